Background: an optimization exercise with open tools, aiming at small area, a short achievable clock period and few clock cycles per item. Do not read the settings as production practice.
Function was checked by simulation only, so behaviour that the tests miss may differ from the original.
Order is by start time. A run may have started before the one above it ended, and the first run may already hold edits.
Not every run is shown, and edits may drop behaviour that the tests do not exercise.
Power figures rest on the tool's default switching activity, not on a simulated workload.

===== flow/design.v =====
module bitpacker (
    input  wire        clk,
    input  wire        rst,           
    input  wire        cmd_valid,
    output wire        cmd_ready,
    input  wire [79:0] cmd_word,
    input  wire        pay_valid,
    output wire        pay_ready,
    input  wire [7:0]  pay_data,
    output reg         rsp_valid,
    output reg  [73:0] rsp_word,
    output reg         dst_we,
    output reg  [31:0] dst_addr,
    output reg  [7:0]  dst_data
);
    localparam [3:0] OP_INIT  = 4'h1, OP_INITH = 4'h2, OP_RESET = 4'h3,
                     OP_PUT   = 4'h4, OP_PUT64 = 4'h5, OP_FLUSH = 4'h6,
                     OP_WRB   = 4'h7, OP_POS   = 4'h8, OP_REM   = 4'h9,
                     OP_TAIL  = 4'hA;
    localparam [1:0] ST_OK = 2'd0, ST_OVERFLOW = 2'd1, ST_UNDERFLOW = 2'd2,
                     ST_ILLEGAL = 2'd3;
    localparam [2:0] S_IDLE  = 3'd0,    
                     S_EXEC  = 3'd1,    
                     S_DRAIN = 3'd2,    
                     S_FLUSH = 3'd3,    
                     S_COPY  = 3'd4,    
                     S_SKIP  = 3'd5,    
                     S_RESP  = 3'd6;    
    reg [2:0]  state;
    reg [63:0] cache;
    reg [6:0]  fill;
    reg [31:0] index;
    reg [31:0] len;
    reg [79:0] cw;
    reg        step;        
    reg [1:0]  dcnt;        
    reg        drain_ok;    
    reg [31:0] pay_left;    
    reg [31:0] copied;      
    reg [1:0]  r_st;
    reg [35:0] r_v0;
    reg [35:0] r_v1;
    wire [3:0]  opc   = cw[79:76];
    wire        e_sel = cw[75];
    wire [2:0]  zf    = cw[74:72];
    wire [7:0]  cnt   = cw[71:64];
    wire [31:0] datah = cw[63:32];
    wire [31:0] datal = cw[31:0];
    reg legal;
    always @(*) begin
        case (opc)
            OP_INIT, OP_WRB:
                legal = !e_sel && zf == 3'd0 && cnt == 8'd0 && datah == 32'd0;
            OP_INITH:
                legal = !e_sel && zf == 3'd0 && cnt == 8'd0;
            OP_RESET, OP_FLUSH, OP_POS, OP_REM, OP_TAIL:
                legal = !e_sel && zf == 3'd0 && cnt == 8'd0 && datah == 32'd0 && datal == 32'd0;
            OP_PUT:
                legal = zf == 3'd0 && cnt <= 8'd32 && datah == 32'd0;
            OP_PUT64:
                legal = zf == 3'd0 && cnt <= 8'd64;
            default:
                legal = 1'b0;
        endcase
    end
    reg [5:0]  ins_n;       
    reg [31:0] ins_v;
    reg        ins_last;    
    wire [7:0] cnt_m32 = cnt - 8'd32;
    always @(*) begin
        ins_last = 1'b1;
        ins_n    = cnt[5:0];
        ins_v    = datal;
        if (opc == OP_PUT64 && cnt > 8'd32) begin
            ins_last = step;
            if (!e_sel) begin
                ins_n = step ? 6'd32 : cnt_m32[5:0];
                ins_v = step ? datal : datah;
            end else begin
                ins_n = step ? cnt_m32[5:0] : 6'd32;
                ins_v = step ? datah : datal;
            end
        end
    end
    function [31:0] mask32;
        input [5:0] n;
        begin
            mask32 = (n >= 6'd32) ? 32'hFFFF_FFFF : ((32'd1 << n) - 32'd1);
        end
    endfunction
    function [31:0] le32;
        input [5:0]  n;
        input [31:0] v;
        reg   [31:0] m, s, hi, lo;
        reg   [5:0]  a;
        reg   [2:0]  r;
        begin
            m  = v & mask32(n);
            s  = {m[7:0], m[15:8], m[23:16], m[31:24]};
            a  = {n[5:3], 3'b000};
            r  = n[2:0];
            hi = (a == 6'd0) ? 32'd0 : (s >> (6'd32 - a));
            lo = (r == 3'd0) ? 32'd0 : ((s >> (6'd24 - a)) & mask32({3'b000, r}));
            le32 = (hi << r) | lo;
        end
    endfunction
    wire [31:0] ins_m   = e_sel ? le32(ins_n, ins_v) : (ins_v & mask32(ins_n));
    wire [7:0]  fill_n  = {1'b0, fill} + {2'b00, ins_n};
    wire        need_drain = fill_n > 8'd64;
    wire [6:0]  ins_sh  = 7'd64 - fill - {1'b0, ins_n};
    wire [63:0] ins_cache = cache | ({32'd0, ins_m} << ins_sh);
    wire        can_flush_byte = (fill >= 7'd8) && (index < len);
    wire [32:0] flush_end = {1'b0, index} + {29'd0, fill[6:3]} + {32'd0, |fill[2:0]};
    wire [1:0]  flush_st  = (flush_end > {1'b0, len}) ? ST_OVERFLOW :
                            (fill != 7'd0)            ? ST_UNDERFLOW : ST_OK;
    wire [35:0] pos     = {index, 3'b000} + {29'd0, fill};
    wire [35:0] len_b   = {1'b0, len, 3'b000};
    wire [35:0] rem_b   = len_b - ((pos < len_b) ? pos : len_b);
    wire [32:0] cons    = {1'b0, index} + {29'd0, fill[6:3]};
    wire [31:0] tail_c  = (cons < {1'b0, len}) ? cons[31:0] : len;
    wire [31:0] tail_l  = len - tail_c;
    wire [32:0] drain_end = {1'b0, index} + 33'd4;
    assign cmd_ready = (state == S_IDLE);
    assign pay_ready = (state == S_COPY || state == S_SKIP) && (pay_left != 32'd0);
    always @(posedge clk) begin
        if (rst) begin
            state     <= S_IDLE;
            cache     <= 64'd0;
            fill      <= 7'd0;
            index     <= 32'd0;
            len       <= 32'd0;
            cw        <= 80'd0;
            step      <= 1'b0;
            dcnt      <= 2'd0;
            drain_ok  <= 1'b0;
            pay_left  <= 32'd0;
            copied    <= 32'd0;
            r_st      <= ST_OK;
            r_v0      <= 36'd0;
            r_v1      <= 36'd0;
            rsp_valid <= 1'b0;
            rsp_word  <= 74'd0;
            dst_we    <= 1'b0;
            dst_addr  <= 32'd0;
            dst_data  <= 8'd0;
        end else begin
            rsp_valid <= 1'b0;
            dst_we    <= 1'b0;
            case (state)
                S_IDLE: begin
                    if (cmd_valid) begin
                        cw    <= cmd_word;
                        step  <= 1'b0;
                        state <= S_EXEC;
                    end
                end
                S_EXEC: begin
                    r_st <= ST_OK;
                    r_v0 <= 36'd0;
                    r_v1 <= 36'd0;
                    if (!legal) begin
                        r_st  <= ST_ILLEGAL;
                        state <= S_RESP;
                    end else begin
                        case (opc)
                            OP_INIT, OP_INITH: begin
                                cache <= 64'd0;
                                fill  <= 7'd0;
                                index <= 32'd0;
                                len   <= datal;
                                state <= S_RESP;
                            end
                            OP_RESET: begin
                                cache <= 64'd0;
                                fill  <= 7'd0;
                                index <= 32'd0;
                                state <= S_RESP;
                            end
                            OP_PUT, OP_PUT64: begin
                                if (need_drain) begin
                                    dcnt     <= 2'd0;
                                    drain_ok <= drain_end <= {1'b0, len};
                                    state    <= S_DRAIN;
                                end else begin
                                    cache <= ins_cache;
                                    fill  <= fill_n[6:0];
                                    if (ins_last)
                                        state <= S_RESP;
                                    else
                                        step <= 1'b1;
                                end
                            end
                            OP_FLUSH, OP_WRB: begin
                                state <= S_FLUSH;
                            end
                            OP_POS: begin
                                r_v0  <= pos;
                                state <= S_RESP;
                            end
                            OP_REM: begin
                                r_v0  <= rem_b;
                                state <= S_RESP;
                            end
                            OP_TAIL: begin
                                r_v0  <= {4'd0, tail_c};
                                r_v1  <= {4'd0, tail_l};
                                state <= S_RESP;
                            end
                            default: state <= S_RESP;
                        endcase
                    end
                end
                S_DRAIN: begin
                    if (drain_ok) begin
                        dst_we   <= 1'b1;
                        dst_addr <= index;
                        dst_data <= cache[63:56];
                        index    <= index + 32'd1;
                        cache    <= {cache[55:0], 8'd0};
                        fill     <= fill - 7'd8;
                        dcnt     <= dcnt + 2'd1;
                        if (dcnt == 2'd3)
                            state <= S_EXEC;
                    end else begin
                        index <= index + 32'd4;
                        cache <= {cache[31:0], 32'd0};
                        fill  <= fill - 7'd32;
                        state <= S_EXEC;
                    end
                end
                S_FLUSH: begin
                    if (can_flush_byte) begin
                        dst_we   <= 1'b1;
                        dst_addr <= index;
                        dst_data <= cache[63:56];
                        index    <= index + 32'd1;
                        cache    <= {cache[55:0], 8'd0};
                        fill     <= fill - 7'd8;
                    end else if (opc == OP_FLUSH) begin
                        r_st  <= flush_st;
                        state <= S_RESP;
                    end else begin
                        pay_left <= datal;
                        copied   <= 32'd0;
                        if (flush_st != ST_OK) begin
                            r_st  <= flush_st;
                            state <= S_SKIP;
                        end else begin
                            state <= S_COPY;
                        end
                    end
                end
                S_COPY: begin
                    if (pay_left == 32'd0) begin
                        r_st  <= (copied == datal) ? ST_OK : ST_OVERFLOW;
                        r_v0  <= {4'd0, copied};
                        state <= S_RESP;
                    end else if (pay_valid) begin
                        if (index < len) begin
                            dst_we   <= 1'b1;
                            dst_addr <= index;
                            dst_data <= pay_data;
                            copied   <= copied + 32'd1;
                        end
                        index    <= index + 32'd1;
                        pay_left <= pay_left - 32'd1;
                    end
                end
                S_SKIP: begin
                    if (pay_left == 32'd0)
                        state <= S_RESP;
                    else if (pay_valid)
                        pay_left <= pay_left - 32'd1;
                end
                S_RESP: begin
                    rsp_valid <= 1'b1;
                    rsp_word  <= {r_st, r_v1, r_v0};
                    state     <= S_IDLE;
                end
                default: state <= S_IDLE;
            endcase
        end
    end
endmodule

===== flow/run.sh =====
#!/bin/bash
# synth_recipe.tcl (not shown) runs the flow's synth.tcl, then flattens the netlist and writes it again
# the make line also repeats each setting of config.mk as NAME=value (left out here)
make -C /OpenROAD-flow-scripts/flow DESIGN_CONFIG=/design/flow/config.mk WORK_HOME=/design/flow/orfs CLKGATE_MAP_FILE= SYNTH_SCRIPT=/design/flow/synth_recipe.tcl finish

===== flow/config.mk =====
export PLATFORM = sky130hd
export DESIGN_NAME = bitpacker
export DESIGN_NICKNAME = bitpacker
export VERILOG_FILES = /design/flow/design.v
export SDC_FILE = /design/flow/constraint.sdc
export NUM_CORES = 4
export LEC_CHECK = 0
export CAP_MARGIN = 20
export CORE_MARGIN = 2
export CORE_UTILIZATION = 40
export SLEW_MARGIN = 20

===== flow/constraint.sdc =====
create_clock -name core_clock -period 10.0 [get_ports {clk}]
set_input_delay 2.0000 -clock core_clock [delete_from_list [all_inputs] [get_ports {clk}]]
set_output_delay 2.0000 -clock core_clock [all_outputs]
set_load 0.01 [all_outputs]

==> impl_metrics.toml, run 1 <==
[route]
viasPerCell = 6.43
drc = 0
drtPass1Iterations = 9
ant_nets = 0
wl_um = 169000
vias = 40900
drt_iter0_markers = 5516
wire_per_inst_um = 26.6

[cells_and_area]
syn2layout_area_growth_pct = 13.8
fillCellCount = 9467
final_common_cell = "nand2_1"
diodes = 0
multi_input_area_um2 = 25800
nets = 5424
drive_above_1_share_pct = 6.76
regArea_um2 = 9370
final_cell_mix = "nand2_1 (823), a21oi_1 (567), nor2_1 (495)"

[sta]
fin_skew_ns = 0.0495
maxSlewViolCount = 0
setup_tns_ns = 0
relSlewSlack_pct = 20.0
fmax_mhz = 126
hold_violations = 0
rsz0062_at_grt = "false"
fin_crit_sh_pct = 79.4
setup_ws_ns = 2.06
fin_crit_ns = 7.94
setup_violations = 0
worst_pin_slew_ns = 1.20

[worst_hold_path]
min_from = "r_v0[20]"
hold_path_class = "reg2reg"
min_path_cells = 2
hold_end = "rsp_word[20]"

[clock_tree]
post_cts_resized = 0
cts.path.max_buffers = 3
cts_tree = "built"
clk-insertion-delay-late_ns = 0.69
cts_sinks = 468
holdBufCountCts = 0
root_buffer = "clkbuf_16"
clk_pin_slew_worst_paths_ns = 0.06
cts_made_buffers = 54
cts_setup_buffers = 0
htreeDepth = 2

[critical_path]
rr_worst_depth = 22
r2r-end = "cache[44]"
worst_setup_path_end_kind = "flop"
cp-start-kind = "flop"
startpoint = "cw[76]"
worstSetupPathType = "reg2reg"
crit_arrival_ns = 8.49
rrSetupSlack_ns = 2.06
r2r_start = "cw[76]"
cp_max_fo = 28
crit_required_ns = 10.55

[synthesis]
syn_avg_cell_area_um2 = 7.19
synthesis.instances = 5135
yosysSeqAreaShare_pct = 25.4
async_flop_share_pct = 0
synth-edff-count = 0
ys_warn_count = 1
netlist_area_um2 = 36900
synth_seq_cells = 468
ys.flop_type = "dfxtp_1"
ys_types = 110

[floorplanning]
initial_core_util_pct = 40.3
io_pins = 210
dieArea_um2 = 94700
die_h_um = 308
die-width_um = 308
rows = 111
core_area_um2 = 91500

[power]
p_leak_nw = 15.0
vdd_drop_max_v = 0.000425
finalPower_mw = 13.4
powerDensity_nw_per_um2 = 319

[global_routing]
grt_pass1_wl_um = 249000
grt_max_degree = 178
grt-ovfl-total = 0
antenna_found_initial = 2
track_usage_pct = 34.5
grt_pass1_vias = 37800

[job]
max-cap-violations = 0

[placed_design]
place.gp.congestion = 1.07
post-place-ws_ns = 1.92
dp_hpwl_um = 125000
port_buffers = 205

[outcome]
status = "timing/DRC/antenna clean"
-- power breakdown --
group	switching (mW)	internal, mW	leakage [nW]
clock network	0.892	1.35	0.966
registers	0.227	2.04	3.79
logic	6.21	2.67	10.3
-- cell families (layout without fill, tap and decap cells) --
| kind of cell | after synthesis | after routing | synth area share (%) |
|---|---|---|---|
| adder cells (fa/ha/maj) | 198 | 198 | 6.82 |
| other | 1 | 4 | 0.0102 |
| multiplexers | 142 | 142 | 4.56 |
| AND/OR/NAND/NOR | 1989 | 1989 | 24.2 |
| flip-flops | 468 | 468 | 25.4 |
| XOR/XNOR | 231 | 231 | 5.50 |
| AO/OA/AOI/OAI | 1599 | 1599 | 28.2 |
| buffers and inverters | 507 | 548 | 5.37 |
-- worst max path at each step --
| stage | end | slack [ns] | depth (start not counted) |
|---|---|---|---|
| 5_1_grt | r_v0[17] | 1.36 | 31 |
| 3_3_place_gp | r_v0[17] | 2.22 | 31 |
| 2_1_floorplan | r_v1[30] | 3.45 | 33 |
| 6_report | cache[44] | 2.06 | 22 |
| 3_5_place_dp | r_v0[17] | 1.92 | 31 |
| 4_1_cts | r_v0[17] | 1.89 | 31 |
-- critical path, cell delays in order, from the launching register on --
cell      delay [ns]
dfxtp_1         0.82
and4bb_2        0.43
o21ai_2         0.07
buf_4           0.27
o31ai_4         0.41
inv_2           0.07
nor2_1          0.21
nand2_1         0.15
ha_1            0.37
nand2_1         0.27
o21ai_0         0.19
a21oi_1         0.42
o21ai_0         0.29
o21ai_1         0.82
o21ai_0         0.48
a221oi_1        0.47
a41oi_1         0.30
and2_1          0.26
o31ai_1         0.38
mux2i_1         0.20
mux2_2          0.36
a221oi_1        0.41
o31ai_1         0.10
-- per-layer routing --
metal	share of wire (%)	track usage, %	up-vias
met3	9.1	6.51	542
met2	44	54.2	2318
met5	0.015	0	-
met1	40	44.0	19400
li1	-	-	18700
met4	6.7	20.1	4
-- state kept, by name (all words and copies together) (netlist names), 36 cells and up --
name      count
cw           80
rsp_word     70
r_v0         36
cache        64
-- layout make-up --
cell class | count | share of cell area (%)
clock inverters | 29 | 1.09
inverters | 129 | 1.15
repair buffers | 318 | 6.95
flip-flops and latches | 468 | 22.3
clock buffers | 72 | 3.62
multi-input cells | 4163 | 61.3
well taps | 1186 | 3.53
-- per-stage QoR --
step           area [um2]  hold WS, ns  std cells  utilization, %
3_3_place_gp        40000        0.441       6264            43.7
6_report            42000        0.439       6365            45.9
5_1_grt             42000        0.469       6365            45.9
3_5_place_dp        40000        0.447       6264            43.7
2_1_floorplan       36900        0.431       5138               -
4_1_cts             42000        0.431       6365            45.9
-- cell usage after synthesis (49+ instances only) --
master / n / share of area [%]
o21ai_0: 226 / 3.1
nor3_1: 175 / 2.4
o22ai_1: 49 / 0.83
a21oi_1: 567 / 7.7
nor4_1: 60 / 1.0
dfxtp_1: 468 / 25
a21o_1: 84 / 1.7
a22oi_1: 78 / 1.6
xnor2_1: 150 / 3.6
a31oi_1: 78 / 1.3
ha_1: 193 / 6.5
inv_1: 121 / 1.2
mux2i_1: 107 / 2.9
a211oi_1: 74 / 1.5
clkbuf_1: 318 / 3.2
nand3_1: 109 / 1.5
nor2_1: 504 / 5.1
nand4_1: 88 / 1.5
nand2_1: 825 / 8.4
xor2_1: 80 / 1.9
Testbench counts, summed over its fixed seeds: cycles 127,107, cmds 24,000.
==> run 2, diff against run 1 <==
==> flow/design.v (replaced) <==
module bitpacker (
    input  wire        clk,
    input  wire        rst,           
    input  wire        cmd_valid,
    output wire        cmd_ready,
    input  wire [79:0] cmd_word,
    input  wire        pay_valid,
    output wire        pay_ready,
    input  wire [7:0]  pay_data,
    output reg         rsp_valid,
    output wire [73:0] rsp_word,
    output reg         dst_we,
    output wire [31:0] dst_addr,
    output wire [7:0]  dst_data
);
    localparam [1:0] ST_OK = 2'd0, ST_OVERFLOW = 2'd1, ST_UNDERFLOW = 2'd2,
                     ST_ILLEGAL = 2'd3;
    wire [3:0]  i_opc = cmd_word[79:76];
    wire        i_e   = cmd_word[75];
    wire [2:0]  i_z   = cmd_word[74:72];
    wire [7:0]  i_cnt = cmd_word[71:64];
    wire [31:0] i_dh  = cmd_word[63:32];
    wire [31:0] i_dl  = cmd_word[31:0];
    wire i_z0    = (i_z == 3'd0);
    wire i_dh0   = (i_dh == 32'd0);
    wire i_dl0   = (i_dl == 32'd0);
    wire i_base  = !i_e && i_z0 && (i_cnt == 8'd0);
    wire i_le32  = (i_cnt <= 8'd32);
    wire i_le64  = (i_cnt <= 8'd64);
    wire i_init  = ((i_opc == 4'h1) && i_base && i_dh0) || ((i_opc == 4'h2) && i_base);
    wire i_reset = (i_opc == 4'h3) && i_base && i_dh0 && i_dl0;
    wire i_put   = ((i_opc == 4'h4) && i_z0 && i_le32 && i_dh0) ||
                   ((i_opc == 4'h5) && i_z0 && i_le64);
    wire i_flush = (i_opc == 4'h6) && i_base && i_dh0 && i_dl0;
    wire i_wrb   = (i_opc == 4'h7) && i_base && i_dh0;
    wire i_pos   = (i_opc == 4'h8) && i_base && i_dh0 && i_dl0;
    wire i_rem   = (i_opc == 4'h9) && i_base && i_dh0 && i_dl0;
    wire i_tail  = (i_opc == 4'hA) && i_base && i_dh0 && i_dl0;
    wire i_ill   = !(i_init || i_reset || i_put || i_flush || i_wrb || i_pos || i_rem || i_tail);
    wire       i_big = (i_opc == 4'h5) && !i_le32;
    wire [5:0] i_nhi = (i_cnt[6]) ? 6'd32 : {1'b0, i_cnt[4:0]};    
    wire [5:0] i_n0  = i_big ? (i_e ? 6'd32 : i_nhi) : i_cnt[5:0];
    wire [5:0] i_n1  = i_e ? i_nhi : 6'd32;
    wire       i_swp = i_big && !i_e;
    reg [63:0] cache;
    reg [6:0]  fill;
    reg [31:0] index;
    reg [31:0] len;
    reg        c_valid;
    reg        c_init, c_reset, c_put, c_flush, c_wrb, c_pos, c_rem, c_tail, c_ill;
    reg        c_e, c_big;
    reg [5:0]  c_n, c_n2;
    reg [31:0] c_dl, c_dh;
    reg [1:0]  c_ph;         
    reg [2:0]  fcnt;         
    reg        c_skip;       
    reg [31:0] db;
    reg [1:0]  wcnt;         
    reg        adv;          
    reg [1:0]  st;
    reg        gv0, gv1;
    reg [2:0]  npend;        
    reg [2:0]  nbefore;      
    assign dst_addr = index;
    assign dst_data = db[31:24];
    assign rsp_word = {st, 4'd0, c_dl & {32{gv1}}, c_n[3:0] & {4{gv0}}, c_dh & {32{gv0}}};
    function [31:0] mask32;
        input [5:0] n;
        begin
            mask32 = (n >= 6'd32) ? 32'hFFFF_FFFF : ((32'd1 << n) - 32'd1);
        end
    endfunction
    function [31:0] le32;
        input [5:0]  n;
        input [31:0] v;
        reg   [31:0] m, s, hi, lo;
        reg   [5:0]  a;
        reg   [2:0]  r;
        begin
            m  = v & mask32(n);
            s  = {m[7:0], m[15:8], m[23:16], m[31:24]};
            a  = {n[5:3], 3'b000};
            r  = n[2:0];
            hi = (a == 6'd0) ? 32'd0 : (s >> (6'd32 - a));
            lo = (r == 3'd0) ? 32'd0 : ((s >> (6'd24 - a)) & mask32({3'b000, r}));
            le32 = (hi << r) | lo;
        end
    endfunction
    wire [32:0] room   = {1'b0, len} - {1'b0, index} - {32'd0, adv};
    wire        r_neg  = room[32];
    wire [31:0] ins_m  = c_e ? le32(c_n, c_dl) : (c_dl & mask32(c_n));
    wire [6:0]  fsum   = fill + {1'b0, c_n};
    wire        drain  = fsum > 7'd64;
    wire [6:0]  ins_sh = (drain ? 7'd96 : 7'd64) - fsum;
    wire [63:0] ins_c  = (drain ? {cache[31:0], 32'd0} : cache) | ({32'd0, ins_m} << ins_sh);
    wire        dok    = !r_neg && (room[31:2] != 30'd0);
    wire [3:0]  f8     = fill[6:3];
    wire        fpart  = (fill[2:0] != 3'd0);
    wire        r_big  = (room[31:4] != 28'd0);
    wire        f_ovf  = r_neg || (!r_big && (room[3:0] < f8 + {3'd0, fpart}));
    wire [3:0]  f_nb   = r_neg ? 4'd0 : (!r_big && room[3:0] < f8) ? room[3:0] : f8;
    wire [1:0]  f_st   = f_ovf ? ST_OVERFLOW : fpart ? ST_UNDERFLOW : ST_OK;
    wire [31:0] cons   = index + {28'd0, f8} + {31'd0, adv};
    wire [35:0] pos    = {cons, fill[2:0]};
    wire [32:0] rmf    = room - {29'd0, f8};
    wire [35:0] rem8   = {rmf, 3'b000} - {33'd0, fill[2:0]};
    wire [35:0] rem_v  = rem8[35] ? 36'd0 : rem8;
    wire        t_clip = rmf[32];
    wire [31:0] tail_c = t_clip ? len : cons;
    wire [31:0] tail_l = t_clip ? 32'd0 : rmf[31:0];
    wire quiet    = (wcnt == 2'd0);
    wire idle_rsp = (npend == 3'd0);
    wire p_go     = c_valid && c_put && (!drain || quiet) && (c_big || npend != 3'd7);
    wire p_ld     = p_go && drain && dok;
    wire p_done   = p_go && !c_big;
    wire g_init   = c_valid && (c_init || c_reset) && quiet && npend != 3'd7;
    wire g_q      = c_valid && (c_pos || c_rem || c_tail || c_ill) && quiet && idle_rsp;
    wire g_fw     = c_valid && (c_flush || c_wrb) && quiet && idle_rsp;
    wire f_start  = g_fw && (c_ph == 2'd0);
    wire f_move   = (f_start && f_nb != 4'd0) || (g_fw && c_ph == 2'd1);
    wire f_last   = (f_start && f_nb <= 4'd1) || (g_fw && c_ph == 2'd1 && fcnt == 3'd1);
    wire pay_ph   = g_fw && (c_ph == 2'd2);
    wire pay_any  = (c_dl != 32'd0);
    assign pay_ready = pay_ph && pay_any;
    wire take     = pay_ready && pay_valid;
    wire wr_ok    = !r_neg && (room[31:0] != 32'd0);
    wire w_done   = pay_ph && (!pay_any || (take && c_dl == 32'd1));
    wire fl_done  = c_flush && f_last;
    wire wr_end   = w_done;
    wire triv     = p_done || g_init;
    wire c_done   = p_done || g_init || g_q || (g_fw && (fl_done || w_done));
    wire c_holds  = c_pos || c_rem || c_tail || c_wrb;
    assign cmd_ready = !c_valid || (c_done && !c_holds);
    wire accept   = cmd_valid && cmd_ready;
    wire [3:0] tot   = {1'b0, npend} + {3'd0, triv};
    wire       rel   = p_ld ? (npend != 3'd0)
                            : (tot != 4'd0) && (nbefore != 3'd0 || wcnt <= 2'd1);
    always @(posedge clk) begin
        if (rst) begin
            cache   <= 64'd0;
            fill    <= 7'd0;
            index   <= 32'd0;
            len     <= 32'd0;
            c_valid <= 1'b0;
            c_ph    <= 2'd0;
            wcnt    <= 2'd0;
            adv     <= 1'b0;
            dst_we  <= 1'b0;
            rsp_valid <= 1'b0;
            npend   <= 3'd0;
            nbefore <= 3'd0;
            gv0     <= 1'b0;
            gv1     <= 1'b0;
            st      <= ST_OK;
        end else begin
            rsp_valid <= 1'b0;
            gv0 <= 1'b0;
            gv1 <= 1'b0;
            npend <= tot[2:0] - {2'd0, rel};
            if (p_ld)
                nbefore <= npend - {2'd0, rel};
            else if (rel && nbefore != 3'd0)
                nbefore <= nbefore - 3'd1;
            if (rel) begin
                rsp_valid <= 1'b1;
                st <= ST_OK;
            end
            adv    <= 1'b0;
            dst_we <= 1'b0;
            if (p_ld) begin
                db     <= cache[63:32];
                wcnt   <= 2'd3;
                adv    <= 1'b1;
                dst_we <= 1'b1;
            end else if (wcnt != 2'd0) begin
                db     <= {db[23:0], 8'd0};
                wcnt   <= wcnt - 2'd1;
                adv    <= 1'b1;
                dst_we <= 1'b1;
            end else if (f_move) begin
                db[31:24] <= cache[63:56];
                adv    <= 1'b1;
                dst_we <= 1'b1;
            end else if (take && !c_skip) begin
                db[31:24] <= pay_data;
                adv    <= 1'b1;
                dst_we <= wr_ok;
            end
            index <= index + {31'd0, adv} + ((p_go && drain && !dok) ? 32'd4 : 32'd0);
            if (p_go) begin
                cache <= ins_c;
                fill  <= drain ? fsum - 7'd32 : fsum;
                if (c_big) begin
                    c_big <= 1'b0;
                    c_n   <= c_n2;
                    c_dl  <= c_dh;
                end
            end
            if (g_init) begin
                cache <= 64'd0;
                fill  <= 7'd0;
                index <= 32'd0;
                if (c_init)
                    len <= c_dl;
            end
            if (g_q) begin
                rsp_valid <= 1'b1;
                st  <= c_ill ? ST_ILLEGAL : ST_OK;
                gv0 <= !c_ill;
                gv1 <= c_tail;
                if (c_pos) begin
                    c_dh <= pos[31:0];
                    c_n[3:0] <= pos[35:32];
                end
                if (c_rem) begin
                    c_dh <= rem_v[31:0];
                    c_n[3:0] <= rem_v[35:32];
                end
                if (c_tail) begin
                    c_dh <= tail_c;
                    c_dl <= tail_l;
                    c_n[3:0] <= 4'd0;
                end
            end
            if (f_start) begin
                st <= f_st;
                c_skip <= (f_st != ST_OK);
                fcnt <= f_nb[2:0] - 3'd1;
            end
            if (f_move) begin
                cache <= {cache[55:0], 8'd0};
                fill  <= fill - 7'd8;
                if (!f_start)
                    fcnt <= fcnt - 3'd1;
            end
            if (g_fw && c_ph == 2'd0)
                c_ph <= f_last ? 2'd2 : 2'd1;
            else if (g_fw && c_ph == 2'd1 && fcnt == 3'd1)
                c_ph <= 2'd2;
            if (fl_done) begin
                rsp_valid <= 1'b1;
                if (f_start)
                    st <= f_st;
            end
            if (take) begin
                c_dl <= c_dl - 32'd1;
                if (!c_skip && wr_ok)
                    c_dh <= c_dh + 32'd1;
                if (!c_skip && !wr_ok)
                    st <= ST_OVERFLOW;
            end
            if (w_done) begin
                rsp_valid <= 1'b1;
                gv0 <= 1'b1;
            end
            if (c_done)
                c_valid <= 1'b0;
            if (accept) begin
                c_valid <= 1'b1;
                c_init  <= i_init;
                c_reset <= i_reset;
                c_put   <= i_put;
                c_flush <= i_flush;
                c_wrb   <= i_wrb;
                c_pos   <= i_pos;
                c_rem   <= i_rem;
                c_tail  <= i_tail;
                c_ill   <= i_ill;
                c_e     <= i_e;
                c_big   <= i_put && i_big;
                c_n     <= i_n0;
                c_n2    <= i_n1;
                c_dl    <= i_swp ? i_dh : i_dl;
                c_dh    <= i_swp ? i_dl : i_dh;
                c_ph    <= 2'd0;
            end
        end
    end
endmodule
==> run 2 against run 1 <==
Worst hold slack better by 0.020 ns. Core utilization down 0.21 points. Synthesized cell count down 16%. Critical endpoint is now cmd_ready. Sequential power down 22%. Power down 11%. Largest power group unchanged. Flip-flop and latch count down 192. Non-clock buffer count down 7. Sequential share of layout area down 3.2 points. First-iteration DRC count down 17%. Cell count down 15%. Worst setup slack worse by 1.5 ns.
==> impl_metrics.toml, run 2 <==
[sta]
worst_pin_slew_ns = 1.32
fin_skew_ns = 0.0340
relSlewSlack_pct = 12.0
fmax_mhz = 106
hold_violations = 0
setup_violations = 0
maxSlewViolCount = 0
fin_crit_ns = 9.45
fin_crit_sh_pct = 94.5
setup_tns_ns = 0
rsz0062_at_grt = "false"

[critical_path]
cp-start-kind = "flop"
cp_max_fo = 7
rr_worst_depth = 24
worstSetupPathType = "reg2out"
crit_required_ns = 8.00
crit_arrival_ns = 7.45
worst_setup_path_end_kind = "output port"

[clock_tree]
cts.path.max_buffers = 3
holdBufCountCts = 0
clk-insertion-delay-late_ns = 0.60
cts_tree = "built"
root_buffer = "clkbuf_16"
cts_made_buffers = 36
htreeDepth = 2
cts_sinks = 276
clk_pin_slew_worst_paths_ns = 0.06
post_cts_resized = 0
cts_setup_buffers = 0

[power]
p_leak_nw = 13.0
vdd_drop_max_v = 0.000250
powerDensity_nw_per_um2 = 335
finalPower_mw = 11.9

[global_routing]
grt_pass1_vias = 33200
antenna_found_initial = 3
grt-ovfl-total = 0
track_usage_pct = 35.6
grt_pass1_wl_um = 220000
grt_max_degree = 69

[cells_and_area]
largest_register_ffs = 64
final_common_cell = "nand2_1"
regMostFlops = "cache"
fin_area_um2 = 35400
syn2layout_area_growth_pct = 13.0
final_cell_mix = "nand2_1 (587), nor2_1 (355), a21oi_1 (260)"
drive_above_1_share_pct = 7.56
nets = 4531

[synthesis]
synth_seq_cells = 276
async_flop_share_pct = 0
ys_types = 115
synth-edff-count = 123
syn_avg_cell_area_um2 = 7.24
synth_area_leaders = "edfxtp_1 (12%), dfxtp_1 (9.8%), nand2_1 (7.0%)"
netlist_area_um2 = 31400
synth_area_leader_cell = "edfxtp_1"
ys.flop_type = "dfxtp_1"
ys_warn_count = 1
yosys-top-cells-count = "nand2_1 (588), nor2_1 (356), clkbuf_1 (290)"
synth_most_common_cell = "nand2_1"
synth_top_area_share_pct = 11.8
synthesis.instances = 4328
yosysSeqAreaShare_pct = 21.5

[placed_design]
port_buffers = 205
placed_area_um2 = 34300
dp_hpwl_um = 113000
place.gp.congestion = 1.02

[floorplanning]
dieArea_um2 = 80600
die_h_um = 284
core_area_um2 = 77600
rows = 102
initial_core_util_pct = 40.4
io_pins = 210
die-width_um = 284

[outcome]
status = "timing/DRC/antenna clean"

[route]
wire_per_inst_um = 27.9
viasPerCell = 6.64
drt_iter0_markers = 4578
drc = 0
vias = 35800
ant_nets = 0
drtPass1Iterations = 9
wl_um = 150000

[worst_hold_path]
min_path_cells = 2
hold_path_class = "reg2reg"

[job]
max-cap-violations = 0
## run 2: cell types whose count changed in the layout (fill, tap and decap cells not counted), moves of 100 or more
cell and change:
and2_1 +100, a21oi_1 -307, nand2_1 -236, nor2_1 -140, dfxtp_1 -314, edfxtp_1 +123
## run 2: per-layer routing
| metal | vias to the layer above | global-route usage, % | share of wire (%) |
|---|---|---|---|
| met5 | - | 0 | 0 |
| met4 | 0 | 23.4 | 7.7 |
| met3 | 484 | 5.53 | 8.6 |
| met2 | 2063 | 57.5 | 45 |
| met1 | 17200 | 43.8 | 38 |
| li1 | 16000 | - | - |
## run 2: cell families after synthesis
family	count (synthesis)	synth area share (%)
AND/OR/NAND/NOR	1739	27.0
AO/OA/AOI/OAI	1324	29.1
buffers and inverters	530	6.63
flip-flops	276	21.5
XOR/XNOR	183	5.11
multiplexers	158	5.77
adder cells (fa/ha/maj)	117	4.81
other	1	0.0120
## run 2: area by class of cell
cell class	instances	area, um2
clock inverter	9	90.1
clock buffer	56	1090
sequential	276	6760
fill	8148	42200
timing repair buffer	311	2850
antenna	3	7.51
multi-input combinational	3525	22700
tap	1040	1300
inverter	172	647
## run 2: critical path: stages (launching register included)
cell and delay (ns):
dfxtp_1 0.36, inv_1 0.11, fa_1 0.58, inv_1 0.05, ha_1 0.19, o21ai_1 0.35
nand2_1 0.11, xor2_1 0.30, ha_1 0.36, o21ai_0 0.14, or3b_2 0.55, a2111oi_2 0.30
buf_4 0.20, nand2_1 0.10, or4_1 0.57, nor3_1 0.25, and4_2 0.42, nand2_1 0.09
o211ai_1 0.15, ha_1 0.32, nor2_1 0.10, nor3_1 0.19, o21ai_0 0.17, nand2b_1 0.13
and2_1 0.22, clkdlybuf4s50_1 0.56
## run 2: per-stage QoR
| stage | worst slack [ns] | instances | util [%] | hold slack, ns |
|---|---|---|---|---|
| floorplan | 2.34 | 4331 | - | 0.436 |
| global placement | 1.31 | 5324 | 44.1 | 0.446 |
| detailed placement | 1.18 | 5324 | 44.1 | 0.448 |
| CTS | 0.532 | 5389 | 45.7 | 0.456 |
| global route | 0.0666 | 5389 | 45.7 | 0.479 |
| finish | 0.550 | 5392 | 45.7 | 0.459 |
## run 2: final timing paths
check | to | start | slack (ns)
max | cmd_ready | index[0] | 0.55
min | len[22] | len[22] | 0.46
max reg2reg | cache[31] | index[0] | 1.90
min reg2reg | len[22] | len[22] | 0.46
## run 2: power breakdown
| group | switching [mW] | internal, mW | leakage [nW] | total [mW] |
|---|---|---|---|---|
| registers | 0.325 | 1.45 | 2.42 | 1.78 |
| logic | 5.89 | 2.85 | 10.0 | 8.74 |
| clock network | 0.586 | 0.756 | 0.568 | 1.34 |
Testbench counts for the RTL of run 2, summed over its fixed seeds: cycles 55,261, cmds 24,000.
==> run 3, diff against run 2 <==
--- a/flow/design.v
+++ b/flow/design.v
@@ -46,6 +46,7 @@
     reg [6:0]  fill;
     reg [31:0] index;
     reg [31:0] len;
+    reg [32:0] room;
     reg        c_valid;
     reg        c_init, c_reset, c_put, c_flush, c_wrb, c_pos, c_rem, c_tail, c_ill;
     reg        c_e, c_big;
@@ -86,35 +87,34 @@
             le32 = (hi << r) | lo;
         end
     endfunction
-    wire [32:0] room   = {1'b0, len} - {1'b0, index} - {32'd0, adv};
     wire        r_neg  = room[32];
+    wire        r_big  = (room[31:4] != 28'd0);
     wire [31:0] ins_m  = c_e ? le32(c_n, c_dl) : (c_dl & mask32(c_n));
     wire [6:0]  fsum   = fill + {1'b0, c_n};
     wire        drain  = fsum > 7'd64;
     wire [6:0]  ins_sh = (drain ? 7'd96 : 7'd64) - fsum;
     wire [63:0] ins_c  = (drain ? {cache[31:0], 32'd0} : cache) | ({32'd0, ins_m} << ins_sh);
-    wire        dok    = !r_neg && (room[31:2] != 30'd0);
+    wire        dok    = !r_neg && (room[31:2] != 30'd0);    
     wire [3:0]  f8     = fill[6:3];
     wire        fpart  = (fill[2:0] != 3'd0);
-    wire        r_big  = (room[31:4] != 28'd0);
-    wire        f_ovf  = r_neg || (!r_big && (room[3:0] < f8 + {3'd0, fpart}));
+    wire [3:0]  c8     = f8 + {3'd0, fpart};
+    wire        f_ovf  = r_neg || (!r_big && (room[3:0] < c8));
     wire [3:0]  f_nb   = r_neg ? 4'd0 : (!r_big && room[3:0] < f8) ? room[3:0] : f8;
     wire [1:0]  f_st   = f_ovf ? ST_OVERFLOW : fpart ? ST_UNDERFLOW : ST_OK;
-    wire [31:0] cons   = index + {28'd0, f8} + {31'd0, adv};
+    wire [32:0] cons   = {1'b0, index} + {29'd0, f8};
+    wire [32:0] sub    = room - {29'd0, (c_rem ? c8 : f8)};
+    wire        s_neg  = sub[32];
     wire [35:0] pos    = {cons, fill[2:0]};
-    wire [32:0] rmf    = room - {29'd0, f8};
-    wire [35:0] rem8   = {rmf, 3'b000} - {33'd0, fill[2:0]};
-    wire [35:0] rem_v  = rem8[35] ? 36'd0 : rem8;
-    wire        t_clip = rmf[32];
-    wire [31:0] tail_c = t_clip ? len : cons;
-    wire [31:0] tail_l = t_clip ? 32'd0 : rmf[31:0];
+    wire [35:0] rem_v  = s_neg ? 36'd0 : {sub, 3'd0 - fill[2:0]};
+    wire [31:0] tail_c = s_neg ? len : cons[31:0];
+    wire [31:0] tail_l = s_neg ? 32'd0 : sub[31:0];
     wire quiet    = (wcnt == 2'd0);
     wire idle_rsp = (npend == 3'd0);
     wire p_go     = c_valid && c_put && (!drain || quiet) && (c_big || npend != 3'd7);
     wire p_ld     = p_go && drain && dok;
     wire p_done   = p_go && !c_big;
     wire g_init   = c_valid && (c_init || c_reset) && quiet && npend != 3'd7;
-    wire g_q      = c_valid && (c_pos || c_rem || c_tail || c_ill) && quiet && idle_rsp;
+    wire g_q      = c_valid && (c_pos || c_rem || c_tail || c_ill) && quiet && idle_rsp && !adv;
     wire g_fw     = c_valid && (c_flush || c_wrb) && quiet && idle_rsp;
     wire f_start  = g_fw && (c_ph == 2'd0);
     wire f_move   = (f_start && f_nb != 4'd0) || (g_fw && c_ph == 2'd1);
@@ -123,7 +123,7 @@
     wire pay_any  = (c_dl != 32'd0);
     assign pay_ready = pay_ph && pay_any;
     wire take     = pay_ready && pay_valid;
-    wire wr_ok    = !r_neg && (room[31:0] != 32'd0);
+    wire wr_ok    = !r_neg && (room[31:0] != 32'd0);      
     wire w_done   = pay_ph && (!pay_any || (take && c_dl == 32'd1));
     wire fl_done  = c_flush && f_last;
     wire wr_end   = w_done;
@@ -141,6 +141,7 @@
             fill    <= 7'd0;
             index   <= 32'd0;
             len     <= 32'd0;
+            room    <= 33'd0;
             c_valid <= 1'b0;
             c_ph    <= 2'd0;
             wcnt    <= 2'd0;
@@ -187,6 +188,10 @@
                 dst_we <= wr_ok;
             end
             index <= index + {31'd0, adv} + ((p_go && drain && !dok) ? 32'd4 : 32'd0);
+            if (p_go && drain)
+                room <= room - 33'd4;
+            else if (f_move || (take && !c_skip))
+                room <= room - 33'd1;
             if (p_go) begin
                 cache <= ins_c;
                 fill  <= drain ? fsum - 7'd32 : fsum;
@@ -200,8 +205,11 @@
                 cache <= 64'd0;
                 fill  <= 7'd0;
                 index <= 32'd0;
-                if (c_init)
-                    len <= c_dl;
+                if (c_init) begin
+                    len  <= c_dl;
+                    room <= {1'b0, c_dl};
+                end else
+                    room <= {1'b0, len};
             end
             if (g_q) begin
                 rsp_valid <= 1'b1;
--- a/flow/config.mk
+++ b/flow/config.mk
@@ -5,6 +5,7 @@
 export SDC_FILE = /design/flow/constraint.sdc
 export NUM_CORES = 4
 export LEC_CHECK = 0
+export ABC_AREA = 1
 export CAP_MARGIN = 20
 export CORE_MARGIN = 2
 export CORE_UTILIZATION = 40
==> run 3 against run 2 <==
Still clean on timing, DRC and antenna. Critical endpoint unchanged. Die area decreased by 5.7%. Clock-buffer cell count is 2 lower. Combinational power down 21%. Flip-flop and latch count is 33 higher.
==> impl_metrics.toml, run 3 <==
[route]
wire_per_inst_um = 23.9
ant_nets = 0
wl_um = 139000
drt_iter0_markers = 4183
viasPerCell = 5.99
vias = 34900
drtPass1Iterations = 19
drc = 0

[clock_tree]
cts_sinks = 309
clk_pin_slew_worst_paths_ns = 0.06
cts.path.max_buffers = 3
htreeDepth = 2
cts_setup_buffers = 0
clk-insertion-delay-late_ns = 0.60
cts_made_buffers = 39
post_cts_resized = 0
root_buffer = "clkbuf_16"
cts_tree = "built"
holdBufCountCts = 0

[cells_and_area]
largest_register_ffs = 64
final_cell_mix = "nand2_1 (1111), nand3_1 (668), inv_1 (493)"
largestRegisters = "cache x64, room x33"
multi_input_area_um2 = 18900
final_cells = 5838
drive_above_1_share_pct = 5.17
fillCellCount = 7821
nets = 4998
regMostFlops = "cache"
regArea_um2 = 7420
final_common_cell = "nand2_1"
syn2layout_area_growth_pct = 12.6

[power]
finalPower_mw = 10.4
powerDensity_nw_per_um2 = 312
vdd_drop_max_v = 0.000269
p_leak_nw = 14.2

[critical_path]
crit_required_ns = 8.00
worst_setup_path_end_kind = "output port"
cp_max_fo = 69
cp-start-kind = "flop"
worstSetupPathType = "reg2out"
crit_arrival_ns = 5.11

[sta]
maxSlewViolCount = 0
hold_violations = 0
fin_crit_sh_pct = 71.1
rsz0062_at_grt = "false"
setup_violations = 0
fmax_mhz = 141
fin_skew_ns = 0.0413
relSlewSlack_pct = 26.2
worst_pin_slew_ns = 1.11
setup_tns_ns = 0
fin_crit_ns = 7.11

[synthesis]
synth_most_common_cell = "nand2_1"
synth-edff-count = 123
yosys-top-cells-count = "nand2_1 (1112), nand3_1 (668), inv_1 (495)"
synth_area_leader_cell = "nand2_1"
async_flop_share_pct = 0
synth_top_area_share_pct = 14.1
synthesis.instances = 4843
synth_seq_cells = 309
ys_types = 67
synth_area_leaders = "nand2_1 (14%), dfxtp_1 (13%), edfxtp_1 (13%)"
netlist_area_um2 = 29500
ys_warn_count = 1
syn_avg_cell_area_um2 = 6.10
yosysSeqAreaShare_pct = 25.1
ys.flop_type = "dfxtp_1"

[floorplanning]
core_area_um2 = 73100
dieArea_um2 = 76100
die-width_um = 276
rows = 99
io_pins = 210
die_h_um = 276
initial_core_util_pct = 40.4

[global_routing]
track_usage_pct = 35.8
grt_max_degree = 79
grt-ovfl-total = 0
grt_pass1_wl_um = 206000
grt_pass1_vias = 32500
antenna_found_initial = 2

[placed_design]
place.gp.congestion = 0.999
port_buffers = 205
dp_cells = 5764
dp_hpwl_um = 106000

[outcome]
status = "timing/DRC/antenna clean"

[job]
max-cap-violations = 0

[worst_hold_path]
hold_path_class = "reg2reg"
[run 3: cell types whose count changed after synthesis, sizes merged, moves of 55 or more]
cell and delta:
clkbuf -98, xor2 +56, mux2i -108, nand2 +548, inv +347, ha -55, o21ai +223, and3 -78
and2 -121, nor2 +76, xnor2 -89, a211oi -59, nand3 +515
[run 3: routing by layer]
metal | vias to the layer above | share of wire [%] | global-route usage, % | routed length (um)
li1 | 16400 | - | - | -
met1 | 16500 | 40 | 44.4 | 55200
met3 | 421 | 7.5 | 5.29 | 10500
met4 | 2 | 6.8 | 20.9 | 9520
met2 | 1660 | 46 | 59.0 | 64200
met5 | - | 0.0093 | 0 | 13
[run 3: where the power goes]
part | switching (mW) | total (mW) | internal (mW)
sequential | 0.386 | 2.02 | 1.63
combinational | 4.87 | 6.91 | 2.05
clock | 0.631 | 1.44 | 0.805
[run 3: cells by family (layout without fill, tap and decap cells)]
kind of cell / count (synthesis) / count (layout) / share of synthesized area (%)
adders and majority gates: 59 / 59 / 2.57
muxes: 3 / 3 / 0.102
buffers and inverters: 830 / 862 / 11.2
AOI/OAI and AO/OA: 1020 / 1020 / 19.7
DFF: 309 / 309 / 25.1
xor gates and xnor gates: 150 / 150 / 4.45
other: 1 / 5 / 0.0127
and+or+nand+nor: 2471 / 2471 / 36.8
[run 3: path summary, 6_finish.rpt]
kind                                from   endpoint  slack, ns  cells after the start
worst min-delay path            cache[7]   cache[7]       0.47                      2
worst max-delay path              c_n[0]  cmd_ready       2.89                     14
worst min register to register  cache[7]   cache[7]       0.47                      2
worst max register to register   fill[1]   c_dh[27]       3.48                     27
[run 3: final cells by class]
class	instances	area share, %
Clock inverter	18	0.323
Inverter	525	5.94
Sequential cell	309	22.3
Tap cell	959	3.61
Antenna cell	1	0.00752
Clock buffer	54	3.45
Timing Repair Buffer	265	7.57
Multi-Input combinational cell	3707	56.8
[run 3: worst max-delay path, cell delays in order (launching register included)]
cell and delay [ns]:
edfxtp_1 0.38, ha_1 0.28, buf_4 0.25, inv_1 0.79, ha_1 0.39, nand3_1 0.13
nor2_1 0.29, a21oi_4 0.09, buf_4 0.33, nand2_1 0.13, nand2_1 0.15, o21ai_1 0.28
nor3_2 0.11, o31ai_4 0.28, clkdlybuf4s50_1 0.60
[run 3: metrics by stage]
| stage | hold slack (ns) | cell area, um2 | setup slack [ns] | util (%) |
|---|---|---|---|---|
| 2_1_floorplan | 0.445 | 29600 | 4.88 | - |
| 3_3_place_gp | 0.458 | 32000 | 3.54 | 43.8 |
| 3_5_place_dp | 0.460 | 32000 | 3.53 | 43.8 |
| 4_1_cts | 0.469 | 33200 | 2.89 | 45.5 |
| 5_1_grt | 0.489 | 33300 | 2.58 | 45.5 |
| 6_report | 0.472 | 33300 | 2.89 | 45.5 |
Testbench counts for the RTL of run 3, summed over its fixed seeds: cycles 55,663, cmds 24,000.
==> run 4, diff against run 3 <==
--- a/flow/design.v
+++ b/flow/design.v
@@ -53,6 +53,7 @@
     reg [5:0]  c_n, c_n2;
     reg [31:0] c_dl, c_dh;
     reg [1:0]  c_ph;         
+    reg [7:0]  sh;           
     reg [2:0]  fcnt;         
     reg        c_skip;       
     reg [31:0] db;
@@ -91,8 +92,8 @@
     wire        r_big  = (room[31:4] != 28'd0);
     wire [31:0] ins_m  = c_e ? le32(c_n, c_dl) : (c_dl & mask32(c_n));
     wire [6:0]  fsum   = fill + {1'b0, c_n};
-    wire        drain  = fsum > 7'd64;
-    wire [6:0]  ins_sh = (drain ? 7'd96 : 7'd64) - fsum;
+    wire        drain  = sh[7];
+    wire [6:0]  ins_sh = drain ? {2'b00, sh[4:0]} : sh[6:0];
     wire [63:0] ins_c  = (drain ? {cache[31:0], 32'd0} : cache) | ({32'd0, ins_m} << ins_sh);
     wire        dok    = !r_neg && (room[31:2] != 30'd0);    
     wire [3:0]  f8     = fill[6:3];
@@ -101,18 +102,23 @@
     wire        f_ovf  = r_neg || (!r_big && (room[3:0] < c8));
     wire [3:0]  f_nb   = r_neg ? 4'd0 : (!r_big && room[3:0] < f8) ? room[3:0] : f8;
     wire [1:0]  f_st   = f_ovf ? ST_OVERFLOW : fpart ? ST_UNDERFLOW : ST_OK;
-    wire [32:0] cons   = {1'b0, index} + {29'd0, f8};
-    wire [32:0] sub    = room - {29'd0, (c_rem ? c8 : f8)};
+    wire        q_any  = c_pos || c_rem || c_tail;
+    wire        q_idx  = c_valid && q_any && !adv;
+    wire [3:0]  xi     = q_idx ? f8 : {1'b0, nw_drain, 1'b0, adv};
+    wire [32:0] idx_s  = {1'b0, index} + {29'd0, xi};
+    wire [3:0]  yr     = q_any ? (c_rem ? c8 : f8) : (p_go && drain) ? 4'd4 : 4'd1;
+    wire [32:0] sub    = room - {29'd0, yr};
     wire        s_neg  = sub[32];
-    wire [35:0] pos    = {cons, fill[2:0]};
+    wire [35:0] pos    = {idx_s, fill[2:0]};
     wire [35:0] rem_v  = s_neg ? 36'd0 : {sub, 3'd0 - fill[2:0]};
-    wire [31:0] tail_c = s_neg ? len : cons[31:0];
+    wire [31:0] tail_c = s_neg ? len : idx_s[31:0];
     wire [31:0] tail_l = s_neg ? 32'd0 : sub[31:0];
     wire quiet    = (wcnt == 2'd0);
     wire idle_rsp = (npend == 3'd0);
     wire p_go     = c_valid && c_put && (!drain || quiet) && (c_big || npend != 3'd7);
     wire p_ld     = p_go && drain && dok;
     wire p_done   = p_go && !c_big;
+    wire nw_drain = p_go && drain && !dok;
     wire g_init   = c_valid && (c_init || c_reset) && quiet && npend != 3'd7;
     wire g_q      = c_valid && (c_pos || c_rem || c_tail || c_ill) && quiet && idle_rsp && !adv;
     wire g_fw     = c_valid && (c_flush || c_wrb) && quiet && idle_rsp;
@@ -132,6 +138,10 @@
     wire c_holds  = c_pos || c_rem || c_tail || c_wrb;
     assign cmd_ready = !c_valid || (c_done && !c_holds);
     wire accept   = cmd_valid && cmd_ready;
+    wire [6:0] fill_nx = g_init ? 7'd0 :
+                         p_go   ? (drain ? fsum - 7'd32 : fsum) :
+                         f_move ? fill - 7'd8 : fill;
+    wire [5:0] n_nx    = accept ? i_n0 : (p_go && c_big) ? c_n2 : c_n;
     wire [3:0] tot   = {1'b0, npend} + {3'd0, triv};
     wire       rel   = p_ld ? (npend != 3'd0)
                             : (tot != 4'd0) && (nbefore != 3'd0 || wcnt <= 2'd1);
@@ -139,6 +149,7 @@
         if (rst) begin
             cache   <= 64'd0;
             fill    <= 7'd0;
+            sh      <= 8'd64;
             index   <= 32'd0;
             len     <= 32'd0;
             room    <= 33'd0;
@@ -154,6 +165,7 @@
             gv1     <= 1'b0;
             st      <= ST_OK;
         end else begin
+            sh <= 8'd64 - {1'b0, fill_nx} - {2'b00, n_nx};
             rsp_valid <= 1'b0;
             gv0 <= 1'b0;
             gv1 <= 1'b0;
@@ -187,11 +199,10 @@
                 adv    <= 1'b1;
                 dst_we <= wr_ok;
             end
-            index <= index + {31'd0, adv} + ((p_go && drain && !dok) ? 32'd4 : 32'd0);
-            if (p_go && drain)
-                room <= room - 33'd4;
-            else if (f_move || (take && !c_skip))
-                room <= room - 33'd1;
+            if (!q_idx)
+                index <= idx_s[31:0];
+            if ((p_go && drain) || f_move || (take && !c_skip))
+                room <= sub;
             if (p_go) begin
                 cache <= ins_c;
                 fill  <= drain ? fsum - 7'd32 : fsum;
==> run 4 against run 3 <==
Flip-flop and latch count grew 8. Clock skew fell by 0.011 ns. Fmax down 3.9%. Clock-buffer cell count down 5. Critical path type unchanged. Core utilization is 0.066 points higher. Synthesized cell count fell by 3.3%.
==> impl_metrics.toml, run 4 <==
[cells_and_area]
largest_register_ffs = 64
final_cell_mix = "nand2_1 (1044), nand3_1 (612), inv_1 (573)"
fin_area_um2 = 32600
largestRegisters = "cache x64, room x33"
fillCellCount = 7563
diodes = 0
nets = 4828
syn2layout_area_growth_pct = 12.7
final_common_cell = "nand2_1"
regMostFlops = "cache"
drive_above_1_share_pct = 5.62
final_cells = 5651

[synthesis]
synthesis.instances = 4681
yosysSeqAreaShare_pct = 26.2
synth_area_leader_cell = "nand2_1"
synth_mux_area_share_pct = 0.0346
syn_avg_cell_area_um2 = 6.18
synth_xor_area_share_pct = 3.30
async_flop_share_pct = 0
synth-compound-area-share_pct = 19.2
ys_types = 70
yosys.area_share.simple_pct = 35.8
netlist_area_um2 = 28900
synth_top_area_share_pct = 13.6
synth_area_leaders = "nand2_1 (14%), dfxtp_1 (13%), edfxtp_1 (13%)"
synth_most_common_cell = "nand2_1"
synthAdderAreaFrac_pct = 2.87
ys.flop_type = "dfxtp_1"
ys_warn_count = 1
synth-edff-count = 123
yosys-top-cells-count = "nand2_1 (1048), nand3_1 (612), inv_1 (575)"
synth_comb_area_leader = "simple AND/OR/NAND/NOR gates"
synth_seq_cells = 317

[sta]
fin_crit_sh_pct = 74.0
fmax_mhz = 135
relSlewSlack_pct = 22.5
rsz0062_at_grt = "false"
fin_skew_ns = 0.0306
setup_violations = 0
maxSlewViolCount = 0
hold_violations = 0
hold_slack_ns = 0.468
worst_pin_slew_ns = 1.16
fin_crit_ns = 7.40
setup_tns_ns = 0

[critical_path]
r2r-end = "c_dh[29]"
crit_arrival_ns = 5.40
worstPathCellList = "inv_1, ha_1, nand2_1, inv_1, nand2_1, nor2_1, inv_2, nand2_2, buf_4, inv_1, o21ai_0, nor3_2, o31ai_2, clkdlybuf4s50_1"
cpMostUsedCell = "inv_1"
cp_max_fo = 62
r2r_start = "c_rem"
max_stage_delay_ns = 0.82
worst_setup_path_end_kind = "output port"
slowest_stage = "nor2_1"
rrSetupSlack_ns = 2.94
crit_required_ns = 8.00
worstSetupPathType = "reg2out"
rr_worst_depth = 29
cp-start-kind = "flop"

[clock_tree]
cts_sinks = 317
cts_made_buffers = 38
cts_tree = "built"
root_buffer = "clkbuf_16"
post_cts_resized = 0
cts.path.max_buffers = 3
clk-insertion-delay-late_ns = 0.58
holdBufCountCts = 0
htreeDepth = 2
cts_setup_buffers = 0
clk_pin_slew_worst_paths_ns = 0.06

[floorplanning]
die_h_um = 273
initial_core_util_pct = 40.5
io_pins = 210
dieArea_um2 = 74500
die-width_um = 273
rows = 98
core_area_um2 = 71500

[outcome]
status = "timing/DRC/antenna clean"

[worst_hold_path]
min_path_cells = 2
min_from = "len[25]"
hold_end = "len[25]"
hold_path_class = "reg2reg"

[route]
wl_um = 130000
vias = 33800
viasPerCell = 5.99
wire_per_inst_um = 23.0
drtPass1Iterations = 8
drt_iter0_markers = 5091
drc = 0
ant_nets = 0

[placed_design]
place.gp.congestion = 1.05
port_buffers = 205
dp_cells = 5581
dp_hpwl_um = 98400
placed_area_um2 = 31200

[global_routing]
antenna_found_initial = 4
grt-ovfl-total = 0
grt_pass1_wl_um = 195000
grt_max_degree = 102
grt_pass1_vias = 30500
track_usage_pct = 34.0

[power]
finalPower_mw = 10.8
powerDensity_nw_per_um2 = 332
p_leak_nw = 14.2
vdd_drop_max_v = 0.000293

[job]
max-cap-violations = 0
run 4: changes by cell type in the layout (fill, tap and decap cells not counted), sizes merged, moves of 21 or more:
cell,previous run,this run
o21ai,475,398
o211ai,60,84
xor2,126,83
nor2,436,415
inv,520,589
nand2,1136,1071
nand3,677,627
o22ai,37,78
a21oi,273,246
run 4: worst max-delay path by stage:
stage | from | endpoint | cells past startpoint
floorplan | rst | cache[0] | 6
global placement | pay_valid | cmd_ready | 8
detailed placement | c_rem | c_dh[29] | 29
CTS | wcnt[1] | cmd_ready | 14
global route | c_rem | c_dh[31] | 33
finish | wcnt[1] | cmd_ready | 14
run 4: logic make-up (layout without fill, tap and decap cells):
group	count (synthesis)	in the layout
AOI/OAI and AO/OA	961	961
DFF	317	317
buffers and inverters	909	926
adders and majority gates	64	64
and+or+nand+nor	2319	2319
xor gates and xnor gates	109	109
other	1	4
muxes	1	1
run 4: where the power goes:
group | total (mW) | leakage (nW) | internal (mW) | switching, mW
logic | 7.21 | 10.8 | 2.06 | 5.15
registers | 2.07 | 2.77 | 1.68 | 0.395
clock network | 1.52 | 0.664 | 0.919 | 0.605
total | 10.8 | 14.2 | 4.66 | 6.15
run 4: per-stage QoR:
stage                     util, %  setup slack, ns
after global routing         45.6             2.23
final                        45.6             2.60
after floorplan                 -             4.93
after global placement       43.7             3.22
after CTS                    45.6             2.74
after detailed placement     43.7             3.14
run 4: area by class of cell:
class	instances	area, um2	area share [%]
Clock buffer	49	1080	3.33
Clock inverter	20	253	0.776
Inverter	596	2240	6.87
Multi-Input combinational cell	3458	17800	54.5
Sequential cell	317	7580	23.3
Tap cell	950	1190	3.65
Timing Repair Buffer	261	2480	7.62
run 4: metal layers:
layer	up-vias	wire, um	track usage [%]
met5	-	28	0
met4	4	6080	13.7
met3	315	15700	7.52
met2	2145	54200	50.1
met1	15700	54300	47.9
li1	15700	-	-
run 4: worst max-delay path: cells and delay by family, from the launching register on:
kind | cells | cell delay, ns
flops | 1 | 0.31
buf+inv | 6 | 2.06
fa+ha+maj | 1 | 0.49
simple gates | 5 | 1.25
compound gates | 2 | 0.72
Testbench counts for the RTL of run 4, summed over its fixed seeds: cycles 55,663, cmds 24,000.
==> run 5, diff against run 4 <==
--- a/flow/design.v
+++ b/flow/design.v
@@ -136,12 +136,16 @@
     wire triv     = p_done || g_init;
     wire c_done   = p_done || g_init || g_q || (g_fw && (fl_done || w_done));
     wire c_holds  = c_pos || c_rem || c_tail || c_wrb;
-    assign cmd_ready = !c_valid || (c_done && !c_holds);
+    assign cmd_ready = !c_valid ||
+                       (c_put && !c_big && (!drain || quiet) && npend != 3'd7) ||
+                       ((c_init || c_reset) && quiet && npend != 3'd7) ||
+                       (c_ill && quiet && idle_rsp && !adv) ||
+                       (c_flush && quiet && idle_rsp && c_ph == 2'd1 && fcnt == 3'd1);
     wire accept   = cmd_valid && cmd_ready;
     wire [6:0] fill_nx = g_init ? 7'd0 :
                          p_go   ? (drain ? fsum - 7'd32 : fsum) :
                          f_move ? fill - 7'd8 : fill;
-    wire [5:0] n_nx    = accept ? i_n0 : (p_go && c_big) ? c_n2 : c_n;
+    wire [5:0] n_nx    = cmd_ready ? i_n0 : (p_go && c_big) ? c_n2 : c_n;
     wire [3:0] tot   = {1'b0, npend} + {3'd0, triv};
     wire       rel   = p_ld ? (npend != 3'd0)
                             : (tot != 4'd0) && (nbefore != 3'd0 || wcnt <= 2'd1);
@@ -274,8 +278,9 @@
             end
             if (c_done)
                 c_valid <= 1'b0;
-            if (accept) begin
+            if (accept)
                 c_valid <= 1'b1;
+            if (cmd_ready) begin
                 c_init  <= i_init;
                 c_reset <= i_reset;
                 c_put   <= i_put;
--- a/flow/config.mk
+++ b/flow/config.mk
@@ -9,4 +9,5 @@
 export CAP_MARGIN = 20
 export CORE_MARGIN = 2
 export CORE_UTILIZATION = 40
+export SETUP_SLACK_MARGIN = 5
 export SLEW_MARGIN = 20
==> run 5 against run 4 <==
Still clean on timing, DRC and antenna. Clock-buffer cell count is 7 higher. Sequential power grew 4%. Die area fell by 1.6%. Power fell by 3.1%. Critical path depth fell by 7. Clock power is 7% lower. Area after synthesis down 1.6%. Cell count is the same. Critical endpoint is now pay_ready. Largest cell class unchanged.
==> impl_metrics.toml, run 5 <==
[placed_design]
post-place-ws_ns = 2.64
port_buffers = 205
dp_cells = 5517
place.gp.congestion = 1.06
dp_hpwl_um = 98300

[job]
max-cap-violations = 0

[cells_and_area]
final_common_cell = "nand2_1"
largest_register_ffs = 64
regMostFlops = "cache"
final_cells = 5651
post-route-util_pct = 47.5
largestRegisters = "cache x64, room x33"
nets = 4833
drive_above_1_share_pct = 7.63
syn2layout_area_growth_pct = 17.4
final_cell_mix = "nand2_1 (997), nand3_1 (595), inv_1 (551)"
fillCellCount = 7268

[sta]
setup_ws_ns = 5.10
rsz0062_at_grt = "true"
fin_crit_ns = 4.90
fin_crit_sh_pct = 49.0
hold_slack_ns = 0.465
worst_pin_slew_ns = 1.14
fmax_mhz = 204
maxSlewViolCount = 0
relSlewSlack_pct = 24.1
hold_violations = 0
setup_violations = 0
fin_skew_ns = 0.0345
setup_tns_ns = 0

[critical_path]
r2r-end = "c_dh[28]"
crit_arrival_ns = 2.90
r2r_start = "c_rem"
cp_max_fo = 8
worstSetupPathType = "reg2out"
worst_setup_path_end_kind = "output port"
crit_required_ns = 8.00
rr_worst_depth = 33
rrSetupSlack_ns = 5.26
cp-start-kind = "flop"

[floorplanning]
core_area_um2 = 70300
dieArea_um2 = 73300
rows = 97
die-width_um = 271
die_h_um = 271
io_pins = 210
initial_core_util_pct = 40.5

[synthesis]
ys.flop_type = "dfxtp_1"
ys_warn_count = 1
synth-edff-count = 123
netlist_area_um2 = 28400
synth_area_leader_cell = "dfxtp_1"
yosys-top-cells-count = "nand2_1 (1010), nand3_1 (607), inv_1 (558)"
syn_avg_cell_area_um2 = 6.15
synthesis.instances = 4622
synth_top_area_share_pct = 13.7
synth_seq_cells = 317
yosysSeqAreaShare_pct = 26.6
synth_area_leaders = "dfxtp_1 (14%), nand2_1 (13%), edfxtp_1 (13%)"
synth_most_common_cell = "nand2_1"
ys_types = 69
async_flop_share_pct = 0

[power]
p_sw_share_pct = 55.4
switchingPower_mw = 5.81
p_clk_share_pct = 13.5
vdd_drop_max_v = 0.000161
internal_power_mw = 4.67
powerDensity_nw_per_um2 = 314
p_leak_nw = 14.2
combPwrFrac_pct = 65.9
seqPwrFrac_pct = 20.6

[clock_tree]
cts.path.max_buffers = 3
clk_pin_slew_worst_paths_ns = 0.06
cts_tree = "built"
htreeDepth = 2
cts_sinks = 317
clk-insertion-delay-late_ns = 0.58
cts_made_buffers = 38
root_buffer = "clkbuf_16"

[worst_hold_path]
hold_path_class = "reg2reg"
hold_end = "len[12]"
min_path_cells = 2
min_from = "len[12]"

[route]
vias = 34300
wire_per_inst_um = 23.9
viasPerCell = 6.07
drt_iter0_markers = 5170
ant_nets = 0
drc = 0
drtPass1Iterations = 8
wl_um = 135000

[global_routing]
track_usage_pct = 35.2
grt_max_degree = 74
grt-ovfl-total = 0
antenna_found_initial = 6
grt_pass1_vias = 30400
grt_pass1_wl_um = 198000

[outcome]
status = "timing/DRC/antenna clean"
-- run 5: cell count changes in the layout (fill, tap and decap cells not counted), sizes merged, moves of 18 or more --
cell   before   now
nand2    1071  1021
a21oi     246   317
buf        57   109
o21ai     398   378
nor2      415   385
nor3       56    74
-- run 5: final cells by class --
type / count / area [um2] / area share, %
Tap cell: 940 / 1180 / 3.52
Timing Repair Buffer: 319 / 3200 / 9.58
Multi-Input combinational cell: 3418 / 17900 / 53.6
Clock inverter: 13 / 65.1 / 0.195
Antenna cell: 5 / 12.5 / 0.0375
Sequential cell: 317 / 7580 / 22.7
Clock buffer: 56 / 1160 / 3.48
Inverter: 583 / 2290 / 6.87
-- run 5: power by group through the flow --
stage | combinational [mW] | clock [mW] | sequential, mW
6_report | 6.91 | 1.42 | 2.15
5_1_grt | 7.44 | 1.47 | 2.17
4_1_cts | 6.35 | 1.42 | 2.13
3_5_place_dp | 6.16 | 0 | 2.15
3_3_place_gp | 6.14 | 0 | 2.16
2_1_floorplan | 4.26 | 0 | 1.95
-- run 5: timing repair --
action	CTS	global route
endpoints found under the hold margin	0	0
setup buffers	15	37
pin swaps	7	22
gates cloned	3	5
endpoints found under the setup margin	213	143
hold buffers	0	0
gates resized for setup	71	111
-- run 5: stage by stage --
stage / area, um2 / total power [mW]
CTS: 32600 / 9.90
global route: 33400 / 11.1
detailed placement: 30800 / 8.31
global placement: 30800 / 8.30
floorplan: 28500 / 6.21
finish: 33400 / 10.5
-- run 5: worst max path at each step --
stage | cells past startpoint | from | to | slack (ns)
floorplan | 34 | c_rem | c_dh[30] | 5.31
global placement | 33 | c_tail | c_dh[30] | 2.79
detailed placement | 33 | c_tail | c_dh[30] | 2.64
CTS | 34 | c_rem | c_dh[30] | 4.87
global route | 31 | room[17] | c_dh[22] | 4.95
finish | 7 | c_dl[15] | pay_ready | 5.10
-- run 5: routing by layer --
layer,track usage [%],part of all wire [%],vias up
met5,1.05,0.10,-
met4,16.2,5.6,8
met3,10.8,14,399
met2,48.4,39,2278
li1,-,-,15800
met1,49.4,41,15900
-- run 5: worst max-delay path, cell delays in order (launching register included) --
cell	delay, ns
edfxtp_1	0.73
nor2_1	0.20
inv_1	0.06
nor2_1	0.20
inv_1	0.10
nor3_2	0.29
a31oi_2	0.23
clkdlybuf4s50_1	0.53
-- run 5: logic make-up after synthesis --
logic type | after synthesis | share of synthesized area, %
buf+inv | 892 | 12.3
fa+ha+maj | 64 | 2.92
xor+xnor | 88 | 2.71
flops | 317 | 26.6
compound gates | 1023 | 20.8
mux | 1 | 0.0396
simple gates | 2236 | 34.6
other cells | 1 | 0.0132
Testbench counts for the RTL of run 5, summed over its fixed seeds: cycles 55,951, cmds 24,000.
==> run 6, diff against run 5 <==
--- a/flow/design.v
+++ b/flow/design.v
@@ -61,11 +61,13 @@
     reg        adv;          
     reg [1:0]  st;
     reg        gv0, gv1;
+    reg        clip;         
     reg [2:0]  npend;        
     reg [2:0]  nbefore;      
     assign dst_addr = index;
     assign dst_data = db[31:24];
-    assign rsp_word = {st, 4'd0, c_dl & {32{gv1}}, c_n[3:0] & {4{gv0}}, c_dh & {32{gv0}}};
+    assign rsp_word = {st, 4'd0, c_dl & {32{gv1}}, c_n[3:0] & {4{gv0}},
+                       clip ? len : (c_dh & {32{gv0}})};
     function [31:0] mask32;
         input [5:0] n;
         begin
@@ -110,9 +112,7 @@
     wire [32:0] sub    = room - {29'd0, yr};
     wire        s_neg  = sub[32];
     wire [35:0] pos    = {idx_s, fill[2:0]};
-    wire [35:0] rem_v  = s_neg ? 36'd0 : {sub, 3'd0 - fill[2:0]};
-    wire [31:0] tail_c = s_neg ? len : idx_s[31:0];
-    wire [31:0] tail_l = s_neg ? 32'd0 : sub[31:0];
+    wire [35:0] rem_v  = {sub, 3'd0 - fill[2:0]};      
     wire quiet    = (wcnt == 2'd0);
     wire idle_rsp = (npend == 3'd0);
     wire p_go     = c_valid && c_put && (!drain || quiet) && (c_big || npend != 3'd7);
@@ -146,6 +146,12 @@
                          p_go   ? (drain ? fsum - 7'd32 : fsum) :
                          f_move ? fill - 7'd8 : fill;
     wire [5:0] n_nx    = cmd_ready ? i_n0 : (p_go && c_big) ? c_n2 : c_n;
+    wire [7:0] sp      = 8'd64 - {1'b0, fill};
+    wire [7:0] n8      = {2'b00, n_nx};
+    wire [7:0] sh_i    = 8'd64 - n8;
+    wire [7:0] sh_p    = (drain ? sh + 8'd32 : sh) - n8;
+    wire [7:0] sh_f    = sp + 8'd8 - n8;
+    wire [7:0] sh_h    = sp - n8;
     wire [3:0] tot   = {1'b0, npend} + {3'd0, triv};
     wire       rel   = p_ld ? (npend != 3'd0)
                             : (tot != 4'd0) && (nbefore != 3'd0 || wcnt <= 2'd1);
@@ -167,12 +173,14 @@
             nbefore <= 3'd0;
             gv0     <= 1'b0;
             gv1     <= 1'b0;
+            clip    <= 1'b0;
             st      <= ST_OK;
         end else begin
-            sh <= 8'd64 - {1'b0, fill_nx} - {2'b00, n_nx};
+            sh <= g_init ? sh_i : p_go ? sh_p : f_move ? sh_f : sh_h;
             rsp_valid <= 1'b0;
             gv0 <= 1'b0;
             gv1 <= 1'b0;
+            clip <= 1'b0;
             npend <= tot[2:0] - {2'd0, rel};
             if (p_ld)
                 nbefore <= npend - {2'd0, rel};
@@ -229,8 +237,9 @@
             if (g_q) begin
                 rsp_valid <= 1'b1;
                 st  <= c_ill ? ST_ILLEGAL : ST_OK;
-                gv0 <= !c_ill;
-                gv1 <= c_tail;
+                gv0 <= !c_ill && !(c_rem && s_neg) && !(c_tail && s_neg);
+                gv1 <= c_tail && !s_neg;
+                clip <= c_tail && s_neg;
                 if (c_pos) begin
                     c_dh <= pos[31:0];
                     c_n[3:0] <= pos[35:32];
@@ -240,8 +249,8 @@
                     c_n[3:0] <= rem_v[35:32];
                 end
                 if (c_tail) begin
-                    c_dh <= tail_c;
-                    c_dl <= tail_l;
+                    c_dh <= idx_s[31:0];
+                    c_dl <= sub[31:0];
                     c_n[3:0] <= 4'd0;
                 end
             end
==> run 6 against run 5 <==
Still clean on timing, DRC and antenna. Cell count rose by 0.71%. Power is 4.8% lower. Synthesized cell count hardly changed. Non-clock buffer count increased by 6. Core utilization is essentially flat. Worst hold slack worse by 0.0013 ns. Clock skew increased by 0.0088 ns. Critical path depth stayed put. Flip-flop and latch count is 1 higher. Critical path type unchanged. Critical endpoint unchanged.
==> impl_metrics.toml, run 6 <==
[cells_and_area]
post-route-util_pct = 47.5
fin_area_um2 = 34100
final_cell_mix = "nand2_1 (971), nand3_1 (562), inv_1 (532)"
largestRegisters = "cache x64, room x33"
nets = 4879
syn2layout_area_growth_pct = 17.3
final_common_cell = "nand2_1"
drive_above_1_share_pct = 8.86
final_cells = 5691
largest_register_ffs = 64
regMostFlops = "cache"

[sta]
fmax_mhz = 201
fin_crit_ns = 4.96
maxSlewViolCount = 0
setup_tns_ns = 0
hold_violations = 0
fin_skew_ns = 0.0432
relSlewSlack_pct = 30.7
hold_slack_ns = 0.464
setup_violations = 0
worst_pin_slew_ns = 1.03
fin_crit_sh_pct = 49.6
rsz0062_at_grt = "true"

[synthesis]
yosys-top-cells-count = "nand2_1 (983), nand3_1 (567), inv_1 (550)"
async_flop_share_pct = 0
netlist_area_um2 = 29000
ys_types = 76
synth-compound-area-share_pct = 20.6
ys_warn_count = 1
synth_seq_cells = 318
synth_mux_area_share_pct = 0.0689
yosys.area_share.simple_pct = 33.9
synth_xor_area_share_pct = 3.53
synth_most_common_cell = "nand2_1"
synth-edff-count = 123
ys.flop_type = "dfxtp_1"
synth_area_leaders = "dfxtp_1 (13%), edfxtp_1 (13%), nand2_1 (13%)"
synth_comb_area_leader = "simple AND/OR/NAND/NOR gates"
synth_top_area_share_pct = 13.4
syn_avg_cell_area_um2 = 6.28
yosysSeqAreaShare_pct = 26.2
synth_area_leader_cell = "dfxtp_1"
synthesis.instances = 4626
synthAdderAreaFrac_pct = 3.72

[critical_path]
crit_arrival_ns = 2.96
crit_required_ns = 8.00
worst_setup_path_end_kind = "output port"
cp_max_fo = 7
worstSetupPathType = "reg2out"
cp-start-kind = "flop"

[floorplanning]
die-width_um = 273
die_h_um = 273
dieArea_um2 = 74800
initial_core_util_pct = 40.5
core_area_um2 = 71700
rows = 98
io_pins = 210

[route]
wire_per_inst_um = 23.6
drtPass1Iterations = 9
wl_um = 134000
drc = 0
vias = 34200
drt_iter0_markers = 4761
viasPerCell = 6.01
ant_nets = 0

[power]
vdd_drop_max_v = 0.000168
p_clk_share_pct = 15.4
powerDensity_nw_per_um2 = 293
seqPwrFrac_pct = 20.7
p_sw_share_pct = 53.8
combPwrFrac_pct = 63.9
p_leak_nw = 14.5
internal_power_mw = 4.61
switchingPower_mw = 5.37

[placed_design]
dp_hpwl_um = 99900
placed_area_um2 = 31500
port_buffers = 205
dp_cells = 5552
place.gp.congestion = 1.01

[global_routing]
grt_pass1_wl_um = 196000
grt_max_degree = 93
antenna_found_initial = 4
grt-ovfl-total = 0
track_usage_pct = 34.5
grt_pass1_vias = 30700

[clock_tree]
htreeDepth = 2
clk-insertion-delay-late_ns = 0.59
clk_pin_slew_worst_paths_ns = 0.06
holdBufCountCts = 0
cts.path.max_buffers = 3
root_buffer = "clkbuf_16"
cts_sinks = 318
cts_made_buffers = 40
cts_tree = "built"

[job]
max-cap-violations = 0

[worst_hold_path]
hold_path_class = "reg2reg"

[outcome]
status = "timing/DRC/antenna clean"
[run 6: what timing repair did]
action,in CTS,in global routing
cloned,1,2
endpoints found under the setup margin,170,153
gates resized for setup,67,128
setup buffers,18,40
pin swaps,13,43
[run 6: cell type report]
class                   instances  area, um2
repair buffers                325       3150
fillers                      7488      37700
multi-input cells            3441      18600
repair inverters                1       5.00
well taps                     950       1190
clock buffers                  62       1210
inverters                     579       2200
diodes                          3       7.51
flip-flops and latches        318       7600
clock inverters                12        146
[run 6: metal layers]
| metal | vias to the layer above | wire [um] | track usage, % |
|---|---|---|---|
| met5 | - | 22 | 0 |
| met2 | 1871 | 57400 | 52.5 |
| li1 | 15900 | - | - |
| met3 | 354 | 12900 | 5.52 |
| met4 | 4 | 8370 | 18.6 |
| met1 | 16100 | 55400 | 46.7 |
[run 6: worst max-delay path: stages, from the launching register on]
cell and delay (ns):
edfxtp_1 0.64, nor2_1 0.33, inv_1 0.07, nor2_1 0.17
inv_1 0.06, nor3_1 0.37, a31oi_2 0.21, clkdlybuf4s50_1 0.52
[run 6: worst paths after layout]
check             slack [ns]  startpoint  cells after the start   endpoint
setup reg to reg        5.21       c_pos                     27   c_dh[26]
hold / removal          0.46     len[27]                      2    len[27]
hold reg to reg         0.46     len[27]                      2    len[27]
setup / recovery        5.04    c_dl[26]                      7  pay_ready
[run 6: stage by stage]
stage | power, mW | setup slack (ns)
6_report | 9.97 | 5.04
5_1_grt | 10.6 | 4.94
3_3_place_gp | 7.87 | 3.40
3_5_place_dp | 7.86 | 3.18
4_1_cts | 9.53 | 4.89
2_1_floorplan | 5.93 | 4.95
[run 6: cells by family (layout without fill, tap and decap cells)]
group	Yosys count	count (layout)
DFF	318	318
adders and majority gates	81	81
buffers and inverters	870	979
other	1	7
muxes	2	2
and+or+nand+nor	2210	2210
xor gates and xnor gates	117	117
AOI/OAI and AO/OA	1027	1027
[run 6: power groups by stage]
stage / sequential, mW / clock, mW / combinational [mW]
global placement: 2.07 / 0 / 5.80
global route: 2.09 / 1.59 / 6.88
finish: 2.07 / 1.54 / 6.37
floorplan: 1.92 / 0 / 4.02
CTS: 2.04 / 1.54 / 5.95
detailed placement: 2.06 / 0 / 5.80
Testbench counts for the RTL of run 6, summed over its fixed seeds: cycles 55,951, cmds 24,000.
==> run 7, diff against run 6 <==
--- a/flow/design.v
+++ b/flow/design.v
@@ -53,7 +53,6 @@
     reg [5:0]  c_n, c_n2;
     reg [31:0] c_dl, c_dh;
     reg [1:0]  c_ph;         
-    reg [7:0]  sh;           
     reg [2:0]  fcnt;         
     reg        c_skip;       
     reg [31:0] db;
@@ -61,13 +60,11 @@
     reg        adv;          
     reg [1:0]  st;
     reg        gv0, gv1;
-    reg        clip;         
     reg [2:0]  npend;        
     reg [2:0]  nbefore;      
     assign dst_addr = index;
     assign dst_data = db[31:24];
-    assign rsp_word = {st, 4'd0, c_dl & {32{gv1}}, c_n[3:0] & {4{gv0}},
-                       clip ? len : (c_dh & {32{gv0}})};
+    assign rsp_word = {st, 4'd0, c_dl & {32{gv1}}, c_n[3:0] & {4{gv0}}, c_dh & {32{gv0}}};
     function [31:0] mask32;
         input [5:0] n;
         begin
@@ -94,8 +91,8 @@
     wire        r_big  = (room[31:4] != 28'd0);
     wire [31:0] ins_m  = c_e ? le32(c_n, c_dl) : (c_dl & mask32(c_n));
     wire [6:0]  fsum   = fill + {1'b0, c_n};
-    wire        drain  = sh[7];
-    wire [6:0]  ins_sh = drain ? {2'b00, sh[4:0]} : sh[6:0];
+    wire        drain  = fsum > 7'd64;
+    wire [6:0]  ins_sh = (drain ? 7'd96 : 7'd64) - fsum;
     wire [63:0] ins_c  = (drain ? {cache[31:0], 32'd0} : cache) | ({32'd0, ins_m} << ins_sh);
     wire        dok    = !r_neg && (room[31:2] != 30'd0);    
     wire [3:0]  f8     = fill[6:3];
@@ -108,11 +105,13 @@
     wire        q_idx  = c_valid && q_any && !adv;
     wire [3:0]  xi     = q_idx ? f8 : {1'b0, nw_drain, 1'b0, adv};
     wire [32:0] idx_s  = {1'b0, index} + {29'd0, xi};
-    wire [3:0]  yr     = q_any ? (c_rem ? c8 : f8) : (p_go && drain) ? 4'd4 : 4'd1;
+    wire [3:0]  yr     = q_any ? (c_rem ? c8 : f8) : c_put ? 4'd4 : 4'd1;
     wire [32:0] sub    = room - {29'd0, yr};
     wire        s_neg  = sub[32];
     wire [35:0] pos    = {idx_s, fill[2:0]};
-    wire [35:0] rem_v  = {sub, 3'd0 - fill[2:0]};      
+    wire [35:0] rem_v  = s_neg ? 36'd0 : {sub, 3'd0 - fill[2:0]};
+    wire [31:0] tail_c = s_neg ? len : idx_s[31:0];
+    wire [31:0] tail_l = s_neg ? 32'd0 : sub[31:0];
     wire quiet    = (wcnt == 2'd0);
     wire idle_rsp = (npend == 3'd0);
     wire p_go     = c_valid && c_put && (!drain || quiet) && (c_big || npend != 3'd7);
@@ -142,16 +141,6 @@
                        (c_ill && quiet && idle_rsp && !adv) ||
                        (c_flush && quiet && idle_rsp && c_ph == 2'd1 && fcnt == 3'd1);
     wire accept   = cmd_valid && cmd_ready;
-    wire [6:0] fill_nx = g_init ? 7'd0 :
-                         p_go   ? (drain ? fsum - 7'd32 : fsum) :
-                         f_move ? fill - 7'd8 : fill;
-    wire [5:0] n_nx    = cmd_ready ? i_n0 : (p_go && c_big) ? c_n2 : c_n;
-    wire [7:0] sp      = 8'd64 - {1'b0, fill};
-    wire [7:0] n8      = {2'b00, n_nx};
-    wire [7:0] sh_i    = 8'd64 - n8;
-    wire [7:0] sh_p    = (drain ? sh + 8'd32 : sh) - n8;
-    wire [7:0] sh_f    = sp + 8'd8 - n8;
-    wire [7:0] sh_h    = sp - n8;
     wire [3:0] tot   = {1'b0, npend} + {3'd0, triv};
     wire       rel   = p_ld ? (npend != 3'd0)
                             : (tot != 4'd0) && (nbefore != 3'd0 || wcnt <= 2'd1);
@@ -159,7 +148,6 @@
         if (rst) begin
             cache   <= 64'd0;
             fill    <= 7'd0;
-            sh      <= 8'd64;
             index   <= 32'd0;
             len     <= 32'd0;
             room    <= 33'd0;
@@ -173,14 +161,11 @@
             nbefore <= 3'd0;
             gv0     <= 1'b0;
             gv1     <= 1'b0;
-            clip    <= 1'b0;
             st      <= ST_OK;
         end else begin
-            sh <= g_init ? sh_i : p_go ? sh_p : f_move ? sh_f : sh_h;
             rsp_valid <= 1'b0;
             gv0 <= 1'b0;
             gv1 <= 1'b0;
-            clip <= 1'b0;
             npend <= tot[2:0] - {2'd0, rel};
             if (p_ld)
                 nbefore <= npend - {2'd0, rel};
@@ -237,9 +222,8 @@
             if (g_q) begin
                 rsp_valid <= 1'b1;
                 st  <= c_ill ? ST_ILLEGAL : ST_OK;
-                gv0 <= !c_ill && !(c_rem && s_neg) && !(c_tail && s_neg);
-                gv1 <= c_tail && !s_neg;
-                clip <= c_tail && s_neg;
+                gv0 <= !c_ill;
+                gv1 <= c_tail;
                 if (c_pos) begin
                     c_dh <= pos[31:0];
                     c_n[3:0] <= pos[35:32];
@@ -249,8 +233,8 @@
                     c_n[3:0] <= rem_v[35:32];
                 end
                 if (c_tail) begin
-                    c_dh <= idx_s[31:0];
-                    c_dl <= sub[31:0];
+                    c_dh <= tail_c;
+                    c_dl <= tail_l;
                     c_n[3:0] <= 4'd0;
                 end
             end
==> run 7 against run 6 <==
Worst setup slack lost 0.22 ns. Non-clock buffer count grew 47. Worst hold slack gained 0.014 ns. Sequential share of layout area shrank 0.36 points. Flip-flop and latch count shrank 9. Core utilization grew 1.7 points. Sequential power grew 8%. Register-to-register slack lost 0.39 ns. Clock skew grew 0.00081 ns. Critical endpoint is now c_dh[28]. Highest routed layer is now met4.
==> impl_metrics.toml, run 7 <==
[outcome]
status = "timing/DRC/antenna clean"

[critical_path]
slowest_stage = "edfxtp_1"
cp_max_fo = 4
worst_setup_path_end_kind = "flop"
cpMostUsedCell = "nor2_4"
crit_end = "c_dh[28]"
max_stage_delay_ns = 0.43
startpoint = "c_n[2]"
rrSetupSlack_ns = 4.82
worstSetupPathType = "reg2reg"
crit_arrival_ns = 5.50
rr_worst_depth = 33
r2r_start = "c_n[2]"
crit_required_ns = 10.32
r2r-end = "c_dh[28]"
cp-start-kind = "flop"

[synthesis]
ys_warn_count = 1
synth-edff-count = 123
synth_area_leader_cell = "dfxtp_1"
netlist_area_um2 = 27800
synth_top_area_share_pct = 13.4
syn_avg_cell_area_um2 = 6.24
ys.flop_type = "dfxtp_1"
yosysSeqAreaShare_pct = 26.7
synth_area_leaders = "dfxtp_1 (13%), edfxtp_1 (13%), nand2_1 (13%)"
synthesis.instances = 4460
yosys-top-cells-count = "nand2_1 (978), nand3_1 (626), inv_1 (447)"
synth_seq_cells = 309
ys_types = 66
async_flop_share_pct = 0
synth_most_common_cell = "nand2_1"

[clock_tree]
cts.path.max_buffers = 3
holdBufCountCts = 0
htreeDepth = 2
clk_pin_slew_worst_paths_ns = 0.06
clk-insertion-delay-late_ns = 0.60
root_buffer = "clkbuf_16"
cts_tree = "built"
cts_sinks = 309
cts_made_buffers = 40

[placed_design]
dp_hpwl_um = 98500
port_buffers = 205
post-place-ws_ns = 2.54
place.gp.congestion = 1.01

[floorplanning]
core_area_um2 = 68700
io_pins = 210
rows = 96
die-width_um = 268
dieArea_um2 = 71700
initial_core_util_pct = 40.5
die_h_um = 268

[sta]
setup_tns_ns = 0
fin_crit_ns = 5.18
fmax_mhz = 193
maxSlewViolCount = 0
fin_crit_sh_pct = 51.8
fin_skew_ns = 0.0441
setup_violations = 0
hold_violations = 0
worst_pin_slew_ns = 1.14
setup_ws_ns = 4.82
rsz0062_at_grt = "true"
relSlewSlack_pct = 24.1

[global_routing]
grt_max_degree = 73
grt-ovfl-total = 0
track_usage_pct = 36.8
grt_pass1_vias = 30500
antenna_found_initial = 2
grt_pass1_wl_um = 198000

[cells_and_area]
syn2layout_area_growth_pct = 21.5
final_common_cell = "nand2_1"
nets = 4713
diodes = 0
final_cell_mix = "nand2_1 (957), nand3_1 (615), inv_1 (433)"
fillCellCount = 7211
largestRegisters = "cache x64, room x33"
largest_register_ffs = 64
drive_above_1_share_pct = 10.7
regMostFlops = "cache"

[power]
vdd_drop_max_v = 0.000373
p_leak_nw = 14.5
finalPower_mw = 13.9
powerDensity_nw_per_um2 = 410

[job]
max-cap-violations = 0

[route]
drt_iter0_markers = 4758
ant_nets = 0
drc = 0
vias = 33900
drtPass1Iterations = 6
viasPerCell = 6.13
wire_per_inst_um = 24.7
wl_um = 137000

[worst_hold_path]
hold_path_class = "reg2reg"
min_path_cells = 2
-- run 7: changes by cell type in the layout (fill, tap and decap cells not counted), sizes merged, moves of 12 or more --
cell          previous run  this run
a32oi                    4        37
buf                    118       162
dlymetal6s2s            13         1
ha                      72        50
inv                    560       463
nand3                  586       635
nand4                   96        82
nor2                   408       370
o21ai                  363       385
o22ai                  105        28
xor2                    98        72
-- run 7: cell type report --
class | count | area, um2 | area share [%]
sequential | 309 | 7420 | 22.0
timing repair buffer | 372 | 3670 | 10.8
clock buffer | 55 | 1190 | 3.52
clock inverter | 19 | 259 | 0.766
timing repair inverter | 3 | 17.5 | 0.0518
multi-input combinational | 3367 | 18200 | 54.0
tap | 931 | 1160 | 3.45
inverter | 475 | 1840 | 5.45
-- run 7: report_power, final --
group	internal (mW)	switching, mW
registers	1.73	0.497
logic	3.10	6.91
clock network	0.989	0.632
total	5.82	8.04
-- run 7: worst min path at each step --
| stage | slack (ns) | to | startpoint |
|---|---|---|---|
| 2_1_floorplan | 0.44 | cache[5] | cache[5] |
| 6_report | 0.48 | cache[5] | cache[5] |
| 4_1_cts | 0.47 | cache[5] | cache[5] |
| 3_5_place_dp | 0.46 | cache[5] | cache[5] |
| 3_3_place_gp | 0.46 | cache[5] | cache[5] |
| 5_1_grt | 0.50 | len[29] | len[29] |
-- run 7: per-stage QoR --
step | hold WS [ns] | cells | util [%] | instance area (um2)
after CTS | 0.471 | 5478 | 47.7 | 32800
after detailed placement | 0.462 | 5346 | 44.0 | 30300
final | 0.478 | 5531 | 49.2 | 33800
after global placement | 0.460 | 5346 | 44.0 | 30300
after global routing | 0.497 | 5531 | 49.2 | 33800
after floorplan | 0.444 | 4463 | - | 27900
-- run 7: critical path, delay by kind of cell (launching register included) --
kind            cells  cell delay (ns)
compound gates      8             1.08
simple gates       15             1.85
flops               1             0.43
xor+xnor            2             0.35
buf+inv             6             0.74
fa+ha+maj           2             0.44
-- run 7: metal layers --
layer / GRT usage [%] / vias up / share of wire, % / wire length, um
li1: - / 15500 / - / -
met1: 48.5 / 15800 / 39 / 53600
met2: 54.1 / 2169 / 42 / 57500
met3: 8.79 / 422 / 12 / 15800
met4: 22.7 / 0 / 7.2 / 9890
met5: 0 / - / 0 / 0
-- run 7: logic make-up (layout without fill, tap and decap cells) --
kind of cell / after synthesis / in the layout / share of synthesized area, %
other: 1 / 4 / 0.0135
XOR/XNOR: 99 / 99 / 3.12
adder cells (fa/ha/maj): 53 / 53 / 2.46
buffers and inverters: 787 / 924 / 11.2
flip-flops: 309 / 309 / 26.7
multiplexers: 7 / 7 / 0.283
AND/OR/NAND/NOR: 2200 / 2200 / 35.1
AO/OA/AOI/OAI: 1004 / 1004 / 21.1
-- run 7: repair_timing --
item / CTS / global route
setup buffers: 51 / 50
pin swaps: 33 / 52
endpoints found under the setup margin: 286 / 160
gates resized for setup: 121 / 140
cloned: 7 / 3
Testbench counts for the RTL of run 7, summed over its fixed seeds: cycles 55,951, cmds 24,000.
==> run 8, diff against run 7 <==
--- a/flow/config.mk
+++ b/flow/config.mk
@@ -6,8 +6,8 @@
 export NUM_CORES = 4
 export LEC_CHECK = 0
 export ABC_AREA = 1
-export CAP_MARGIN = 20
+export CAP_MARGIN = 0
 export CORE_MARGIN = 2
 export CORE_UTILIZATION = 40
 export SETUP_SLACK_MARGIN = 5
-export SLEW_MARGIN = 20
+export SLEW_MARGIN = 0
==> run 8 against run 7 <==
Synthesized cell count is the same. Largest cell class unchanged. Clock-buffer cell count is the same. Worst setup slack lost 0.0035 ns. Cell count is the same. Via count is essentially flat. Critical endpoint unchanged. Sequential power is essentially flat. Still clean on timing, DRC and antenna. Area after synthesis is the same.
==> impl_metrics.toml, run 8 <==
[route]
vias = 33900
drtPass1Iterations = 10
wire_per_inst_um = 24.7
drc = 0
viasPerCell = 6.13
wl_um = 137000
drt_iter0_markers = 4772
ant_nets = 0

[sta]
fin_skew_ns = 0.0439
worst_pin_slew_ns = 1.16
maxSlewViolCount = 0
fmax_mhz = 193
hold_violations = 0
rsz0062_at_grt = "true"
relSlewSlack_pct = 23.0
fin_crit_sh_pct = 51.9
fin_crit_ns = 5.19
setup_tns_ns = 0
setup_violations = 0

[clock_tree]
htreeDepth = 2
clk-insertion-delay-late_ns = 0.60
cts_sinks = 309
cts.path.max_buffers = 3
root_buffer = "clkbuf_16"
cts_made_buffers = 40
clk_pin_slew_worst_paths_ns = 0.06
cts_tree = "built"

[critical_path]
crit_arrival_ns = 5.50
max_stage_delay_ns = 0.44
worstSetupPathType = "reg2reg"
startpoint = "c_n[2]"
r2r_start = "c_n[2]"
worst_setup_path_end_kind = "flop"
r2r-end = "c_dh[28]"
cpMostUsedCell = "nor2_4"
rr_worst_depth = 33
critical_path.top_delay_family = "simple AND/OR/NAND/NOR gates"
crit_required_ns = 10.32
cp-start-kind = "flop"
cp_max_fo = 4
slowest_stage = "edfxtp_1"
crit_buf_inv = 6
crit_end = "c_dh[28]"
rrSetupSlack_ns = 4.81
path_depth = 33

[synthesis]
synth_area_leader_cell = "dfxtp_1"
synth-edff-count = 123
synth_top_area_share_pct = 13.4
syn_avg_cell_area_um2 = 6.24
synth_most_common_cell = "nand2_1"
yosys-top-cells-count = "nand2_1 (978), nand3_1 (626), inv_1 (447)"
netlist_area_um2 = 27800
synth_seq_cells = 309
ys_warn_count = 1
ys_types = 66
synthesis.instances = 4460
async_flop_share_pct = 0
ys.flop_type = "dfxtp_1"
synth_area_leaders = "dfxtp_1 (13%), edfxtp_1 (13%), nand2_1 (13%)"
yosysSeqAreaShare_pct = 26.7

[power]
powerDensity_nw_per_um2 = 410
vdd_drop_max_v = 0.000371
p_leak_nw = 14.5

[cells_and_area]
largestRegisters = "cache x64, room x33"
final_cell_mix = "nand2_1 (957), nand3_1 (615), inv_1 (433)"
nets = 4713
final_cells = 5531
diodes = 0
largest_register_ffs = 64
multi_input_area_um2 = 18200
drive_above_1_share_pct = 10.6
fillCellCount = 7212
syn2layout_area_growth_pct = 21.5
regMostFlops = "cache"
regArea_um2 = 7420
final_common_cell = "nand2_1"

[floorplanning]
core_area_um2 = 68700
rows = 96
die-width_um = 268
die_h_um = 268
dieArea_um2 = 71700
io_pins = 210
initial_core_util_pct = 40.5

[placed_design]
place.gp.congestion = 1.01
dp_cells = 5346
dp_hpwl_um = 98500
port_buffers = 205

[global_routing]
antenna_found_initial = 2
grt_pass1_wl_um = 198000
track_usage_pct = 36.8
grt_max_degree = 73
grt_pass1_vias = 30500
grt-ovfl-total = 0

[worst_hold_path]
hold_path_class = "reg2reg"

[job]
max-cap-violations = 0

[outcome]
status = "timing/DRC/antenna clean"
run 8: cell count changes in the layout (fill, tap and decap cells not counted):
cell | before | now
dfxtp_1 | 183 | 184
dfxtp_2 | 3 | 2
run 8: what timing repair did:
item,4_1_cts,5_1_grt
setup buffers,51,50
pin swaps,33,52
cloned,7,3
hold buffers,0,0
gates resized for setup,121,140
endpoints found under the setup margin,286,160
run 8: worst min-delay path by stage:
stage | from | endpoint | cells past startpoint
3_5_place_dp | cache[5] | cache[5] | 2
3_3_place_gp | cache[5] | cache[5] | 2
6_report | cache[5] | cache[5] | 2
5_1_grt | len[29] | len[29] | 2
2_1_floorplan | cache[5] | cache[5] | 2
4_1_cts | cache[5] | cache[5] | 2
run 8: kinds of logic after synthesis:
logic type      Yosys count  synth area share (%)
simple gates           2200                  35.1
compound gates         1004                  21.1
buf+inv                 787                  11.2
flops                   309                  26.7
xor+xnor                 99                  3.12
fa+ha+maj                53                  2.46
mux                       7                 0.283
other cells               1                0.0135
run 8: power breakdown:
| part | switching (mW) | internal, mW |
|---|---|---|
| combinational | 6.91 | 3.10 |
| clock | 0.629 | 0.989 |
| sequential | 0.496 | 1.73 |
| total | 8.04 | 5.82 |
run 8: metal layers:
layer	global-route usage (%)	share of wire, %	up-vias
met5	0	0	-
met4	22.7	7.3	0
met3	8.79	11	410
met2	54.1	42	2189
met1	48.5	39	15800
li1	-	-	15500
run 8: metrics by stage:
step	power (mW)	util [%]	hold slack [ns]	area (um2)	setup slack [ns]
2_1_floorplan	8.27	-	0.444	27900	5.02
3_3_place_gp	11.2	44.0	0.460	30300	2.63
3_5_place_dp	11.2	44.0	0.462	30300	2.54
4_1_cts	13.2	47.7	0.471	32800	4.75
5_1_grt	14.8	49.2	0.497	33800	4.55
6_report	13.9	49.2	0.475	33800	4.81
run 8: cell type report:
class / instances / area share, %
Multi-Input combinational cell: 3367 / 54.0
Inverter: 475 / 5.45
Tap cell: 931 / 3.45
Clock buffer: 55 / 3.52
Timing Repair inverter: 3 / 0.0518
Timing Repair Buffer: 372 / 10.8
Sequential cell: 309 / 21.9
Clock inverter: 19 / 0.766
run 8: tightest hold or removal path, cell delays in order (launching register included):
cell and delay, ns:
dfxtp_1 0.31, nand2_1 0.06, a21oi_1 0.05
==> run 9, diff against run 8 <==
--- a/flow/design.v
+++ b/flow/design.v
@@ -41,7 +41,6 @@
     wire [5:0] i_nhi = (i_cnt[6]) ? 6'd32 : {1'b0, i_cnt[4:0]};    
     wire [5:0] i_n0  = i_big ? (i_e ? 6'd32 : i_nhi) : i_cnt[5:0];
     wire [5:0] i_n1  = i_e ? i_nhi : 6'd32;
-    wire       i_swp = i_big && !i_e;
     reg [63:0] cache;
     reg [6:0]  fill;
     reg [31:0] index;
@@ -53,6 +52,7 @@
     reg [5:0]  c_n, c_n2;
     reg [31:0] c_dl, c_dh;
     reg [1:0]  c_ph;         
+    reg [7:0]  sh;           
     reg [2:0]  fcnt;         
     reg        c_skip;       
     reg [31:0] db;
@@ -89,10 +89,11 @@
     endfunction
     wire        r_neg  = room[32];
     wire        r_big  = (room[31:4] != 28'd0);
-    wire [31:0] ins_m  = c_e ? le32(c_n, c_dl) : (c_dl & mask32(c_n));
+    wire [31:0] ins_v  = (c_big && !c_e) ? c_dh : c_dl;
+    wire [31:0] ins_m  = c_e ? le32(c_n, ins_v) : (ins_v & mask32(c_n));
     wire [6:0]  fsum   = fill + {1'b0, c_n};
-    wire        drain  = fsum > 7'd64;
-    wire [6:0]  ins_sh = (drain ? 7'd96 : 7'd64) - fsum;
+    wire        drain  = sh[7];
+    wire [6:0]  ins_sh = drain ? {2'b00, sh[4:0]} : sh[6:0];
     wire [63:0] ins_c  = (drain ? {cache[31:0], 32'd0} : cache) | ({32'd0, ins_m} << ins_sh);
     wire        dok    = !r_neg && (room[31:2] != 30'd0);    
     wire [3:0]  f8     = fill[6:3];
@@ -105,7 +106,7 @@
     wire        q_idx  = c_valid && q_any && !adv;
     wire [3:0]  xi     = q_idx ? f8 : {1'b0, nw_drain, 1'b0, adv};
     wire [32:0] idx_s  = {1'b0, index} + {29'd0, xi};
-    wire [3:0]  yr     = q_any ? (c_rem ? c8 : f8) : c_put ? 4'd4 : 4'd1;
+    wire [3:0]  yr     = q_any ? (c_rem ? c8 : f8) : (p_go && drain) ? 4'd4 : 4'd1;
     wire [32:0] sub    = room - {29'd0, yr};
     wire        s_neg  = sub[32];
     wire [35:0] pos    = {idx_s, fill[2:0]};
@@ -141,6 +142,10 @@
                        (c_ill && quiet && idle_rsp && !adv) ||
                        (c_flush && quiet && idle_rsp && c_ph == 2'd1 && fcnt == 3'd1);
     wire accept   = cmd_valid && cmd_ready;
+    wire [6:0] fill_nx = g_init ? 7'd0 :
+                         p_go   ? (drain ? fsum - 7'd32 : fsum) :
+                         f_move ? fill - 7'd8 : fill;
+    wire [5:0] n_nx    = cmd_ready ? i_n0 : (p_go && c_big) ? c_n2 : c_n;
     wire [3:0] tot   = {1'b0, npend} + {3'd0, triv};
     wire       rel   = p_ld ? (npend != 3'd0)
                             : (tot != 4'd0) && (nbefore != 3'd0 || wcnt <= 2'd1);
@@ -148,6 +153,7 @@
         if (rst) begin
             cache   <= 64'd0;
             fill    <= 7'd0;
+            sh      <= 8'd64;
             index   <= 32'd0;
             len     <= 32'd0;
             room    <= 33'd0;
@@ -163,6 +169,7 @@
             gv1     <= 1'b0;
             st      <= ST_OK;
         end else begin
+            sh <= 8'd64 - {1'b0, fill_nx} - {2'b00, n_nx};
             rsp_valid <= 1'b0;
             gv0 <= 1'b0;
             gv1 <= 1'b0;
@@ -206,7 +213,8 @@
                 if (c_big) begin
                     c_big <= 1'b0;
                     c_n   <= c_n2;
-                    c_dl  <= c_dh;
+                    if (c_e)
+                        c_dl <= c_dh;
                 end
             end
             if (g_init) begin
@@ -287,8 +295,8 @@
                 c_big   <= i_put && i_big;
                 c_n     <= i_n0;
                 c_n2    <= i_n1;
-                c_dl    <= i_swp ? i_dh : i_dl;
-                c_dh    <= i_swp ? i_dl : i_dh;
+                c_dl    <= i_dl;
+                c_dh    <= i_dh;
                 c_ph    <= 2'd0;
             end
         end
--- a/flow/config.mk
+++ b/flow/config.mk
@@ -6,8 +6,8 @@
 export NUM_CORES = 4
 export LEC_CHECK = 0
 export ABC_AREA = 1
-export CAP_MARGIN = 0
+export CAP_MARGIN = 20
 export CORE_MARGIN = 2
 export CORE_UTILIZATION = 40
 export SETUP_SLACK_MARGIN = 5
-export SLEW_MARGIN = 0
+export SLEW_MARGIN = 20
==> run 9 against run 8 <==
Still clean. Clock skew shrank 0.013 ns. Sequential power fell by 4%. Flip-flop and latch count increased by 8. Critical endpoint is now pay_ready. Largest power group unchanged.
==> impl_metrics.toml, run 9 <==
[cells_and_area]
final_common_cell = "nand2_1"
final_cell_mix = "nand2_1 (1015), nand3_1 (583), inv_1 (521)"
syn2layout_area_growth_pct = 17.4
largest_register_ffs = 64
nets = 4784
final_cells = 5598
post-route-util_pct = 47.5
drive_above_1_share_pct = 9.17
regMostFlops = "cache"
largestRegisters = "cache x64, room x33"

[sta]
fmax_mhz = 202
hold_slack_ns = 0.466
fin_crit_ns = 4.94
worst_pin_slew_ns = 1.30
setup_violations = 0
rsz0062_at_grt = "true"
relSlewSlack_pct = 12.3
fin_skew_ns = 0.0309
hold_violations = 0
maxSlewViolCount = 0
fin_crit_sh_pct = 49.4
setup_tns_ns = 0

[route]
drtPass1Iterations = 7
wl_um = 131000
vias = 33500
viasPerCell = 5.98
drt_iter0_markers = 4681
drc = 0
wire_per_inst_um = 23.4
ant_nets = 0

[synthesis]
ys.flop_type = "dfxtp_1"
ys_types = 69
async_flop_share_pct = 0
synthesis.instances = 4537
ys_warn_count = 1
yosysSeqAreaShare_pct = 26.7
yosys-top-cells-count = "nand2_1 (1025), nand3_1 (588), inv_1 (533)"
synth-edff-count = 123
synth_seq_cells = 317
synth_top_area_share_pct = 13.7
syn_avg_cell_area_um2 = 6.25
synth_most_common_cell = "nand2_1"
synth_area_leaders = "dfxtp_1 (14%), nand2_1 (14%), edfxtp_1 (13%)"
netlist_area_um2 = 28300
synth_area_leader_cell = "dfxtp_1"

[floorplanning]
die-width_um = 270
io_pins = 210
dieArea_um2 = 73000
die_h_um = 270
rows = 97
initial_core_util_pct = 40.5
core_area_um2 = 70000

[clock_tree]
cts_made_buffers = 39
cts_tree = "built"
cts.path.max_buffers = 3
cts_sinks = 317
clk_pin_slew_worst_paths_ns = 0.06
htreeDepth = 2
root_buffer = "clkbuf_16"
clk-insertion-delay-late_ns = 0.58

[critical_path]
crit_buf_inv = 3
rr_worst_depth = 29
crit_arrival_ns = 2.94
cp_max_fo = 6
critical_path.top_delay_family = "simple AND/OR/NAND/NOR gates"
worstPathCellList = "nor4_4, nand2_2, inv_1, nand4_1, buf_4, or3_4, and2_1, clkdlybuf4s50_1"
worstSetupPathType = "reg2out"
path_depth = 8
slowest_stage = "edfxtp_1"
cp-start-kind = "flop"
worst_setup_path_end_kind = "output port"
max_stage_delay_ns = 0.57
crit_required_ns = 8.00

[global_routing]
antenna_found_initial = 6
track_usage_pct = 33.9
grt_pass1_vias = 29900
grt_max_degree = 73
grt-ovfl-total = 0
grt_pass1_wl_um = 192000

[placed_design]
dp_cells = 5449
place.gp.congestion = 1.06
dp_hpwl_um = 95800
port_buffers = 205

[power]
powerDensity_nw_per_um2 = 317
vdd_drop_max_v = 0.000183
p_leak_nw = 14.4

[worst_hold_path]
hold_path_class = "reg2reg"
min_path_cells = 2

[job]
max-cap-violations = 0

[outcome]
status = "timing/DRC/antenna clean"
[run 9: changes by cell type after synthesis, moves of 12 or more]
cell / delta
inv_1: +86
o22ai_1: +50
nand2_1: +47
o21ai_0: -46
nand3_1: -38
a32oi_1: -36
clkbuf_1: -30
a31oi_1: -20
nand4_1: -20
nand3_2: +18
buf_2: +14
nor2_2: +12
[run 9: worst register-to-register path: cells and delay by family (launching register included)]
kind / cells / cell delay [ns]
buffers and inverters: 6 / 0.62
adders and majority gates: 3 / 0.91
and+or+nand+nor: 15 / 2.11
DFF: 1 / 0.37
AOI/OAI and AO/OA: 5 / 0.71
[run 9: power breakdown]
part | switching, mW | internal (mW) | leakage, nW | total (mW)
sequential | 0.432 | 1.72 | 2.77 | 2.15
combinational | 4.77 | 2.18 | 11.0 | 6.95
clock | 0.610 | 0.836 | 0.607 | 1.45
total | 5.81 | 4.73 | 14.4 | 10.5
[run 9: through the flow]
stage	cell area [um2]	setup WS [ns]	total power [mW]
6_report	33300	5.06	10.5
5_1_grt	33300	4.90	11.1
4_1_cts	32500	5.00	10.0
3_5_place_dp	30700	3.26	8.43
3_3_place_gp	30700	3.38	8.43
2_1_floorplan	28300	5.36	6.38
[run 9: cell type report]
class	count	area (um2)
flip-flops and latches	317	7580
repair inverters	1	5.00
clock buffers	59	1170
inverters	560	2150
diodes	1	2.50
multi-input cells	3373	17800
well taps	940	1180
repair buffers	336	3250
fillers	7407	36800
clock inverters	11	91.3
[run 9: timing repair]
| item | CTS | global route |
|---|---|---|
| pin swaps | 7 | 28 |
| setup endpoints to repair | 179 | 121 |
| setup buffers | 33 | 39 |
| gates resized for setup | 59 | 109 |
| cloned | 2 | 4 |
| hold buffers | 0 | 0 |
[run 9: per-layer routing]
layer  wire, um  share of wire (%)  track usage, %
met5         22              0.017               0
met1      55600                 43            49.0
met3      16800                 13            8.64
met4       5860                4.5            13.5
met2      52500                 40            47.7
[run 9: final timing paths]
check	from	endpoint	slack (ns)
hold reg to reg	cache[4]	cache[4]	0.47
setup / recovery	c_dl[16]	pay_ready	5.06
setup reg to reg	room[20]	sh[6]	5.19
hold / removal	cache[4]	cache[4]	0.47
[run 9: logic make-up (layout without fill, tap and decap cells)]
| group | after synthesis | in the layout | share of synthesized area [%] |
|---|---|---|---|
| compound gates | 956 | 956 | 19.6 |
| fa+ha+maj | 64 | 64 | 2.93 |
| flops | 317 | 317 | 26.7 |
| xor+xnor | 102 | 102 | 3.15 |
| buf+inv | 851 | 967 | 12.0 |
| other cells | 1 | 5 | 0.0132 |
| simple gates | 2246 | 2247 | 35.5 |
Testbench counts for the RTL of run 9, summed over its fixed seeds: cycles 55,951, cmds 24,000.
==> run 10, diff against run 9 <==
--- a/flow/design.v
+++ b/flow/design.v
@@ -44,7 +44,6 @@
     reg [63:0] cache;
     reg [6:0]  fill;
     reg [31:0] index;
-    reg [31:0] len;
     reg [32:0] room;
     reg        c_valid;
     reg        c_init, c_reset, c_put, c_flush, c_wrb, c_pos, c_rem, c_tail, c_ill;
@@ -103,15 +102,16 @@
     wire [3:0]  f_nb   = r_neg ? 4'd0 : (!r_big && room[3:0] < f8) ? room[3:0] : f8;
     wire [1:0]  f_st   = f_ovf ? ST_OVERFLOW : fpart ? ST_UNDERFLOW : ST_OK;
     wire        q_any  = c_pos || c_rem || c_tail;
-    wire        q_idx  = c_valid && q_any && !adv;
-    wire [3:0]  xi     = q_idx ? f8 : {1'b0, nw_drain, 1'b0, adv};
-    wire [32:0] idx_s  = {1'b0, index} + {29'd0, xi};
+    wire        q_idx  = c_valid && (q_any || c_reset) && !adv;
+    wire        tclip  = r_neg || (!r_big && room[3:0] < f8);    
+    wire [32:0] xi     = !q_idx ? {29'd0, 1'b0, nw_drain, 1'b0, adv} :
+                         (c_reset || (c_tail && tclip)) ? room : {29'd0, f8};
+    wire [32:0] idx_s  = {1'b0, index} + xi;
     wire [3:0]  yr     = q_any ? (c_rem ? c8 : f8) : (p_go && drain) ? 4'd4 : 4'd1;
     wire [32:0] sub    = room - {29'd0, yr};
     wire        s_neg  = sub[32];
     wire [35:0] pos    = {idx_s, fill[2:0]};
     wire [35:0] rem_v  = s_neg ? 36'd0 : {sub, 3'd0 - fill[2:0]};
-    wire [31:0] tail_c = s_neg ? len : idx_s[31:0];
     wire [31:0] tail_l = s_neg ? 32'd0 : sub[31:0];
     wire quiet    = (wcnt == 2'd0);
     wire idle_rsp = (npend == 3'd0);
@@ -119,7 +119,7 @@
     wire p_ld     = p_go && drain && dok;
     wire p_done   = p_go && !c_big;
     wire nw_drain = p_go && drain && !dok;
-    wire g_init   = c_valid && (c_init || c_reset) && quiet && npend != 3'd7;
+    wire g_init   = c_valid && (c_init || (c_reset && !adv)) && quiet && npend != 3'd7;
     wire g_q      = c_valid && (c_pos || c_rem || c_tail || c_ill) && quiet && idle_rsp && !adv;
     wire g_fw     = c_valid && (c_flush || c_wrb) && quiet && idle_rsp;
     wire f_start  = g_fw && (c_ph == 2'd0);
@@ -138,7 +138,7 @@
     wire c_holds  = c_pos || c_rem || c_tail || c_wrb;
     assign cmd_ready = !c_valid ||
                        (c_put && !c_big && (!drain || quiet) && npend != 3'd7) ||
-                       ((c_init || c_reset) && quiet && npend != 3'd7) ||
+                       ((c_init || (c_reset && !adv)) && quiet && npend != 3'd7) ||
                        (c_ill && quiet && idle_rsp && !adv) ||
                        (c_flush && quiet && idle_rsp && c_ph == 2'd1 && fcnt == 3'd1);
     wire accept   = cmd_valid && cmd_ready;
@@ -155,7 +155,6 @@
             fill    <= 7'd0;
             sh      <= 8'd64;
             index   <= 32'd0;
-            len     <= 32'd0;
             room    <= 33'd0;
             c_valid <= 1'b0;
             c_ph    <= 2'd0;
@@ -221,11 +220,10 @@
                 cache <= 64'd0;
                 fill  <= 7'd0;
                 index <= 32'd0;
-                if (c_init) begin
-                    len  <= c_dl;
+                if (c_init)
                     room <= {1'b0, c_dl};
-                end else
-                    room <= {1'b0, len};
+                else
+                    room <= {1'b0, idx_s[31:0]};
             end
             if (g_q) begin
                 rsp_valid <= 1'b1;
@@ -241,7 +239,7 @@
                     c_n[3:0] <= rem_v[35:32];
                 end
                 if (c_tail) begin
-                    c_dh <= tail_c;
+                    c_dh <= idx_s[31:0];
                     c_dl <= tail_l;
                     c_n[3:0] <= 4'd0;
                 end
==> run 10 against run 9 <==
Critical path depth up 24. Core utilization up 0.34 points. Critical endpoint is now c_dh[30]. First-iteration DRC count down 4.6%. Cell count up 1.2%. Die area down 0.58%.
==> impl_metrics.toml, run 10 <==
[global_routing]
grt-ovfl-total = 0
antenna_found_initial = 3
grt_max_degree = 91
grt_pass1_vias = 30400
grt_pass1_wl_um = 195000
track_usage_pct = 34.7

[cells_and_area]
nets = 4881
largest_register_ffs = 64
drive_above_1_share_pct = 9.06
regArea_um2 = 6970
multi_input_area_um2 = 18600
syn2layout_area_growth_pct = 18.8
regMostFlops = "cache"
final_cell_mix = "nand2_1 (956), nand3_1 (638), inv_1 (523)"
largestRegisters = "cache x64, room x33"
fillCellCount = 7500
final_common_cell = "nand2_1"

[sta]
relSlewSlack_pct = 29.9
worst_pin_slew_ns = 1.05
fin_skew_ns = 0.0288
fin_crit_sh_pct = 50.5
setup_violations = 0
hold_slack_ns = 0.469
maxSlewViolCount = 0
fin_crit_ns = 5.05
rsz0062_at_grt = "true"
setup_ws_ns = 4.95
hold_violations = 0
setup_tns_ns = 0
fmax_mhz = 198

[critical_path]
cp_max_fo = 4
slowest_stage = "fa_2"
crit_required_ns = 10.31
cp-start-kind = "flop"
cpMostUsedCell = "o21ai_2"
crit_arrival_ns = 5.35
max_stage_delay_ns = 0.37
worst_setup_path_end_kind = "flop"
worstSetupPathType = "reg2reg"
rrSetupSlack_ns = 4.95

[route]
viasPerCell = 5.96
vias = 33800
wire_per_inst_um = 23.4
wl_um = 133000
ant_nets = 0
drt_iter0_markers = 4466
drc = 0
drtPass1Iterations = 6

[synthesis]
synthesis.instances = 4603
yosys-top-cells-count = "nand2_1 (975), nand3_1 (645), inv_1 (545)"
netlist_area_um2 = 28200
ys_types = 66
ys.flop_type = "dfxtp_1"
yosysSeqAreaShare_pct = 24.6
synth-edff-count = 123
async_flop_share_pct = 0
synth_most_common_cell = "nand2_1"
synth_seq_cells = 285
synth_area_leader_cell = "edfxtp_1"
syn_avg_cell_area_um2 = 6.12
ys_warn_count = 1
synth_top_area_share_pct = 13.1
synth_area_leaders = "edfxtp_1 (13%), nand2_1 (13%), dfxtp_1 (12%)"

[clock_tree]
root_buffer = "clkbuf_16"
clk_pin_slew_worst_paths_ns = 0.06
holdBufCountCts = 0
cts_sinks = 285
cts_made_buffers = 38
htreeDepth = 2
cts_tree = "built"
clk-insertion-delay-late_ns = 0.58
cts.path.max_buffers = 3

[floorplanning]
io_pins = 210
die_h_um = 269
rows = 97
dieArea_um2 = 72600
initial_core_util_pct = 40.3
die-width_um = 269
core_area_um2 = 69900

[power]
vdd_drop_max_v = 0.000160
finalPower_mw = 10.2
p_leak_nw = 14.8
powerDensity_nw_per_um2 = 304

[placed_design]
post-place-ws_ns = 3.27
dp_hpwl_um = 98700
port_buffers = 205
place.gp.congestion = 1.08

[job]
max-cap-violations = 0

[worst_hold_path]
hold_path_class = "reg2reg"

[outcome]
status = "timing/DRC/antenna clean"
==> run 10: cell types whose count changed in the layout (fill, tap and decap cells not counted), sizes merged, moves of 12 or more <==
cell    before  now
a41oi       15    1
a21oi      304  324
o21ai      338  384
ha          60   89
inv        543  558
a211oi      26   11
nand3      615  652
dfxtp      194  162
nor4        52   34
o211ai      70   82
nor3        54   71
nand4       61   78
nor2       383  396
nand2     1049  984
==> run 10: logic make-up (layout without fill, tap and decap cells) <==
| kind of cell | Yosys count | count (layout) | synth area share, % |
|---|---|---|---|
| AO/OA/AOI/OAI | 1012 | 1012 | 20.5 |
| XOR/XNOR | 110 | 110 | 3.42 |
| adder cells (fa/ha/maj) | 93 | 93 | 4.24 |
| buffers and inverters | 866 | 985 | 12.1 |
| flip-flops | 285 | 285 | 24.6 |
| other | 1 | 5 | 0.0133 |
| AND/OR/NAND/NOR | 2236 | 2236 | 35.1 |
==> run 10: layout make-up <==
cell class	instances	share of cell area, %
Antenna cell	1	0.00748
Clock buffer	56	3.23
Clock inverter	13	0.576
Inverter	572	6.56
Multi-Input combinational cell	3455	55.4
Sequential cell	285	20.8
Tap cell	940	3.52
Timing Repair Buffer	341	9.78
Timing Repair inverter	3	0.0561
==> run 10: critical path, delay by kind of cell, from the launching register on <==
family / cells / cell delay [ns]
AOI/OAI and AO/OA: 13 / 1.96
and+or+nand+nor: 10 / 1.06
adders and majority gates: 2 / 0.60
buffers and inverters: 6 / 0.51
DFF: 1 / 0.36
xor gates and xnor gates: 1 / 0.28
==> run 10: path summary, 6_finish.rpt <==
| check | start | to | depth (start not counted) |
|---|---|---|---|
| min | nbefore[1] | nbefore[1] | 2 |
| max reg2reg | room[13] | c_dh[30] | 32 |
| min reg2reg | nbefore[1] | nbefore[1] | 2 |
| max | room[13] | c_dh[30] | 32 |
==> run 10: repair_timing <==
item | in CTS | in global routing
setup buffers | 38 | 38
gates cloned | 4 | 3
pin swaps | 24 | 48
gates resized for setup | 103 | 125
endpoints found under the setup margin | 183 | 143
==> run 10: metal layers <==
metal / track usage [%] / vias up / wire, um
li1: - / 15800 / -
met1: 51.2 / 15800 / 58700
met2: 50.0 / 1874 / 53900
met3: 5.12 / 290 / 13400
met4: 14.5 / 0 / 6600
met5: 0 / - / 0
==> run 10: power breakdown <==
group | internal [mW] | switching, mW | total, mW
clock | 0.858 | 0.598 | 1.46
sequential | 1.56 | 0.319 | 1.88
combinational | 2.11 | 4.72 | 6.83
==> run 10: per-stage QoR <==
step | cells | util [%] | area (um2)
detailed placement | 5512 | 43.8 | 30600
global placement | 5512 | 43.8 | 30600
global route | 5665 | 47.9 | 33500
CTS | 5623 | 46.6 | 32600
finish | 5666 | 47.9 | 33500
floorplan | 4606 | - | 28200
Testbench counts for the RTL of run 10, summed over its fixed seeds: cycles 55,951, cmds 24,000.
==> run 11, diff against run 10 <==
==> flow/design.v: back to that of run 9 <==
--- a/flow/config.mk
+++ b/flow/config.mk
@@ -8,6 +8,6 @@
 export ABC_AREA = 1
 export CAP_MARGIN = 20
 export CORE_MARGIN = 2
-export CORE_UTILIZATION = 40
+export CORE_UTILIZATION = 65
 export SETUP_SLACK_MARGIN = 5
 export SLEW_MARGIN = 20
==> run 11 against run 10 <==
Fmax shrank 5.0%. Power increased by 5.1%. Non-clock buffer count shrank 24. Clock-buffer cell count fell by 11. Synthesized cell count shrank 1.4%. Worst hold slack got worse by 0.0030 ns. Sequential power up 15%. Global-route usage up 17 points. Clock power down 3%. Clock skew up 0.018 ns. Critical path depth decreased by 23. Largest power group unchanged.
==> impl_metrics.toml, run 11 <==
[global_routing]
track_usage_pct = 51.8
grt_pass1_vias = 31000
grt-ovfl-total = 0
grt_pass1_wl_um = 180000
antenna_found_initial = 5
grt_max_degree = 90

[synthesis]
syn_avg_cell_area_um2 = 6.25
synth_area_leader_cell = "dfxtp_1"
synth_area_leaders = "dfxtp_1 (14%), nand2_1 (14%), edfxtp_1 (13%)"
synth_most_common_cell = "nand2_1"
ys_types = 69
yosys-top-cells-count = "nand2_1 (1025), nand3_1 (588), inv_1 (533)"
netlist_area_um2 = 28300
async_flop_share_pct = 0
ys.flop_type = "dfxtp_1"
ys_warn_count = 1
yosysSeqAreaShare_pct = 26.7
synthesis.instances = 4537
synth-edff-count = 123
synth_seq_cells = 317
synth_top_area_share_pct = 13.7

[critical_path]
crit_arrival_ns = 3.31
path_depth = 9
worst_setup_path_end_kind = "output port"
critical_path.top_delay_family = "buffers and inverters"
cp_max_fo = 17
rrSetupSlack_ns = 4.71
cp-start-kind = "flop"
r2r_start = "fill[5]"
r2r-end = "sh[7]"
slowest_stage = "dfxtp_1"
worstSetupPathType = "reg2out"
crit_required_ns = 8.00
worstPathCellList = "nand2_1, a21oi_1, o21ai_0, buf_4, o21ai_4, a31oi_4, nand2_8, buf_12, clkdlybuf4s50_1"
max_stage_delay_ns = 0.67
crit_buf_inv = 3
rr_worst_depth = 23

[clock_tree]
cts_sinks = 317
clk_pin_slew_worst_paths_ns = 0.07
clk-insertion-delay-late_ns = 0.61
holdBufCountCts = 0
cts.path.max_buffers = 3
root_buffer = "clkbuf_16"
cts_tree = "built"
htreeDepth = 2
cts_made_buffers = 37

[cells_and_area]
nets = 4766
final_common_cell = "nand2_1"
fillCellCount = 3431
multi_input_area_um2 = 17900
largestRegisters = "cache x64, room x33"
final_cell_mix = "nand2_1 (1017), nand3_1 (582), inv_1 (522)"
syn2layout_area_growth_pct = 15.2
regArea_um2 = 7580
drive_above_1_share_pct = 8.60
post-route-util_pct = 75.8
largest_register_ffs = 64
regMostFlops = "cache"

[power]
powerDensity_nw_per_um2 = 327
vdd_drop_max_v = 0.000218
p_leak_nw = 14.3

[sta]
setup_violations = 0
worst_pin_slew_ns = 1.10
fmax_mhz = 188
maxSlewViolCount = 0
fin_skew_ns = 0.0471
rsz0062_at_grt = "true"
hold_slack_ns = 0.466
setup_tns_ns = 0
setup_ws_ns = 4.69
hold_violations = 0
fin_crit_ns = 5.31
relSlewSlack_pct = 26.1
fin_crit_sh_pct = 53.1

[placed_design]
place.gp.congestion = 1.13
port_buffers = 205
post-place-ws_ns = 3.52
dp_hpwl_um = 85300

[floorplanning]
core_area_um2 = 43100
io_pins = 210
die_h_um = 213
rows = 76
die-width_um = 213
dieArea_um2 = 45300
initial_core_util_pct = 65.8

[route]
vias = 35700
met3_length_um = 20700
drtPass1Iterations = 11
viasPerCell = 6.84
met1Wirelength_um = 42500
ant_nets = 0
wire_per_inst_um = 23.9
wl_met2_um = 50100
drc = 0
drt_iter0_markers = 7904
dr.max_layer_used = "met5"
wl_um = 125000

[outcome]
status = "timing/DRC/antenna clean"

[job]
max-cap-violations = 0

[worst_hold_path]
min_path_cells = 2
min_from = "cache[4]"
hold_end = "cache[4]"
hold_path_class = "reg2reg"
run 11: changes by cell type in the layout (fill, tap and decap cells not counted), sizes merged, moves of 14 or more:
cell / change
a211oi: +15
nand2: +67
nor3: -17
a41oi: +14
a21oi: -20
nand3: -37
dfxtp: +32
nor4: +18
ha: -29
o21ai: -46
nand4: -17
buf: -23
run 11: repair_timing:
action | in CTS | in global routing
cloned | 5 | 3
setup buffers | 9 | 47
gates resized for setup | 57 | 103
endpoints found under the setup margin | 165 | 130
pin swaps | 3 | 22
run 11: how the worst max path moves through the flow:
stage,slack (ns),endpoint,from
after floorplan,5.36,sh[7],cmd_word[64]
after detailed placement,3.52,c_dh[27],c_rem
after global routing,4.64,c_dh[27],c_valid
final,4.69,cmd_ready,c_valid
after global placement,3.62,c_dh[27],c_rem
after CTS,4.96,cmd_ready,wcnt[1]
run 11: layout make-up:
cell class / count / area share [%]
Antenna cell: 6 / 0.0460
Clock buffer: 45 / 2.96
Clock inverter: 22 / 0.720
Inverter: 560 / 6.56
Multi-Input combinational cell: 3375 / 54.8
Sequential cell: 317 / 23.2
Tap cell: 585 / 2.24
Timing Repair Buffer: 317 / 9.43
Timing Repair inverter: 2 / 0.0307
run 11: cell families (layout without fill, tap and decap cells):
| family | Yosys count | count (layout) | share of synthesized area (%) |
|---|---|---|---|
| adders and majority gates | 64 | 64 | 2.93 |
| and+or+nand+nor | 2246 | 2249 | 35.5 |
| DFF | 317 | 317 | 26.7 |
| other | 1 | 10 | 0.0132 |
| xor gates and xnor gates | 102 | 102 | 3.15 |
| AOI/OAI and AO/OA | 956 | 956 | 19.6 |
| buffers and inverters | 851 | 946 | 12.0 |
run 11: stage by stage:
step	cells	power, mW	cell area (um2)
after detailed placement	5092	8.17	30300
after floorplan	4540	6.38	28300
after global routing	5225	11.1	32600
final	5229	10.7	32700
after CTS	5173	9.72	31800
after global placement	5092	8.09	30300
run 11: worst register-to-register path, stage by stage, from the launching register on:
cell and delay, ns:
dfxtp_1 0.61, inv_1 0.30, ha_1 0.28, a21oi_1 0.34, nand3_4 0.16, a21oi_1 0.23
o21a_1 0.22, inv_1 0.09, ha_1 0.22, nand3_1 0.14, nand2_4 0.12, nand2_8 0.17
inv_2 0.06, buf_12 0.22, or2_2 0.35, o21ai_0 0.08, o21ai_0 0.14, ha_1 0.34
ha_1 0.34, a21oi_1 0.27, o31ai_4 0.12, a21oi_1 0.14, nor2_1 0.07, nor3_1 0.15
run 11: report_power, final:
group | internal [mW] | leakage [nW] | switching (mW)
Sequential | 1.72 | 2.77 | 0.447
Clock | 0.800 | 0.589 | 0.620
Combinational | 2.22 | 10.9 | 4.88
run 11: metal layers:
metal | up-vias | global-route usage, %
li1 | 15500 | -
met1 | 15900 | 66.1
met2 | 3476 | 75.4
met3 | 939 | 16.3
met4 | 4 | 34.2
met5 | - | 0
Testbench counts for the RTL of run 11, summed over its fixed seeds: cycles 55,951, cmds 24,000.
==> run 12, diff against run 11 <==
==> flow/flow/run.sh (new file) <==
#!/bin/bash
set -euo pipefail
bash standard.sh SETUP_SLACK_MARGIN=5.5 finish > standard.log 2>&1
==> flow/standard.sh (new file) <==
#!/bin/bash
# synth_recipe.tcl (not shown) runs the flow's synth.tcl, then flattens the netlist and writes it again
# the make line also repeats each setting of config.mk as NAME=value (left out here)
make -C /OpenROAD-flow-scripts/flow DESIGN_CONFIG=/design/flow/config.mk WORK_HOME=/design/flow/orfs CLKGATE_MAP_FILE= SYNTH_SCRIPT=/design/flow/synth_recipe.tcl "${@:-finish}"
--- a/flow/config.mk
+++ b/flow/config.mk
@@ -8,6 +8,5 @@
 export ABC_AREA = 1
 export CAP_MARGIN = 20
 export CORE_MARGIN = 2
-export CORE_UTILIZATION = 65
-export SETUP_SLACK_MARGIN = 5
+export CORE_UTILIZATION = 40
 export SLEW_MARGIN = 20
removed: flow/run.sh
==> run 12 against run 11 <==
Combinational power up 8.7%. Flip-flop and latch count stayed put. Clock power about the same. Sequential share of layout area decreased by 1.5 points. Core utilization shrank 26 points. Worst hold slack improved by 0.0015 ns. Sequential power about the same. First-iteration DRC count is 36% lower. Global-route usage shrank 16 points. Critical path depth shrank 1. Worst setup slack better by 0.83 ns. Largest power group unchanged. Highest routed layer unchanged.
==> impl_metrics.toml, run 12 <==
[power]
switchingPower_mw = 6.15
internal_power_mw = 5.17
seqPwrFrac_pct = 19.1
combPwrFrac_pct = 68.1
vdd_drop_max_v = 0.000178
powerDensity_nw_per_um2 = 323
p_clk_share_pct = 12.8
p_sw_share_pct = 54.3
p_leak_nw = 15.2

[route]
viasPerCell = 6.08
drc = 0
vias = 34600
drtPass1Iterations = 7
wl_um = 138000
ant_nets = 0
wire_per_inst_um = 24.3
drt_iter0_markers = 5025

[synthesis]
synth_top_area_share_pct = 13.7
synth_area_leaders = "dfxtp_1 (14%), nand2_1 (14%), edfxtp_1 (13%)"
yosys.area_share.simple_pct = 35.5
synth-edff-count = 123
synthesis.instances = 4537
syn_avg_cell_area_um2 = 6.25
netlist_area_um2 = 28300
yosysSeqAreaShare_pct = 26.7
ys.flop_type = "dfxtp_1"
synth_comb_area_leader = "simple AND/OR/NAND/NOR gates"
synth_most_common_cell = "nand2_1"
ys_types = 69
synth_xor_area_share_pct = 3.15
async_flop_share_pct = 0
ys_warn_count = 1
synth_mux_area_share_pct = 0
synth_area_leader_cell = "dfxtp_1"
synth-compound-area-share_pct = 19.6
yosys-top-cells-count = "nand2_1 (1025), nand3_1 (588), inv_1 (533)"
synth_seq_cells = 317
synthAdderAreaFrac_pct = 2.93

[sta]
fin_crit_ns = 4.48
setup_tns_ns = 0
setup_violations = 0
fmax_mhz = 223
fin_crit_sh_pct = 44.8
fin_skew_ns = 0.0354
setup_ws_ns = 5.52
worst_pin_slew_ns = 1.14
maxSlewViolCount = 0
relSlewSlack_pct = 24.0
hold_violations = 0
rsz0062_at_grt = "true"

[cells_and_area]
final_cell_mix = "nand2_1 (999), nand3_1 (559), inv_1 (506)"
final_cells = 5683
regArea_um2 = 7600
regMostFlops = "cache"
syn2layout_area_growth_pct = 23.7
largest_register_ffs = 64
largestRegisters = "cache x64, room x33"
drive_above_1_share_pct = 13.8
nets = 4869
final_common_cell = "nand2_1"
multi_input_area_um2 = 18500
fillCellCount = 7140

[placed_design]
port_buffers = 205
post-place-ws_ns = 3.51
dp_hpwl_um = 96400
place.gp.congestion = 1.04
dp_cells = 5449

[global_routing]
grt_pass1_vias = 31000
track_usage_pct = 35.7
grt-ovfl-total = 0
grt_pass1_wl_um = 200000
antenna_found_initial = 3
grt_max_degree = 87

[clock_tree]
clk_pin_slew_worst_paths_ns = 0.06
cts_made_buffers = 37
clk-insertion-delay-late_ns = 0.58
cts.path.max_buffers = 3
cts_tree = "built"
root_buffer = "clkbuf_16"
htreeDepth = 2
cts_sinks = 317
holdBufCountCts = 0

[floorplanning]
die-width_um = 270
die_h_um = 270
io_pins = 210
core_area_um2 = 70000
rows = 97
dieArea_um2 = 73000
initial_core_util_pct = 40.5

[job]
max-cap-violations = 0

[worst_hold_path]
hold_path_class = "reg2reg"

[critical_path]
cp_max_fo = 2
worstSetupPathType = "reg2out"
cp-start-kind = "flop"
crit_arrival_ns = 2.48
worst_setup_path_end_kind = "output port"
crit_required_ns = 8.00

[outcome]
status = "timing/DRC/antenna clean"
run 12: cells by family (layout without fill, tap and decap cells):
kind of cell	count (synthesis)	count (layout)
other	1	6
buffers and inverters	851	1052
xor gates and xnor gates	102	102
adders and majority gates	64	64
and+or+nand+nor	2246	2246
DFF	317	317
AOI/OAI and AO/OA	956	956
run 12: layout make-up:
cell class / instances / share of cell area, %
repair inverters: 2 / 0.0286
flip-flops and latches: 317 / 21.7
repair buffers: 423 / 12.5
well taps: 940 / 3.36
inverters: 560 / 6.18
multi-input cells: 3372 / 52.6
diodes: 2 / 0.0143
clock buffers: 53 / 3.16
clock inverters: 14 / 0.450
run 12: worst paths after layout:
| check | startpoint | endpoint | slack, ns | cells past startpoint |
|---|---|---|---|---|
| max reg2reg | c_rem | c_dh[12] | 5.60 | 33 |
| min | len[16] | len[16] | 0.47 | 2 |
| max | c_dl[19] | pay_ready | 5.52 | 8 |
| min reg2reg | len[16] | len[16] | 0.47 | 2 |
run 12: what timing repair did:
| action | 4_1_cts | 5_1_grt |
|---|---|---|
| pin swaps | 57 | 90 |
| setup buffers | 95 | 49 |
| resized for setup | 175 | 220 |
| gates cloned | 15 | 5 |
| endpoints found under the setup margin | 263 | 143 |
run 12: power by group through the flow:
stage          registers, mW  clock network, mW  logic, mW
6_report                2.16               1.45       7.71
5_1_grt                 2.18               1.50       8.22
4_1_cts                 2.11               1.46       6.96
3_5_place_dp            2.16                  0       6.30
3_3_place_gp            2.16                  0       6.30
2_1_floorplan           1.96                  0       4.43
run 12: metal layers:
layer | vias up | track usage [%] | routed length [um]
met1 | 16100 | 50.6 | 56900
met5 | - | 0 | 24
li1 | 15700 | - | -
met2 | 2392 | 50.8 | 55400
met4 | 4 | 14.6 | 7190
met3 | 377 | 9.23 | 18400
run 12: worst max-delay path: stages, from the launching register on:
cell and delay [ns]:
edfxtp_1 0.51, nor4_4 0.29, nand2_2 0.10, inv_2 0.07
nand4_1 0.09, buf_6 0.16, or3_4 0.40, and2_4 0.18
buf_6 0.11
run 12: per-stage QoR:
stage	util [%]	total power [mW]	hold WS [ns]	area, um2
6_report	50.0	11.3	0.468	35000
5_1_grt	50.0	11.9	0.473	35000
4_1_cts	48.2	10.5	0.464	33700
3_3_place_gp	43.9	8.46	0.449	30700
2_1_floorplan	-	6.39	0.441	28400
3_5_place_dp	43.9	8.46	0.454	30700
==> run 13, diff against run 12 <==
--- a/flow/design.v
+++ b/flow/design.v
@@ -41,6 +41,8 @@
     wire [5:0] i_nhi = (i_cnt[6]) ? 6'd32 : {1'b0, i_cnt[4:0]};    
     wire [5:0] i_n0  = i_big ? (i_e ? 6'd32 : i_nhi) : i_cnt[5:0];
     wire [5:0] i_n1  = i_e ? i_nhi : 6'd32;
+    wire [31:0] i_ml = (i_put && !i_big) ? mask32(i_cnt[5:0]) : 32'hFFFF_FFFF;
+    wire [31:0] i_mh = (i_put && i_big) ? mask32(i_nhi) : 32'hFFFF_FFFF;
     reg [63:0] cache;
     reg [6:0]  fill;
     reg [31:0] index;
@@ -55,6 +57,7 @@
     reg [7:0]  sh;           
     reg [2:0]  fcnt;         
     reg        c_skip;       
+    reg        pr;           
     reg [31:0] db;
     reg [1:0]  wcnt;         
     reg        adv;          
@@ -78,7 +81,7 @@
         reg   [5:0]  a;
         reg   [2:0]  r;
         begin
-            m  = v & mask32(n);
+            m  = v;              
             s  = {m[7:0], m[15:8], m[23:16], m[31:24]};
             a  = {n[5:3], 3'b000};
             r  = n[2:0];
@@ -90,7 +93,7 @@
     wire        r_neg  = room[32];
     wire        r_big  = (room[31:4] != 28'd0);
     wire [31:0] ins_v  = (c_big && !c_e) ? c_dh : c_dl;
-    wire [31:0] ins_m  = c_e ? le32(c_n, ins_v) : (ins_v & mask32(c_n));
+    wire [31:0] ins_m  = c_e ? le32(c_n, ins_v) : ins_v;
     wire [6:0]  fsum   = fill + {1'b0, c_n};
     wire        drain  = sh[7];
     wire [6:0]  ins_sh = drain ? {2'b00, sh[4:0]} : sh[6:0];
@@ -127,7 +130,7 @@
     wire f_last   = (f_start && f_nb <= 4'd1) || (g_fw && c_ph == 2'd1 && fcnt == 3'd1);
     wire pay_ph   = g_fw && (c_ph == 2'd2);
     wire pay_any  = (c_dl != 32'd0);
-    assign pay_ready = pay_ph && pay_any;
+    assign pay_ready = pr;        
     wire take     = pay_ready && pay_valid;
     wire wr_ok    = !r_neg && (room[31:0] != 32'd0);      
     wire w_done   = pay_ph && (!pay_any || (take && c_dl == 32'd1));
@@ -159,6 +162,7 @@
             room    <= 33'd0;
             c_valid <= 1'b0;
             c_ph    <= 2'd0;
+            pr      <= 1'b0;
             wcnt    <= 2'd0;
             adv     <= 1'b0;
             dst_we  <= 1'b0;
@@ -273,6 +277,8 @@
                 if (!c_skip && !wr_ok)
                     st <= ST_OVERFLOW;
             end
+            pr <= (g_fw && c_wrb && f_last) ? pay_any :
+                  pay_ph ? (take ? (c_dl != 32'd1) : pay_any) : 1'b0;
             if (w_done) begin
                 rsp_valid <= 1'b1;
                 gv0 <= 1'b1;
@@ -295,8 +301,8 @@
                 c_big   <= i_put && i_big;
                 c_n     <= i_n0;
                 c_n2    <= i_n1;
-                c_dl    <= i_dl;
-                c_dh    <= i_dh;
+                c_dl    <= i_dl & i_ml;
+                c_dh    <= i_dh & i_mh;
                 c_ph    <= 2'd0;
             end
         end
==> run 13 against run 12 <==
Still clean. Clock-buffer cell count is 5 higher. Cell area is 1.2% lower. Clock skew down 0.0024 ns. Flip-flop and latch count increased by 1. Critical path type is now in2reg.
==> impl_metrics.toml, run 13 <==
[sta]
maxSlewViolCount = 0
fmax_mhz = 220
hold_violations = 0
fin_crit_ns = 4.54
relSlewSlack_pct = 25.4
fin_skew_ns = 0.0330
setup_tns_ns = 0
fin_crit_sh_pct = 45.4
rsz0062_at_grt = "true"
setup_violations = 0
worst_pin_slew_ns = 1.12

[synthesis]
synthesis.instances = 4766
synth_top_area_share_pct = 14.0
synth-edff-count = 123
netlist_area_um2 = 29000
ys_types = 67
syn_avg_cell_area_um2 = 6.09
ys_warn_count = 1
synth_seq_cells = 318
synth_area_leader_cell = "nand2_1"
yosysSeqAreaShare_pct = 26.2
synth_most_common_cell = "nand2_1"
ys.flop_type = "dfxtp_1"
async_flop_share_pct = 0
yosys-top-cells-count = "nand2_1 (1079), nand3_1 (713), inv_1 (549)"
synth_area_leaders = "nand2_1 (14%), dfxtp_1 (13%), edfxtp_1 (13%)"

[floorplanning]
dieArea_um2 = 74700
die-width_um = 273
rows = 98
die_h_um = 273
core_area_um2 = 71600
initial_core_util_pct = 40.5
io_pins = 210

[route]
wl_um = 154000
drt_iter0_markers = 4781
drtPass1Iterations = 6
viasPerCell = 6.16
drc = 0
vias = 36000
wire_per_inst_um = 26.3
ant_nets = 0

[cells_and_area]
final_cells = 5847
regArea_um2 = 7610
largest_register_ffs = 64
regMostFlops = "cache"
fin_area_um2 = 34600
final_cell_mix = "nand2_1 (1065), nand3_1 (707), inv_1 (518)"
nets = 5017
largestRegisters = "cache x64, room x33"
multi_input_area_um2 = 18800
final_common_cell = "nand2_1"
fillCellCount = 7655
drive_above_1_share_pct = 9.42
syn2layout_area_growth_pct = 19.4

[clock_tree]
cts_sinks = 318
root_buffer = "clkbuf_16"
htreeDepth = 2
clk_pin_slew_worst_paths_ns = 0.06
cts_tree = "built"
cts.path.max_buffers = 3
clk-insertion-delay-late_ns = 0.59
cts_made_buffers = 40

[outcome]
status = "timing/DRC/antenna clean"

[placed_design]
port_buffers = 205
placed_area_um2 = 31400
place.gp.congestion = 1.05
dp_hpwl_um = 115000
dp_cells = 5670

[critical_path]
rr_worst_depth = 21
rrSetupSlack_ns = 5.61
worst_setup_path_end_kind = "flop"
cp-start-kind = "input pin"
r2r_start = "wcnt[0]"
crit_end = "sh[7]"
crit_required_ns = 10.41
cp_max_fo = 5
worstPathCellList = "buf_8, inv_4, nand2_4, nor2_4, inv_2, o21ai_1, nand2_1, inv_2, nor2_4, inv_2, a21oi_4, buf_12, nor3_4, a21o_1, ha_4, inv_2, ha_4, inv_2, fa_2, o31ai_4, a21oi_1, nor2_1, nor3_1"
slowest_stage = "fa_2"
cpMostUsedCell = "inv_2"
crit_arrival_ns = 4.95
startpoint = "cmd_word[65]"
max_stage_delay_ns = 0.38
worstSetupPathType = "in2reg"
r2r-end = "sh[7]"

[global_routing]
track_usage_pct = 39.8
grt_pass1_vias = 33400
antenna_found_initial = 6
grt-ovfl-total = 0
grt_max_degree = 85
grt_pass1_wl_um = 221000

[power]
powerDensity_nw_per_um2 = 312
vdd_drop_max_v = 0.000167
p_leak_nw = 14.5

[worst_hold_path]
hold_path_class = "reg2reg"

[job]
max-cap-violations = 0
==> run 13: area by class of cell <==
class	count	share of cell area, %
multi-input combinational	3557	54.2
sequential	318	22.0
timing repair buffer	362	10.1
inverter	581	6.48
clock buffer	58	3.50
tap	950	3.43
clock inverter	16	0.358
antenna	4	0.0289
timing repair inverter	1	0.0144
==> run 13: worst min path at each step <==
stage | startpoint | to | slack (ns) | cells after the start
floorplan | len[25] | len[25] | 0.44 | 2
global placement | len[30] | len[30] | 0.45 | 2
detailed placement | len[30] | len[30] | 0.45 | 2
CTS | len[30] | len[30] | 0.46 | 2
global route | cache[6] | cache[6] | 0.48 | 2
finish | cache[6] | cache[6] | 0.46 | 2
==> run 13: worst max-delay path, delay by kind of cell <==
kind	cells	cell delay (ns)
buf+inv	8	0.63
compound gates	5	0.74
simple gates	7	0.84
fa+ha+maj	3	0.75
==> run 13: repair_timing <==
item,CTS,global route
hold buffers,0,0
pin swaps,37,67
setup buffers,39,51
gates cloned,5,4
resized for setup,184,143
endpoints found under the setup margin,195,125
==> run 13: where the power goes <==
group / internal (mW) / switching, mW
combinational: 2.21 / 4.82
clock: 0.873 / 0.636
sequential: 1.71 / 0.549
total: 4.79 / 6.00
==> run 13: metal layers <==
layer	part of all wire (%)	routed length, um	track usage [%]
met2	43	66600	61.7
met4	8.8	13500	28.4
met3	10	16100	9.31
met5	0.018	28	0
met1	37	57700	48.4
==> run 13: cell families after synthesis <==
family          share of synthesized area [%]
xor+xnor                                 2.81
compound gates                           19.6
mux                                    0.0388
simple gates                             36.2
fa+ha+maj                                2.86
other cells                            0.0129
buf+inv                                  12.3
flops                                    26.2
==> run 13: metrics by stage <==
| stage | worst slack [ns] | total power [mW] | utilization, % | hold WS (ns) |
|---|---|---|---|---|
| 5_1_grt | 5.31 | 11.3 | 48.4 | 0.482 |
| 2_1_floorplan | 5.46 | 6.10 | - | 0.441 |
| 6_report | 5.46 | 10.8 | 48.4 | 0.464 |
| 4_1_cts | 5.44 | 10.2 | 47.0 | 0.461 |
| 3_5_place_dp | 3.47 | 8.37 | 43.9 | 0.452 |
| 3_3_place_gp | 3.57 | 8.38 | 43.9 | 0.450 |
Testbench counts for the RTL of run 13, summed over its fixed seeds: cycles 55,951, cmds 24,000.
==> run 14, diff against run 13 <==
==> flow/design.v: back to that of run 9 <==
--- a/flow/config.mk
+++ b/flow/config.mk
@@ -10,3 +10,4 @@
 export CORE_MARGIN = 2
 export CORE_UTILIZATION = 40
 export SLEW_MARGIN = 20
+export TNS_END_PERCENT = 20
==> run 14 against run 13 <==
Critical endpoint is now c_big. Still clean. First-iteration DRC count is 6.9% higher. Largest cell class unchanged. Clock power is 4% lower. Flip-flop and latch count is 1 lower. Largest power group unchanged.
==> impl_metrics.toml, run 14 <==
[floorplanning]
initial_core_util_pct = 40.5
dieArea_um2 = 73000
core_area_um2 = 70000
rows = 97
die_h_um = 270
die-width_um = 270
io_pins = 210

[critical_path]
cp-start-kind = "input pin"
rrSetupSlack_ns = 5.48
max_stage_delay_ns = 0.52
cp_max_fo = 3
cpMostUsedCell = "buf_4"
startpoint = "cmd_word[68]"
r2r-end = "c_dh[26]"
slowest_stage = "clkdlybuf4s50_1"
worstSetupPathType = "in2reg"
worst_setup_path_end_kind = "flop"
rr_worst_depth = 26
crit_end = "c_big"
r2r_start = "fill[0]"
worstPathCellList = "clkdlybuf4s50_1, o21ai_2, nand2_2, nand2_2, buf_4, buf_4, buf_4, buf_4, buf_4, buf_4, buf_4, buf_4, buf_4, buf_4, buf_4, buf_4, buf_4, buf_4, buf_4, buf_4, buf_4, buf_4, nor3_2"
crit_arrival_ns = 5.04
crit_required_ns = 10.41

[synthesis]
netlist_area_um2 = 28300
yosysSeqAreaShare_pct = 26.7
ys_warn_count = 1
synthesis.instances = 4537
ys_types = 69
yosys-top-cells-count = "nand2_1 (1025), nand3_1 (588), inv_1 (533)"
syn_avg_cell_area_um2 = 6.25
synth_area_leader_cell = "dfxtp_1"
synth_top_area_share_pct = 13.7
async_flop_share_pct = 0
synth-edff-count = 123
synth_area_leaders = "dfxtp_1 (14%), nand2_1 (14%), edfxtp_1 (13%)"
synth_seq_cells = 317
ys.flop_type = "dfxtp_1"
synth_most_common_cell = "nand2_1"

[cells_and_area]
syn2layout_area_growth_pct = 23.5
post-route-util_pct = 50.0
final_cell_mix = "nand2_1 (990), nand3_1 (522), inv_1 (510)"
largest_register_ffs = 64
fin_area_um2 = 35000
regMostFlops = "cache"
largestRegisters = "cache x64, room x33"
drive_above_1_share_pct = 14.2
final_cells = 5688
nets = 4874
final_common_cell = "nand2_1"

[clock_tree]
htreeDepth = 2
cts.path.max_buffers = 3
cts_made_buffers = 39
clk-insertion-delay-late_ns = 0.58
root_buffer = "clkbuf_16"
cts_sinks = 317
cts_tree = "built"
clk_pin_slew_worst_paths_ns = 0.06
holdBufCountCts = 0

[placed_design]
dp_hpwl_um = 95800
dp_cells = 5449
placed_area_um2 = 30700
place.gp.congestion = 1.06
post-place-ws_ns = 3.26
port_buffers = 205

[job]
max-cap-violations = 0

[global_routing]
antenna_found_initial = 5
grt-ovfl-total = 0
grt_max_degree = 73
track_usage_pct = 34.9
grt_pass1_vias = 30600
grt_pass1_wl_um = 197000

[sta]
hold_slack_ns = 0.467
fin_skew_ns = 0.0288
rsz0062_at_grt = "true"
hold_violations = 0
fin_crit_ns = 4.64
maxSlewViolCount = 0
relSlewSlack_pct = 13.4
worst_pin_slew_ns = 1.28
fmax_mhz = 216
setup_ws_ns = 5.36
fin_crit_sh_pct = 46.4
setup_tns_ns = 0
setup_violations = 0

[outcome]
status = "timing/DRC/antenna clean"

[power]
powerDensity_nw_per_um2 = 317
finalPower_mw = 11.1
vdd_drop_max_v = 0.000179
p_leak_nw = 15.2

[route]
drc = 0
ant_nets = 0
drt_iter0_markers = 5109
wl_um = 135000
drtPass1Iterations = 10
vias = 34200
wire_per_inst_um = 23.7
viasPerCell = 6.02

[worst_hold_path]
hold_path_class = "reg2reg"
-- run 14: changes by cell type in the layout (fill, tap and decap cells not counted), moves of 19 or more --
cell     delta
nand3_1   -185
nor2_1     -37
buf_4      +54
nand2_1    -75
nand2_2    +40
nor3_1     -19
nand3_2    +83
xor2_1     +20
o21ai_0    -78
-- run 14: area by class of cell --
cell class,instances,area (um2)
diodes,1,2.50
clock buffers,59,1170
clock inverters,11,91.3
fillers,7232,35000
inverters,560,2170
multi-input cells,3373,18600
flip-flops and latches,317,7590
well taps,940,1180
repair buffers,426,4170
repair inverters,1,5.00
-- run 14: cells by family (layout without fill, tap and decap cells) --
logic type | count (synthesis) | after routing | synth area share [%]
flip-flops | 317 | 317 | 26.7
adder cells (fa/ha/maj) | 64 | 64 | 2.93
AND/OR/NAND/NOR | 2246 | 2247 | 35.5
buffers and inverters | 851 | 1057 | 12.0
other | 1 | 5 | 0.0132
AO/OA/AOI/OAI | 956 | 956 | 19.6
XOR/XNOR | 102 | 102 | 3.15
-- run 14: how the worst min path moves through the flow --
stage / from / end / slack, ns / cells after the start
final: len[16] / len[16] / 0.47 / 2
after global routing: len[12] / len[12] / 0.48 / 2
after global placement: len[16] / len[16] / 0.45 / 2
after detailed placement: len[5] / len[5] / 0.46 / 2
after floorplan: len[12] / len[12] / 0.44 / 2
after CTS: len[5] / len[5] / 0.46 / 2
-- run 14: timing repair --
item                                    CTS  global route
gates resized for setup                 156           255
pin swaps                                49            75
cloned                                   10             3
setup buffers                           111            44
endpoints found under the setup margin  294           164
-- run 14: critical path: cells and delay by family --
kind            cells  cell delay (ns)
compound gates      1             0.08
buf+inv            19             2.73
simple gates        3             0.24
-- run 14: power breakdown --
group / total, mW / internal, mW / switching [mW]
Combinational: 7.51 / 2.48 / 5.03
Sequential: 2.15 / 1.72 / 0.427
Clock: 1.45 / 0.836 / 0.609
-- run 14: layer usage --
metal	GRT usage, %	vias to the layer above	wire [um]
met4	15.1	4	6640
li1	-	15700	-
met1	49.6	16000	56600
met3	9.27	357	17000
met2	49.1	2213	54400
met5	0	-	22
Testbench counts for the RTL of run 14, summed over its fixed seeds: cycles 55,951, cmds 24,000.
==> run 15, diff against run 14 <==
==> flow/design.v: back to that of run 13 <==
==> flow/flow/run.sh (replaced) <==
#!/bin/bash
set -euo pipefail
bash standard.sh SETUP_SLACK_MARGIN=5 cts > standard_cts.log 2>&1
bash standard.sh SETUP_SLACK_MARGIN=5.5 finish > standard_finish.log 2>&1
--- a/flow/config.mk
+++ b/flow/config.mk
@@ -10,4 +10,3 @@
 export CORE_MARGIN = 2
 export CORE_UTILIZATION = 40
 export SLEW_MARGIN = 20
-export TNS_END_PERCENT = 20
==> run 15 against run 14 <==
First-iteration DRC count increased by 9.8%. Clock-buffer cell count decreased by 7. Core utilization decreased by 0.96 points. Wire length increased by 13%. Area after synthesis increased by 2.4%. Clock skew increased by 0.016 ns.
==> impl_metrics.toml, run 15 <==
[route]
drt_iter0_markers = 5612
wl_met2_um = 65900
ant_nets = 0
wl_um = 153000
met1Wirelength_um = 57500
wire_per_inst_um = 26.0
met3_length_um = 17100
drc = 0
vias = 36400
dr.max_layer_used = "met5"
viasPerCell = 6.19
drtPass1Iterations = 9

[synthesis]
ys_warn_count = 1
synth-edff-count = 123
ys.flop_type = "dfxtp_1"
ys_types = 67
synth_top_area_share_pct = 14.0
netlist_area_um2 = 29000
synthesis.instances = 4766
async_flop_share_pct = 0
synth_area_leader_cell = "nand2_1"
syn_avg_cell_area_um2 = 6.09
synth_area_leaders = "nand2_1 (14%), dfxtp_1 (13%), edfxtp_1 (13%)"
yosys-top-cells-count = "nand2_1 (1079), nand3_1 (713), inv_1 (549)"
synth_most_common_cell = "nand2_1"
synth_seq_cells = 318
yosysSeqAreaShare_pct = 26.2

[critical_path]
worstSetupPathType = "in2reg"
cp-start-kind = "input pin"
cp_max_fo = 5
crit_required_ns = 10.42
crit_arrival_ns = 4.93
worst_setup_path_end_kind = "flop"

[clock_tree]
clk-insertion-delay-late_ns = 0.60
clk_pin_slew_worst_paths_ns = 0.06
htreeDepth = 2
cts_made_buffers = 41
root_buffer = "clkbuf_16"
cts.path.max_buffers = 3
cts_sinks = 318
cts_tree = "built"

[sta]
worst_pin_slew_ns = 1.13
fin_crit_sh_pct = 45.1
rsz0062_at_grt = "true"
fin_crit_ns = 4.51
relSlewSlack_pct = 24.1
fmax_mhz = 222
hold_slack_ns = 0.463
hold_violations = 0
setup_violations = 0
maxSlewViolCount = 0
setup_tns_ns = 0
fin_skew_ns = 0.0450

[cells_and_area]
fillCellCount = 7454
drive_above_1_share_pct = 10.3
nets = 5044
final_cell_mix = "nand2_1 (1061), nand3_1 (708), inv_1 (515)"
largest_register_ffs = 64
largestRegisters = "cache x64, room x33"
syn2layout_area_growth_pct = 21.0
final_cells = 5875
final_common_cell = "nand2_1"
regMostFlops = "cache"

[floorplanning]
initial_core_util_pct = 40.5
core_area_um2 = 71600
die_h_um = 273
io_pins = 210
rows = 98
die-width_um = 273
dieArea_um2 = 74700

[global_routing]
grt-ovfl-total = 0
grt_pass1_wl_um = 214000
grt_max_degree = 104
track_usage_pct = 38.3
antenna_found_initial = 7
grt_pass1_vias = 32500

[placed_design]
dp_hpwl_um = 110000
dp_cells = 5669
port_buffers = 205
place.gp.congestion = 1.05

[worst_hold_path]
hold_path_class = "reg2reg"

[outcome]
status = "timing/DRC/antenna clean"

[power]
powerDensity_nw_per_um2 = 314
vdd_drop_max_v = 0.000284
p_leak_nw = 14.8

[job]
max-cap-violations = 0
-- run 15: cell types whose count changed in the layout (fill, tap and decap cells not counted), moves of 37 or more --
| cell | delta |
|---|---|
| buf_4 | -39 |
| nand2_1 | +71 |
| nand2_2 | -37 |
| nand3_1 | +186 |
| nand3_2 | -84 |
| o21ai_0 | +86 |
-- run 15: worst max-delay path, stage by stage --
cell and delay (ns):
buf_4 0.13, inv_2 0.08, nand2_4 0.07, nor2_4 0.10, inv_2 0.07, o21ai_1 0.12
nand2_1 0.11, inv_2 0.08, nor2_2 0.05, inv_2 0.10, a21oi_4 0.08, buf_6 0.14
nor3_4 0.35, nor2_4 0.14, ha_4 0.31, inv_1 0.07, fa_2 0.42, o31ai_4 0.26
a21oi_2 0.09, nor2_1 0.11, nor3_1 0.05
-- run 15: routing by layer --
layer	track usage (%)	vias up
met5	0	-
met4	24.3	6
met3	9.03	637
met2	59.7	2392
met1	47.4	16900
li1	-	16400
-- run 15: per-stage QoR --
step	util, %	area (um2)	power, mW	setup WS, ns
2_1_floorplan	-	29000	6.08	5.02
3_3_place_gp	43.8	31400	8.25	3.61
3_5_place_dp	43.8	31400	8.25	3.58
4_1_cts	46.1	33000	9.91	5.01
5_1_grt	49.0	35100	11.5	5.32
6_report	49.0	35100	11.0	5.49
-- run 15: logic make-up (layout without fill, tap and decap cells) --
group | count (synthesis) | after routing | share of synthesized area, %
xor gates and xnor gates | 93 | 93 | 2.81
other | 1 | 9 | 0.0129
adders and majority gates | 64 | 64 | 2.86
DFF | 318 | 318 | 26.2
muxes | 1 | 1 | 0.0388
and+or+nand+nor | 2405 | 2407 | 36.2
buffers and inverters | 896 | 1045 | 12.3
AOI/OAI and AO/OA | 988 | 988 | 19.6
-- run 15: where the power goes --
part / internal (mW) / total, mW / switching, mW
Combinational: 2.34 / 7.19 / 4.85
Sequential: 1.71 / 2.28 / 0.572
Clock: 0.911 / 1.55 / 0.643
-- run 15: area by class of cell --
cell class	instances	area (um2)	area share, %
Multi-Input combinational cell	3557	18800	53.5
Sequential cell	318	7620	21.7
Timing Repair Buffer	388	3880	11.0
Inverter	581	2260	6.43
Tap cell	950	1190	3.39
Clock buffer	52	1140	3.24
Clock inverter	23	236	0.674
Antenna cell	5	12.5	0.0356
Timing Repair inverter	1	5.00	0.0143
-- run 15: worst paths after layout --
kind | startpoint | endpoint | slack, ns | cells after the start
max | cmd_word[65] | sh[7] | 5.49 | 21
min | len[30] | len[30] | 0.46 | 2
max reg2reg | fill[0] | c_dl[26] | 5.50 | 20
min reg2reg | len[30] | len[30] | 0.46 | 2
-- run 15: repair_timing --
item / 4_1_cts / 5_1_grt
pin swaps: 3 / 80
hold buffers: 0 / 0
resized for setup: 63 / 278
endpoints found under the setup margin: 109 / 185
cloned: 3 / 12
setup buffers: 8 / 101
Testbench counts for the RTL of run 15, summed over its fixed seeds: cycles 55,951, cmds 24,000.
==> run 16, diff against run 15 <==
==> flow/flow/run.sh (replaced) <==
#!/bin/bash
set -euo pipefail
bash standard.sh SETUP_SLACK_MARGIN=5.5 'BUFFER_PORTS_ARGS=-buffer_cell sky130_fd_sc_hd__buf_1' finish > standard.log 2>&1
==> run 16 against run 15 <==
Still clean on timing, DRC and antenna. Die area unchanged. Sequential power decreased by 4%. Worst setup slack got worse by 0.064 ns. Clock-buffer cell count increased by 5. Cell count about the same. Power decreased by 2.4%. Combinational power decreased by 2%. Critical endpoint unchanged. Largest power group unchanged. Highest routed layer unchanged.
==> impl_metrics.toml, run 16 <==
[cells_and_area]
post-route-util_pct = 47.4
final_common_cell = "nand2_1"
fillCellCount = 7604
regArea_um2 = 7610
fin_area_um2 = 33900
multi_input_area_um2 = 18800
syn2layout_area_growth_pct = 16.9
nets = 5048
largest_register_ffs = 64
regMostFlops = "cache"
largestRegisters = "cache x64, room x33"
drive_above_1_share_pct = 10.3
final_cell_mix = "nand2_1 (1056), nand3_1 (708), inv_1 (518)"

[power]
powerDensity_nw_per_um2 = 317
finalPower_mw = 10.8
vdd_drop_max_v = 0.000179
p_leak_nw = 14.3

[synthesis]
synth_most_common_cell = "nand2_1"
synthesis.instances = 4766
synth-edff-count = 123
netlist_area_um2 = 29000
yosys-top-cells-count = "nand2_1 (1079), nand3_1 (713), inv_1 (549)"
async_flop_share_pct = 0
yosysSeqAreaShare_pct = 26.2
ys_types = 67
synth_area_leader_cell = "nand2_1"
ys_warn_count = 1
synth_area_leaders = "nand2_1 (14%), dfxtp_1 (13%), edfxtp_1 (13%)"
synth_seq_cells = 318
synth_top_area_share_pct = 14.0
syn_avg_cell_area_um2 = 6.09
ys.flop_type = "dfxtp_1"

[critical_path]
cp_max_fo = 6
crit_required_ns = 10.44
worst_setup_path_end_kind = "flop"
crit_arrival_ns = 5.01
cp-start-kind = "input pin"
worstSetupPathType = "in2reg"

[clock_tree]
cts_tree = "built"
cts.path.max_buffers = 3
cts_sinks = 318
clk-insertion-delay-late_ns = 0.61
clk_pin_slew_worst_paths_ns = 0.06
htreeDepth = 2
root_buffer = "clkbuf_16"
cts_made_buffers = 41

[global_routing]
grt_pass1_vias = 32900
grt_max_degree = 87
antenna_found_initial = 11
grt-ovfl-total = 0
grt_pass1_wl_um = 220000
track_usage_pct = 39.4

[route]
ant_nets = 0
drc = 0
drt_iter0_markers = 5132
wire_per_inst_um = 26.2
drtPass1Iterations = 7
vias = 36200
wl_um = 154000
viasPerCell = 6.15

[placed_design]
place.gp.congestion = 1.04
dp_hpwl_um = 112000
placed_area_um2 = 30300
port_buffers = 205

[floorplanning]
rows = 98
io_pins = 210
core_area_um2 = 71600
dieArea_um2 = 74700
initial_core_util_pct = 40.5
die-width_um = 273
die_h_um = 273

[sta]
setup_tns_ns = 0
worst_pin_slew_ns = 1.11
relSlewSlack_pct = 26.3
setup_violations = 0
hold_slack_ns = 0.466
maxSlewViolCount = 0
rsz0062_at_grt = "true"
fin_crit_ns = 4.57
hold_violations = 0
fin_crit_sh_pct = 45.7
fmax_mhz = 219
fin_skew_ns = 0.0288

[worst_hold_path]
hold_path_class = "reg2reg"

[job]
max-cap-violations = 0

[outcome]
status = "timing/DRC/antenna clean"
==> run 16: cell families after synthesis <==
logic type / synth area share (%)
xor+xnor: 2.81
other cells: 0.0129
fa+ha+maj: 2.86
simple gates: 36.2
mux: 0.0388
buf+inv: 12.3
compound gates: 19.6
flops: 26.2
==> run 16: worst paths after layout <==
check               start        to  slack [ns]  cells past startpoint
max          cmd_word[64]     sh[7]        5.43                     23
min              cache[7]  cache[7]        0.47                      2
max reg2reg         c_rem  c_dl[25]        5.44                     27
min reg2reg      cache[7]  cache[7]        0.47                      2
==> run 16: timing repair <==
item | CTS | global route
pin swaps | 23 | 69
setup endpoints to repair | 189 | 130
gates resized for setup | 136 | 183
hold buffers | 0 | 0
cloned | 7 | 5
setup buffers | 37 | 67
==> run 16: cell type report <==
class	instances	share of cell area [%]
multi-input combinational	3556	55.4
sequential	318	22.4
timing repair buffer	393	7.88
inverter	581	6.69
clock buffer	57	3.56
tap	950	3.50
clock inverter	19	0.505
antenna	5	0.0369
timing repair inverter	1	0.0148
==> run 16: critical path, cell delays in order <==
cell and delay, ns:
buf_8 0.10, inv_8 0.06, nand2_8 0.06, nor2_4 0.13
inv_4 0.07, o21ai_4 0.19, nand2_2 0.10, inv_2 0.09
nor2_4 0.04, inv_2 0.07, a21oi_4 0.04, buf_12 0.15
nor3_4 0.22, a21o_1 0.24, ha_4 0.24, inv_2 0.06
ha_4 0.12, inv_2 0.04, fa_2 0.38, o31ai_4 0.32
a21oi_2 0.10, nor2_2 0.12, nor3_2 0.06
==> run 16: stage by stage <==
step	std cells	worst slack [ns]
after global routing	5876	5.34
after floorplan	4769	5.46
final	5880	5.43
after detailed placement	5683	3.64
after global placement	5683	3.60
after CTS	5803	5.49
==> run 16: where the power goes <==
part	total (mW)	internal (mW)	switching [mW]
sequential	2.20	1.71	0.489
clock	1.55	0.880	0.669
combinational	7.02	2.17	4.85
total	10.8	4.75	6.01
==> run 16: layer usage <==
metal	global-route usage (%)	wire, um
met2	59.8	66100
met4	27.8	12900
met5	1.03	175
met1	47.5	57600
met3	12.0	17300
==> run 17, diff against run 16 <==
--- a/flow/config.mk
+++ b/flow/config.mk
@@ -8,5 +8,5 @@
 export ABC_AREA = 1
 export CAP_MARGIN = 20
 export CORE_MARGIN = 2
-export CORE_UTILIZATION = 40
+export CORE_UTILIZATION = 50
 export SLEW_MARGIN = 20
==> run 17 against run 16 <==
Area after synthesis stayed put. Sequential power hardly changed. Core utilization is 10 points higher. Wire length is 6.9% lower. Cell count is 3.5% lower. Cell area is 2.4% lower. Synthesized cell count stayed put. Clock-buffer cell count is 1 higher. Flip-flop and latch count stayed put. Global-route usage is 6.2 points higher. Via count is 0.85% lower. Largest cell class unchanged. Largest power group unchanged.
==> impl_metrics.toml, run 17 <==
[outcome]
status = "timing/DRC/antenna clean"

[sta]
rsz0062_at_grt = "true"
fin_skew_ns = 0.0293
worst_pin_slew_ns = 1.11
fin_crit_ns = 4.49
setup_tns_ns = 0
relSlewSlack_pct = 25.2
setup_violations = 0
hold_violations = 0
fmax_mhz = 223
fin_crit_sh_pct = 44.9
maxSlewViolCount = 0

[floorplanning]
rows = 88
initial_core_util_pct = 50.4
die_h_um = 245
die-width_um = 245
dieArea_um2 = 60000
core_area_um2 = 57600
io_pins = 210

[power]
combPwrFrac_pct = 64.8
p_leak_nw = 14.0
powerDensity_nw_per_um2 = 315
vdd_drop_max_v = 0.000304
p_sw_share_pct = 55.8
switchingPower_mw = 5.81
p_clk_share_pct = 13.9
seqPwrFrac_pct = 21.3
internal_power_mw = 4.61

[synthesis]
netlist_area_um2 = 29000
synth_area_leader_cell = "nand2_1"
yosysSeqAreaShare_pct = 26.2
ys_types = 67
synthesis.instances = 4766
ys_warn_count = 1
synth_area_leaders = "nand2_1 (14%), dfxtp_1 (13%), edfxtp_1 (13%)"
ys.flop_type = "dfxtp_1"
yosys-top-cells-count = "nand2_1 (1079), nand3_1 (713), inv_1 (549)"
async_flop_share_pct = 0
synth_most_common_cell = "nand2_1"
syn_avg_cell_area_um2 = 6.09
synth_seq_cells = 318
synth-edff-count = 123
synth_top_area_share_pct = 14.0

[global_routing]
grt_max_degree = 85
track_usage_pct = 45.7
grt-ovfl-total = 0
grt_pass1_wl_um = 205000
grt_pass1_vias = 32400
antenna_found_initial = 8

[clock_tree]
cts.path.max_buffers = 3
root_buffer = "clkbuf_16"
clk_pin_slew_worst_paths_ns = 0.06
clk-insertion-delay-late_ns = 0.58
cts_sinks = 318
cts_tree = "built"
htreeDepth = 2
holdBufCountCts = 0
cts_made_buffers = 38

[critical_path]
critical_path.top_delay_family = "compound AO/OA/AOI/OAI gates"
cp-start-kind = "input pin"
max_stage_delay_ns = 0.74
crit_required_ns = 10.30
rrSetupSlack_ns = 5.59
slowest_stage = "o21ai_0"
worstSetupPathType = "in2reg"
worst_setup_path_end_kind = "flop"
crit_arrival_ns = 4.80
crit_buf_inv = 8
cpMostUsedCell = "buf_4"
cp_max_fo = 19
worstPathCellList = "buf_12, clkinv_8, nand2_4, nor2_4, inv_4, buf_4, buf_4, buf_4, o31ai_1, nand3_1, nor3_2, buf_4, inv_1, o21ai_0, o21ai_0"

[cells_and_area]
syn2layout_area_growth_pct = 14.0
regMostFlops = "cache"
fin_area_um2 = 33100
largest_register_ffs = 64
multi_input_area_um2 = 18600
drive_above_1_share_pct = 9.47
final_cell_mix = "nand2_1 (1061), nand3_1 (708), inv_1 (518)"
regArea_um2 = 7610
nets = 5029
final_common_cell = "nand2_1"
fillCellCount = 6015
largestRegisters = "cache x64, room x33"

[worst_hold_path]
hold_path_class = "reg2reg"

[route]
vias = 35900
ant_nets = 0
wl_um = 143000
drc = 0
wire_per_inst_um = 25.3
drtPass1Iterations = 9
viasPerCell = 6.32
drt_iter0_markers = 5183

[placed_design]
place.gp.congestion = 1.03
placed_area_um2 = 30000
port_buffers = 205
dp_hpwl_um = 106000

[job]
max-cap-violations = 0
==> run 17: cell types whose count changed in the layout (fill, tap and decap cells not counted), moves of 5 or more <==
cell	delta
a21oi_1	-6
clkinv_2	-9
a21oi_2	+7
clkbuf_1	+8
o21ai_1	+6
nand2_1	+5
clkbuf_16	-6
clkbuf_8	-5
==> run 17: logic make-up after synthesis <==
group | Yosys count | synth area share (%)
simple gates | 2405 | 36.2
compound gates | 988 | 19.6
buf+inv | 896 | 12.3
flops | 318 | 26.2
xor+xnor | 93 | 2.81
fa+ha+maj | 64 | 2.86
other cells | 1 | 0.0129
mux | 1 | 0.0388
==> run 17: timing repair <==
| action | CTS | global route |
|---|---|---|
| gates resized for setup | 116 | 167 |
| setup buffers | 37 | 62 |
| endpoints found under the setup margin | 191 | 128 |
| cloned | 5 | 4 |
| pin swaps | 25 | 67 |
==> run 17: final timing paths <==
kind	from	to	cells past startpoint
max	cmd_word[67]	c_dh[4]	15
min	len[30]	len[30]	2
max reg2reg	room[26]	sh[6]	31
min reg2reg	len[30]	len[30]	2
==> run 17: layout make-up <==
type / count / share of cell area (%)
multi-input combinational: 3557 / 56.4
clock inverter: 10 / 0.397
sequential: 318 / 23.0
inverter: 581 / 6.91
timing repair buffer: 376 / 7.04
antenna: 8 / 0.0605
timing repair inverter: 1 / 0.0151
tap: 765 / 2.89
clock buffer: 58 / 3.32
==> run 17: power groups by stage <==
stage          clock (mW)  combinational [mW]  sequential, mW
3_3_place_gp            0                5.89            2.19
3_5_place_dp            0                5.89            2.19
6_report             1.44                6.75            2.22
5_1_grt              1.49                7.23            2.22
2_1_floorplan           0                4.18            1.93
4_1_cts              1.44                6.20            2.16
==> run 17: tightest hold or removal path, cell delays in order, from the launching register on <==
cell and delay [ns]:
dfxtp_1 0.31, nand2_1 0.06, a21oi_1 0.05
==> run 17: layer usage <==
metal	track usage, %	share of wire [%]	vias up
li1	-	-	16300
met1	55.7	36	16500
met5	0	0.018	-
met2	69.9	43	2369
met4	33.1	8.6	4
met3	11.7	12	622
==> run 17: per-stage QoR <==
stage / utilization (%) / setup slack, ns / hold slack (ns) / std cells / total power, mW
6_report: 57.5 / 5.51 / 0.467 / 5674 / 10.4
4_1_cts: 55.5 / 5.37 / 0.465 / 5600 / 9.80
2_1_floorplan: - / 5.46 / 0.441 / 4769 / 6.10
5_1_grt: 57.4 / 5.31 / 0.487 / 5666 / 10.9
3_3_place_gp: 52.0 / 3.78 / 0.449 / 5490 / 8.08
3_5_place_dp: 52.0 / 3.53 / 0.455 / 5490 / 8.08
==> run 18, diff against run 17 <==
--- a/flow/config.mk
+++ b/flow/config.mk
@@ -8,5 +8,5 @@
 export ABC_AREA = 1
 export CAP_MARGIN = 20
 export CORE_MARGIN = 2
-export CORE_UTILIZATION = 50
+export CORE_UTILIZATION = 58
 export SLEW_MARGIN = 20
==> run 18 against run 17 <==
Still clean. Synthesized cell count is the same. Core utilization grew 11 points. Cell count shrank 1.5%. Power grew 3.4%. Clock skew shrank 0.013 ns. First-iteration DRC count grew 22%. Cell area grew 1.2%. Critical path depth grew 5. Largest cell class unchanged. Highest routed layer unchanged.
==> impl_metrics.toml, run 18 <==
[cells_and_area]
largestRegisters = "cache x64, room x33"
regMostFlops = "cache"
nets = 5048
final_common_cell = "nand2_1"
fin_area_um2 = 33500
largest_register_ffs = 64
post-route-util_pct = 68.1
fillCellCount = 4431
final_cell_mix = "nand2_1 (1064), nand3_1 (707), inv_1 (520)"
drive_above_1_share_pct = 10.4
syn2layout_area_growth_pct = 15.4

[placed_design]
place.gp.congestion = 1.12
post-place-ws_ns = 3.54
placed_area_um2 = 29800
port_buffers = 205
dp_hpwl_um = 102000

[floorplanning]
io_pins = 210
die-width_um = 228
rows = 81
initial_core_util_pct = 59.0
core_area_um2 = 49200
dieArea_um2 = 51800
die_h_um = 228

[route]
wl_um = 142000
viasPerCell = 6.71
drt_iter0_markers = 6321
vias = 37500
drtPass1Iterations = 12
ant_nets = 0
drc = 0
wire_per_inst_um = 25.5

[critical_path]
max_stage_delay_ns = 0.32
rrSetupSlack_ns = 5.49
cp_max_fo = 5
rr_worst_depth = 27
worstSetupPathType = "in2reg"
cp-start-kind = "input pin"
worstPathCellList = "buf_2, inv_2, nor2_4, inv_1, nor3_2, inv_2, nor2_4, inv_4, a21oi_4, buf_4, buf_12, nor3_4, a21oi_4, ha_1, ha_4, a21oi_4, o31ai_4, a21oi_2, nor2_1, nor3_2"
r2r-end = "c_dh[16]"
startpoint = "cmd_word[78]"
crit_required_ns = 10.49
critical_path.top_delay_family = "compound AO/OA/AOI/OAI gates"
cpMostUsedCell = "a21oi_4"
slowest_stage = "ha_1"
crit_arrival_ns = 5.00
worst_setup_path_end_kind = "flop"
path_depth = 20
r2r_start = "fill[0]"
crit_end = "sh[7]"
crit_buf_inv = 7

[clock_tree]
root_buffer = "clkbuf_16"
clk_pin_slew_worst_paths_ns = 0.06
cts_tree = "built"
clk-insertion-delay-late_ns = 0.59
cts_made_buffers = 38
cts_sinks = 318
htreeDepth = 2
cts.path.max_buffers = 3

[synthesis]
synth-edff-count = 123
yosys.area_share.simple_pct = 36.2
yosysSeqAreaShare_pct = 26.2
synthesis.instances = 4766
synth_top_area_share_pct = 14.0
ys_warn_count = 1
yosys-top-cells-count = "nand2_1 (1079), nand3_1 (713), inv_1 (549)"
synth_area_leader_cell = "nand2_1"
netlist_area_um2 = 29000
synth_most_common_cell = "nand2_1"
synth-compound-area-share_pct = 19.6
synthAdderAreaFrac_pct = 2.86
synth_mux_area_share_pct = 0.0388
async_flop_share_pct = 0
synth_area_leaders = "nand2_1 (14%), dfxtp_1 (13%), edfxtp_1 (13%)"
synth_seq_cells = 318
syn_avg_cell_area_um2 = 6.09
synth_comb_area_leader = "simple AND/OR/NAND/NOR gates"
ys.flop_type = "dfxtp_1"
ys_types = 67
synth_xor_area_share_pct = 2.81

[sta]
setup_violations = 0
maxSlewViolCount = 0
fin_skew_ns = 0.0159
relSlewSlack_pct = 24.6
fin_crit_ns = 4.51
worst_pin_slew_ns = 1.12
setup_tns_ns = 0
setup_ws_ns = 5.49
rsz0062_at_grt = "true"
fmax_mhz = 222
fin_crit_sh_pct = 45.1
hold_violations = 0

[global_routing]
grt_pass1_vias = 33000
grt-ovfl-total = 0
antenna_found_initial = 7
grt_pass1_wl_um = 202000
grt_max_degree = 85
track_usage_pct = 52.3

[power]
vdd_drop_max_v = 0.000346
p_leak_nw = 14.2
powerDensity_nw_per_um2 = 322

[outcome]
status = "timing/DRC/antenna clean"

[job]
max-cap-violations = 0

[worst_hold_path]
hold_path_class = "reg2reg"
==> run 18: cell counts after synthesis <==
No cell type changed its count.
==> run 18: tightest hold or removal path: stages (launching register included) <==
cell and delay, ns:
dfxtp_1 0.31, nand2_1 0.06, a21oi_1 0.05
==> run 18: how the worst min path moves through the flow <==
stage                     startpoint  cells past startpoint  endpoint
after floorplan              len[25]                      2   len[25]
after global placement       len[25]                      2   len[25]
final                        len[25]                      2   len[25]
after CTS                    len[25]                      2   len[25]
after global routing         len[25]                      2   len[25]
after detailed placement     len[25]                      2   len[25]
==> run 18: metrics by stage <==
stage,hold slack [ns],power [mW],cells
after CTS,0.464,9.75,5500
after global routing,0.481,11.2,5585
after detailed placement,0.454,8.05,5385
after floorplan,0.441,6.10,4769
final,0.463,10.8,5588
after global placement,0.450,8.00,5385
==> run 18: cell type report <==
cell class	instances	area [um2]	share of cell area, %
sequential	318	7620	22.7
tap	664	831	2.48
timing repair inverter	1	5.00	0.0149
clock buffer	52	1050	3.14
timing repair buffer	397	2670	7.98
clock inverter	17	189	0.564
antenna	3	7.51	0.0224
inverter	581	2320	6.93
multi-input combinational	3555	18800	56.1
==> run 18: power breakdown <==
part,switching [mW],internal (mW)
registers,0.504,1.71
logic,4.91,2.21
clock network,0.616,0.820
==> run 18: what timing repair did <==
item,in CTS,in global routing
hold buffers,0,0
setup endpoints to repair,196,154
setup buffers,40,79
cloned,6,6
hold endpoints to repair,0,0
resized for setup,129,206
pin swaps,20,76
==> run 18: cell families after synthesis <==
| group | count (synthesis) |
|---|---|
| buffers and inverters | 896 |
| AO/OA/AOI/OAI | 988 |
| AND/OR/NAND/NOR | 2405 |
| multiplexers | 1 |
| flip-flops | 318 |
| adder cells (fa/ha/maj) | 64 |
| XOR/XNOR | 93 |
| other | 1 |
==> run 18: layer usage <==
layer / track usage, % / up-vias / share of wire (%) / routed length, um
li1: - / 16400 / - / -
met1: 61.3 / 16800 / 33 / 47300
met2: 77.4 / 3302 / 41 / 58300
met3: 18.0 / 947 / 15 / 21700
met4: 43.4 / 8 / 11 / 15100
met5: 0 / - / 0.068 / 97
==> run 19, diff against run 18 <==
==> flow/design.v: back to that of run 9 <==
--- a/flow/config.mk
+++ b/flow/config.mk
@@ -8,5 +8,5 @@
 export ABC_AREA = 1
 export CAP_MARGIN = 20
 export CORE_MARGIN = 2
-export CORE_UTILIZATION = 58
+export CORE_UTILIZATION = 50
 export SLEW_MARGIN = 20
==> run 19 against run 18 <==
Still clean on timing, DRC and antenna. Sequential power down 3%. Worst setup slack worse by 0.019 ns. Clock power about the same. Area after synthesis down 2.4%. Via count down 8.0%. Power up 2.7%. Cell count down 1.8%. Worst hold slack worse by 0.0011 ns. Wire length down 6.0%. Register-to-register slack worse by 0.02 ns.
==> impl_metrics.toml, run 19 <==
[synthesis]
yosys.area_share.simple_pct = 35.5
synth_xor_area_share_pct = 3.15
ys.flop_type = "dfxtp_1"
yosysSeqAreaShare_pct = 26.7
synth_area_leaders = "dfxtp_1 (14%), nand2_1 (14%), edfxtp_1 (13%)"
async_flop_share_pct = 0
synthAdderAreaFrac_pct = 2.93
netlist_area_um2 = 28300
ys_types = 69
syn_avg_cell_area_um2 = 6.25
synth_comb_area_leader = "simple AND/OR/NAND/NOR gates"
synth_seq_cells = 317
synth_mux_area_share_pct = 0
yosys-top-cells-count = "nand2_1 (1025), nand3_1 (588), inv_1 (533)"
synth_area_leader_cell = "dfxtp_1"
synth_most_common_cell = "nand2_1"
synthesis.instances = 4537
synth-edff-count = 123
ys_warn_count = 1
synth_top_area_share_pct = 13.7
synth-compound-area-share_pct = 19.6

[outcome]
status = "timing/DRC/antenna clean"

[worst_hold_path]
min_path_cells = 2
min_from = "len[12]"
hold_end = "len[12]"
hold_path_class = "reg2reg"

[cells_and_area]
fillCellCount = 5658
drive_above_1_share_pct = 13.8
final_common_cell = "nand2_1"
multi_input_area_um2 = 18600
largest_register_ffs = 64
largestRegisters = "cache x64, room x33"
final_cell_mix = "nand2_1 (1001), nand3_1 (535), inv_1 (504)"
final_cells = 5488
syn2layout_area_growth_pct = 18.3
regMostFlops = "cache"
nets = 4857
regArea_um2 = 7590

[route]
wl_um = 134000
ant_nets = 0
viasPerCell = 6.28
vias = 34500
drc = 0
drtPass1Iterations = 9
wire_per_inst_um = 24.4
drt_iter0_markers = 5178

[job]
max-cap-violations = 0

[critical_path]
r2r_start = "room[7]"
rr_worst_depth = 30
cp-start-kind = "flop"
worstSetupPathType = "reg2reg"
rrSetupSlack_ns = 5.47
worst_setup_path_end_kind = "flop"
critical_path.top_delay_family = "simple AND/OR/NAND/NOR gates"
cpMostUsedCell = "buf_4"
crit_arrival_ns = 4.85
crit_required_ns = 10.32
crit_buf_inv = 10
max_stage_delay_ns = 0.37
cp_max_fo = 4
r2r-end = "c_dh[12]"
slowest_stage = "dfxtp_1"

[placed_design]
place.gp.congestion = 1.06
dp_hpwl_um = 94600
dp_cells = 5275
port_buffers = 205
post-place-ws_ns = 3.15

[clock_tree]
holdBufCountCts = 0
cts.path.max_buffers = 3
root_buffer = "clkbuf_16"
cts_sinks = 317
cts_made_buffers = 40
clk_pin_slew_worst_paths_ns = 0.06
clk-insertion-delay-late_ns = 0.59
cts_tree = "built"
htreeDepth = 2

[sta]
relSlewSlack_pct = 21.7
setup_ws_ns = 5.47
setup_violations = 0
fin_skew_ns = 0.0526
fmax_mhz = 221
setup_tns_ns = 0
hold_violations = 0
maxSlewViolCount = 0
fin_crit_ns = 4.53
fin_crit_sh_pct = 45.3
rsz0062_at_grt = "true"
worst_pin_slew_ns = 1.17

[global_routing]
antenna_found_initial = 4
grt_max_degree = 94
grt-ovfl-total = 0
grt_pass1_wl_um = 193000
grt_pass1_vias = 30800
track_usage_pct = 42.7

[floorplanning]
rows = 87
io_pins = 210
initial_core_util_pct = 50.4
die-width_um = 242
die_h_um = 242
dieArea_um2 = 58600
core_area_um2 = 56200

[power]
vdd_drop_max_v = 0.000179
powerDensity_nw_per_um2 = 330
p_leak_nw = 14.6
run 19: changes by cell type after synthesis, moves of 18 or more:
cell,change
buf_1,-22
nand2_1,-54
nand2_2,+20
nand3_1,-125
nand3_2,+26
nor2_1,-36
o21ai_0,-81
o21ai_1,+18
run 19: layout make-up:
cell class / instances / share of cell area (%)
Antenna cell: 1 / 0.00747
Clock buffer: 56 / 3.48
Clock inverter: 16 / 0.343
Inverter: 560 / 6.47
Multi-Input combinational cell: 3375 / 55.6
Sequential cell: 317 / 22.6
Tap cell: 756 / 2.82
Timing Repair Buffer: 406 / 8.59
Timing Repair inverter: 1 / 0.0149
run 19: metrics by stage:
step	hold WS, ns	power [mW]	instance area, um2	utilization (%)
6_report	0.462	11.1	33500	59.7
5_1_grt	0.481	11.6	33500	59.7
4_1_cts	0.464	10.2	31900	56.8
3_5_place_dp	0.455	8.31	29300	52.2
3_3_place_gp	0.449	8.32	29300	52.2
2_1_floorplan	0.441	6.39	28400	-
run 19: cell families after synthesis:
group,count (synthesis)
buf+inv,851
xor+xnor,102
flops,317
simple gates,2246
fa+ha+maj,64
compound gates,956
other cells,1
run 19: timing repair:
item / 4_1_cts / 5_1_grt
cloned: 9 / 10
setup buffers: 70 / 51
setup endpoints to repair: 252 / 138
resized for setup: 141 / 250
pin swaps: 38 / 82
run 19: how the worst max path moves through the flow:
stage,startpoint,end,depth (start not counted)
CTS,npend[2],pay_ready,7
finish,room[7],c_dh[12],30
global placement,c_tail,c_dh[29],26
floorplan,cmd_word[64],sh[6],22
global route,c_rem,c_dh[30],31
detailed placement,c_tail,c_dh[29],26
run 19: where the power goes:
part,switching (mW),internal [mW]
combinational,5.06,2.39
sequential,0.424,1.72
clock,0.637,0.821
run 19: worst min-delay path, delay by kind of cell (launching register included):
kind	cells	cell delay, ns
AOI/OAI and AO/OA	1	0.05
DFF	1	0.31
and+or+nand+nor	1	0.06
run 19: layer usage:
| metal | vias up | part of all wire [%] | routed length [um] | track usage, % |
|---|---|---|---|---|
| met2 | 2275 | 41 | 54600 | 62.9 |
| met5 | - | 0.16 | 220 | 0 |
| met4 | 8 | 6.8 | 9080 | 22.7 |
| li1 | 15700 | - | - | - |
| met3 | 474 | 13 | 17300 | 9.59 |
| met1 | 16100 | 39 | 52600 | 58.2 |
Testbench counts for the RTL of run 19, summed over its fixed seeds: cycles 55,951, cmds 24,000.
==> run 20, diff against run 19 <==
==> flow/design.v: back to that of run 13 <==
==> flow/flow/run.sh (replaced) <==
#!/bin/bash
set -euo pipefail
bash standard.sh SETUP_SLACK_MARGIN=5.6 'BUFFER_PORTS_ARGS=-buffer_cell sky130_fd_sc_hd__buf_1' finish > standard.log 2>&1
==> run 20 against run 19 <==
Non-clock buffer count rose by 4. Still clean on timing, DRC and antenna. Clock-buffer cell count fell by 4. Cell area is 0.88% higher. Core utilization shrank 0.96 points. Critical path depth fell by 14. Combinational power fell by 6.0%. Synthesized cell count rose by 5.0%. Register-to-register slack better by 0.03 ns. Global-route usage increased by 3.6 points. Via count increased by 5.8%.
==> impl_metrics.toml, run 20 <==
[outcome]
status = "timing/DRC/antenna clean"

[synthesis]
ys_warn_count = 1
yosys.area_share.simple_pct = 36.2
ys.flop_type = "dfxtp_1"
syn_avg_cell_area_um2 = 6.09
synthAdderAreaFrac_pct = 2.86
yosys-top-cells-count = "nand2_1 (1079), nand3_1 (713), inv_1 (549)"
synth-compound-area-share_pct = 19.6
yosysSeqAreaShare_pct = 26.2
synth_mux_area_share_pct = 0.0388
synth_comb_area_leader = "simple AND/OR/NAND/NOR gates"
netlist_area_um2 = 29000
synth_most_common_cell = "nand2_1"
async_flop_share_pct = 0
synth-edff-count = 123
synth_seq_cells = 318
synthesis.instances = 4766
synth_top_area_share_pct = 14.0
ys_types = 67
synth_area_leaders = "nand2_1 (14%), dfxtp_1 (13%), edfxtp_1 (13%)"
synth_xor_area_share_pct = 2.81
synth_area_leader_cell = "nand2_1"

[floorplanning]
core_area_um2 = 57600
die_h_um = 245
initial_core_util_pct = 50.4
dieArea_um2 = 60000
io_pins = 210
die-width_um = 245
rows = 88

[critical_path]
rr_worst_depth = 16
r2r-end = "c_dh[7]"
crit_arrival_ns = 4.82
worstSetupPathType = "reg2reg"
rrSetupSlack_ns = 5.50
cp-start-kind = "flop"
worst_setup_path_end_kind = "flop"
cp_max_fo = 27
crit_required_ns = 10.32
r2r_start = "c_tail"

[cells_and_area]
syn2layout_area_growth_pct = 16.5
regMostFlops = "cache"
final_cell_mix = "nand2_1 (1055), nand3_1 (706), inv_1 (510)"
drive_above_1_share_pct = 11.1
nets = 5061
final_common_cell = "nand2_1"
fin_area_um2 = 33800
largestRegisters = "cache x64, room x33"
largest_register_ffs = 64

[sta]
fin_crit_sh_pct = 45.0
setup_violations = 0
setup_tns_ns = 0
fin_skew_ns = 0.0352
setup_ws_ns = 5.50
fmax_mhz = 222
maxSlewViolCount = 0
fin_crit_ns = 4.50
hold_slack_ns = 0.462
relSlewSlack_pct = 26.9
rsz0062_at_grt = "true"
worst_pin_slew_ns = 1.10
hold_violations = 0

[placed_design]
post-place-ws_ns = 3.51
place.gp.congestion = 1.04
dp_hpwl_um = 106000
port_buffers = 205
placed_area_um2 = 30000

[route]
wire_per_inst_um = 25.7
drtPass1Iterations = 7
viasPerCell = 6.40
ant_nets = 0
drc = 0
drt_iter0_markers = 5745
vias = 36500
wl_um = 146000

[power]
p_sw_share_pct = 55.6
vdd_drop_max_v = 0.000303
combPwrFrac_pct = 65.7
seqPwrFrac_pct = 20.9
switchingPower_mw = 5.92
p_leak_nw = 14.4
finalPower_mw = 10.7
internal_power_mw = 4.73
powerDensity_nw_per_um2 = 315
p_clk_share_pct = 13.4

[global_routing]
grt_max_degree = 85
grt_pass1_wl_um = 208000
grt_pass1_vias = 32500
track_usage_pct = 46.3
grt-ovfl-total = 0
antenna_found_initial = 3

[worst_hold_path]
min_path_cells = 2
hold_path_class = "reg2reg"
hold_end = "len[30]"
min_from = "len[30]"

[clock_tree]
root_buffer = "clkbuf_16"
cts.path.max_buffers = 3
htreeDepth = 2
cts_sinks = 318
cts_tree = "built"
clk_pin_slew_worst_paths_ns = 0.06
cts_made_buffers = 38
clk-insertion-delay-late_ns = 0.60

[job]
max-cap-violations = 0
-- run 20: per-layer routing --
layer | global-route usage (%) | vias up | part of all wire (%)
met4 | 33.3 | 2 | 8.9
met5 | 0 | - | 0.0089
li1 | - | 16400 | -
met3 | 13.0 | 712 | 13
met2 | 71.4 | 2589 | 43
met1 | 55.4 | 16800 | 36
-- run 20: cell families after synthesis --
| family | count (synthesis) |
|---|---|
| simple gates | 2405 |
| compound gates | 988 |
| buf+inv | 896 |
| flops | 318 |
| xor+xnor | 93 |
| fa+ha+maj | 64 |
| other cells | 1 |
| mux | 1 |
-- run 20: critical path, cell delays in order (launching register included) --
cell	delay (ns)
edfxtp_1	0.44
buf_12	0.17
nor2_4	0.09
inv_2	0.05
nor2_4	0.08
buf_6	0.13
buf_4	0.11
buf_4	0.09
buf_4	0.25
nor2_4	0.16
nor2_2	0.25
buf_4	0.45
clkinv_1	0.85
o221ai_1	0.78
nand2_1	0.11
nand2_1	0.09
o21ai_0	0.08
-- run 20: power groups by stage --
stage	Clock [mW]	Combinational, mW	Sequential, mW
global route	1.46	7.46	2.23
CTS	1.41	6.26	2.17
floorplan	0	4.19	1.93
finish	1.42	7.00	2.23
global placement	0	5.90	2.18
detailed placement	0	5.91	2.18
-- run 20: worst max-delay path by stage --
stage	from	endpoint	depth (start not counted)
2_1_floorplan	cmd_word[65]	sh[7]	21
3_3_place_gp	wcnt[1]	c_dh[13]	27
3_5_place_dp	wcnt[1]	c_dh[13]	27
4_1_cts	fill[0]	c_dh[24]	26
5_1_grt	cmd_word[67]	sh[6]	26
6_report	c_tail	c_dh[7]	16
-- run 20: final cells by class --
cell class / instances / area (um2)
repair buffers: 410 / 2790
repair inverters: 1 / 5.00
clock buffers: 52 / 1070
inverters: 581 / 2290
clock inverters: 17 / 144
fillers: 5734 / 23800
diodes: 1 / 2.50
well taps: 765 / 957
flip-flops and latches: 318 / 7620
multi-input cells: 3555 / 18900
-- run 20: stage by stage --
step	util (%)	instances
floorplan	-	4769
detailed placement	52.1	5489
CTS	56.4	5619
finish	58.7	5700
global route	58.7	5699
global placement	52.1	5489
-- run 20: repair_timing --
action,in CTS,in global routing
endpoints found under the setup margin,216,142
pin swaps,34,93
resized for setup,160,181
hold buffers,0,0
gates cloned,9,4
setup buffers,52,76
Testbench counts for the RTL of run 20, summed over its fixed seeds: cycles 55,951, cmds 24,000.
==> run 21, diff against run 20 <==
==> flow/flow/run.sh (replaced) <==
#!/bin/bash
set -euo pipefail
bash standard.sh SETUP_SLACK_MARGIN=5.5 'BUFFER_PORTS_ARGS=-buffer_cell sky130_fd_sc_hd__buf_1' finish > standard.log 2>&1
--- a/flow/config.mk
+++ b/flow/config.mk
@@ -8,5 +8,5 @@
 export ABC_AREA = 1
 export CAP_MARGIN = 20
 export CORE_MARGIN = 2
-export CORE_UTILIZATION = 50
+export CORE_UTILIZATION = 45
 export SLEW_MARGIN = 20
==> run 21 against run 20 <==
Sequential share of layout area increased by 0.21 points. Critical endpoint is now c_dh[22]. Clock skew fell by 0.014 ns. Largest power group unchanged. Global-route usage fell by 3.2 points. First-iteration DRC count decreased by 13%. Cell count rose by 1.1%. Fmax shrank 2.4%. Still clean. Critical path depth is the same. Cell area shrank 1.1%. Clock-buffer cell count grew 3. Power rose by 2.6%. Register-to-register slack got worse by 0.11 ns.
==> impl_metrics.toml, run 21 <==
[worst_hold_path]
min_from = "len[25]"
min_path_cells = 2
hold_path_class = "reg2reg"
hold_end = "len[25]"

[cells_and_area]
syn2layout_area_growth_pct = 15.2
fillCellCount = 6834
largestRegisters = "cache x64, room x33"
fin_area_um2 = 33400
regMostFlops = "cache"
final_common_cell = "nand2_1"
final_cell_mix = "nand2_1 (1064), nand3_1 (709), inv_1 (521)"
drive_above_1_share_pct = 9.69
nets = 5029
largest_register_ffs = 64
final_cells = 5762

[job]
max-cap-violations = 0

[synthesis]
ys.flop_type = "dfxtp_1"
synthesis.instances = 4766
synth_area_leader_cell = "nand2_1"
synth_area_leaders = "nand2_1 (14%), dfxtp_1 (13%), edfxtp_1 (13%)"
synth_seq_cells = 318
netlist_area_um2 = 29000
ys_types = 67
syn_avg_cell_area_um2 = 6.09
yosys-top-cells-count = "nand2_1 (1079), nand3_1 (713), inv_1 (549)"
synth_top_area_share_pct = 14.0
yosysSeqAreaShare_pct = 26.2
async_flop_share_pct = 0
synth_most_common_cell = "nand2_1"
synth-edff-count = 123
ys_warn_count = 1

[clock_tree]
htreeDepth = 2
root_buffer = "clkbuf_16"
cts_made_buffers = 40
cts_sinks = 318
clk-insertion-delay-late_ns = 0.59
cts_tree = "built"
cts.path.max_buffers = 3
clk_pin_slew_worst_paths_ns = 0.06

[global_routing]
grt_max_degree = 87
grt_pass1_vias = 32500
grt_pass1_wl_um = 214000
antenna_found_initial = 10
grt-ovfl-total = 0
track_usage_pct = 43.1

[critical_path]
crit_arrival_ns = 5.06
cp_max_fo = 24
rr_worst_depth = 16
worstSetupPathType = "reg2reg"
cp-start-kind = "flop"
r2r-end = "c_dh[22]"
worst_setup_path_end_kind = "flop"
crit_required_ns = 10.45
rrSetupSlack_ns = 5.39
r2r_start = "wcnt[0]"

[sta]
fmax_mhz = 217
hold_violations = 0
rsz0062_at_grt = "true"
fin_skew_ns = 0.0216
relSlewSlack_pct = 25.8
setup_violations = 0
fin_crit_ns = 4.61
fin_crit_sh_pct = 46.1
worst_pin_slew_ns = 1.11
setup_tns_ns = 0
maxSlewViolCount = 0
hold_slack_ns = 0.463

[power]
finalPower_mw = 10.9
powerDensity_nw_per_um2 = 327
vdd_drop_max_v = 0.000233
p_leak_nw = 14.2

[placed_design]
port_buffers = 205
place.gp.congestion = 1.04
placed_area_um2 = 30100
dp_cells = 5589
dp_hpwl_um = 111000

[floorplanning]
die-width_um = 258
rows = 93
initial_core_util_pct = 45.3
dieArea_um2 = 66500
io_pins = 210
die_h_um = 258
core_area_um2 = 64100

[route]
drt_iter0_markers = 4984
vias = 35900
wire_per_inst_um = 26.1
ant_nets = 0
drc = 0
drtPass1Iterations = 9
wl_um = 150000
viasPerCell = 6.24

[outcome]
status = "timing/DRC/antenna clean"
==> run 21: cell counts after synthesis <==
Identical to the previous run, type by type.
==> run 21: power breakdown <==
| group | leakage [nW] | total [mW] | internal [mW] | switching [mW] |
|---|---|---|---|---|
| registers | 2.79 | 2.19 | 1.71 | 0.479 |
| logic | 10.7 | 7.16 | 2.20 | 4.96 |
| clock network | 0.692 | 1.58 | 0.948 | 0.630 |
==> run 21: area by class of cell <==
class / instances / area, um2 / area share (%)
antenna: 3 / 7.51 / 0.0224
timing repair inverter: 2 / 13.8 / 0.0412
inverter: 581 / 2260 / 6.75
timing repair buffer: 373 / 2400 / 7.19
tap: 855 / 1070 / 3.20
multi-input combinational: 3557 / 18700 / 55.9
sequential: 318 / 7610 / 22.7
clock buffer: 55 / 1170 / 3.50
clock inverter: 18 / 224 / 0.670
==> run 21: worst max path at each step <==
stage	from	end	slack, ns	depth (start not counted)
final	wcnt[0]	c_dh[22]	5.39	16
after global routing	cmd_word[64]	sh[7]	5.28	23
after global placement	c_tail	c_dh[31]	3.81	31
after CTS	c_tail	c_dh[29]	5.42	22
after detailed placement	c_tail	c_dh[31]	3.64	31
after floorplan	cmd_word[65]	sh[7]	5.46	21
==> run 21: worst max-delay path, cell delays in order (launching register included) <==
cell	delay [ns]
dfxtp_1	0.34
inv_2	0.08
ha_4	0.15
buf_4	0.22
nand2_1	0.16
nor3_2	0.56
inv_1	0.24
nor2_4	0.43
nor2_2	0.16
buf_4	0.32
nor2_2	0.55
inv_1	0.38
a21oi_1	0.43
nand2_1	0.09
o2111ai_1	0.08
o311ai_0	0.17
nand2_1	0.11
==> run 21: cells by family after synthesis <==
kind of cell	count (synthesis)	share of synthesized area, %
flops	318	26.2
compound gates	988	19.6
xor+xnor	93	2.81
other cells	1	0.0129
fa+ha+maj	64	2.86
simple gates	2405	36.2
mux	1	0.0388
buf+inv	896	12.3
==> run 21: what timing repair did <==
item                                   4_1_cts  5_1_grt
endpoints found under the hold margin        0        0
setup buffers                               25       59
pin swaps                                   22       56
setup endpoints to repair                  200      132
gates cloned                                 6        7
gates resized for setup                    139      153
hold buffers                                 0        0
==> run 21: metrics by stage <==
stage / util (%) / setup slack, ns
finish: 52.2 / 5.39
CTS: 50.4 / 5.42
detailed placement: 47.0 / 3.64
global placement: 47.0 / 3.81
global route: 52.2 / 5.28
floorplan: - / 5.46
==> run 21: routing by layer <==
metal	global-route usage, %	vias to the layer above	wire, um
met4	32.1	4	13800
li1	-	16300	-
met5	0	-	28
met1	52.1	16600	54200
met2	66.5	2352	64800
met3	10.4	657	17500

## port drivers added, routing unchanged
The flow's constraints put no driver on any port. The routed layouts listed below were extracted and timed again, unchanged, in two steps.
Step 1, drivers: a clkbuf_16 drives clk and a buf_2 each remaining input, both assumed.
Step 2 moves the port delays by t, midway between the first and last clock arrival at a register: inputs arrive t later, outputs are due t later. That takes back most of the time a late clock gives input paths.
a / b / c = ideal / step 1 / step 2; a / b = the first two.
run | t (ns) | slack for setup (ns) | worst hold slack (ns) | slew at the worst register clock pin (ns)
run 1 | 0.732 | 2.059 / 2.059 / 2.059 | 0.439 / 0.439 / 0.439 | 0.07 / 0.07
run 2 | 0.650 | 0.550 / 0.485 / 1.135 | 0.459 / 0.459 / 0.459 | 0.06 / 0.06
run 3 | 0.645 | 2.889 / 2.825 / 3.452 | 0.472 / 0.472 / 0.472 | 0.07 / 0.07
run 4 | 0.623 | 2.598 / 2.535 / 2.936 | 0.468 / 0.468 / 0.468 | 0.07 / 0.07
run 5 | 0.631 | 5.099 / 5.031 / 4.573 | 0.465 / 0.465 / 0.465 | 0.07 / 0.07
run 6 | 0.637 | 5.035 / 4.971 / 4.612 | 0.464 / 0.464 / 0.464 | 0.07 / 0.07
run 7 | 0.647 | 4.818 / 4.776 / 4.481 | 0.478 / 0.478 / 0.478 | 0.07 / 0.07
run 8 | 0.648 | 4.815 / 4.774 / 4.462 | 0.475 / 0.475 / 0.475 | 0.07 / 0.07
run 9 | 0.625 | 5.061 / 4.997 / 4.493 | 0.466 / 0.466 / 0.466 | 0.07 / 0.07
run 10 | 0.625 | 4.954 / 4.954 / 4.560 | 0.469 / 0.469 / 0.469 | 0.07 / 0.07
run 11 | 0.643 | 4.688 / 4.627 / 4.496 | 0.466 / 0.466 / 0.466 | 0.07 / 0.07
run 12 | 0.615 | 5.522 / 5.465 / 4.990 | 0.468 / 0.468 / 0.468 | 0.07 / 0.07
run 13 | 0.641 | 5.455 / 5.479 / 4.838 | 0.464 / 0.464 / 0.464 | 0.07 / 0.07
run 14 | 0.625 | 5.365 / 5.312 / 4.776 | 0.467 / 0.467 / 0.467 | 0.07 / 0.07
run 15 | 0.648 | 5.490 / 5.503 / 4.889 | 0.463 / 0.463 / 0.463 | 0.07 / 0.07
run 16 | 0.665 | 5.426 / 5.439 / 4.791 | 0.466 / 0.466 / 0.466 | 0.07 / 0.07
run 17 | 0.635 | 5.506 / 5.523 / 4.891 | 0.467 / 0.467 / 0.467 | 0.07 / 0.07
run 18 | 0.647 | 5.490 / 5.494 / 4.888 | 0.463 / 0.463 / 0.463 | 0.07 / 0.07
run 19 | 0.630 | 5.471 / 5.410 / 4.979 | 0.462 / 0.462 / 0.462 | 0.07 / 0.07
run 20 | 0.643 | 5.500 / 5.500 / 4.970 | 0.462 / 0.462 / 0.462 | 0.06 / 0.06
run 21 | 0.638 | 5.388 / 5.388 / 4.802 | 0.463 / 0.463 / 0.463 | 0.06 / 0.06
After both steps setup and hold are still met in every run listed. For run 16, which loses most, drivers alone change the setup slack by +0.013 ns; drivers and shift together by -0.635 ns.
